This design comes from an exercise in tuning for small area on the open sky130 flow, not from production work.
RTL that was checked went through simulation tests only; none was proved equivalent to the original.
Order is by start time. A run may have started before the one above it ended, and the first run may already hold edits.
The series may have gaps, and a smaller design here may also do less where the tests do not look.
Function not checked in runs 3 to 5, 8 and 10: the RTL went through the layout flow alone.
The clock cells of runs 8 to 24 come from the design's own scripts or RTL, not from TritonCTS.
No driver is modelled on the clock port, so clock power and skew are understated where the tree is cut down; a real chip needs a root buffer or a tree.

**flow/run.sh**
```bash
#!/bin/bash
# synth_recipe.tcl (not shown) runs the flow's synth.tcl, then flattens the netlist and writes it again
# the make line also repeats each setting of config.mk as NAME=value (left out here)
make -C /OpenROAD-flow-scripts/flow DESIGN_CONFIG=/design/flow/config.mk WORK_HOME=/design/flow/orfs CLKGATE_MAP_FILE= SYNTH_SCRIPT=/design/flow/synth_recipe.tcl finish
```
**flow/config.mk**
```make
export PLATFORM = sky130hd
export DESIGN_NAME = dhtdec
export DESIGN_NICKNAME = dhtdec
export VERILOG_FILES = /design/flow/design.v
export SDC_FILE = /design/flow/constraint.sdc
export NUM_CORES = 4
export LEC_CHECK = 0
export CAP_MARGIN = 20
export CORE_MARGIN = 2
export CORE_UTILIZATION = 40
export PLACE_DENSITY = 0.6
export SLEW_MARGIN = 20
```
**flow/constraint.sdc**
```tcl
create_clock -name core_clock -period 10.0 [get_ports {clk}]
set_input_delay 2.0000 -clock core_clock [delete_from_list [all_inputs] [get_ports {clk}]]
set_output_delay 2.0000 -clock core_clock [all_outputs]
set_load 0.01 [all_outputs]
```
**flow/design.v**
```verilog
module dhtdec (
    input  wire        clk,
    input  wire        rst,         
    input  wire        variant,     
    input  wire        pin_i,       
    output wire        pin_o,
    output wire        pin_oe,
    output wire        pin_pu,
    input  wire        cmd_valid,
    input  wire [3:0]  cmd_op,
    output reg  [1:0]  cmd_ack,
    output reg         rsp_valid,
    output reg  [63:0] rsp_data,
    output wire        done_valid,
    output wire [2:0]  done_code,
    output wire        busy
);
    localparam integer W_NOW        = 22;        
    localparam integer T_SETTLE     = 1;
    localparam integer T_LOW_V11    = 18000;
    localparam integer T_LOW_V22    = 2000;
    localparam integer T_RELEASE    = 30;
    localparam integer M_RESP       = 40;
    localparam integer M_ACK_LOW    = 100;
    localparam integer M_ACK_HIGH   = 100;
    localparam integer M_BIT_LOW    = 75;
    localparam integer T_BIT_SETTLE = 40;
    localparam integer M_BIT_HIGH   = 50;
    localparam integer MIN_PERIOD   = 3000000;
    localparam [3:0] PH_IDLE          = 4'd0;
    localparam [3:0] PH_START_SETTLE  = 4'd1;
    localparam [3:0] PH_START_LOW     = 4'd2;
    localparam [3:0] PH_START_RELEASE = 4'd3;
    localparam [3:0] PH_WAIT_RESP     = 4'd4;
    localparam [3:0] PH_WAIT_ACK_LOW  = 4'd5;
    localparam [3:0] PH_WAIT_ACK_HIGH = 4'd6;
    localparam [3:0] PH_BIT_WAIT_LOW  = 4'd7;
    localparam [3:0] PH_BIT_SETTLE    = 4'd8;
    localparam [3:0] PH_BIT_WAIT_HIGH = 4'd9;
    localparam [3:0] PH_CHECK         = 4'd10;
    localparam [2:0] RES_SUCCESS        = 3'd0;
    localparam [2:0] RES_NOT_DETECTED   = 3'd1;
    localparam [2:0] RES_SYNC_TIMEOUT   = 3'd2;
    localparam [2:0] RES_TOO_FAST_READS = 3'd3;
    localparam [2:0] RES_DATA_TIMEOUT   = 3'd4;
    localparam [2:0] RES_BAD_CHECKSUM   = 3'd5;
    localparam [1:0] ACK_NONE     = 2'd0;
    localparam [1:0] ACK_ACCEPTED = 2'd1;
    localparam [1:0] ACK_BUSY     = 2'd2;
    localparam [1:0] ACK_ILLEGAL  = 2'd3;
    localparam [3:0] OP_NOP      = 4'h0;
    localparam [3:0] OP_READ     = 4'h1;
    localparam [3:0] OP_GETRES   = 4'h2;
    localparam [3:0] OP_GETHUM   = 4'h3;
    localparam [3:0] OP_GETTEMP  = 4'h4;
    localparam [3:0] OP_GETFRAME = 4'h5;
    localparam [3:0] OP_GETTIME  = 4'h6;
    localparam [3:0] OP_GETSTAT  = 4'h7;
    reg [3:0]        phase;
    reg [31:0]       tmr;
    reg [5:0]        bitidx;
    reg [39:0]       bits;           
    reg [2:0]        last_result;
    reg [39:0]       last_frame;
    reg [15:0]       hum_x10;
    reg [15:0]       temp_x10;
    reg [W_NOW-1:0]  last_ok_time;
    reg              last_ok_valid;
    reg [W_NOW-1:0]  now;
    wire [39:0] frame;
    genvar gi;
    generate
        for (gi = 0; gi < 40; gi = gi + 1) begin : g_pack
            assign frame[39 - gi] = bits[gi];
        end
    endgenerate
    wire [7:0] b0 = frame[39:32];
    wire [7:0] b1 = frame[31:24];
    wire [7:0] b2 = frame[23:16];
    wire [7:0] b3 = frame[15:8];
    wire [7:0] b4 = frame[7:0];
    wire [7:0] sum      = b0 + b1 + b2 + b3;
    wire       csum_ok  = (sum == b4);
    wire [15:0] mag22    = {1'b0, b2[6:0], b3};
    wire [15:0] hum_dec  = variant ? {b0, b1} : (b0 * 16'd10);
    wire [15:0] temp_dec = variant ? (b2[7] ? (16'd0 - mag22) : mag22) : (b2 * 16'd10);
    wire [W_NOW-1:0] elapsed      = now - last_ok_time;
    wire             rate_limited = last_ok_valid && (elapsed < MIN_PERIOD);
    wire             idle         = (phase == PH_IDLE);
    wire             read_cmd     = cmd_valid && (cmd_op == OP_READ);
    wire             start        = read_cmd && idle && !rate_limited;
    reg        is_timed;
    reg [31:0] timed_len;
    reg        is_wait;
    reg        wait_lvl;
    reg [31:0] wait_max;
    reg [2:0]  wait_err;
    always @(*) begin
        is_timed  = 1'b0;
        timed_len = 32'd0;
        is_wait   = 1'b0;
        wait_lvl  = 1'b0;
        wait_max  = 32'd0;
        wait_err  = RES_SUCCESS;
        case (phase)
            PH_START_SETTLE:  begin is_timed = 1'b1; timed_len = T_SETTLE; end
            PH_START_LOW:     begin is_timed = 1'b1; timed_len = variant ? T_LOW_V22 : T_LOW_V11; end
            PH_START_RELEASE: begin is_timed = 1'b1; timed_len = T_RELEASE; end
            PH_BIT_SETTLE:    begin is_timed = 1'b1; timed_len = T_BIT_SETTLE; end
            PH_WAIT_RESP:     begin is_wait = 1'b1; wait_lvl = 1'b1; wait_max = M_RESP;     wait_err = RES_NOT_DETECTED;   end
            PH_WAIT_ACK_LOW:  begin is_wait = 1'b1; wait_lvl = 1'b0; wait_max = M_ACK_LOW;  wait_err = RES_SYNC_TIMEOUT;   end
            PH_WAIT_ACK_HIGH: begin is_wait = 1'b1; wait_lvl = 1'b1; wait_max = M_ACK_HIGH; wait_err = RES_TOO_FAST_READS; end
            PH_BIT_WAIT_LOW:  begin is_wait = 1'b1; wait_lvl = 1'b0; wait_max = M_BIT_LOW;  wait_err = RES_DATA_TIMEOUT;   end
            PH_BIT_WAIT_HIGH: begin is_wait = 1'b1; wait_lvl = 1'b1; wait_max = M_BIT_HIGH; wait_err = RES_DATA_TIMEOUT;   end
            default: ;
        endcase
    end
    reg [3:0]  phase_n;
    reg [31:0] tmr_n;
    reg [5:0]  bitidx_n;
    reg [39:0] bits_n;
    reg        seq_done;
    reg [2:0]  seq_code;
    reg        commit;
    always @(*) begin
        phase_n  = phase;
        tmr_n    = tmr;
        bitidx_n = bitidx;
        bits_n   = bits;
        seq_done = 1'b0;
        seq_code = RES_SUCCESS;
        commit   = 1'b0;
        if (phase == PH_IDLE) begin
            if (start) begin
                phase_n  = PH_START_SETTLE;
                tmr_n    = 32'd0;
                bitidx_n = 6'd0;
                bits_n   = 40'd0;
            end
        end else if (is_timed) begin
            if (tmr + 32'd1 >= timed_len) begin
                tmr_n   = 32'd0;
                phase_n = phase + 4'd1;
                if (phase == PH_BIT_SETTLE)
                    bits_n[bitidx] = pin_i;
            end else begin
                tmr_n = tmr + 32'd1;
            end
        end else if (is_wait) begin
            if (pin_i != wait_lvl) begin
                tmr_n = 32'd0;
                if (phase == PH_BIT_WAIT_HIGH) begin
                    if (bitidx == 6'd39) begin
                        phase_n = PH_CHECK;
                    end else begin
                        bitidx_n = bitidx + 6'd1;
                        phase_n  = PH_BIT_WAIT_LOW;
                    end
                end else begin
                    phase_n = phase + 4'd1;
                end
            end else if (tmr == wait_max) begin
                seq_done = 1'b1;
                seq_code = wait_err;
            end else begin
                tmr_n = tmr + 32'd1;
            end
        end else if (phase == PH_CHECK) begin
            seq_done = 1'b1;
            if (csum_ok) begin
                commit   = 1'b1;
                seq_code = RES_SUCCESS;
            end else begin
                seq_code = RES_BAD_CHECKSUM;
            end
        end else begin
            phase_n = PH_IDLE;
        end
        if (seq_done) begin
            phase_n  = PH_IDLE;
            tmr_n    = 32'd0;
            bitidx_n = 6'd0;
            bits_n   = 40'd0;
        end
    end
    wire [63:0] status_image = {51'd0, bitidx, phase, variant, last_ok_valid, !idle};
    reg       cmd_done;
    reg [2:0] cmd_code;
    always @(*) begin
        cmd_ack   = ACK_NONE;
        rsp_valid = 1'b0;
        rsp_data  = 64'd0;
        cmd_done  = 1'b0;
        cmd_code  = RES_SUCCESS;
        if (cmd_valid && !rst) begin
            if (cmd_op[3]) begin
                cmd_ack = ACK_ILLEGAL;
            end else begin
                cmd_ack = ACK_ACCEPTED;
                case (cmd_op)
                    OP_NOP: ;
                    OP_READ: begin
                        if (!idle) begin
                            cmd_ack = ACK_BUSY;
                        end else if (rate_limited) begin
                            cmd_done = 1'b1;
                            cmd_code = last_result;
                        end
                    end
                    OP_GETRES:   begin rsp_valid = 1'b1; rsp_data = {61'd0, last_result}; end
                    OP_GETHUM:   begin rsp_valid = 1'b1; rsp_data = {48'd0, hum_x10}; end
                    OP_GETTEMP:  begin rsp_valid = 1'b1; rsp_data = {{48{temp_x10[15]}}, temp_x10}; end
                    OP_GETFRAME: begin rsp_valid = 1'b1; rsp_data = {24'd0, last_frame}; end
                    OP_GETTIME:  begin rsp_valid = 1'b1; rsp_data = {{(64-W_NOW){1'b0}}, last_ok_time}; end
                    OP_GETSTAT:  begin rsp_valid = 1'b1; rsp_data = status_image; end
                    default: ;
                endcase
            end
        end
    end
    assign done_valid = !rst && (seq_done || cmd_done);
    assign done_code  = rst ? 3'd0 : (seq_done ? seq_code : (cmd_done ? cmd_code : 3'd0));
    assign pin_oe = (phase == PH_START_SETTLE) || (phase == PH_START_LOW) || (phase == PH_START_RELEASE);
    assign pin_o  = (phase != PH_START_LOW);
    assign pin_pu = 1'b1;
    assign busy   = !idle;
    always @(posedge clk) begin
        if (rst) begin
            phase         <= PH_IDLE;
            tmr           <= 32'd0;
            bitidx        <= 6'd0;
            bits          <= 40'd0;
            last_result   <= RES_SUCCESS;
            last_frame    <= 40'd0;
            hum_x10       <= 16'd0;
            temp_x10      <= 16'd0;
            last_ok_time  <= {W_NOW{1'b0}};
            last_ok_valid <= 1'b0;
            now           <= {W_NOW{1'b0}};
        end else begin
            now    <= now + 1'b1;
            phase  <= phase_n;
            tmr    <= tmr_n;
            bitidx <= bitidx_n;
            bits   <= bits_n;
            if (seq_done)
                last_result <= seq_code;
            if (commit) begin
                last_frame    <= frame;
                hum_x10       <= hum_dec;
                temp_x10      <= temp_dec;
                last_ok_time  <= now;
                last_ok_valid <= 1'b1;
            end
        end
    end
endmodule
```
==> reports/results.ini, run 1 <==
[worst_setup_path]
worstPathCellList=clkdlybuf4s50_1, nand2b_1, nor3_4, nand2_1, nor2_1, buf_4, clkdlybuf4s50_1
crit_family=simple AND/OR/NAND/NOR gates
endpoint=rsp_data[44]
max_stage_delay_ns=0.76
worst-path-buf-inv=3
slowest_stage=nand2_1
path_depth=7
r2r-start=tmr[0]
cpMostUsedCell=clkdlybuf4s50_1
setup.worst_path.start_class=primary input
worstSetupPathType=primary input to output port
r2r_slack_ns=4.51
reg2reg_to=bits[38]
path_max_fanout=26
endpoint_kind=output port
critPathLaunch=cmd_op[2]
cp.arrival_ns=5.30
r2r_cells=15
required_ns=8.00

[synth]
yosysSeqAreaShare_pct=29.2
synth_area_leaders=dfxtp_1, nand2_1, a21oi_1, ha_1, nor2_1
syn_area_per_cell_um2=7.50
yosysUniqueCellTypes=87
synth_mux_area_share_pct=0.875
synth.most_common_cell=nand2_1
synth_edf_count=0
synth_common_cells=nand2_1, dfxtp_1, a21oi_1, nor2_1, clkbuf_1
synth_top_cell_area_share_pct=29.2
yosysWarningCount=1
synth_fa_ha_area_share_pct=9.07
synth_simple_gate_area_share_pct=23.8
netlist_instances=1850
synth_area_mm2=0.0139
synth_comb_area_leader=compound AO/OA/AOI/OAI gates
synth_compound_area_share_pct=24.3
synth_ff_type=dfxtp_1
yosys_register_bits=202
synth_nets=1950
synth_area_leader_cell=dfxtp_1
async_flop_share_pct=0
synth_xor_xnor_area_share_pct=5.87

[sta]
hold_violations=0
fin_crit_sh_pct=73.0
fin_crit_ns=7.30
holdWs_ns=0.454
fmax_mhz=137
setup_violations=0
clock_skew_ns=0.0130
tightest_slew_ns=1.06
maxSlewHeadroom_pct=29.1
rsz0062_at_grt=no
layout_setup_ws_ns=2.70
slew_violations=0
totalNegativeSetupSlack_ns=0

[floorplanning]
die-height_um=190
ios=84
core.rowCount=68
die_area_mm2=0.0362
die-width_um=190
core_mm2=0.0344
initial_core_util_pct=40.4

[placed_design]
place_congestion=0.912
post-place-ws_ns=2.35
io_buffers=82
placed_cell_area_mm2=0.0147
hpwlAfterDp_mm=30.7

[routing]
avgRoutedWirePerCell_um=18.8
route.detailed.vias_per_inst=5.83
routed_wl_mm=43.2
drc=0
ant_nets=0
drtIter0Drc=1233
firstDrtPassIters=5
vias=13367

[final_layout]
fillCellCount=3528
layout-drive-gt1-share_pct=5.55
area_growth_pct=12.0
antenna_cells=0
final_nets=1922
fin_area_mm2=0.0155

[outcome]
outcome=no timing/DRC/antenna violations

[global_route]
grt_max_degree=102
use_met1_pct=33.7
overflow=0
globalRouteMet3Util_pct=3.85
grt_use_total_pct=23.4
grt_pass1_vias=12188
busiest_layer=met2
use_met2_pct=35.7
antenna_found_initial=0
grt_first_pass_wirelength_mm=68.4

[flow_run]
drv_cap=0

[clocking]
cts_tree=done
cts_resized=0
h-tree-depth=1
cts-hold-fix-buffers=0
numCtsBuffers=25
path_clk_slew_ns=0.06
clk_path_buf_depth=3
postCtsSetupRepairBufs=0
cts_sinks=202
cts_root_buf=clkbuf_16
insertion_delay_ns=0.53

[hold_path]
hp-class=register to register

area by class of cell:
| class | instances | area (µm²) | area share (%) |
|---|---|---|---|
| tap | 455 | 569 | 3.66 |
| sequential | 202 | 4040 | 26.0 |
| clock buffer | 36 | 707 | 4.55 |
| inverter | 65 | 244 | 1.57 |
| clock inverter | 8 | 96.3 | 0.620 |
| multi-input combinational | 1432 | 8940 | 57.5 |
| timing repair buffer | 96 | 938 | 6.04 |
per-stage QoR:
step,utilization (%),cells
2_1_floorplan,-,1850
3_3_place_gp,42.8,2249
3_5_place_dp,42.8,2249
4_1_cts,45.1,2293
5_1_grt,45.2,2294
6_report,45.2,2294
layer usage:
| layer | vias up | share of wire (%) | wire (µm) |
|---|---|---|---|
| li1 | 6503 | - | - |
| met1 | 6292 | 46 | 20000 |
| met2 | 500 | 43 | 18600 |
| met3 | 72 | 7.7 | 3310 |
| met4 | 0 | 2.9 | 1260 |
| met5 | - | 0 | 0 |
placed cells by master, fill, tap and decap left out, types with 9 or more instances in the layout:
master	synthesis	layout
a211oi_1	15	15
a21o_1	29	29
a21oi_1	190	190
a22oi_1	37	37
a31oi_1	34	34
and2_1	16	16
and3_1	22	21
buf_4	29	14
clkbuf_16	0	25
clkdlybuf4s50_1	0	80
dfxtp_1	202	202
fa_1	16	16
ha_1	75	75
inv_1	65	65
mux2i_1	11	11
nand2_1	295	295
nand2b_1	15	15
nand3_1	59	58
nand4_1	29	29
nor2_1	119	119
nor2b_1	12	12
nor3_1	41	39
nor3_2	8	9
nor4_1	16	16
o211ai_1	13	13
o21a_1	10	10
o21ai_0	89	89
o21ai_1	48	47
o22ai_1	11	11
o31ai_1	16	16
xnor2_1	51	51
xor2_1	42	42
cells by family (layout without fill, tap and decap cells):
family                     count (synthesis)  after routing
AOI/OAI and AO/OA                        550            550
xor gates and xnor gates                  93             93
adders and majority gates                 91             91
buffers and inverters                    216            205
DFF                                      202            202
muxes                                     12             12
other                                      1              1
and+or+nand+nor                          685            685
worst min-delay path by stage:
stage,startpoint,end,slack (ns),cells past startpoint
global placement,temp_x10[12],temp_x10[12],0.44,2
global route,last_frame[17],last_frame[17],0.47,2
floorplan,temp_x10[13],temp_x10[13],0.43,2
finish,temp_x10[14],temp_x10[14],0.45,2
detailed placement,temp_x10[14],temp_x10[14],0.44,2
CTS,temp_x10[14],temp_x10[14],0.45,2
registers in the layout, indices dropped and copies added (netlist names), 6 cells and up:
signal        count
last_frame       40
temp_x10         16
now              22
hum_x10          16
bits             40
last_ok_time     22
tmr              32
bitidx            6
tightest hold or removal path, stage by stage (launching register included):
cell	delay, ns
dfxtp_1	0.31
nand2_1	0.05
a21oi_1	0.05
Power of run 1 is not shown: the default activity estimate is doubtful for this run.
==> run 2, diff against run 1 <==
==> flow/design.v (replaced) <==
module dhtdec (
    input  wire        clk,
    input  wire        rst,         
    input  wire        variant,     
    input  wire        pin_i,       
    output wire        pin_o,
    output wire        pin_oe,
    output wire        pin_pu,
    input  wire        cmd_valid,
    input  wire [3:0]  cmd_op,
    output wire [1:0]  cmd_ack,
    output wire        rsp_valid,
    output wire [63:0] rsp_data,
    output wire        done_valid,
    output wire [2:0]  done_code,
    output wire        busy
);
    localparam integer MIN_PERIOD = 3000000;
    reg [3:0]  phase;
    reg [14:0] tmr;
    reg [5:0]  bitidx;
    reg [39:0] bits;
    reg [2:0]  last_result;
    reg [39:0] last_frame;
    reg [21:0] last_ok_time;
    reg        last_ok_valid;
    reg [21:0] now;
    wire idle   = (phase == 4'd0);
    wire ph1    = (phase == 4'd1);
    wire ph2    = (phase == 4'd2);
    wire ph3    = (phase == 4'd3);
    wire ph4    = (phase == 4'd4);
    wire ph5    = (phase == 4'd5);
    wire ph6    = (phase == 4'd6);
    wire ph7    = (phase == 4'd7);
    wire ph8    = (phase == 4'd8);
    wire ph9    = (phase == 4'd9);
    wire ph10   = (phase == 4'd10);
    function automatic hitk(input [14:0] t, input [14:0] k);
        hitk = ((t & k) == k);
    endfunction
    wire hit_low  = variant ? hitk(tmr, 15'd1999) : hitk(tmr, 15'd17999);
    wire is_wait  = ph4 | ph5 | ph6 | ph7 | ph9;
    wire wait_lvl = ph4 | ph6 | ph9;
    wire exit_w   = is_wait & (pin_i != wait_lvl);
    wire hit      = ph1 |
                    (ph2 & hit_low) |
                    (ph3 & hitk(tmr, 15'd29)) |
                    (ph4 & hitk(tmr, 15'd40)) |
                    ((ph5 | ph6) & hitk(tmr, 15'd100)) |
                    (ph7 & hitk(tmr, 15'd75)) |
                    (ph8 & hitk(tmr, 15'd39)) |
                    (ph9 & hitk(tmr, 15'd50));
    wire timed    = ph1 | ph2 | ph3 | ph8;
    wire adv_t    = timed & hit;
    wire fail     = is_wait & !exit_w & hit;
    wire last_bit = hitk({9'd0, bitidx}, 15'd39);
    wire [7:0] sum     = bits[39:32] + bits[31:24] + bits[23:16] + bits[15:8];
    wire       csum_ok = (sum == bits[7:0]);
    wire [21:0] elapsed      = now - last_ok_time;
    wire        rate_limited = last_ok_valid && (elapsed < MIN_PERIOD);
    wire        cv           = cmd_valid & !rst;
    wire        read_cmd     = cmd_valid & (cmd_op == 4'd1);
    wire        start        = read_cmd & idle & !rate_limited;
    wire        cmd_done     = cv & (cmd_op == 4'd1) & idle & rate_limited;
    wire        seq_done = fail | ph10;
    wire        commit   = ph10 & csum_ok;
    wire [2:0]  seq_code = ph10 ? (csum_ok ? 3'd0 : 3'd5) :
                           ph4 ? 3'd1 : ph5 ? 3'd2 : ph6 ? 3'd3 : 3'd4;
    reg [3:0] phase_n;
    always @(*) begin
        phase_n = phase;
        if (idle) begin
            if (start) phase_n = 4'd1;
        end else if (seq_done) begin
            phase_n = 4'd0;
        end else if (adv_t) begin
            phase_n = phase + 4'd1;
        end else if (exit_w) begin
            if (ph9) phase_n = last_bit ? 4'd10 : 4'd7;
            else     phase_n = phase + 4'd1;
        end
    end
    wire shift = ph8 & hit;
    always @(posedge clk) begin
        if (idle | adv_t | exit_w) tmr <= 15'd0;
        else                       tmr <= tmr + 15'd1;
        if (shift) bits <= {bits[38:0], pin_i};
        if (commit) begin
            last_frame   <= bits;
            last_ok_time <= now;
        end
        if (rst) begin
            phase         <= 4'd0;
            bitidx        <= 6'd0;
            last_result   <= 3'd0;
            last_ok_valid <= 1'b0;
            now           <= 22'd0;
        end else begin
            now   <= now + 22'd1;
            phase <= phase_n;
            if (seq_done)
                bitidx <= 6'd0;
            else if (ph9 & exit_w & !last_bit)
                bitidx <= bitidx + 6'd1;
            if (seq_done)
                last_result <= seq_code;
            if (commit)
                last_ok_valid <= 1'b1;
        end
    end
    wire [7:0]  f0 = last_frame[39:32];
    wire [7:0]  f1 = last_frame[31:24];
    wire [7:0]  f2 = last_frame[23:16];
    wire [7:0]  f3 = last_frame[15:8];
    wire [14:0] mag22    = {f2[6:0], f3};
    wire [15:0] hum_dec  = variant ? {f0, f1} : (f0 * 16'd10);
    wire [15:0] temp_dec = variant ? (f2[7] ? (16'd0 - {1'b0, mag22}) : {1'b0, mag22}) : (f2 * 16'd10);
    wire ok      = cv & !cmd_op[3];
    wire s_res   = ok & (cmd_op[2:0] == 3'd2);
    wire s_hum   = ok & (cmd_op[2:0] == 3'd3) & last_ok_valid;
    wire s_temp  = ok & (cmd_op[2:0] == 3'd4) & last_ok_valid;
    wire s_frame = ok & (cmd_op[2:0] == 3'd5) & last_ok_valid;
    wire s_time  = ok & (cmd_op[2:0] == 3'd6) & last_ok_valid;
    wire s_stat  = ok & (cmd_op[2:0] == 3'd7);
    wire [12:0] status_image = {bitidx, phase, variant, last_ok_valid, !idle};
    assign rsp_valid = ok & (cmd_op[2:1] != 2'b00);
    assign rsp_data  = ({64{s_res}}   & {61'd0, last_result}) |
                       ({64{s_hum}}   & {48'd0, hum_dec}) |
                       ({64{s_temp}}  & {{48{temp_dec[15]}}, temp_dec}) |
                       ({64{s_frame}} & {24'd0, last_frame}) |
                       ({64{s_time}}  & {42'd0, last_ok_time}) |
                       ({64{s_stat}}  & {51'd0, status_image});
    assign cmd_ack = !cv ? 2'd0 :
                     cmd_op[3] ? 2'd3 :
                     ((cmd_op[2:0] == 3'd1) & !idle) ? 2'd2 : 2'd1;
    assign done_valid = !rst & (seq_done | cmd_done);
    assign done_code  = rst ? 3'd0 : seq_done ? seq_code : cmd_done ? last_result : 3'd0;
    assign pin_oe = ph1 | ph2 | ph3;
    assign pin_o  = !ph2;
    assign pin_pu = 1'b1;
    assign busy   = !idle;
endmodule
==> run 2 against run 1 <==
  * Still clean
  * Count of clock-buffer cells in the layout is 19 lower
  * Clock skew is 0.0062 ns lower
  * Maximum frequency is 2.5% higher
  * Final cell count is 44% lower
  * Largest cell class unchanged
==> reports/results.ini, run 2 <==
[floorplanning]
ios=84
die-height_um=157
core.rowCount=56
die_area_mm2=0.0247
die-width_um=157
initial_core_util_pct=40.4
core_mm2=0.0233

[placed_design]
place_congestion=0.847
io_buffers=82
hpwlAfterDp_mm=17.3

[clocking]
numCtsBuffers=17
cts_root_buf=clkbuf_16
path_clk_slew_ns=0.06
postCtsSetupRepairBufs=0
cts_resized=0
h-tree-depth=4
insertion_delay_ns=0.43
cts_tree=done
clk_path_buf_depth=2
cts_sinks=153
cts-hold-fix-buffers=0

[routing]
vias=6922
ant_nets=0
avgRoutedWirePerCell_um=17.7
route.detailed.vias_per_inst=5.35
drtIter0Drc=556
firstDrtPassIters=6
drc=0
routed_wl_mm=23.0

[sta]
setup_violations=0
fin_crit_ns=7.12
hold_violations=0
tightest_slew_ns=0.858
holdWs_ns=0.469
fmax_mhz=140
maxSlewHeadroom_pct=42.8
clock_skew_ns=0.00682
fin_crit_sh_pct=71.2
slew_violations=0
rsz0062_at_grt=no
totalNegativeSetupSlack_ns=0

[worst_setup_path]
cp.arrival_ns=5.12
max_stage_delay_ns=0.54
endpoint_kind=output port
path_max_fanout=37
cpMostUsedCell=buf_4
setup.worst_path.start_class=primary input
crit_family=buffers and inverters
worstPathCellList=clkdlybuf4s50_1, buf_4, inv_2, nand3_1, nor4_2, buf_4, nand3_1, a21oi_4, buf_4, a21o_1, clkdlybuf4s50_1
worst-path-buf-inv=6
slowest_stage=clkdlybuf4s50_1
worstSetupPathType=primary input to output port
required_ns=8.00

[final_layout]
reg.largest.list=bits (40), last_frame (40)
final_common_cell=edfxtp_1
layout-drive-gt1-share_pct=7.18
final_cell_mix=edfxtp_1, clkdlybuf4s50_1, nor2_1
fin_util_pct=46.9
final_nets=1047
area_growth_pct=16.2
fillCellCount=2211
antenna_cells=0

[synth]
yosysUniqueCellTypes=77
synth_area_mm2=0.00939
synth_nets=998
yosysSeqAreaShare_pct=43.5
synth_edf_count=102
synth_area_leaders=edfxtp_1, dfxtp_1, ha_1, xor2_1, xnor2_1
synth_top_cell_area_share_pct=32.6
synth_common_cells=edfxtp_1, nor2_1, ha_1, inv_1, nand2_1
synth_area_leader_cell=edfxtp_1
yosys_register_bits=153
netlist_instances=914
yosysWarningCount=1
syn_area_per_cell_um2=10.3
synth.most_common_cell=edfxtp_1
synth_ff_type=edfxtp_1
async_flop_share_pct=0

[global_route]
grt_first_pass_wirelength_mm=36.5
overflow=0
grt_max_degree=64
grt_pass1_vias=6616
antenna_found_initial=0
grt_use_total_pct=19.3

[flow_run]
drv_cap=0

[hold_path]
hp-class=register to register

[outcome]
outcome=no timing/DRC/antenna violations

==> run 2: cell types whose count changed after synthesis, moves of 29 or more <==
cell	change
a21oi_1	-141
a22oi_1	-32
a31oi_1	-29
clkbuf_1	-76
dfxtp_1	-151
edfxtp_1	+102
nand2_1	-240
nor2_1	-40
o21ai_0	-56
o21ai_1	-46
==> run 2: routing by layer <==
metal | global-route usage, % | part of all wire, % | up-vias
met5 | 0 | 0 | -
met4 | 8.92 | 3.5 | 0
met3 | 2.48 | 4.2 | 46
met2 | 31.3 | 47 | 177
met1 | 25.6 | 45 | 3300
li1 | - | - | 3399
==> run 2: path summary, 6_finish.rpt <==
kind                               from              to  slack, ns  cells after the start
worst min-delay path             tmr[0]          tmr[0]       0.47                      1
worst max-delay path                rst    rsp_data[26]       2.88                     11
worst max register to register  bits[9]  last_frame[16]       5.37                     13
worst min register to register   tmr[0]          tmr[0]       0.47                      1
==> run 2: cell families (layout without fill, tap and decap cells) <==
group	Yosys count	in the layout	share of synthesized area, %
other	1	1	0.0399
adder cells (fa/ha/maj)	75	75	11.3
AO/OA/AOI/OAI	221	221	16.8
AND/OR/NAND/NOR	242	242	12.6
XOR/XNOR	92	92	8.58
flip-flops	153	153	43.5
multiplexers	10	10	1.09
buffers and inverters	120	181	6.11
==> run 2: final cells by class <==
class / instances / area [µm²] / area share [%]
clock buffer: 17 / 425 / 3.90
clock inverter: 14 / 119 / 1.09
inverter: 59 / 221 / 2.03
multi-input combinational: 641 / 4780 / 43.8
sequential: 153 / 4080 / 37.4
tap: 319 / 399 / 3.66
timing repair buffer: 91 / 883 / 8.10
==> run 2: metrics by stage <==
| stage | setup WS (ns) | instance area, µm² | std cells |
|---|---|---|---|
| 2_1_floorplan | 1.04 | 9400 | 914 |
| 3_3_place_gp | 2.83 | 10400 | 1263 |
| 3_5_place_dp | 2.80 | 10400 | 1263 |
| 4_1_cts | 2.80 | 10900 | 1294 |
| 5_1_grt | 2.65 | 10900 | 1294 |
| 6_report | 2.88 | 10900 | 1294 |
==> run 2: worst register-to-register path, cell delays in order (launching register included) <==
cell and delay, ns:
edfxtp_1 0.46, fa_1 0.56, inv_1 0.05, fa_1 0.49
inv_1 0.04, ha_1 0.21, fa_1 0.41, a21oi_1 0.19
o21bai_1 0.11, a21o_1 0.20, a21oi_1 0.17, xnor2_1 0.15
nor4_4 0.42, buf_4 0.74
Power of run 2 is not shown: the default activity estimate is doubtful for this run.
==> run 3, diff against run 2 <==
--- a/flow/design.v
+++ b/flow/design.v
@@ -16,9 +16,10 @@
     output wire        busy
 );
-    localparam integer MIN_PERIOD = 3000000;
+    localparam [21:0] MIN_PERIOD = 22'd3000000;
     reg [3:0]  phase;
     reg [14:0] tmr;
     reg [5:0]  bitidx;
-    reg [39:0] bits;
+    reg [31:0] bits;
+    reg        mism;
     reg [2:0]  last_result;
     reg [39:0] last_frame;
@@ -26,4 +27,5 @@
     reg        last_ok_valid;
     reg [21:0] now;
+    genvar i;
     wire idle   = (phase == 4'd0);
     wire ph1    = (phase == 4'd1);
@@ -56,12 +58,57 @@
     wire fail     = is_wait & !exit_w & hit;
     wire last_bit = hitk({9'd0, bitidx}, 15'd39);
-    wire [7:0] sum     = bits[39:32] + bits[31:24] + bits[23:16] + bits[15:8];
-    wire       csum_ok = (sum == bits[7:0]);
-    wire [21:0] elapsed      = now - last_ok_time;
-    wire        rate_limited = last_ok_valid && (elapsed < MIN_PERIOD);
-    wire        cv           = cmd_valid & !rst;
-    wire        read_cmd     = cmd_valid & (cmd_op == 4'd1);
-    wire        start        = read_cmd & idle & !rate_limited;
-    wire        cmd_done     = cv & (cmd_op == 4'd1) & idle & rate_limited;
+    wire sample   = ph8 & hit;
+    wire [7:0] b0 = bits[31:24];
+    wire [7:0] b1 = bits[23:16];
+    wire [7:0] b2 = bits[15:8];
+    wire [7:0] b3 = bits[7:0];
+    wire [7:0] s1, c1, s2, c2, sum;
+    wire [8:0] c3;
+    generate
+        for (i = 0; i < 8; i = i + 1) begin : g_csa
+            assign s1[i] = b0[i] ^ b1[i] ^ b2[i];
+            assign c1[i] = (b0[i] & b1[i]) | (b0[i] & b2[i]) | (b1[i] & b2[i]);
+            if (i == 0) begin : g0
+                assign s2[i] = s1[i] ^ b3[i];
+                assign c2[i] = s1[i] & b3[i];
+            end else begin : gn
+                assign s2[i] = s1[i] ^ c1[i-1] ^ b3[i];
+                assign c2[i] = (s1[i] & c1[i-1]) | (s1[i] & b3[i]) | (c1[i-1] & b3[i]);
+            end
+        end
+        assign c3[0] = 1'b0;
+        assign c3[1] = 1'b0;
+        assign sum[0] = s2[0];
+        for (i = 1; i < 8; i = i + 1) begin : g_fin
+            assign sum[i]  = s2[i] ^ c2[i-1] ^ c3[i];
+            assign c3[i+1] = (s2[i] & c2[i-1]) | (s2[i] & c3[i]) | (c2[i-1] & c3[i]);
+        end
+    endgenerate
+    wire exp_bit = sum[~bitidx[2:0]];
+    wire bad_bit = pin_i ^ exp_bit;
+    wire [22:0] bw;
+    wire [21:0] el;
+    wire [22:0] lt;
+    assign bw[0] = 1'b0;
+    assign lt[6] = 1'b0;
+    generate
+        for (i = 0; i < 22; i = i + 1) begin : g_rl
+            assign bw[i+1] = (~now[i] & last_ok_time[i]) | (~(now[i] ^ last_ok_time[i]) & bw[i]);
+            assign el[i]   = now[i] ^ last_ok_time[i] ^ bw[i];
+            if (i >= 6) begin : g_lt
+                if (MIN_PERIOD[i]) begin : g1
+                    assign lt[i+1] = ~el[i] | lt[i];
+                end else begin : g0
+                    assign lt[i+1] = ~el[i] & lt[i];
+                end
+            end
+        end
+    endgenerate
+    wire rate_limited = last_ok_valid & lt[22];
+    wire        cv       = cmd_valid & !rst;
+    wire        read_cmd = cmd_valid & (cmd_op == 4'd1);
+    wire        start    = read_cmd & idle & !rate_limited;
+    wire        cmd_done = cv & (cmd_op == 4'd1) & idle & rate_limited;
+    wire        csum_ok  = !mism;
     wire        seq_done = fail | ph10;
     wire        commit   = ph10 & csum_ok;
@@ -82,11 +129,34 @@
         end
     end
-    wire shift = ph8 & hit;
+    wire [15:0] tc;
+    wire [14:0] tmr_inc;
+    assign tc[0] = 1'b1;
+    wire [22:0] nc;
+    wire [21:0] now_inc;
+    assign nc[0] = 1'b1;
+    wire [6:0] ic;
+    wire [5:0] idx_inc;
+    assign ic[0] = 1'b1;
+    generate
+        for (i = 0; i < 15; i = i + 1) begin : g_ti
+            assign tmr_inc[i] = tmr[i] ^ tc[i];
+            assign tc[i+1]    = tmr[i] & tc[i];
+        end
+        for (i = 0; i < 22; i = i + 1) begin : g_ni
+            assign now_inc[i] = now[i] ^ nc[i];
+            assign nc[i+1]    = now[i] & nc[i];
+        end
+        for (i = 0; i < 6; i = i + 1) begin : g_ii
+            assign idx_inc[i] = bitidx[i] ^ ic[i];
+            assign ic[i+1]    = bitidx[i] & ic[i];
+        end
+    endgenerate
     always @(posedge clk) begin
         if (idle | adv_t | exit_w) tmr <= 15'd0;
-        else                       tmr <= tmr + 15'd1;
-        if (shift) bits <= {bits[38:0], pin_i};
+        else                       tmr <= tmr_inc;
+        if (sample & !bitidx[5]) bits <= {bits[30:0], pin_i};
+        if (sample & bitidx[5])  mism <= bad_bit | (mism & (bitidx[2:0] != 3'd0));
         if (commit) begin
-            last_frame   <= bits;
+            last_frame   <= {bits, sum};
             last_ok_time <= now;
         end
@@ -98,10 +168,10 @@
             now           <= 22'd0;
         end else begin
-            now   <= now + 22'd1;
+            now   <= now_inc;
             phase <= phase_n;
             if (seq_done)
                 bitidx <= 6'd0;
             else if (ph9 & exit_w & !last_bit)
-                bitidx <= bitidx + 6'd1;
+                bitidx <= idx_inc;
             if (seq_done)
                 last_result <= seq_code;
@@ -111,10 +181,40 @@
     end
     wire [7:0]  f0 = last_frame[39:32];
-    wire [7:0]  f1 = last_frame[31:24];
     wire [7:0]  f2 = last_frame[23:16];
-    wire [7:0]  f3 = last_frame[15:8];
-    wire [14:0] mag22    = {f2[6:0], f3};
-    wire [15:0] hum_dec  = variant ? {f0, f1} : (f0 * 16'd10);
-    wire [15:0] temp_dec = variant ? (f2[7] ? (16'd0 - {1'b0, mag22}) : {1'b0, mag22}) : (f2 * 16'd10);
+    wire [14:0] mag = last_frame[22:8];
+    wire        neg = last_frame[23];
+    wire [10:0] h10, t10;
+    wire [8:0]  hc, tcy;
+    assign h10[0] = 1'b0;  assign h10[1] = f0[0];  assign h10[2] = f0[1];
+    assign t10[0] = 1'b0;  assign t10[1] = f2[0];  assign t10[2] = f2[1];
+    assign hc[0] = 1'b0;
+    assign tcy[0] = 1'b0;
+    generate
+        for (i = 0; i < 8; i = i + 1) begin : g_x10
+            if (i < 6) begin : gf
+                assign h10[i+3] = f0[i] ^ f0[i+2] ^ hc[i];
+                assign hc[i+1]  = (f0[i] & f0[i+2]) | (f0[i] & hc[i]) | (f0[i+2] & hc[i]);
+                assign t10[i+3] = f2[i] ^ f2[i+2] ^ tcy[i];
+                assign tcy[i+1] = (f2[i] & f2[i+2]) | (f2[i] & tcy[i]) | (f2[i+2] & tcy[i]);
+            end else begin : gh
+                assign h10[i+3] = f0[i] ^ hc[i];
+                assign hc[i+1]  = f0[i] & hc[i];
+                assign t10[i+3] = f2[i] ^ tcy[i];
+                assign tcy[i+1] = f2[i] & tcy[i];
+            end
+        end
+    endgenerate
+    wire [15:0] hum0  = {4'd0, hc[8], h10};
+    wire [15:0] temp0 = {4'd0, tcy[8], t10};
+    wire [15:0] mor;
+    wire [15:0] temp1;
+    assign mor[0] = 1'b0;
+    generate
+        for (i = 0; i < 15; i = i + 1) begin : g_neg
+            assign temp1[i] = mag[i] ^ (neg & mor[i]);
+            assign mor[i+1] = mor[i] | mag[i];
+        end
+    endgenerate
+    assign temp1[15] = neg & mor[15];
     wire ok      = cv & !cmd_op[3];
     wire s_res   = ok & (cmd_op[2:0] == 3'd2);
@@ -124,9 +224,15 @@
     wire s_time  = ok & (cmd_op[2:0] == 3'd6) & last_ok_valid;
     wire s_stat  = ok & (cmd_op[2:0] == 3'd7);
+    wire s_hum0  = s_hum & !variant;
+    wire s_hum1  = s_hum & variant;
+    wire s_temp0 = s_temp & !variant;
+    wire s_temp1 = s_temp & variant;
     wire [12:0] status_image = {bitidx, phase, variant, last_ok_valid, !idle};
     assign rsp_valid = ok & (cmd_op[2:1] != 2'b00);
     assign rsp_data  = ({64{s_res}}   & {61'd0, last_result}) |
-                       ({64{s_hum}}   & {48'd0, hum_dec}) |
-                       ({64{s_temp}}  & {{48{temp_dec[15]}}, temp_dec}) |
+                       ({64{s_hum0}}  & {48'd0, hum0}) |
+                       ({64{s_hum1}}  & {48'd0, last_frame[39:24]}) |
+                       ({64{s_temp0}} & {48'd0, temp0}) |
+                       ({64{s_temp1}} & {{48{temp1[15]}}, temp1}) |
                        ({64{s_frame}} & {24'd0, last_frame}) |
                        ({64{s_time}}  & {42'd0, last_ok_time}) |
==> flow/flow/run.sh (new file) <==
#!/bin/bash
# Own layout flow: the standard ORFS flow (standard.sh, unchanged
# synthesis), with small port buffers and a clock tree of small buffers.
set -euo pipefail
export BUFFER_PORTS_ARGS="-buffer_cell sky130_fd_sc_hd__buf_1"
export CTS_ARGS="-sink_clustering_enable -repair_clock_nets -dont_use_dummy_load -buf_list {sky130_fd_sc_hd__clkbuf_8} -root_buf sky130_fd_sc_hd__clkbuf_8 -sink_clustering_size 20"
bash standard.sh > standard.log 2>&1
==> flow/standard.sh (new file) <==
#!/bin/bash
# synth_recipe.tcl (not shown) runs the flow's synth.tcl, then flattens the netlist and writes it again
# the make line also repeats each setting of config.mk as NAME=value (left out here)
make -C /OpenROAD-flow-scripts/flow DESIGN_CONFIG=/design/flow/config.mk WORK_HOME=/design/flow/orfs CLKGATE_MAP_FILE= SYNTH_SCRIPT=/design/flow/synth_recipe.tcl "${@:-finish}"
removed: flow/run.sh
==> run 3 against run 2 <==
  * Synthesized cell count down 22%
  * First-iteration DRC count up 6.1%
  * Maximum frequency down 25%
  * Core utilization down 2.6 points
  * Final area down 18%
  * Setup slack worse by 2.4 ns
  * Global-route usage down 1.3 points
  * Via count down 21%
==> reports/results.ini, run 3 <==
[outcome]
outcome=no timing/DRC/antenna violations

[sta]
tightest_slew_ns=0.987
fin_crit_ns=9.49
totalNegativeSetupSlack_ns=0
hold_violations=0
fin_crit_sh_pct=94.9
maxSlewHeadroom_pct=33.9
rsz0062_at_grt=no
slew_violations=0
clock_skew_ns=0.0350
fmax_mhz=105
setup_violations=0

[routing]
vias=5497
firstDrtPassIters=8
drc=0
drtIter0Drc=590
avgRoutedWirePerCell_um=18.5
route.detailed.vias_per_inst=5.28
routed_wl_mm=19.3
ant_nets=0

[placed_design]
io_buffers=82
place_congestion=0.860
dp_cells=1024
hpwlAfterDp_mm=14.5

[synth]
synth_area_leaders=edfxtp_1, dfxtp_1, fa_1, ha_1, inv_1
synth_area_leader_cell=edfxtp_1
synth_nets=820
async_flop_share_pct=0
synth_top_cell_area_share_pct=34.4
synth_edf_count=95
synth.most_common_cell=edfxtp_1
yosysWarningCount=1
netlist_instances=713
synth_ff_type=edfxtp_1
yosys_register_bits=146
yosysSeqAreaShare_pct=46.7
synth_area_mm2=0.00829
synth_common_cells=edfxtp_1, inv_1, ha_1, dfxtp_1, fa_1
syn_area_per_cell_um2=11.6
yosysUniqueCellTypes=65

[global_route]
overflow=0
grt_use_total_pct=17.9
grt_first_pass_wirelength_mm=30.0
antenna_found_initial=0
grt_max_degree=65
grt_pass1_vias=5217

[final_layout]
fin_util_pct=44.3
final_nets=880
layout-drive-gt1-share_pct=6.61
top_register=last_frame
final_cell_mix=edfxtp_1, inv_1, buf_1
multi_input_comb_area_mm2=0.00385
fillCellCount=1931
layout.cells.non_filler=1041
reg.largest.list=last_frame (40), bits (32)
seqCellArea_mm2=0.00387
largest_reg_flops=40
final_common_cell=edfxtp_1
antenna_cells=0
area_growth_pct=8.39

[hold_path]
hp-class=register to register

[clocking]
cts_tree=done
path_clk_slew_ns=0.07
postCtsSetupRepairBufs=0
clk_path_buf_depth=2
cts_sinks=146
h-tree-depth=4
insertion_delay_ns=0.45
numCtsBuffers=17
cts-hold-fix-buffers=0
cts_resized=0
cts_root_buf=clkbuf_8

[floorplanning]
initial_core_util_pct=40.8
die-width_um=148
die-height_um=148
die_area_mm2=0.0219
core.rowCount=52
core_mm2=0.0203
ios=84

[worst_setup_path]
cpMostUsedCell=fa_1
max_stage_delay_ns=0.42
path_max_fanout=4
cp.arrival_ns=7.49
endpoint_kind=output port
setup.worst_path.start_class=register
worstSetupPathType=register to output port
required_ns=8.00
slowest_stage=fa_1

[flow_run]
drv_cap=0

[run 3: changes by cell type after synthesis, moves of 18 or more]
cell,change
inv_1,+24
nand2_1,-21
a21oi_1,-29
xnor2_1,-23
nor2b_1,+20
xor2_1,-45
nor2_1,-46
o21ai_0,-23
nand3_1,-25
and2_1,+18
fa_1,+27
[run 3: cell families after synthesis]
logic type	Yosys count	synth area share [%]
simple gates	164	10.7
flops	146	46.7
compound gates	134	11.8
buf+inv	134	7.42
fa+ha+maj	98	18.7
xor+xnor	26	3.08
mux	10	1.55
other cells	1	0.0452
[run 3: per-stage QoR]
| stage | hold slack, ns | area, µm² | setup slack (ns) |
|---|---|---|---|
| floorplan | 0.407 | 8290 | 1.38 |
| global placement | 0.430 | 8740 | 0.636 |
| detailed placement | 0.431 | 8740 | 0.497 |
| CTS | 0.446 | 8970 | 0.0212 |
| global route | 0.462 | 8990 | 0.0609 |
| finish | 0.453 | 8990 | 0.513 |
[run 3: cell type report]
class	count	share of cell area, %
timing repair buffer	92	4.27
multi-input combinational	433	42.8
clock buffer	17	2.60
inverter	83	3.47
tap	270	3.76
sequential	146	43.1
[run 3: critical path, delay by kind of cell, from the launching register on]
kind,cells,cell delay (ns)
adders and majority gates,16,4.53
AOI/OAI and AO/OA,7,1.00
buffers and inverters,9,0.66
and+or+nand+nor,3,0.47
DFF,1,0.40
[run 3: final timing paths]
| kind | from | end | slack, ns | cells past startpoint |
|---|---|---|---|---|
| hold / removal | now[0] | now[0] | 0.45 | 1 |
| hold reg to reg | now[0] | now[0] | 0.45 | 1 |
| setup reg to reg | last_ok_time[1] | phase[0] | 3.03 | 34 |
| setup / recovery | last_ok_time[1] | done_code[2] | 0.51 | 35 |
[run 3: routing by layer]
layer / vias to the layer above / routed length (µm) / share of wire (%) / global-route usage [%]
met4: 0 / 355 / 1.8 / 5.38
met5: - / 0 / 0 / 0
li1: 2605 / - / - / -
met1: 2694 / 9290 / 48 / 26.5
met2: 177 / 8550 / 44 / 26.8
met3: 21 / 1080 / 5.6 / 3.55
Power of run 3 is not shown: the default activity estimate is doubtful for this run.
==> run 4, diff against run 3 <==
==> flow/design.v (replaced) <==
module dht_fa (
    input  wire a,
    input  wire b,
    input  wire c,
    output wire s,
    output wire co
);
    assign s  = a ^ b ^ c;
    assign co = (a & b) | (a & c) | (b & c);
endmodule
module dht_ha (
    input  wire a,
    input  wire b,
    output wire s,
    output wire co
);
    assign s  = a ^ b;
    assign co = a & b;
endmodule
module dht_inc #(parameter integer W = 8) (
    input  wire [W-1:0] q,
    output wire [W-1:0] y
);
    wire [W:0] c;
    assign c[0] = 1'b1;
    genvar i;
    generate
        for (i = 0; i < W - 1; i = i + 1) begin : g
            dht_ha u (.a(q[i]), .b(c[i]), .s(y[i]), .co(c[i+1]));
        end
    endgenerate
    assign y[W-1] = q[W-1] ^ c[W-1];
endmodule
module dht_sum4 (
    input  wire [7:0] b0,
    input  wire [7:0] b1,
    input  wire [7:0] b2,
    input  wire [7:0] b3,
    output wire [7:0] sum
);
    wire [7:0] s1, c1, s2, c2;
    wire [7:0] k;
    genvar i;
    generate
        for (i = 0; i < 7; i = i + 1) begin : g1
            dht_fa u (.a(b0[i]), .b(b1[i]), .c(b2[i]), .s(s1[i]), .co(c1[i]));
        end
    endgenerate
    assign s1[7] = b0[7] ^ b1[7] ^ b2[7];
    dht_ha u20 (.a(s1[0]), .b(b3[0]), .s(s2[0]), .co(c2[0]));
    generate
        for (i = 1; i < 7; i = i + 1) begin : g2
            dht_fa u (.a(s1[i]), .b(c1[i-1]), .c(b3[i]), .s(s2[i]), .co(c2[i]));
        end
    endgenerate
    assign s2[7] = s1[7] ^ c1[6] ^ b3[7];
    assign sum[0] = s2[0];
    dht_ha u31 (.a(s2[1]), .b(c2[0]), .s(sum[1]), .co(k[2]));
    generate
        for (i = 2; i < 7; i = i + 1) begin : g3
            dht_fa u (.a(s2[i]), .b(c2[i-1]), .c(k[i]), .s(sum[i]), .co(k[i+1]));
        end
    endgenerate
    assign sum[7] = s2[7] ^ c2[6] ^ k[7];
endmodule
module dht_x10 (
    input  wire [7:0]  x,
    output wire [11:0] y
);
    wire [8:0] c;
    assign y[0] = 1'b0;
    assign y[1] = x[0];
    assign y[2] = x[1];
    dht_ha u0 (.a(x[0]), .b(x[2]), .s(y[3]), .co(c[1]));
    genvar i;
    generate
        for (i = 1; i < 6; i = i + 1) begin : g
            dht_fa u (.a(x[i]), .b(x[i+2]), .c(c[i]), .s(y[i+3]), .co(c[i+1]));
        end
    endgenerate
    dht_ha u6 (.a(x[6]), .b(c[6]), .s(y[9]), .co(c[7]));
    dht_ha u7 (.a(x[7]), .b(c[7]), .s(y[10]), .co(y[11]));
endmodule
module dht_rate (
    input  wire [21:0] now,
    input  wire [21:0] last,
    output wire        lt
);
    localparam [21:0] MIN_PERIOD = 22'd3000000;    
    wire        b6 = (now[5:0] < last[5:0]);
    wire [22:6] c;
    wire [21:6] d;
    wire [22:6] l;
    assign c[6] = !b6;                             
    assign l[6] = 1'b0;
    genvar i;
    generate
        for (i = 6; i < 22; i = i + 1) begin : g
            wire nl = !last[i];
            dht_fa u (.a(now[i]), .b(nl), .c(c[i]), .s(d[i]), .co(c[i+1]));
            if (MIN_PERIOD[i]) begin : g1
                assign l[i+1] = !d[i] | l[i];
            end else begin : g0
                assign l[i+1] = !d[i] & l[i];
            end
        end
    endgenerate
    assign lt = l[22];
endmodule
module dhtdec (
    input  wire        clk,
    input  wire        rst,         
    input  wire        variant,     
    input  wire        pin_i,       
    output wire        pin_o,
    output wire        pin_oe,
    output wire        pin_pu,
    input  wire        cmd_valid,
    input  wire [3:0]  cmd_op,
    output wire [1:0]  cmd_ack,
    output wire        rsp_valid,
    output wire [63:0] rsp_data,
    output wire        done_valid,
    output wire [2:0]  done_code,
    output wire        busy
);
    reg [3:0]  phase;
    reg [14:0] tmr;
    reg [5:0]  bitidx;
    reg [31:0] bits;
    reg        mism;
    reg [2:0]  last_result;
    reg [39:0] last_frame;
    reg [21:0] last_ok_time;
    reg        last_ok_valid;
    reg [21:0] now;
    genvar i;
    wire idle   = (phase == 4'd0);
    wire ph1    = (phase == 4'd1);
    wire ph2    = (phase == 4'd2);
    wire ph3    = (phase == 4'd3);
    wire ph4    = (phase == 4'd4);
    wire ph5    = (phase == 4'd5);
    wire ph6    = (phase == 4'd6);
    wire ph7    = (phase == 4'd7);
    wire ph8    = (phase == 4'd8);
    wire ph9    = (phase == 4'd9);
    wire ph10   = (phase == 4'd10);
    wire t_low11 = !tmr[0] & tmr[1] & tmr[2] & !tmr[3] & tmr[4] & !tmr[5] & !tmr[6] &
                   tmr[7] & !tmr[8] & tmr[9] & tmr[10] & !tmr[11] & tmr[12] & tmr[14];   
    wire t_low22 = tmr[0] & !tmr[1] & !tmr[2] & tmr[3] & !tmr[4] & !tmr[5] & tmr[7] &
                   !tmr[8] & !tmr[10] & tmr[14];                                          
    wire t_29    = !tmr[0] & tmr[1] & !tmr[14];
    wire t_39    = tmr[8] & !tmr[9] & !tmr[10] & tmr[11];
    wire t_40    = tmr[9] & !tmr[10] & !tmr[11] & tmr[12];
    wire t_100   = !tmr[1] & tmr[2] & !tmr[10];
    wire t_75    = !tmr[0] & tmr[1] & !tmr[4];
    wire t_50    = !tmr[5] & tmr[6] & !tmr[7];
    wire hit_low  = variant ? t_low22 : t_low11;
    wire is_wait  = ph4 | ph5 | ph6 | ph7 | ph9;
    wire wait_lvl = ph4 | ph6 | ph9;
    wire exit_w   = is_wait & (pin_i != wait_lvl);
    wire hit      = ph1 |
                    (ph2 & hit_low) |
                    (ph3 & t_29) |
                    (ph4 & t_40) |
                    ((ph5 | ph6) & t_100) |
                    (ph7 & t_75) |
                    (ph8 & t_39) |
                    (ph9 & t_50);
    wire timed    = ph1 | ph2 | ph3 | ph8;
    wire adv_t    = timed & hit;
    wire fail     = is_wait & !exit_w & hit;
    wire last_bit = bitidx[5] & bitidx[2] & bitidx[1] & bitidx[0];    
    wire sample   = ph8 & hit;
    wire [7:0] sum;
    dht_sum4 u_sum (.b0(bits[31:24]), .b1(bits[23:16]), .b2(bits[15:8]), .b3(bits[7:0]), .sum(sum));
    wire exp_bit = sum[~bitidx[2:0]];
    wire bad_bit = pin_i ^ exp_bit;
    wire lt;
    dht_rate u_rate (.now(now), .last(last_ok_time), .lt(lt));
    wire rate_limited = last_ok_valid & lt;
    wire        cv       = cmd_valid & !rst;
    wire        read_cmd = cmd_valid & (cmd_op == 4'd1);
    wire        start    = read_cmd & idle & !rate_limited;
    wire        cmd_done = cv & (cmd_op == 4'd1) & idle & rate_limited;
    wire        csum_ok  = !mism;
    wire        seq_done = fail | ph10;
    wire        commit   = ph10 & csum_ok;
    wire [2:0]  seq_code = ph10 ? (csum_ok ? 3'd0 : 3'd5) :
                           ph4 ? 3'd1 : ph5 ? 3'd2 : ph6 ? 3'd3 : 3'd4;
    reg [3:0] phase_n;
    always @(*) begin
        phase_n = phase;
        if (idle) begin
            if (start) phase_n = 4'd1;
        end else if (seq_done) begin
            phase_n = 4'd0;
        end else if (adv_t) begin
            phase_n = phase + 4'd1;
        end else if (exit_w) begin
            if (ph9) phase_n = last_bit ? 4'd10 : 4'd7;
            else     phase_n = phase + 4'd1;
        end
    end
    wire [21:0] now_inc;
    wire [5:0]  idx_inc;
    dht_inc #(.W(22)) u_ninc (.q(now), .y(now_inc));
    dht_inc #(.W(6))  u_iinc (.q(bitidx), .y(idx_inc));
    always @(posedge clk) begin
        if (idle | adv_t | exit_w) tmr <= 15'd0;
        else                       tmr <= {tmr[13:0], !(tmr[14] ^ tmr[13])};
        if (sample & !bitidx[5]) bits <= {bits[30:0], pin_i};
        if (sample & bitidx[5])  mism <= bad_bit | (mism & (bitidx[2:0] != 3'd0));
        if (commit) begin
            last_frame   <= {bits, sum};
            last_ok_time <= now;
        end
        if (rst) begin
            phase         <= 4'd0;
            bitidx        <= 6'd0;
            last_result   <= 3'd0;
            last_ok_valid <= 1'b0;
            now           <= 22'd0;
        end else begin
            now   <= now_inc;
            phase <= phase_n;
            if (seq_done)
                bitidx <= 6'd0;
            else if (ph9 & exit_w & !last_bit)
                bitidx <= idx_inc;
            if (seq_done)
                last_result <= seq_code;
            if (commit)
                last_ok_valid <= 1'b1;
        end
    end
    wire ok      = cv & !cmd_op[3];
    wire s_res   = ok & (cmd_op[2:0] == 3'd2);
    wire s_hum   = ok & (cmd_op[2:0] == 3'd3) & last_ok_valid;
    wire s_temp  = ok & (cmd_op[2:0] == 3'd4) & last_ok_valid;
    wire s_frame = ok & (cmd_op[2:0] == 3'd5) & last_ok_valid;
    wire s_time  = ok & (cmd_op[2:0] == 3'd6) & last_ok_valid;
    wire s_stat  = ok & (cmd_op[2:0] == 3'd7);
    wire [7:0]  x10_in = cmd_op[0] ? last_frame[39:32] : last_frame[23:16];
    wire [11:0] x10;
    dht_x10 u_x10 (.x(x10_in), .y(x10));
    wire [14:0] mag = last_frame[22:8];
    wire        neg = last_frame[23];
    wire [15:0] mor;
    wire [15:0] temp1;
    assign mor[0] = 1'b0;
    generate
        for (i = 0; i < 15; i = i + 1) begin : g_neg
            assign temp1[i] = mag[i] ^ (neg & mor[i]);
            assign mor[i+1] = mor[i] | mag[i];
        end
    endgenerate
    assign temp1[15] = neg & mor[15];
    wire s_dec0  = (s_hum | s_temp) & !variant;
    wire s_hum1  = s_hum & variant;
    wire s_temp1 = s_temp & variant;
    wire [12:0] status_image = {bitidx, phase, variant, last_ok_valid, !idle};
    assign rsp_valid = ok & (cmd_op[2:1] != 2'b00);
    assign rsp_data  = ({64{s_res}}   & {61'd0, last_result}) |
                       ({64{s_dec0}}  & {52'd0, x10}) |
                       ({64{s_hum1}}  & {48'd0, last_frame[39:24]}) |
                       ({64{s_temp1}} & {{48{temp1[15]}}, temp1}) |
                       ({64{s_frame}} & {24'd0, last_frame}) |
                       ({64{s_time}}  & {42'd0, last_ok_time}) |
                       ({64{s_stat}}  & {51'd0, status_image});
    assign cmd_ack = !cv ? 2'd0 :
                     cmd_op[3] ? 2'd3 :
                     ((cmd_op[2:0] == 3'd1) & !idle) ? 2'd2 : 2'd1;
    assign done_valid = !rst & (seq_done | cmd_done);
    assign done_code  = rst ? 3'd0 : seq_done ? seq_code : cmd_done ? last_result : 3'd0;
    assign pin_oe = ph1 | ph2 | ph3;
    assign pin_o  = !ph2;
    assign pin_pu = 1'b1;
    assign busy   = !idle;
endmodule
==> run 4 against run 3 <==
  * Final area decreased by 1.9%
  * First-iteration DRC count decreased by 31%
  * Synthesized cell count increased by 0.70%
  * Final cell count increased by 0.38%
  * Maximum frequency decreased by 1.7%
  * Register-to-register slack got worse by 0.64 ns
  * Critical path type unchanged
  * Hold slack about the same
  * Global-route usage increased by 0.79 points
  * Sequential share of layout area increased by 0.86 points
  * Setup slack got worse by 0.16 ns
  * Non-clock buffer count increased by 3
  * Via count about the same
==> reports/results.ini, run 4 <==
[sta]
fmax_mhz=104
layout_setup_ws_ns=0.352
fin_crit_sh_pct=96.5
tightest_slew_ns=1.10
totalNegativeSetupSlack_ns=0
maxSlewHeadroom_pct=26.3
clock_skew_ns=0.0395
slew_violations=0
setup_violations=0
fin_crit_ns=9.65
hold_violations=0

[synth]
yosys_register_bits=146
syn_area_per_cell_um2=11.2
synth_nets=804
synth_ff_type=edfxtp_1
yosysSeqAreaShare_pct=48.1
yosysUniqueCellTypes=72
synth_area_leader_cell=edfxtp_1
synth_area_leaders=edfxtp_1, dfxtp_1, fa_1, ha_1, nand2_1
synth_common_cells=edfxtp_1, nand2_1, inv_1, dfxtp_1, ha_1
netlist_instances=718
synth_top_cell_area_share_pct=35.4
synth_edf_count=95
async_flop_share_pct=0
synth.most_common_cell=edfxtp_1
synth_area_mm2=0.00805
yosysWarningCount=1

[floorplanning]
initial_core_util_pct=41.1
ios=84
core.rowCount=51
die-width_um=146
die-height_um=146
die_area_mm2=0.0213
core_mm2=0.0196

[global_route]
grt_first_pass_wirelength_mm=30.5
grt_use_total_pct=18.7
grt_pass1_vias=5283
overflow=0
antenna_found_initial=0
grt_max_degree=66

[worst_setup_path]
worstSetupPathType=register to output port
max_stage_delay_ns=0.41
slowest_stage=fa_2
endpoint_kind=output port
r2r_cells=35
path_max_fanout=4
required_ns=8.00
cp.arrival_ns=7.65
setup.worst_path.start_class=register
cpMostUsedCell=fa_2

[routing]
drtIter0Drc=408
avgRoutedWirePerCell_um=18.9
routed_wl_mm=19.8
drc=0
route.detailed.vias_per_inst=5.26
firstDrtPassIters=7
ant_nets=0
vias=5492

[clocking]
numCtsBuffers=17
cts_tree=done
cts-hold-fix-buffers=0
h-tree-depth=4
insertion_delay_ns=0.46
cts_root_buf=clkbuf_8
cts_sinks=146
clk_path_buf_depth=2
path_clk_slew_ns=0.07

[flow_run]
drv_cap=0

[final_layout]
layout.cells.non_filler=1045
reg.largest.list=last_frame (40), bits (32)
antenna_cells=0
layout-drive-gt1-share_pct=10.5
area_growth_pct=9.48
top_register=last_frame
final_cell_mix=edfxtp_1, nand2_1, buf_1
final_nets=868
final_common_cell=edfxtp_1
largest_reg_flops=40

[placed_design]
io_buffers=82
post-place-ws_ns=-0.110
hpwlAfterDp_mm=14.5
place_congestion=0.839
dp_cells=1025

[hold_path]
worstHoldPathCells=1
hp-class=register to register

[outcome]
outcome=no timing/DRC/antenna violations

[run 4: per-stage QoR]
step | hold WS (ns) | utilization [%] | cell area [µm²]
floorplan | 0.406 | - | 8050
global placement | 0.429 | 43.4 | 8490
detailed placement | 0.434 | 43.4 | 8490
CTS | 0.451 | 44.8 | 8780
global route | 0.472 | 45.0 | 8810
finish | 0.454 | 45.0 | 8810
[run 4: timing repair]
action,4_1_cts,5_1_grt
setup endpoints to repair,4,4
gates resized for setup,17,13
setup buffers,2,1
pin swaps,5,20
cloned,0,0
[run 4: worst paths after layout]
check	end	slack, ns	start
max	done_code[0]	0.35	last_ok_time[1]
min	now[0]	0.45	now[0]
min reg2reg	now[0]	0.45	now[0]
max reg2reg	phase[0]	2.39	last_ok_time[1]
[run 4: area by class of cell]
class / instances / area, µm²
inverter: 70 / 263
sequential: 146 / 3870
timing repair buffer: 95 / 408
multi-input combinational: 452 / 3700
fill: 1862 / 10800
clock buffer: 17 / 234
tap: 265 / 332
[run 4: cell families after synthesis]
kind of cell	synth area share, %
AO/OA/AOI/OAI	10.3
XOR/XNOR	3.16
adder cells (fa/ha/maj)	15.5
buffers and inverters	6.93
flip-flops	48.1
multiplexers	2.21
other	0.0466
AND/OR/NAND/NOR	13.7
[run 4: critical path: cells and delay by family, from the launching register on]
kind,cells,cell delay [ns]
fa+ha+maj,16,4.71
compound gates,7,1.18
buf+inv,9,0.59
simple gates,3,0.39
flops,1,0.38
[run 4: per-layer routing]
layer | vias to the layer above | routed length [µm] | global-route usage, %
li1 | 2591 | - | -
met1 | 2689 | 9150 | 26.9
met2 | 188 | 9000 | 28.2
met3 | 24 | 1330 | 4.29
met4 | 0 | 303 | 5.83
met5 | - | 0 | 0
Power of run 4 is not shown: the default activity estimate is doubtful for this run.
==> run 5, diff against run 4 <==
--- a/flow/config.mk
+++ b/flow/config.mk
@@ -11,2 +11,3 @@
 export PLACE_DENSITY = 0.6
 export SLEW_MARGIN = 20
+export SYNTH_HIERARCHICAL = 1
==> run 5 against run 4 <==
  * The layout now fails its checks (setup timing)
  * Clock skew shrank 0.0071 ns
  * Maximum frequency is 8.3% lower
  * Flip-flop and latch count unchanged
  * Die area rose by 0.32%
  * Global-route usage is 0.28 points higher
  * Critical path type unchanged
==> reports/results.ini, run 5 <==
[worst_setup_path]
max_stage_delay_ns=0.45
worstSetupPathType=register to output port
setup.worst_path.start_class=register
cpMostUsedCell=fa_2
path_max_fanout=3
cp.arrival_ns=8.52
endpoint_kind=output port
path_depth=28
slowest_stage=fa_1
required_ns=8.00
r2r_cells=27
crit_family=adder cells
worst-path-buf-inv=2
r2r_slack_ns=1.87

[sta]
fin_crit_ns=10.52
setup_violations=4
maxSlewHeadroom_pct=42.9
tightest_slew_ns=0.857
slew_violations=0
hold_violations=0
clock_skew_ns=0.0325
rsz0062_at_grt=yes
fin_crit_sh_pct=105
totalNegativeSetupSlack_ns=-1.95
fmax_mhz=95.0
layout_setup_ws_ns=-0.525

[routing]
ant_nets=0
route.detailed.vias_per_inst=5.41
routed_wl_mm=20.1
firstDrtPassIters=9
vias=5520
drtIter0Drc=628
avgRoutedWirePerCell_um=19.7
drc=0

[floorplanning]
die-width_um=146
initial_core_util_pct=41.1
core_mm2=0.0197
die-height_um=146
die_area_mm2=0.0213
ios=84
core.rowCount=51

[clocking]
cts_tree=done
cts_root_buf=clkbuf_8
h-tree-depth=4
numCtsBuffers=17
clk_path_buf_depth=2
insertion_delay_ns=0.45
cts-hold-fix-buffers=0
path_clk_slew_ns=0.06
cts_sinks=146

[hold_path]
hp-class=register to register
worstHoldPathCells=1

[final_layout]
final_common_cell=edfxtp_1
final_cell_mix=edfxtp_1, nand2_1, buf_1
reg.largest.list=last_frame (40), bits (32)
layout-drive-gt1-share_pct=12.8
fillCellCount=1858
largest_reg_flops=40
final_nets=845
antenna_cells=0
area_growth_pct=10.2
top_register=last_frame

[global_route]
grt_first_pass_wirelength_mm=31.1
grt_pass1_vias=5488
antenna_found_initial=0
overflow=0
grt_max_degree=65
grt_use_total_pct=19.0

[synth]
async_flop_share_pct=0
yosysUniqueCellTypes=71
synth_top_cell_area_share_pct=35.3
synth_area_mm2=0.00808
synth_ff_type=edfxtp_1
synth_common_cells=edfxtp_1, nand2_1, dfxtp_1, ha_1, fa_1
synth_area_leaders=edfxtp_1, dfxtp_1, fa_1, ha_1, nand2_1
synth.most_common_cell=edfxtp_1
syn_area_per_cell_um2=11.7
yosys_register_bits=146
yosysSeqAreaShare_pct=48.0
synth_edf_count=95
synth_nets=778
yosysWarningCount=7
synth_area_leader_cell=edfxtp_1
netlist_instances=690

[placed_design]
io_buffers=82
hpwlAfterDp_mm=14.9
place_congestion=0.923

[outcome]
outcome=finished with violations
check.faults=setup timing

[flow_run]
drv_cap=0

==> run 5: cell types whose count changed in the layout (fill, tap and decap cells not counted), sizes merged, moves of 7 or more <==
cell and delta:
a31oi +7, a222oi +12, o21ai -10, inv -36
a21oi -9, buf +10, a22oi -9
==> run 5: worst paths after layout <==
path / start / to
setup / recovery: last_ok_time[1] / done_code[1]
hold / removal: tmr[12] / tmr[13]
setup reg to reg: last_ok_time[1] / phase[1]
hold reg to reg: tmr[12] / tmr[13]
==> run 5: cells by family (layout without fill, tap and decap cells) <==
group	count (synthesis)	after routing	share of synthesized area [%]
xor+xnor	23	23	2.84
buf+inv	91	156	5.81
fa+ha+maj	79	79	15.9
simple gates	216	216	14.1
other cells	4	4	0.186
compound gates	113	113	10.5
flops	146	146	48.0
mux	18	18	2.67
==> run 5: through the flow <==
stage | utilization (%) | instance area, µm² | hold WS (ns) | instances | setup slack (ns)
2_1_floorplan | - | 8110 | 0.421 | 690 | 0.0364
3_3_place_gp | 43.7 | 8580 | 0.443 | 1001 | -0.516
3_5_place_dp | 43.7 | 8580 | 0.442 | 1001 | -0.768
4_1_cts | 45.3 | 8900 | 0.458 | 1020 | -0.729
5_1_grt | 45.3 | 8900 | 0.488 | 1020 | -0.811
6_report | 45.3 | 8900 | 0.452 | 1020 | -0.525
==> run 5: layout make-up <==
type	count	area, µm²	area share [%]
Sequential cell	146	3870	43.5
Multi-Input combinational cell	453	3850	43.2
Clock buffer	17	234	2.63
Tap cell	265	332	3.72
Inverter	34	128	1.43
Timing Repair Buffer	105	485	5.45
==> run 5: Yosys stat by module (local to each module, per instance), a selection <==
module | times used | area (µm²) | flip-flops and latches | cells inside
dht_fa | 39 | 20.0 | 0 | 1
dht_x10 | 1 | 26.3 | 0 | 4
dht_sum4 | 1 | 70.1 | 0 | 5
dht_ha | 31 | 12.5 | 0 | 1
dhtdec | 1 | 6550 | 146 | 565
dht_rate | 1 | 239 | 0 | 42
==> run 5: repair_timing <==
action | 4_1_cts | 5_1_grt
endpoints found under the setup margin | 4 | 4
hold endpoints to repair | 0 | 0
cloned | 0 | 0
pin swaps | 10 | 7
setup buffers | 2 | 0
gates resized for setup | 22 | 0
==> run 5: layer usage <==
metal  global-route usage (%)  share of wire (%)
met5                        0                  0
met4                     6.75                2.2
met3                     4.13                4.7
met2                     30.3                 48
met1                     25.8                 45
Power of run 5 is not shown: the default activity estimate is doubtful for this run.
==> run 6, diff against run 5 <==
--- a/flow/design.v
+++ b/flow/design.v
@@ -135,4 +135,6 @@
     reg        last_ok_valid;
     reg [21:0] now;
+    wire [21:0] now_inc;
+    wire [5:0]  idx_inc;
     genvar i;
     wire idle   = (phase == 4'd0);
@@ -178,7 +180,7 @@
     wire exp_bit = sum[~bitidx[2:0]];
     wire bad_bit = pin_i ^ exp_bit;
-    wire lt;
-    dht_rate u_rate (.now(now), .last(last_ok_time), .lt(lt));
-    wire rate_limited = last_ok_valid & lt;
+    wire lt_next;
+    dht_rate u_rate (.now(now_inc), .last(last_ok_time), .lt(lt_next));
+    reg  rate_limited;
     wire        cv       = cmd_valid & !rst;
     wire        read_cmd = cmd_valid & (cmd_op == 4'd1);
@@ -204,6 +206,4 @@
         end
     end
-    wire [21:0] now_inc;
-    wire [5:0]  idx_inc;
     dht_inc #(.W(22)) u_ninc (.q(now), .y(now_inc));
     dht_inc #(.W(6))  u_iinc (.q(bitidx), .y(idx_inc));
@@ -222,4 +222,5 @@
             last_result   <= 3'd0;
             last_ok_valid <= 1'b0;
+            rate_limited  <= 1'b0;
             now           <= 22'd0;
         end else begin
@@ -234,4 +235,5 @@
             if (commit)
                 last_ok_valid <= 1'b1;
+            rate_limited <= commit | (last_ok_valid & lt_next);
         end
     end
--- a/flow/config.mk
+++ b/flow/config.mk
@@ -11,3 +11,2 @@
 export PLACE_DENSITY = 0.6
 export SLEW_MARGIN = 20
-export SYNTH_HIERARCHICAL = 1
==> run 6 against run 5 <==
  * Now clean on timing, DRC and antenna
  * Count of clock-buffer cells in the layout unchanged
  * Final area fell by 3.0%
  * Core utilization decreased by 1.1 points
  * Area after synthesis shrank 1.1%
  * Highest routed layer unchanged
==> reports/results.ini, run 6 <==
[final_layout]
top_register=last_frame
final_cell_mix=edfxtp_1, buf_1, inv_1
reg.largest.list=last_frame (40), bits (32)
layout.cells.non_filler=1009
seqCellArea_mm2=0.00389
area_growth_pct=8.13
largest_reg_flops=40
antenna_cells=0
fillCellCount=1828
final_nets=831
multi_input_comb_area_mm2=0.00354
layout-drive-gt1-share_pct=5.91
final_common_cell=edfxtp_1

[hold_path]
worstHoldPathCells=0
hp-class=register to register

[synth]
syn_area_per_cell_um2=11.6
synth_nets=775
synth_ff_type=edfxtp_1
synth_area_leader_cell=edfxtp_1
yosysUniqueCellTypes=63
yosys_register_bits=147
synth_edf_count=95
synth_area_mm2=0.00799
synth_area_leaders=edfxtp_1, dfxtp_1, fa_1, ha_1, inv_1
async_flop_share_pct=0
yosysWarningCount=1
netlist_instances=690
synth_common_cells=edfxtp_1, inv_1, dfxtp_1, nor2_1
synth.most_common_cell=edfxtp_1
synth_top_cell_area_share_pct=35.7
yosysSeqAreaShare_pct=48.7

[clocking]
cts_sinks=147
h-tree-depth=4
cts_root_buf=clkbuf_8
clk_path_buf_depth=2
cts-hold-fix-buffers=0
insertion_delay_ns=0.47
cts_resized=0
postCtsSetupRepairBufs=0
numCtsBuffers=17
path_clk_slew_ns=0.09
cts_tree=done

[global_route]
antenna_found_initial=0
grt_first_pass_wirelength_mm=29.6
grt_use_total_pct=18.2
grt_pass1_vias=5256
overflow=0
grt_max_degree=65

[floorplanning]
die_area_mm2=0.0211
core_mm2=0.0195
ios=84
core.rowCount=51
initial_core_util_pct=40.9
die-height_um=145
die-width_um=145

[routing]
route.detailed.vias_per_inst=5.32
drtIter0Drc=511
firstDrtPassIters=7
ant_nets=0
met2_length_mm=8.75
routed_wl_mm=18.7
drc=0
top_layer=met4
met3_length_mm=1.18
vias=5366
wl_met1_mm=8.32
avgRoutedWirePerCell_um=18.5

[worst_setup_path]
critPathLaunch=cmd_op[0]
worstSetupPathType=primary input to output port
r2r-start=now[1]
r2r_cells=33
r2r_slack_ns=2.39
endpoint=rsp_data[10]
cpMostUsedCell=fa_1
required_ns=8.00
worstPathCellList=buf_1, mux2i_1, inv_1, ha_1, fa_1, inv_1, fa_1, fa_1, fa_1, fa_1, inv_1, ha_1, ha_1, a222oi_1, o211ai_1, buf_1
max_stage_delay_ns=0.70
endpoint_kind=output port
cp.arrival_ns=6.08
crit_family=adder cells
slowest_stage=buf_1
reg2reg_to=rate_limited
setup.worst_path.start_class=primary input
path_max_fanout=17
path_depth=16
worst-path-buf-inv=5

[sta]
setup_violations=0
fin_crit_ns=8.08
fmax_mhz=124
totalNegativeSetupSlack_ns=0
rsz0062_at_grt=no
clock_skew_ns=0.0366
maxSlewHeadroom_pct=31.7
slew_violations=0
fin_crit_sh_pct=80.8
hold_violations=0
tightest_slew_ns=1.02

[outcome]
outcome=no timing/DRC/antenna violations

[placed_design]
hpwlAfterDp_mm=14.0
dp_cells=992
place_congestion=0.903
io_buffers=82

[flow_run]
drv_cap=0

-- run 6: metal layers --
layer  vias up  track usage, %
met5         -               0
met4         0            5.78
met3        34            4.18
met2       192            28.6
met1      2630            25.0
li1       2510               -
-- run 6: worst min-delay path by stage --
stage | startpoint | slack, ns | endpoint
detailed placement | now[20] | 0.42 | last_ok_time[20]
floorplan | now[10] | 0.41 | last_ok_time[10]
CTS | now[9] | 0.42 | last_ok_time[9]
global route | now[9] | 0.42 | last_ok_time[9]
finish | now[9] | 0.42 | last_ok_time[9]
global placement | now[5] | 0.42 | last_ok_time[5]
-- run 6: layout make-up --
cell class | count | area share, %
inverters | 74 | 3.22
well taps | 265 | 3.84
multi-input cells | 417 | 41.0
clock buffers | 17 | 2.71
flip-flops and latches | 147 | 45.1
repair buffers | 89 | 4.17
-- run 6: through the flow --
stage               setup slack [ns]  util [%]  instance area [µm²]  hold WS [ns]
global placement                2.17      43.0                 8390         0.416
finish                          1.92      44.2                 8640         0.415
floorplan                       2.49         -                 7990         0.412
detailed placement              2.01      43.0                 8390         0.421
CTS                             2.01      44.2                 8630         0.417
global route                    1.73      44.2                 8640         0.417
-- run 6: kinds of logic (layout without fill, tap and decap cells) --
family / after synthesis / after routing / share of synthesized area (%)
buffers and inverters: 126 / 180 / 7.38
multiplexers: 15 / 15 / 2.22
other: 1 / 1 / 0.0469
AND/OR/NAND/NOR: 172 / 172 / 11.7
adder cells (fa/ha/maj): 76 / 76 / 15.5
AO/OA/AOI/OAI: 121 / 121 / 10.9
flip-flops: 147 / 147 / 48.7
XOR/XNOR: 32 / 32 / 3.51
-- run 6: worst register-to-register path, delay by kind of cell, from the launching register on --
kind | cells | cell delay (ns)
and+or+nand+nor | 1 | 0.18
adders and majority gates | 19 | 5.74
AOI/OAI and AO/OA | 3 | 0.40
buffers and inverters | 8 | 0.53
xor gates and xnor gates | 2 | 0.33
DFF | 1 | 0.33
Power of run 6 is not shown: the default activity estimate is doubtful for this run.
==> run 7, diff against run 6 <==
--- a/flow/config.mk
+++ b/flow/config.mk
@@ -11,2 +11,3 @@
 export PLACE_DENSITY = 0.6
 export SLEW_MARGIN = 20
+export SYNTH_HIERARCHICAL = 1
==> run 7 against run 6 <==
  * Clock skew decreased by 0.0067 ns
  * Hold slack improved by 0.023 ns
  * Via count decreased by 3.2%
  * Wire length increased by 0.79%
  * Flip-flop and latch count unchanged
  * Register-to-register slack got worse by 1.5 ns
  * Sequential share of layout area increased by 0.54 points
  * First-iteration DRC count decreased by 33%
  * Final cell count decreased by 6.1%
  * Critical path type is now register to register
==> reports/results.ini, run 7 <==
[worst_setup_path]
endpoint_kind=register
r2r-start=now[0]
path_max_fanout=2
cp.arrival_ns=9.43
r2r_cells=29
setup.worst_path.start_class=register
required_ns=10.34
worstSetupPathType=register to register
slowest_stage=fa_1
max_stage_delay_ns=0.52
cpMostUsedCell=fa_1
reg2reg_to=rate_limited
r2r_slack_ns=0.91

[sta]
maxSlewHeadroom_pct=39.7
clock_skew_ns=0.0299
fmax_mhz=110
tightest_slew_ns=0.898
totalNegativeSetupSlack_ns=0
slew_violations=0
fin_crit_ns=9.09
layout_setup_ws_ns=0.908
rsz0062_at_grt=no
setup_violations=0
hold_violations=0
fin_crit_sh_pct=90.9

[global_route]
overflow=0
grt_pass1_vias=5166
antenna_found_initial=0
grt_first_pass_wirelength_mm=29.0
grt_use_total_pct=18.8
grt_max_degree=65

[routing]
ant_nets=0
drc=0
firstDrtPassIters=11
route.detailed.vias_per_inst=5.48
avgRoutedWirePerCell_um=19.9
drtIter0Drc=343
vias=5193
routed_wl_mm=18.8

[synth]
syn_area_per_cell_um2=12.5
netlist_instances=633
synth_mux_area_share_pct=2.97
synth_area_leaders=edfxtp_1, dfxtp_1, fa_1, ha_1, buf_4
synth_xor_xnor_area_share_pct=2.78
synth_comb_area_leader=adder cells
synth_area_leader_cell=edfxtp_1
synth_ff_type=edfxtp_1
synth_compound_area_share_pct=11.8
synth_top_cell_area_share_pct=36.0
yosysUniqueCellTypes=66
synth_fa_ha_area_share_pct=16.2
synth_nets=721
synth_area_mm2=0.00792
synth_simple_gate_area_share_pct=11.1
yosys_register_bits=147
synth_common_cells=edfxtp_1, dfxtp_1, ha_1, fa_1, inv_1
yosysSeqAreaShare_pct=49.2
synth.most_common_cell=edfxtp_1
async_flop_share_pct=0
yosysWarningCount=7
synth_edf_count=95

[hold_path]
worstHoldPathCells=0
hp-start=now[12]
hp-class=register to register
min_to=last_ok_time[12]

[clocking]
cts_tree=done
cts_sinks=147
clk_path_buf_depth=2
numCtsBuffers=17
path_clk_slew_ns=0.07
cts_resized=0
h-tree-depth=4
cts_root_buf=clkbuf_8
insertion_delay_ns=0.45
postCtsSetupRepairBufs=0
cts-hold-fix-buffers=0

[floorplanning]
ios=84
initial_core_util_pct=40.7
die-height_um=145
die-width_um=145
core_mm2=0.0195
die_area_mm2=0.0209
core.rowCount=51

[final_layout]
reg.largest.list=last_frame (40), bits (32)
final_common_cell=edfxtp_1
fin_area_mm2=0.00854
area_growth_pct=7.79
largest_reg_flops=40
layout-drive-gt1-share_pct=7.18
layout.cells.non_filler=947
final_cell_mix=edfxtp_1, buf_1, dfxtp_1
top_register=last_frame
final_nets=772
antenna_cells=0

[placed_design]
placed_cell_area_mm2=0.00830
io_buffers=82
place_congestion=0.861
hpwlAfterDp_mm=14.1
dp_cells=930
post-place-ws_ns=0.921

[flow_run]
drv_cap=0

[outcome]
outcome=no timing/DRC/antenna violations

run 7: cell count changes after synthesis, moves of 4 or more:
cell / previous run / this run
mux2_2: 2 / 8
xor2_1: 17 / 11
a222oi_1: 11 / 19
inv_1: 74 / 29
a21oi_1: 20 / 12
o21ai_0: 19 / 15
nand3_1: 13 / 9
buf_4: 24 / 28
nor3_1: 11 / 4
nor2_1: 46 / 26
nor2b_1: 20 / 27
xnor2_1: 15 / 9
run 7: how the worst max path moves through the flow:
stage,startpoint,cells after the start,endpoint
finish,now[0],29,rate_limited
floorplan,now[0],29,rate_limited
CTS,now[0],29,rate_limited
detailed placement,now[0],29,rate_limited
global route,now[0],29,rate_limited
global placement,now[0],29,rate_limited
run 7: through the flow:
stage | hold slack, ns | utilization, %
after floorplan | 0.415 | -
after global placement | 0.418 | 42.7
after detailed placement | 0.422 | 42.7
after CTS | 0.439 | 43.9
after global routing | 0.447 | 43.9
final | 0.438 | 43.9
run 7: per-layer routing:
metal  vias up  GRT usage [%]  part of all wire (%)
met5         -              0                     0
met4         0           5.37                   1.3
met3        14           3.88                   5.9
met2       182           31.3                    49
met1      2613           25.0                    44
li1       2384              -                     -
run 7: logic make-up after synthesis:
logic type,count (synthesis)
other,4
multiplexers,20
AND/OR/NAND/NOR,151
adder cells (fa/ha/maj),79
XOR/XNOR,22
buffers and inverters,88
flip-flops,147
AO/OA/AOI/OAI,122
run 7: critical path: cells and delay by family, from the launching register on:
kind                       cells  cell delay (ns)
AOI/OAI and AO/OA              4             0.55
DFF                            1             0.31
adders and majority gates     23             7.95
and+or+nand+nor                2             0.19
run 7: Yosys stat by module, one instance, submodules excluded, a selection:
module / flip-flops and latches / area, µm² / times used / cells
dht_fa: 0 / 20.0 / 39 / 1
dht_ha: 0 / 12.5 / 31 / 1
dht_rate: 0 / 239 / 1 / 42
dht_sum4: 0 / 70.1 / 1 / 5
dht_x10: 0 / 26.3 / 1 / 4
dhtdec: 147 / 6390 / 1 / 508
run 7: final cells by class:
cell class	count	area, µm²
Fill cell	1784	10900
Sequential cell	147	3890
Multi-Input combinational cell	398	3590
Timing Repair Buffer	91	375
Tap cell	265	332
Clock buffer	17	234
Inverter	29	109
Power of run 7 is not shown: the default activity estimate is doubtful for this run.
==> run 8, diff against run 7 <==
--- a/flow/design.v
+++ b/flow/design.v
@@ -23,8 +23,9 @@
 );
     wire [W:0] c;
-    assign c[0] = 1'b1;
-    genvar i;
-    generate
-        for (i = 0; i < W - 1; i = i + 1) begin : g
+    assign y[0] = !q[0];
+    assign c[1] = q[0];
+    genvar i;
+    generate
+        for (i = 1; i < W - 1; i = i + 1) begin : g
             dht_ha u (.a(q[i]), .b(c[i]), .s(y[i]), .co(c[i+1]));
         end
==> flow/flow/run.sh (replaced) <==
#!/bin/bash
# Own layout flow: the standard ORFS flow (standard.sh, with its
# standard synthesis), with two changes:
#  - ports get the smallest buffer (buf_1) instead of ORFS's pick;
#  - the clock tree is built by flow/my_cts.tcl (one root buffer and
#    CTS_NLEAF leaf buffers over location clusters of the flip-flops)
#    in place of TritonCTS.
# The output of the whole flow goes to standard.log here; each ORFS step
# also keeps its own log under orfs/logs/.
set -euo pipefail
export BUFFER_PORTS_ARGS="-buffer_cell sky130_fd_sc_hd__buf_1"
export PRE_CTS_TCL="$PWD/flow/my_cts.tcl"
export CTS_NLEAF=8
export CTS_LEAFBUF=sky130_fd_sc_hd__clkbuf_8
export CTS_ROOTBUF=sky130_fd_sc_hd__clkbuf_8
bash standard.sh > standard.log 2>&1
==> flow/flow/my_cts.tcl (new file) <==

set nleaf   [expr {[info exists ::env(CTS_NLEAF)] ? $::env(CTS_NLEAF) : 4}]
set leafbuf [expr {[info exists ::env(CTS_LEAFBUF)] ? $::env(CTS_LEAFBUF) : "sky130_fd_sc_hd__clkbuf_8"}]
set rootbuf [expr {[info exists ::env(CTS_ROOTBUF)] ? $::env(CTS_ROOTBUF) : ""}]

set db    [ord::get_db]
set block [ord::get_db_block]
set clk   [$block findNet clk]
$clk setSigType CLOCK

# sinks and their positions
set sinks {}
foreach it [$clk getITerms] {
  set inst [$it getInst]
  set box  [$inst getBBox]
  set x [expr {([$box xMin] + [$box xMax]) / 2.0}]
  set y [expr {([$box yMin] + [$box yMax]) / 2.0}]
  lappend sinks [list $it $x $y]
}
set n [llength $sinks]
puts "my_cts: $n clock sinks, $nleaf leaf buffers ($leafbuf)"

# k-means with deterministic start: sinks sorted by x, split evenly
set sorted [lsort -real -index 1 $sinks]
set cx {}; set cy {}
for {set k 0} {$k < $nleaf} {incr k} {
  set s [lindex $sorted [expr {int(($k + 0.5) * $n / $nleaf)}]]
  lappend cx [lindex $s 1]; lappend cy [lindex $s 2]
}
set assign {}
for {set iter 0} {$iter < 50} {incr iter} {
  # balanced assignment: each cluster takes at most ceil(n/nleaf) sinks,
  # sinks in order of how much they prefer their nearest centre
  set cap [expr {int(ceil(double($n) / $nleaf))}]
  set cand {}
  set i 0
  foreach s $sinks {
    set ds {}
    for {set k 0} {$k < $nleaf} {incr k} {
      set dx [expr {[lindex $s 1] - [lindex $cx $k]}]
      set dy [expr {[lindex $s 2] - [lindex $cy $k]}]
      lappend ds [list $k [expr {abs($dx) + abs($dy)}]]
    }
    set ds [lsort -real -index 1 $ds]
    set regret [expr {[llength $ds] > 1 ? [lindex $ds 1 1] - [lindex $ds 0 1] : 0}]
    lappend cand [list $i $ds $regret]
    incr i
  }
  set cand [lsort -real -decreasing -index 2 $cand]
  set cnt {}
  for {set k 0} {$k < $nleaf} {incr k} { lappend cnt 0 }
  set new [lrepeat $n 0]
  foreach c $cand {
    foreach d [lindex $c 1] {
      set k [lindex $d 0]
      if {[lindex $cnt $k] < $cap} {
        lset cnt $k [expr {[lindex $cnt $k] + 1}]
        lset new [lindex $c 0] $k
        break
      }
    }
  }
  # new centres
  set sx [lrepeat $nleaf 0.0]; set sy [lrepeat $nleaf 0.0]
  set i 0
  foreach s $sinks {
    set k [lindex $new $i]
    lset sx $k [expr {[lindex $sx $k] + [lindex $s 1]}]
    lset sy $k [expr {[lindex $sy $k] + [lindex $s 2]}]
    incr i
  }
  for {set k 0} {$k < $nleaf} {incr k} {
    if {[lindex $cnt $k] > 0} {
      lset cx $k [expr {[lindex $sx $k] / [lindex $cnt $k]}]
      lset cy $k [expr {[lindex $sy $k] / [lindex $cnt $k]}]
    }
  }
  if {$new eq $assign} { break }
  set assign $new
}
puts "my_cts: cluster sizes $cnt"

# the tree
set lmaster [$db findMaster $leafbuf]
set src $clk
if {$rootbuf ne ""} {
  set rmaster [$db findMaster $rootbuf]
  set rinst [odb::dbInst_create $block $rmaster "clkbuf_root"]
  set rnet  [odb::dbNet_create $block "clknet_root"]
  $rnet setSigType CLOCK
  [$rinst findITerm A] connect $clk
  [$rinst findITerm X] connect $rnet
  set rx 0.0; set ry 0.0
  for {set k 0} {$k < $nleaf} {incr k} { set rx [expr {$rx + [lindex $cx $k]}]; set ry [expr {$ry + [lindex $cy $k]}] }
  $rinst setLocation [expr {int($rx / $nleaf)}] [expr {int($ry / $nleaf)}]
  $rinst setPlacementStatus PLACED
  set src $rnet
}
set nets {}
for {set k 0} {$k < $nleaf} {incr k} {
  set inst [odb::dbInst_create $block $lmaster "clkbuf_leaf_$k"]
  set net  [odb::dbNet_create $block "clknet_leaf_$k"]
  $net setSigType CLOCK
  lappend nets $net
  $inst setLocation [expr {int([lindex $cx $k])}] [expr {int([lindex $cy $k])}]
  $inst setPlacementStatus PLACED
}
set i 0
foreach s $sinks {
  set it [lindex $s 0]
  set net [lindex $nets [lindex $assign $i]]
  $it disconnect
  $it connect $net
  incr i
}
for {set k 0} {$k < $nleaf} {incr k} {
  set inst [$block findInst "clkbuf_leaf_$k"]
  [$inst findITerm A] connect $src
  [$inst findITerm X] connect [lindex $nets $k]
}

# skip TritonCTS; the rest of cts.tcl runs on this tree
proc clock_tree_synthesis {args} {
  puts "my_cts: TritonCTS skipped"
  set_propagated_clock [all_clocks]
}
==> run 8 against run 7 <==
  * Flip-flop and latch count did not move
  * Clock skew barely moved
  * Critical path depth fell by 1
  * Via count fell by 0.25%
  * Critical path type unchanged
  * Die area fell by 0.31%
  * Maximum frequency rose by 0.73%
  * Synthesized cell count fell by 0.32%
  * Core utilization fell by 0.47 points
  * Wire length fell by 0.53%
  * Global-route usage fell by 0.72 points
  * Final cell count fell by 1.1%
==> reports/results.ini, run 8 <==
[outcome]
outcome=no timing/DRC/antenna violations

[clocking]
path_clk_slew_ns=0.12
insertion_delay_ns=0.42
cts-hold-fix-buffers=0
postCtsSetupRepairBufs=0
cts_resized=0

[sta]
hold_violations=0
fmax_mhz=111
clock_skew_ns=0.0303
tightest_slew_ns=0.869
fin_crit_sh_pct=90.3
maxSlewHeadroom_pct=42.1
rsz0062_at_grt=no
setup_violations=0
holdWs_ns=0.443
fin_crit_ns=9.03
slew_violations=0
totalNegativeSetupSlack_ns=0
layout_setup_ws_ns=0.974

[synth]
synth_common_cells=edfxtp_1, dfxtp_1, fa_1, ha_1, inv_1
synth_area_leader_cell=edfxtp_1
synth_ff_type=edfxtp_1
synth.most_common_cell=edfxtp_1
yosysSeqAreaShare_pct=49.3
yosys_register_bits=147
async_flop_share_pct=0
synth_nets=717
synth_area_leaders=edfxtp_1, dfxtp_1, fa_1, ha_1, buf_4
yosysUniqueCellTypes=66
synth_top_cell_area_share_pct=36.1
syn_area_per_cell_um2=12.5
synth_edf_count=95
yosysWarningCount=7
synth_area_mm2=0.00790
netlist_instances=631

[floorplanning]
core_mm2=0.0194
initial_core_util_pct=40.7
core.rowCount=51
die-height_um=144
ios=84
die-width_um=144
die_area_mm2=0.0209

[worst_setup_path]
worst-path-buf-inv=0
endpoint_kind=register
crit_family=adder cells
path_max_fanout=2
slowest_stage=fa_1
cpMostUsedCell=fa_1
required_ns=10.31
setup.worst_path.start_class=register
cp.arrival_ns=9.33
worstSetupPathType=register to register
max_stage_delay_ns=0.52

[final_layout]
largest_reg_flops=40
final_nets=760
layout-drive-gt1-share_pct=6.10
final_common_cell=edfxtp_1
final_cell_mix=edfxtp_1, buf_1, dfxtp_1
top_register=last_frame
area_growth_pct=6.62
reg.largest.list=last_frame (40), bits (32)
fillCellCount=1824
antenna_cells=0

[placed_design]
io_buffers=82
hpwlAfterDp_mm=14.2
place_congestion=0.868
post-place-ws_ns=0.996

[global_route]
overflow=0
grt_use_total_pct=18.1
grt_max_degree=65
antenna_found_initial=0
grt_first_pass_wirelength_mm=29.1
grt_pass1_vias=5187

[routing]
routed_wl_mm=18.7
drc=0
route.detailed.vias_per_inst=5.53
vias=5180
firstDrtPassIters=5
avgRoutedWirePerCell_um=20.0
drtIter0Drc=428
ant_nets=0

[flow_run]
drv_cap=0

[hold_path]
hp-class=register to register

[run 8: per-layer routing]
metal / GRT usage, % / vias to the layer above / wire [µm]
met2: 30.0 / 197 / 8890
met5: 0 / - / 0
met1: 25.0 / 2583 / 8010
li1: - / 2367 / -
met4: 5.06 / 0 / 575
met3: 2.42 / 33 / 1230
[run 8: logic make-up after synthesis]
| logic type | synth area share [%] |
|---|---|
| AND/OR/NAND/NOR | 11.1 |
| flip-flops | 49.3 |
| AO/OA/AOI/OAI | 11.9 |
| buffers and inverters | 5.93 |
| adder cells (fa/ha/maj) | 15.9 |
| XOR/XNOR | 2.79 |
| multiplexers | 2.98 |
| other | 0.0951 |
[run 8: modules after synthesis (local to each module, per instance), excerpt]
module / cells inside / area (µm²) / times used / flip-flops and latches
dht_sum4: 5 / 70.1 / 1 / 0
dhtdec: 508 / 6390 / 1 / 147
dht_rate: 42 / 239 / 1 / 0
dht_fa: 1 / 20.0 / 39 / 0
dht_x10: 4 / 26.3 / 1 / 0
dht_ha: 1 / 12.5 / 29 / 0
[run 8: cell type report]
type / count / area [µm²] / area share [%]
flip-flops and latches: 147 / 3890 / 46.3
well taps: 265 / 332 / 3.94
inverters: 31 / 116 / 1.38
plain buffers: 9 / 124 / 1.47
multi-input cells: 394 / 3580 / 42.5
repair buffers: 91 / 375 / 4.46
[run 8: metrics by stage]
step                      util (%)  area, µm²  cells
after floorplan                  -       7900    631
after global placement        42.7       8280    928
after detailed placement      42.7       8280    928
after CTS                     43.3       8410    937
after global routing          43.4       8420    937
final                         43.4       8420    937
[run 8: final timing paths]
kind	from	endpoint	slack, ns	depth (start not counted)
setup / recovery	now[1]	rate_limited	0.97	28
hold / removal	now[13]	last_ok_time[13]	0.44	0
setup reg to reg	now[1]	rate_limited	0.97	28
hold reg to reg	now[13]	last_ok_time[13]	0.44	0
[run 8: worst register-to-register path, delay by kind of cell (launching register included)]
family | cells | cell delay (ns)
compound gates | 4 | 0.54
fa+ha+maj | 22 | 7.86
flops | 1 | 0.34
simple gates | 2 | 0.19
Power of run 8 is not shown: the default activity estimate is doubtful for this run.
==> run 9, diff against run 8 <==
--- a/flow/design.v
+++ b/flow/design.v
@@ -33,4 +33,19 @@
     assign y[W-1] = q[W-1] ^ c[W-1];
 endmodule
+module dht_incc #(parameter integer W = 8) (
+    input  wire [W-1:0] q,
+    input  wire         ci,
+    output wire [W-1:0] y
+);
+    wire [W:0] c;
+    assign c[0] = ci;
+    genvar i;
+    generate
+        for (i = 0; i < W - 1; i = i + 1) begin : g
+            dht_ha u (.a(q[i]), .b(c[i]), .s(y[i]), .co(c[i+1]));
+        end
+    endgenerate
+    assign y[W-1] = q[W-1] ^ c[W-1];
+endmodule
 module dht_sum4 (
     input  wire [7:0] b0,
@@ -109,4 +124,106 @@
     assign lt = l[22];
 endmodule
+module dht_neg (
+    input  wire [14:0] mag,
+    input  wire        neg,
+    output wire [15:0] y
+);
+    wire [15:0] q;
+    assign q[0] = 1'b0;
+    genvar i;
+    generate
+        for (i = 0; i < 15; i = i + 1) begin : g
+            assign y[i]   = mag[i] ^ q[i];
+            assign q[i+1] = q[i] | (neg & mag[i]);
+        end
+    endgenerate
+    assign y[15] = q[15];
+endmodule
+module dht_sel (
+    input  wire       cv,
+    input  wire [3:0] cmd_op,
+    input  wire       variant,
+    input  wire       last_ok_valid,
+    output wire       rsp_valid,
+    output wire       s_res,
+    output wire       s_dec0,
+    output wire       s_hum1,
+    output wire       s_temp1,
+    output wire       s_frame,
+    output wire       s_time,
+    output wire       s_stat
+);
+    wire ok  = cv & !cmd_op[3];
+    wire okv = ok & last_ok_valid;
+    assign rsp_valid = ok & (cmd_op[2:1] != 2'b00);
+    assign s_res   = ok  & (cmd_op[2:0] == 3'd2);
+    assign s_dec0  = okv & !variant & ((cmd_op[2:0] == 3'd3) | (cmd_op[2:0] == 3'd4));
+    assign s_hum1  = okv & variant & (cmd_op[2:0] == 3'd3);
+    assign s_temp1 = okv & variant & (cmd_op[2:0] == 3'd4);
+    assign s_frame = okv & (cmd_op[2:0] == 3'd5);
+    assign s_time  = okv & (cmd_op[2:0] == 3'd6);
+    assign s_stat  = ok  & (cmd_op[2:0] == 3'd7);
+endmodule
+module dht_mux8 (
+    input  wire       s,
+    input  wire [7:0] a,
+    input  wire [7:0] b,
+    output wire [7:0] y
+);
+    assign y = s ? a : b;
+endmodule
+module dht_aor (
+    input  wire        s_res,
+    input  wire        s_dec0,
+    input  wire        s_hum1,
+    input  wire        s_temp1,
+    input  wire        s_frame,
+    input  wire        s_time,
+    input  wire        s_stat,
+    input  wire [2:0]  last_result,
+    input  wire [11:0] x10,
+    input  wire [15:0] temp1,
+    input  wire [39:0] last_frame,
+    input  wire [21:0] last_ok_time,
+    input  wire [12:0] status_image,
+    output wire [40:0] r
+);
+    assign r = ({41{s_res}}   & {38'd0, last_result}) |
+               ({41{s_dec0}}  & {29'd0, x10}) |
+               ({41{s_hum1}}  & {25'd0, last_frame[39:24]}) |
+               ({41{s_temp1}} & {{25{temp1[15]}}, temp1}) |
+               ({41{s_frame}} & {1'b0, last_frame}) |
+               ({41{s_time}}  & {19'd0, last_ok_time}) |
+               ({41{s_stat}}  & {28'd0, status_image});
+endmodule
+module dht_rsp (
+    input  wire        cv,
+    input  wire [3:0]  cmd_op,
+    input  wire        variant,
+    input  wire        last_ok_valid,
+    input  wire [2:0]  last_result,
+    input  wire [39:0] last_frame,
+    input  wire [21:0] last_ok_time,
+    input  wire [12:0] status_image,
+    output wire        rsp_valid,
+    output wire [63:0] rsp_data
+);
+    wire s_res, s_dec0, s_hum1, s_temp1, s_frame, s_time, s_stat;
+    dht_sel u_sel (.cv(cv), .cmd_op(cmd_op), .variant(variant), .last_ok_valid(last_ok_valid),
+                   .rsp_valid(rsp_valid), .s_res(s_res), .s_dec0(s_dec0), .s_hum1(s_hum1),
+                   .s_temp1(s_temp1), .s_frame(s_frame), .s_time(s_time), .s_stat(s_stat));
+    wire [7:0] x10_in;
+    dht_mux8 u_xm (.s(cmd_op[0]), .a(last_frame[39:32]), .b(last_frame[23:16]), .y(x10_in));
+    wire [11:0] x10;
+    dht_x10 u_x10 (.x(x10_in), .y(x10));
+    wire [15:0] temp1;
+    dht_neg u_neg (.mag(last_frame[22:8]), .neg(last_frame[23]), .y(temp1));
+    wire [40:0] r;
+    dht_aor u_aor (.s_res(s_res), .s_dec0(s_dec0), .s_hum1(s_hum1), .s_temp1(s_temp1),
+                   .s_frame(s_frame), .s_time(s_time), .s_stat(s_stat),
+                   .last_result(last_result), .x10(x10), .temp1(temp1), .last_frame(last_frame),
+                   .last_ok_time(last_ok_time), .status_image(status_image), .r(r));
+    assign rsp_data = {{23{r[40]}}, r};
+endmodule
 module dhtdec (
     input  wire        clk,
@@ -126,6 +243,7 @@
     output wire        busy
 );
+    localparam [14:0] TP = 15'b010101010101010;
     reg [3:0]  phase;
-    reg [14:0] tmr;
+    reg [14:0] tq;
     reg [5:0]  bitidx;
     reg [31:0] bits;
@@ -135,8 +253,7 @@
     reg [21:0] last_ok_time;
     reg        last_ok_valid;
+    reg        rate_limited;
     reg [21:0] now;
-    wire [21:0] now_inc;
-    wire [5:0]  idx_inc;
-    genvar i;
+    wire [14:0] tmr = tq ^ TP;
     wire idle   = (phase == 4'd0);
     wire ph1    = (phase == 4'd1);
@@ -181,7 +298,8 @@
     wire exp_bit = sum[~bitidx[2:0]];
     wire bad_bit = pin_i ^ exp_bit;
+    wire [21:0] now_inc;
+    dht_inc #(.W(22)) u_ninc (.q(now), .y(now_inc));
     wire lt_next;
     dht_rate u_rate (.now(now_inc), .last(last_ok_time), .lt(lt_next));
-    reg  rate_limited;
     wire        cv       = cmd_valid & !rst;
     wire        read_cmd = cmd_valid & (cmd_op == 4'd1);
@@ -195,21 +313,23 @@
     reg [3:0] phase_n;
     always @(*) begin
-        phase_n = phase;
-        if (idle) begin
-            if (start) phase_n = 4'd1;
-        end else if (seq_done) begin
-            phase_n = 4'd0;
-        end else if (adv_t) begin
-            phase_n = phase + 4'd1;
-        end else if (exit_w) begin
-            if (ph9) phase_n = last_bit ? 4'd10 : 4'd7;
-            else     phase_n = phase + 4'd1;
-        end
+        case (phase)
+            4'd0:    phase_n = start ? 4'd1 : 4'd0;
+            4'd1:    phase_n = 4'd2;
+            4'd2:    phase_n = hit ? 4'd3 : 4'd2;
+            4'd3:    phase_n = hit ? 4'd4 : 4'd3;
+            4'd4:    phase_n = exit_w ? 4'd5 : hit ? 4'd0 : 4'd4;
+            4'd5:    phase_n = exit_w ? 4'd6 : hit ? 4'd0 : 4'd5;
+            4'd6:    phase_n = exit_w ? 4'd7 : hit ? 4'd0 : 4'd6;
+            4'd7:    phase_n = exit_w ? 4'd8 : hit ? 4'd0 : 4'd7;
+            4'd8:    phase_n = hit ? 4'd9 : 4'd8;
+            4'd9:    phase_n = exit_w ? (last_bit ? 4'd10 : 4'd7) : hit ? 4'd0 : 4'd9;
+            default: phase_n = 4'd0;
+        endcase
     end
-    dht_inc #(.W(22)) u_ninc (.q(now), .y(now_inc));
-    dht_inc #(.W(6))  u_iinc (.q(bitidx), .y(idx_inc));
+    wire [5:0] idx_next;
+    dht_incc #(.W(6)) u_iinc (.q(bitidx), .ci(ph9 & exit_w & !last_bit), .y(idx_next));
+    wire [14:0] tmr_n = (idle | adv_t | exit_w) ? 15'd0 : {tmr[13:0], !(tmr[14] ^ tmr[13])};
     always @(posedge clk) begin
-        if (idle | adv_t | exit_w) tmr <= 15'd0;
-        else                       tmr <= {tmr[13:0], !(tmr[14] ^ tmr[13])};
+        tq <= tmr_n ^ TP;
         if (sample & !bitidx[5]) bits <= {bits[30:0], pin_i};
         if (sample & bitidx[5])  mism <= bad_bit | (mism & (bitidx[2:0] != 3'd0));
@@ -226,10 +346,7 @@
             now           <= 22'd0;
         end else begin
-            now   <= now_inc;
-            phase <= phase_n;
-            if (seq_done)
-                bitidx <= 6'd0;
-            else if (ph9 & exit_w & !last_bit)
-                bitidx <= idx_inc;
+            now    <= now_inc;
+            phase  <= phase_n;
+            bitidx <= seq_done ? 6'd0 : idx_next;
             if (seq_done)
                 last_result <= seq_code;
@@ -239,38 +356,8 @@
         end
     end
-    wire ok      = cv & !cmd_op[3];
-    wire s_res   = ok & (cmd_op[2:0] == 3'd2);
-    wire s_hum   = ok & (cmd_op[2:0] == 3'd3) & last_ok_valid;
-    wire s_temp  = ok & (cmd_op[2:0] == 3'd4) & last_ok_valid;
-    wire s_frame = ok & (cmd_op[2:0] == 3'd5) & last_ok_valid;
-    wire s_time  = ok & (cmd_op[2:0] == 3'd6) & last_ok_valid;
-    wire s_stat  = ok & (cmd_op[2:0] == 3'd7);
-    wire [7:0]  x10_in = cmd_op[0] ? last_frame[39:32] : last_frame[23:16];
-    wire [11:0] x10;
-    dht_x10 u_x10 (.x(x10_in), .y(x10));
-    wire [14:0] mag = last_frame[22:8];
-    wire        neg = last_frame[23];
-    wire [15:0] mor;
-    wire [15:0] temp1;
-    assign mor[0] = 1'b0;
-    generate
-        for (i = 0; i < 15; i = i + 1) begin : g_neg
-            assign temp1[i] = mag[i] ^ (neg & mor[i]);
-            assign mor[i+1] = mor[i] | mag[i];
-        end
-    endgenerate
-    assign temp1[15] = neg & mor[15];
-    wire s_dec0  = (s_hum | s_temp) & !variant;
-    wire s_hum1  = s_hum & variant;
-    wire s_temp1 = s_temp & variant;
-    wire [12:0] status_image = {bitidx, phase, variant, last_ok_valid, !idle};
-    assign rsp_valid = ok & (cmd_op[2:1] != 2'b00);
-    assign rsp_data  = ({64{s_res}}   & {61'd0, last_result}) |
-                       ({64{s_dec0}}  & {52'd0, x10}) |
-                       ({64{s_hum1}}  & {48'd0, last_frame[39:24]}) |
-                       ({64{s_temp1}} & {{48{temp1[15]}}, temp1}) |
-                       ({64{s_frame}} & {24'd0, last_frame}) |
-                       ({64{s_time}}  & {42'd0, last_ok_time}) |
-                       ({64{s_stat}}  & {51'd0, status_image});
+    dht_rsp u_rsp (.cv(cv), .cmd_op(cmd_op), .variant(variant), .last_ok_valid(last_ok_valid),
+                   .last_result(last_result), .last_frame(last_frame), .last_ok_time(last_ok_time),
+                   .status_image({bitidx, phase, variant, last_ok_valid, !idle}),
+                   .rsp_valid(rsp_valid), .rsp_data(rsp_data));
     assign cmd_ack = !cv ? 2'd0 :
                      cmd_op[3] ? 2'd3 :
--- a/flow/flow/run.sh
+++ b/flow/flow/run.sh
@@ -3,5 +3,6 @@
 # standard synthesis), with two changes:
 #  - ports get the smallest buffer (buf_1) instead of ORFS's pick;
-#  - the clock tree is built by flow/my_cts.tcl (one root buffer and
+#  - combinational cells start at their smallest size, and the clock tree
+#    is built by flow/my_cts.tcl (one root buffer and
 #    CTS_NLEAF leaf buffers over location clusters of the flip-flops)
 #    in place of TritonCTS.
@@ -11,5 +12,5 @@
 export BUFFER_PORTS_ARGS="-buffer_cell sky130_fd_sc_hd__buf_1"
 export PRE_CTS_TCL="$PWD/flow/my_cts.tcl"
-export CTS_NLEAF=8
+export CTS_NLEAF=9
 export CTS_LEAFBUF=sky130_fd_sc_hd__clkbuf_8
 export CTS_ROOTBUF=sky130_fd_sc_hd__clkbuf_8
--- a/flow/flow/my_cts.tcl
+++ b/flow/flow/my_cts.tcl
@@ -1,2 +1,26 @@
+# Sourced as PRE_CTS_TCL by ORFS's cts.tcl.
+#
+# 1. Combinational cells are set to their smallest drive strength (the
+#    timing repair that cts.tcl and the later steps run sizes up again
+#    where a path needs it).
+#
+
+set n 0
+foreach inst [get_cells *] {
+  set m [get_property $inst ref_name]
+  if {[regexp {df|tap|buf|conb|fill|decap|diode|clkinv|dly} $m]} { continue }
+  if {![regexp {^(sky130_fd_sc_hd__\w+)_([0-9]+)$} $m -> base d]} { continue }
+  if {$d <= 1} { continue }
+  set a [get_property [get_lib_cells */$m] area]
+  foreach s {0 1} {
+    set c [get_lib_cells -quiet */${base}_$s]
+    if {$c ne "" && [get_property $c area] < $a} {
+      replace_cell $inst $c
+      incr n
+      break
+    }
+  }
+}
+puts "downsize: $n cells"
 
 set nleaf   [expr {[info exists ::env(CTS_NLEAF)] ? $::env(CTS_NLEAF) : 4}]
==> run 9 against run 8 <==
  * Synthesized cell count rose by 6.7%
  * Largest cell class unchanged
  * Flip-flop and latch count did not move
  * Area after synthesis rose by 0.54%
==> reports/results.ini, run 9 <==
[worst_setup_path]
r2r-start=now[1]
required_ns=10.31
r2r_slack_ns=0.98
endpoint_kind=register
max_stage_delay_ns=0.54
cpMostUsedCell=fa_1
path_max_fanout=2
setup.worst_path.start_class=register
worstSetupPathType=register to register
slowest_stage=fa_1
reg2reg_to=rate_limited
cp.arrival_ns=9.33
r2r_cells=29

[floorplanning]
die-height_um=145
ios=84
initial_core_util_pct=40.8
core_mm2=0.0195
die_area_mm2=0.0210
core.rowCount=51
die-width_um=145

[global_route]
overflow=0
busiest_layer=met2
grt_pass1_vias=5188
grt_use_total_pct=18.1
use_met1_pct=27.0
grt_first_pass_wirelength_mm=29.3
antenna_found_initial=0
grt_max_degree=66
globalRouteMet3Util_pct=1.28
use_met2_pct=28.8

[final_layout]
reg.largest.list=last_frame (40), bits (32)
final_common_cell=edfxtp_1
largest_reg_flops=40
top_register=last_frame
final_cell_mix=edfxtp_1, buf_1, nand2_1
area_growth_pct=4.71
final_nets=799
fin_area_mm2=0.00831
fin_util_pct=42.7
antenna_cells=0
layout-drive-gt1-share_pct=3.64

[sta]
fin_crit_ns=9.02
fmax_mhz=111
fin_crit_sh_pct=90.2
tightest_slew_ns=0.915
clock_skew_ns=0.0252
slew_violations=0
rsz0062_at_grt=no
setup_violations=0
hold_violations=0
maxSlewHeadroom_pct=39.0
totalNegativeSetupSlack_ns=0

[synth]
netlist_instances=673
synth_edf_count=95
yosysSeqAreaShare_pct=49.1
syn_area_per_cell_um2=11.8
yosys_register_bits=147
synth.most_common_cell=edfxtp_1
synth_area_leader_cell=edfxtp_1
yosysUniqueCellTypes=69
synth_nets=756
async_flop_share_pct=0
synth_ff_type=edfxtp_1
synth_area_leaders=edfxtp_1, dfxtp_1, fa_1, ha_1, a22oi_1
synth_common_cells=edfxtp_1, nand2_1, dfxtp_1, a22oi_1, fa_1
synth_top_cell_area_share_pct=35.9
yosysWarningCount=7
synth_area_mm2=0.00794

[clocking]
postCtsSetupRepairBufs=0
insertion_delay_ns=0.43
cts_resized=0
cts-hold-fix-buffers=0
path_clk_slew_ns=0.11

[hold_path]
hp-class=register to register
hp-start=tq[12]
min_to=tq[13]
worstHoldPathCells=1

[routing]
drtIter0Drc=478
drc=0
firstDrtPassIters=5
route.detailed.vias_per_inst=5.46
vias=5345
routed_wl_mm=19.0
ant_nets=0
avgRoutedWirePerCell_um=19.4

[placed_design]
placed_cell_area_mm2=0.00829
hpwlAfterDp_mm=14.0
place_congestion=0.935
io_buffers=82

[flow_run]
drv_cap=0

[outcome]
outcome=no timing/DRC/antenna violations

## run 9: cell count changes in the layout (fill, tap and decap cells not counted), sizes merged, moves of 8 or more
| cell | change |
|---|---|
| and2 | -17 |
| nand3 | +10 |
| mux2i | -8 |
| nand2 | +52 |
| a21o | -20 |
| nor2 | +12 |
| xnor2 | +9 |
| a222oi | -15 |
| a22oi | +36 |
| nor3 | +10 |
| xor2 | -9 |
## run 9: cells by family after synthesis
logic type,count (synthesis),synth area share (%)
AOI/OAI and AO/OA,105,10.0
DFF,147,49.1
and+or+nand+nor,219,14.0
xor gates and xnor gates,22,2.77
buffers and inverters,90,6.08
other,2,0.0946
muxes,14,2.62
adders and majority gates,74,15.4
## run 9: metal layers
layer / up-vias / wire, µm
met1: 2665 / 8840
met5: - / 0
met3: 28 / 1020
met4: 0 / 518
met2: 193 / 8580
li1: 2459 / -
## run 9: Yosys stat by module (local to each module, per instance), a selection
| module | cells inside | cell area [µm²] | flops+latches | copies in the design |
|---|---|---|---|---|
| dht_sel | 17 | 105 | 0 | 1 |
| dht_sum4 | 5 | 70.1 | 0 | 1 |
| dht_neg | 40 | 278 | 0 | 1 |
| dhtdec | 337 | 5040 | 147 | 1 |
| dht_mux8 | 9 | 131 | 0 | 1 |
| dht_x10 | 4 | 26.3 | 0 | 1 |
| dht_aor | 124 | 701 | 0 | 1 |
| dht_ha | 1 | 12.5 | 0 | 30 |
| dht_rsp | 23 | 173 | 0 | 1 |
| dht_fa | 1 | 20.0 | 0 | 39 |
| dht_rate | 42 | 239 | 0 | 1 |
## run 9: through the flow
step | std cells | setup WS [ns] | hold WS [ns]
floorplan | 673 | 1.40 | 0.358
global placement | 969 | 1.27 | 0.380
detailed placement | 969 | 1.01 | 0.384
CTS | 979 | 0.971 | 0.409
global route | 979 | 0.635 | 0.421
finish | 979 | 0.979 | 0.404
## run 9: critical path: cells and delay by family (launching register included)
kind	cells	cell delay [ns]
flops	1	0.34
compound gates	4	0.48
simple gates	3	0.26
fa+ha+maj	22	7.83
## run 9: cell type report
| cell class | count | area [µm²] |
|---|---|---|
| plain buffers | 10 | 138 |
| fillers | 1839 | 11200 |
| inverters | 32 | 120 |
| multi-input cells | 436 | 3470 |
| flip-flops and latches | 147 | 3890 |
| well taps | 265 | 332 |
| repair buffers | 89 | 360 |
## run 9: worst max-delay path by stage
stage | start | endpoint | slack, ns | cells after the start
6_report | now[1] | rate_limited | 0.98 | 29
5_1_grt | now[1] | rate_limited | 0.64 | 29
4_1_cts | now[1] | rate_limited | 0.97 | 29
3_5_place_dp | now[1] | rate_limited | 1.01 | 29
3_3_place_gp | now[1] | rate_limited | 1.27 | 29
2_1_floorplan | now[1] | rate_limited | 1.40 | 29
Power of run 9 is not shown: the default activity estimate is doubtful for this run.
==> run 10, diff against run 9 <==
--- a/flow/design.v
+++ b/flow/design.v
@@ -18,19 +18,4 @@
     assign co = a & b;
 endmodule
-module dht_inc #(parameter integer W = 8) (
-    input  wire [W-1:0] q,
-    output wire [W-1:0] y
-);
-    wire [W:0] c;
-    assign y[0] = !q[0];
-    assign c[1] = q[0];
-    genvar i;
-    generate
-        for (i = 1; i < W - 1; i = i + 1) begin : g
-            dht_ha u (.a(q[i]), .b(c[i]), .s(y[i]), .co(c[i+1]));
-        end
-    endgenerate
-    assign y[W-1] = q[W-1] ^ c[W-1];
-endmodule
 module dht_incc #(parameter integer W = 8) (
     input  wire [W-1:0] q,
@@ -98,25 +83,44 @@
     dht_ha u7 (.a(x[7]), .b(c[7]), .s(y[10]), .co(y[11]));
 endmodule
+module dht_ninc #(parameter integer W = 8) (
+    input  wire [W-1:0] q,
+    output wire [W-1:0] ny
+);
+    wire [W:0] c;
+    assign c[0] = 1'b1;
+    genvar i;
+    generate
+        for (i = 0; i < W; i = i + 1) begin : g
+            assign ny[i]  = !(q[i] ^ c[i]);
+            assign c[i+1] = q[i] & c[i];
+        end
+    endgenerate
+endmodule
 module dht_rate (
-    input  wire [21:0] now,
+    input  wire [21:0] nnow,
     input  wire [21:0] last,
     output wire        lt
 );
     localparam [21:0] MIN_PERIOD = 22'd3000000;    
-    wire        b6 = (now[5:0] < last[5:0]);
     wire [22:6] c;
-    wire [21:6] d;
+    wire [21:6] e;                                 
     wire [22:6] l;
-    assign c[6] = !b6;                             
-    assign l[6] = 1'b0;
+    wire [6:0] lc;
+    assign lc[0] = 1'b0;
     genvar i;
     generate
+        for (i = 0; i < 6; i = i + 1) begin : gl
+            assign lc[i+1] = (nnow[i] & last[i]) | (nnow[i] & lc[i]) | (last[i] & lc[i]);
+        end
+    endgenerate
+    assign c[6] = lc[6];
+    assign l[6] = 1'b0;
+    generate
         for (i = 6; i < 22; i = i + 1) begin : g
-            wire nl = !last[i];
-            dht_fa u (.a(now[i]), .b(nl), .c(c[i]), .s(d[i]), .co(c[i+1]));
+            dht_fa u (.a(nnow[i]), .b(last[i]), .c(c[i]), .s(e[i]), .co(c[i+1]));
             if (MIN_PERIOD[i]) begin : g1
-                assign l[i+1] = !d[i] | l[i];
+                assign l[i+1] = e[i] | l[i];
             end else begin : g0
-                assign l[i+1] = !d[i] & l[i];
+                assign l[i+1] = e[i] & l[i];
             end
         end
@@ -298,8 +302,8 @@
     wire exp_bit = sum[~bitidx[2:0]];
     wire bad_bit = pin_i ^ exp_bit;
-    wire [21:0] now_inc;
-    dht_inc #(.W(22)) u_ninc (.q(now), .y(now_inc));
+    wire [21:0] nnow_inc;                           
+    dht_ninc #(.W(22)) u_ninc (.q(now), .ny(nnow_inc));
     wire lt_next;
-    dht_rate u_rate (.now(now_inc), .last(last_ok_time), .lt(lt_next));
+    dht_rate u_rate (.nnow(nnow_inc), .last(last_ok_time), .lt(lt_next));
     wire        cv       = cmd_valid & !rst;
     wire        read_cmd = cmd_valid & (cmd_op == 4'd1);
@@ -346,5 +350,5 @@
             now           <= 22'd0;
         end else begin
-            now    <= now_inc;
+            now    <= ~nnow_inc;
             phase  <= phase_n;
             bitidx <= seq_done ? 6'd0 : idx_next;
==> run 10 against run 9 <==
  * Critical path depth fell by 1
  * Via count rose by 0.52%
  * First-iteration DRC count fell by 14%
  * Final area fell by 1.1%
  * Synthesized cell count fell by 0.30%
  * Area after synthesis fell by 1.2%
  * Critical path type unchanged
  * Largest cell class unchanged
==> reports/results.ini, run 10 <==
[sta]
slew_violations=0
layout_setup_ws_ns=1.26
clock_skew_ns=0.0268
totalNegativeSetupSlack_ns=0
fmax_mhz=114
tightest_slew_ns=0.997
setup_violations=0
fin_crit_sh_pct=87.4
hold_violations=0
maxSlewHeadroom_pct=33.4
fin_crit_ns=8.74
rsz0062_at_grt=no

[placed_design]
io_buffers=82
hpwlAfterDp_mm=13.9
place_congestion=0.923
post-place-ws_ns=1.22

[synth]
synth_xor_xnor_area_share_pct=2.81
syn_area_per_cell_um2=11.7
netlist_instances=671
synth_comb_area_leader=adder cells
synth_compound_area_share_pct=10.5
yosysSeqAreaShare_pct=49.7
synth_fa_ha_area_share_pct=14.7
synth.most_common_cell=edfxtp_1
synth_area_mm2=0.00784
synth_area_leaders=edfxtp_1, dfxtp_1, fa_1, ha_1, a22oi_1
yosys_register_bits=147
yosysUniqueCellTypes=69
yosysWarningCount=7
synth_edf_count=95
synth_top_cell_area_share_pct=36.4
synth_nets=749
synth_ff_type=edfxtp_1
synth_common_cells=edfxtp_1, nand2_1, nor2_1, dfxtp_1, a22oi_1
synth_simple_gate_area_share_pct=13.4
synth_area_leader_cell=edfxtp_1
synth_mux_area_share_pct=2.65
async_flop_share_pct=0

[worst_setup_path]
cp.arrival_ns=9.08
crit_family=adder cells
cpMostUsedCell=fa_1
required_ns=10.34
setup.worst_path.start_class=register
worstSetupPathType=register to register
slowest_stage=fa_1
max_stage_delay_ns=0.47
path_max_fanout=4
worst-path-buf-inv=1
endpoint_kind=register

[global_route]
overflow=0
antenna_found_initial=0
busiest_layer=met2
grt_first_pass_wirelength_mm=28.4
globalRouteMet3Util_pct=1.99
use_met2_pct=29.3
grt_max_degree=66
use_met1_pct=24.6
grt_pass1_vias=5165
grt_use_total_pct=17.6

[routing]
ant_nets=0
avgRoutedWirePerCell_um=19.0
drtIter0Drc=413
routed_wl_mm=18.6
firstDrtPassIters=7
drc=0
route.detailed.vias_per_inst=5.50
vias=5373

[flow_run]
drv_cap=0

[final_layout]
final_common_cell=edfxtp_1
fin_util_pct=42.5
layout-drive-gt1-share_pct=3.65
reg.largest.list=last_frame (40), bits (32)
fillCellCount=1824
final_cell_mix=edfxtp_1, buf_1, nand2_1
area_growth_pct=4.83
final_nets=792
top_register=last_frame
antenna_cells=0
largest_reg_flops=40

[clocking]
insertion_delay_ns=0.45
postCtsSetupRepairBufs=0
cts-hold-fix-buffers=0
cts_resized=0
path_clk_slew_ns=0.12

[floorplanning]
core_mm2=0.0193
die-height_um=144
ios=84
initial_core_util_pct=40.6
die_area_mm2=0.0207
core.rowCount=51
die-width_um=144

[hold_path]
hp-class=register to register

[outcome]
outcome=no timing/DRC/antenna violations

run 10: changes by cell type in the layout (fill, tap and decap cells not counted), sizes merged, moves of 2 or more:
| cell | change |
|---|---|
| ha | -5 |
| nor2 | +23 |
| nand2 | -2 |
| a31oi | +3 |
| inv | -2 |
| nor2b | -22 |
run 10: area by class of cell:
cell class                      instances  area [µm²]  share of cell area (%)
Buffer                                 10         138                    1.67
Sequential cell                       147        3890                    47.4
Timing Repair Buffer                   90         368                    4.47
Tap cell                              265         332                    4.03
Inverter                               30         113                    1.37
Multi-Input combinational cell        435        3380                    41.1
run 10: kinds of logic after synthesis:
group | after synthesis
buf+inv | 89
compound gates | 110
flops | 147
fa+ha+maj | 69
other cells | 2
xor+xnor | 22
simple gates | 218
mux | 14
run 10: stage by stage:
step	cell area (µm²)	cells	hold slack [ns]
floorplan	7840	671	0.358
global placement	8190	967	0.371
detailed placement	8190	967	0.377
CTS	8210	977	0.401
global route	8220	977	0.430
finish	8220	977	0.398
run 10: per-module statistics from Yosys, one instance, submodules excluded, excerpt:
module,cells inside,flip-flops and latches,cell area [µm²],times used
dhtdec,337,147,4980,1
dht_neg,40,0,278,1
dht_rsp,23,0,173,1
dht_mux8,9,0,131,1
dht_rate,20,0,124,1
dht_sel,17,0,105,1
dht_sum4,5,0,70.1,1
dht_x10,4,0,26.3,1
dht_ha,1,0,12.5,10
run 10: path summary, 6_finish.rpt:
check | start | endpoint | slack (ns) | cells after the start
hold reg to reg | tq[12] | tq[13] | 0.40 | 1
setup reg to reg | now[0] | rate_limited | 1.26 | 28
hold / removal | tq[12] | tq[13] | 0.40 | 1
setup / recovery | now[0] | rate_limited | 1.26 | 28
run 10: per-layer routing:
| layer | routed length [µm] | part of all wire, % |
|---|---|---|
| met4 | 563 | 3.0 |
| met1 | 8230 | 44 |
| met3 | 1140 | 6.1 |
| met2 | 8670 | 47 |
| met5 | 0 | 0 |
run 10: worst register-to-register path: cells and delay by family, from the launching register on:
kind	cells	cell delay (ns)
simple gates	2	0.27
compound gates	4	0.56
buf+inv	1	0.06
flops	1	0.35
fa+ha+maj	21	7.38
Power of run 10 is not shown: the default activity estimate is doubtful for this run.
==> run 11, diff against run 10 <==
--- a/flow/design.v
+++ b/flow/design.v
@@ -33,35 +33,29 @@
     assign y[W-1] = q[W-1] ^ c[W-1];
 endmodule
-module dht_sum4 (
-    input  wire [7:0] b0,
-    input  wire [7:0] b1,
-    input  wire [7:0] b2,
-    input  wire [7:0] b3,
-    output wire [7:0] sum
+module dht_horner (
+    input  wire [7:0] acc,
+    input  wire [2:0] n,
+    output wire [7:0] y
 );
-    wire [7:0] s1, c1, s2, c2;
-    wire [7:0] k;
+    wire [8:2] k;
+    assign y[0] = n[0];
+    dht_ha u1 (.a(acc[0]), .b(n[1]), .s(y[1]), .co(k[2]));
+    dht_fa u2 (.a(acc[1]), .b(n[2]), .c(k[2]), .s(y[2]), .co(k[3]));
     genvar i;
     generate
-        for (i = 0; i < 7; i = i + 1) begin : g1
-            dht_fa u (.a(b0[i]), .b(b1[i]), .c(b2[i]), .s(s1[i]), .co(c1[i]));
+        for (i = 3; i < 7; i = i + 1) begin : g
+            dht_ha u (.a(acc[i-1]), .b(k[i]), .s(y[i]), .co(k[i+1]));
         end
     endgenerate
-    assign s1[7] = b0[7] ^ b1[7] ^ b2[7];
-    dht_ha u20 (.a(s1[0]), .b(b3[0]), .s(s2[0]), .co(c2[0]));
-    generate
-        for (i = 1; i < 7; i = i + 1) begin : g2
-            dht_fa u (.a(s1[i]), .b(c1[i-1]), .c(b3[i]), .s(s2[i]), .co(c2[i]));
-        end
-    endgenerate
-    assign s2[7] = s1[7] ^ c1[6] ^ b3[7];
-    assign sum[0] = s2[0];
-    dht_ha u31 (.a(s2[1]), .b(c2[0]), .s(sum[1]), .co(k[2]));
-    generate
-        for (i = 2; i < 7; i = i + 1) begin : g3
-            dht_fa u (.a(s2[i]), .b(c2[i-1]), .c(k[i]), .s(sum[i]), .co(k[i+1]));
-        end
-    endgenerate
-    assign sum[7] = s2[7] ^ c2[6] ^ k[7];
+    assign y[7] = acc[6] ^ k[7];
+endmodule
+module dht_pop4 (
+    input  wire [3:0] t,
+    output wire [2:0] n
+);
+    wire s, c0, c1;
+    dht_fa u0 (.a(t[0]), .b(t[1]), .c(t[2]), .s(s), .co(c0));
+    dht_ha u1 (.a(s), .b(t[3]), .s(n[0]), .co(c1));
+    dht_ha u2 (.a(c0), .b(c1), .s(n[1]), .co(n[2]));
 endmodule
 module dht_x10 (
@@ -252,4 +246,5 @@
     reg [5:0]  bitidx;
     reg [31:0] bits;
+    reg [7:0]  acc;
     reg        mism;
     reg [2:0]  last_result;
@@ -298,8 +293,11 @@
     wire last_bit = bitidx[5] & bitidx[2] & bitidx[1] & bitidx[0];    
     wire sample   = ph8 & hit;
-    wire [7:0] sum;
-    dht_sum4 u_sum (.b0(bits[31:24]), .b1(bits[23:16]), .b2(bits[15:8]), .b3(bits[7:0]), .sum(sum));
-    wire exp_bit = sum[~bitidx[2:0]];
-    wire bad_bit = pin_i ^ exp_bit;
+    wire       rot = ph8 & bitidx[5] & (bitidx[2:0] == 3'd0) & !tmr[7] & !tmr[9];
+    wire [2:0] pop;
+    dht_pop4 u_pop (.t({bits[31], bits[23], bits[15], bits[7]}), .n(pop));
+    wire [2:0] acc_n = rot ? pop : {2'b00, acc[7]};
+    wire [7:0] acc_next;
+    dht_horner u_hor (.acc(acc), .n(acc_n), .y(acc_next));
+    wire bad_bit = pin_i ^ acc[7];
     wire [21:0] nnow_inc;                           
     dht_ninc #(.W(22)) u_ninc (.q(now), .ny(nnow_inc));
@@ -336,8 +334,9 @@
     always @(posedge clk) begin
         tq <= tmr_n ^ TP;
-        if (sample & !bitidx[5]) bits <= {bits[30:0], pin_i};
+        if ((sample & !bitidx[5]) | rot) bits <= {bits[30:0], rot ? bits[31] : pin_i};
+        if (rot | (sample & bitidx[5]))  acc <= acc_next;
         if (sample & bitidx[5])  mism <= bad_bit | (mism & (bitidx[2:0] != 3'd0));
         if (commit) begin
-            last_frame   <= {bits, sum};
+            last_frame   <= {bits[7:0], bits[31:8], acc};
             last_ok_time <= now;
         end
==> flow/flow/run.sh (replaced) <==
#!/bin/bash
# Own layout flow: the standard ORFS flow (standard.sh, with its
# standard synthesis), with these changes:
#  - ports get the smallest buffer (buf_1) instead of ORFS's pick;
#  - before clock tree synthesis, combinational cells are set to their
#    smallest size (the later timing repair sizes up where needed);
#  - the clock tree is built by flow/my_cts.tcl (one root buffer and
#    CTS_NLEAF leaf buffers over location clusters of the flip-flops) in
#    place of TritonCTS, and flow/post_cts.tcl strengthens any leaf buffer
#    whose flip-flops would see a clock slew above CTS_SLEW_TARGET (ns).
# The output of the whole flow goes to standard.log here; each ORFS step
# also keeps its own log under orfs/logs/.
set -euo pipefail
export BUFFER_PORTS_ARGS="-buffer_cell sky130_fd_sc_hd__buf_1"
export PRE_CTS_TCL="$PWD/flow/my_cts.tcl"
export POST_CTS_TCL="$PWD/flow/post_cts.tcl"
export CTS_NLEAF=9
export CTS_LEAFBUF=sky130_fd_sc_hd__clkbuf_8
export CTS_ROOTBUF=sky130_fd_sc_hd__clkbuf_16
export CTS_SLEW_TARGET=0.118
bash standard.sh > standard.log 2>&1
--- a/flow/flow/my_cts.tcl
+++ b/flow/flow/my_cts.tcl
@@ -45,61 +45,34 @@
 puts "my_cts: $n clock sinks, $nleaf leaf buffers ($leafbuf)"
 
-# k-means with deterministic start: sinks sorted by x, split evenly
-set sorted [lsort -real -index 1 $sinks]
-set cx {}; set cy {}
-for {set k 0} {$k < $nleaf} {incr k} {
-  set s [lindex $sorted [expr {int(($k + 0.5) * $n / $nleaf)}]]
-  lappend cx [lindex $s 1]; lappend cy [lindex $s 2]
+# clusters by recursive bisection: each set is cut across its longer side,
+# in proportion to the number of leaves each part gets
+proc bisect {items k} {
+  if {$k <= 1} { return [list $items] }
+  set xs {}; set ys {}
+  foreach s $items { lappend xs [lindex $s 1]; lappend ys [lindex $s 2] }
+  set xs [lsort -real $xs]; set ys [lsort -real $ys]
+  set w [expr {[lindex $xs end] - [lindex $xs 0]}]
+  set h [expr {[lindex $ys end] - [lindex $ys 0]}]
+  set idx [expr {$w >= $h ? 1 : 2}]
+  set sorted [lsort -real -index $idx $items]
+  set k1 [expr {$k / 2}]
+  set k2 [expr {$k - $k1}]
+  set n [llength $sorted]
+  set cut [expr {int(round(double($n) * $k1 / $k))}]
+  return [concat [bisect [lrange $sorted 0 [expr {$cut - 1}]] $k1] \
+                 [bisect [lrange $sorted $cut end] $k2]]
 }
-set assign {}
-for {set iter 0} {$iter < 50} {incr iter} {
-  # balanced assignment: each cluster takes at most ceil(n/nleaf) sinks,
-  # sinks in order of how much they prefer their nearest centre
-  set cap [expr {int(ceil(double($n) / $nleaf))}]
-  set cand {}
-  set i 0
-  foreach s $sinks {
-    set ds {}
-    for {set k 0} {$k < $nleaf} {incr k} {
-      set dx [expr {[lindex $s 1] - [lindex $cx $k]}]
-      set dy [expr {[lindex $s 2] - [lindex $cy $k]}]
-      lappend ds [list $k [expr {abs($dx) + abs($dy)}]]
-    }
-    set ds [lsort -real -index 1 $ds]
-    set regret [expr {[llength $ds] > 1 ? [lindex $ds 1 1] - [lindex $ds 0 1] : 0}]
-    lappend cand [list $i $ds $regret]
-    incr i
-  }
-  set cand [lsort -real -decreasing -index 2 $cand]
-  set cnt {}
-  for {set k 0} {$k < $nleaf} {incr k} { lappend cnt 0 }
-  set new [lrepeat $n 0]
-  foreach c $cand {
-    foreach d [lindex $c 1] {
-      set k [lindex $d 0]
-      if {[lindex $cnt $k] < $cap} {
-        lset cnt $k [expr {[lindex $cnt $k] + 1}]
-        lset new [lindex $c 0] $k
-        break
-      }
-    }
-  }
-  # new centres
-  set sx [lrepeat $nleaf 0.0]; set sy [lrepeat $nleaf 0.0]
-  set i 0
-  foreach s $sinks {
-    set k [lindex $new $i]
-    lset sx $k [expr {[lindex $sx $k] + [lindex $s 1]}]
-    lset sy $k [expr {[lindex $sy $k] + [lindex $s 2]}]
-    incr i
-  }
-  for {set k 0} {$k < $nleaf} {incr k} {
-    if {[lindex $cnt $k] > 0} {
-      lset cx $k [expr {[lindex $sx $k] / [lindex $cnt $k]}]
-      lset cy $k [expr {[lindex $sy $k] / [lindex $cnt $k]}]
-    }
-  }
-  if {$new eq $assign} { break }
-  set assign $new
+set idxd {}
+set i 0
+foreach s $sinks { lappend idxd [list $i [lindex $s 1] [lindex $s 2]]; incr i }
+set groups [bisect $idxd $nleaf]
+set assign [lrepeat $n 0]
+set cx {}; set cy {}; set cnt {}
+set k 0
+foreach g $groups {
+  set sx 0.0; set sy 0.0
+  foreach s $g { lset assign [lindex $s 0] $k; set sx [expr {$sx + [lindex $s 1]}]; set sy [expr {$sy + [lindex $s 2]}] }
+  lappend cx [expr {$sx / [llength $g]}]; lappend cy [expr {$sy / [llength $g]}]; lappend cnt [llength $g]
+  incr k
 }
 puts "my_cts: cluster sizes $cnt"
==> flow/flow/post_cts.tcl (new file) <==
# Sourced as POST_CTS_TCL by ORFS's cts.tcl, after its legalisation and
# timing repair: a leaf clock buffer whose flip-flop clock pins would see
# too slow a slew is swapped for the next stronger clock buffer.
set limit [expr {[info exists ::env(CTS_SLEW_TARGET)] ? $::env(CTS_SLEW_TARGET) : 0.105}]
estimate_parasitics -placement
set changed 0
foreach c [get_cells clkbuf_leaf_*] {
  set x [get_pins -of_objects $c -filter "direction==output"]
  set mx 0
  foreach p [get_pins -of_objects [get_nets -of_objects $x] -filter "direction==input"] {
    set s [get_property $p slew_max]
    if {$s > $mx} { set mx $s }
  }
  if {$mx > $limit} {
    set m [get_property $c ref_name]
    set up [string map {clkbuf_8 clkbuf_16 clkbuf_4 clkbuf_8 clkbuf_2 clkbuf_4} $m]
    if {$up ne $m} {
      puts "post_cts: [get_name $c] slew [format %.3f $mx] > $limit: $m -> $up"
      replace_cell $c [get_lib_cells */$up]
      incr changed
    }
  }
}
if {$changed} {
  detailed_placement
  check_placement -verbose
  estimate_parasitics -placement
}
set mx 0
foreach p [get_pins -hierarchical */CLK] { set s [get_property $p slew_max]; if {$s > $mx} { set mx $s } }
puts "post_cts: max flip-flop clock slew [format %.3f $mx]"
==> run 11 against run 10 <==
  * Sequential share of layout area grew 3.3 points
  * Register-to-register slack is essentially flat
  * Synthesized cell count is the same
  * Die area increased by 0.20%
  * Critical path depth shrank 1
  * Hold slack got worse by 0.0053 ns
==> reports/results.ini, run 11 <==
[sta]
rsz0062_at_grt=no
tightest_slew_ns=1.01
maxSlewHeadroom_pct=32.2
fmax_mhz=115
fin_crit_ns=8.73
slew_violations=0
clock_skew_ns=0.0151
setup_violations=0
fin_crit_sh_pct=87.3
totalNegativeSetupSlack_ns=0
hold_violations=0

[worst_setup_path]
path_max_fanout=4
cpMostUsedCell=fa_1
required_ns=10.27
worst-path-buf-inv=1
crit_family=adder cells
setup.worst_path.start_class=register
max_stage_delay_ns=0.48
slowest_stage=fa_1
endpoint_kind=register
cp.arrival_ns=9.01
worstSetupPathType=register to register

[synth]
synth_ff_type=edfxtp_1
yosysSeqAreaShare_pct=52.6
yosysWarningCount=7
synth_common_cells=edfxtp_1, nand2_1, nor2_1, dfxtp_1, a22oi_1
async_flop_share_pct=0
synth_area_leaders=edfxtp_1, dfxtp_1, fa_1, ha_1, a22oi_1
synth.most_common_cell=edfxtp_1
yosys_register_bits=155
synth_top_cell_area_share_pct=39.4
synth_edf_count=103
synth_area_leader_cell=edfxtp_1
synth_nets=738
syn_area_per_cell_um2=11.7
netlist_instances=671
synth_area_mm2=0.00786
yosysUniqueCellTypes=70

[outcome]
outcome=no timing/DRC/antenna violations

[global_route]
grt_max_degree=65
overflow=0
grt_use_total_pct=17.0
grt_first_pass_wirelength_mm=28.0
grt_pass1_vias=5013
antenna_found_initial=0

[floorplanning]
ios=84
core.rowCount=51
initial_core_util_pct=40.5
die-width_um=144
core_mm2=0.0194
die_area_mm2=0.0208
die-height_um=144

[final_layout]
final_nets=779
final_common_cell=edfxtp_1
fillCellCount=1882
reg.largest.list=last_frame (40), bits (32)
top_register=last_frame
largest_reg_flops=40
antenna_cells=0
layout-drive-gt1-share_pct=3.52
final_cell_mix=edfxtp_1, buf_1, nand2_1
area_growth_pct=3.82

[routing]
drtIter0Drc=423
avgRoutedWirePerCell_um=18.4
firstDrtPassIters=8
routed_wl_mm=18.0
drc=0
ant_nets=0
vias=5319
route.detailed.vias_per_inst=5.46

[clocking]
insertion_delay_ns=0.38
path_clk_slew_ns=0.11

[placed_design]
hpwlAfterDp_mm=13.2
io_buffers=82
place_congestion=0.822

[hold_path]
hp-class=register to register

[flow_run]
drv_cap=0

[run 11: changes by cell type after synthesis, moves of 6 or more]
| cell | delta |
|---|---|
| a21oi_1 | +10 |
| edfxtp_1 | +8 |
| fa_1 | -16 |
| clkbuf_8 | +7 |
| and2_1 | +6 |
[run 11: cells by family (layout without fill, tap and decap cells)]
kind of cell,Yosys count,in the layout,share of synthesized area [%]
AOI/OAI and AO/OA,117,117,11.0
xor gates and xnor gates,20,20,2.23
adders and majority gates,58,58,11.4
buffers and inverters,93,132,7.18
DFF,155,155,52.6
muxes,10,10,1.82
other,2,2,0.0956
and+or+nand+nor,216,216,13.7
[run 11: per-layer routing]
metal  wire length [µm]  GRT usage (%)  vias to the layer above
met4                511           3.99                        0
met3               1290           1.62                       32
li1                   -              -                     2473
met2               7740           26.1                      222
met1               8420           26.2                     2592
met5                  0              0                        -
[run 11: area by class of cell]
type	count	area, µm²	share of cell area [%]
sequential	155	4130	50.7
multi-input combinational	423	3060	37.5
timing repair buffer	89	360	4.42
tap	265	332	4.06
buffer	10	149	1.83
inverter	33	124	1.52
[run 11: worst reg2reg max path, stage by stage, from the launching register on]
cell and delay [ns]:
dfxtp_1 0.35, ha_1 0.20, ha_1 0.18, ha_1 0.18
ha_1 0.18, ha_1 0.27, inv_1 0.06, o21ai_0 0.17
o22ai_1 0.12, fa_1 0.39, fa_1 0.39, fa_1 0.40
fa_1 0.39, fa_1 0.40, fa_1 0.39, fa_1 0.39
fa_1 0.39, fa_1 0.39, fa_1 0.39, fa_1 0.39
fa_1 0.40, fa_1 0.39, fa_1 0.39, fa_1 0.40
fa_1 0.48, nor4_1 0.22, a31oi_1 0.13, o21a_1 0.19
[run 11: per-module statistics from Yosys (local to each module, per instance), a selection]
module      flip-flops and latches  copies in the design  cells inside
dhtdec                         155                     1           351
dht_aor                          0                     1           124
dht_neg                          0                     1            40
dht_rsp                          0                     1            23
dht_mux8                         0                     1             9
dht_rate                         0                     1            20
dht_sel                          0                     1            17
dht_x10                          0                     1             4
dht_fa                           0                    23             1
dht_horner                       0                     1             2
dht_ha                           0                    15             1
[run 11: path summary, 6_finish.rpt]
path                             start           end  slack [ns]  depth (start not counted)
worst max-delay path            now[0]  rate_limited        1.27                         27
worst min-delay path            tq[12]        tq[13]        0.39                          1
worst max register to register  now[0]  rate_limited        1.27                         27
worst min register to register  tq[12]        tq[13]        0.39                          1
[run 11: per-stage QoR]
step / instance area (µm²) / utilization [%] / hold slack, ns / instances / worst slack, ns
5_1_grt: 8160 / 42.1 / 0.430 / 975 / 0.944
3_5_place_dp: 8130 / 41.9 / 0.370 / 965 / 1.29
2_1_floorplan: 7860 / - / 0.358 / 671 / 1.70
6_report: 8160 / 42.1 / 0.393 / 975 / 1.27
3_3_place_gp: 8130 / 41.9 / 0.369 / 965 / 1.49
Power of run 11 is not shown: the default activity estimate is doubtful for this run.
==> run 12, diff against run 11 <==
--- a/flow/design.v
+++ b/flow/design.v
@@ -241,8 +241,8 @@
     output wire        busy
 );
-    localparam [14:0] TP = 15'b010101010101010;
+    localparam [6:0] TP = 7'b1010101 ^ 7'b1111111;
     reg [3:0]  phase;
-    reg [14:0] tq;
-    reg [5:0]  bitidx;
+    reg [6:0]  tq;
+    reg [7:0]  thi;
     reg [31:0] bits;
     reg [7:0]  acc;
@@ -254,5 +254,6 @@
     reg        rate_limited;
     reg [21:0] now;
-    wire [14:0] tmr = tq ^ TP;
+    wire [6:0] t = tq ^ TP;
+    wire [5:0] bitidx = thi[5:0];      
     wire idle   = (phase == 4'd0);
     wire ph1    = (phase == 4'd1);
@@ -266,14 +267,15 @@
     wire ph9    = (phase == 4'd9);
     wire ph10   = (phase == 4'd10);
-    wire t_low11 = !tmr[0] & tmr[1] & tmr[2] & !tmr[3] & tmr[4] & !tmr[5] & !tmr[6] &
-                   tmr[7] & !tmr[8] & tmr[9] & tmr[10] & !tmr[11] & tmr[12] & tmr[14];   
-    wire t_low22 = tmr[0] & !tmr[1] & !tmr[2] & tmr[3] & !tmr[4] & !tmr[5] & tmr[7] &
-                   !tmr[8] & !tmr[10] & tmr[14];                                          
-    wire t_29    = !tmr[0] & tmr[1] & !tmr[14];
-    wire t_39    = tmr[8] & !tmr[9] & !tmr[10] & tmr[11];
-    wire t_40    = tmr[9] & !tmr[10] & !tmr[11] & tmr[12];
-    wire t_100   = !tmr[1] & tmr[2] & !tmr[10];
-    wire t_75    = !tmr[0] & tmr[1] & !tmr[4];
-    wire t_50    = !tmr[5] & tmr[6] & !tmr[7];
+    wire t_29  = !t[1] & !t[4] & t[5];
+    wire t_39  = !t[1] & !t[2] & t[3] & !t[4];
+    wire t_40  = !t[2] & !t[3] & t[4] & !t[5];
+    wire t_100 = !t[0] & t[1] & t[2] & !t[3] & t[4] & !t[5] & !t[6];
+    wire t_75  = t[0] & !t[1] & !t[2] & t[3] & !t[5];
+    wire t_50  = !t[0] & t[1] & !t[3] & t[4];
+    wire t_92  = t[0] & t[1] & !t[2] & !t[3] & t[4] & !t[6];
+    wire t_94  = !t[0] & t[1] & t[2] & !t[4] & !t[5] & t[6];
+    wire wrap  = (t == 7'b1000000);                  
+    wire t_low11 = thi[7] & thi[3] & thi[2] & thi[0] & t_92;
+    wire t_low22 = thi[3] & thi[2] & thi[1] & thi[0] & t_94;
     wire hit_low  = variant ? t_low22 : t_low11;
     wire is_wait  = ph4 | ph5 | ph6 | ph7 | ph9;
@@ -293,5 +295,5 @@
     wire last_bit = bitidx[5] & bitidx[2] & bitidx[1] & bitidx[0];    
     wire sample   = ph8 & hit;
-    wire       rot = ph8 & bitidx[5] & (bitidx[2:0] == 3'd0) & !tmr[7] & !tmr[9];
+    wire       rot = ph8 & bitidx[5] & (bitidx[2:0] == 3'd0) & !t[0] & t[1];
     wire [2:0] pop;
     dht_pop4 u_pop (.t({bits[31], bits[23], bits[15], bits[7]}), .n(pop));
@@ -329,9 +331,9 @@
         endcase
     end
-    wire [5:0] idx_next;
-    dht_incc #(.W(6)) u_iinc (.q(bitidx), .ci(ph9 & exit_w & !last_bit), .y(idx_next));
-    wire [14:0] tmr_n = (idle | adv_t | exit_w) ? 15'd0 : {tmr[13:0], !(tmr[14] ^ tmr[13])};
+    wire [7:0] thi_next;
+    dht_incc #(.W(8)) u_hinc (.q(thi), .ci((ph2 & wrap) | (ph9 & exit_w & !last_bit)), .y(thi_next));
+    wire [6:0] t_n = (idle | adv_t | exit_w) ? 7'd0 : {t[5:0], !(t[6] ^ t[5])};
     always @(posedge clk) begin
-        tq <= tmr_n ^ TP;
+        tq <= t_n ^ TP;
         if ((sample & !bitidx[5]) | rot) bits <= {bits[30:0], rot ? bits[31] : pin_i};
         if (rot | (sample & bitidx[5]))  acc <= acc_next;
@@ -343,5 +345,5 @@
         if (rst) begin
             phase         <= 4'd0;
-            bitidx        <= 6'd0;
+            thi           <= 8'd0;
             last_result   <= 3'd0;
             last_ok_valid <= 1'b0;
@@ -351,5 +353,5 @@
             now    <= ~nnow_inc;
             phase  <= phase_n;
-            bitidx <= seq_done ? 6'd0 : idx_next;
+            thi    <= (seq_done | (ph2 & hit)) ? 8'd0 : thi_next;
             if (seq_done)
                 last_result <= seq_code;
@@ -361,5 +363,5 @@
     dht_rsp u_rsp (.cv(cv), .cmd_op(cmd_op), .variant(variant), .last_ok_valid(last_ok_valid),
                    .last_result(last_result), .last_frame(last_frame), .last_ok_time(last_ok_time),
-                   .status_image({bitidx, phase, variant, last_ok_valid, !idle}),
+                   .status_image({bitidx & {6{!ph2}}, phase, variant, last_ok_valid, !idle}),
                    .rsp_valid(rsp_valid), .rsp_data(rsp_data));
     assign cmd_ack = !cv ? 2'd0 :
==> run 12 against run 11 <==
  * Setup slack improved by 0.042 ns
  * Largest cell class unchanged
  * Hold slack improved by 0.038 ns
  * First-iteration DRC count increased by 17%
  * Area after synthesis decreased by 2.1%
  * Register-to-register slack improved by 0.04 ns
  * Final cell count decreased by 3.2%
  * Core utilization increased by 0.95 points
  * Wire length decreased by 0.11%
  * Clock skew increased by 0.0051 ns
  * Critical path type unchanged
==> reports/results.ini, run 12 <==
[outcome]
outcome=no timing/DRC/antenna violations

[synth]
synth_edf_count=103
async_flop_share_pct=0
synth_common_cells=edfxtp_1, nand2_1, nor2_1, dfxtp_1, a22oi_1
synth_area_mm2=0.00769
yosysWarningCount=7
synth_ff_type=edfxtp_1
netlist_instances=668
yosys_register_bits=149
synth_area_leaders=edfxtp_1, dfxtp_1, ha_1, fa_1, a22oi_1
yosysUniqueCellTypes=74
synth_area_leader_cell=edfxtp_1
synth_nets=737
synth_top_cell_area_share_pct=40.2
yosysSeqAreaShare_pct=52.2
syn_area_per_cell_um2=11.5
synth.most_common_cell=edfxtp_1

[sta]
fmax_mhz=115
slew_violations=0
maxSlewHeadroom_pct=39.8
tightest_slew_ns=0.903
totalNegativeSetupSlack_ns=0
setup_violations=0
hold_violations=0
clock_skew_ns=0.0202
rsz0062_at_grt=no
fin_crit_ns=8.69
holdWs_ns=0.430
fin_crit_sh_pct=86.9

[floorplanning]
ios=84
die-width_um=143
die-height_um=143
core.rowCount=50
die_area_mm2=0.0204
core_mm2=0.0188
initial_core_util_pct=41.0

[routing]
drc=0
routed_wl_mm=17.9
ant_nets=0
vias=5180
drtIter0Drc=496
route.detailed.vias_per_inst=5.49
firstDrtPassIters=5
avgRoutedWirePerCell_um=19.0

[worst_setup_path]
r2r_slack_ns=1.31
max_stage_delay_ns=0.46
required_ns=10.27
r2r_cells=27
r2r-start=now[0]
cp.arrival_ns=8.96
setup.worst_path.start_class=register
crit_family=adder cells
endpoint_kind=register
reg2reg_to=rate_limited
slowest_stage=fa_1
path_max_fanout=4
worst-path-buf-inv=1
worstSetupPathType=register to register
cpMostUsedCell=fa_1

[placed_design]
place_congestion=0.923
hpwlAfterDp_mm=13.4
io_buffers=82
placed_cell_area_mm2=0.00801

[final_layout]
top_register=last_frame
area_growth_pct=4.88
final_nets=781
fin_util_pct=43.0
antenna_cells=0
reg.largest.list=last_frame (40), bits (32)
final_common_cell=edfxtp_1
largest_reg_flops=40
final_cell_mix=edfxtp_1, buf_1, nand2_1
layout-drive-gt1-share_pct=3.52
fin_area_mm2=0.00807

[global_route]
overflow=0
grt_first_pass_wirelength_mm=28.1
grt_pass1_vias=5145
antenna_found_initial=0
grt_max_degree=66
grt_use_total_pct=17.4

[hold_path]
hp-class=register to register
hp-start=tq[2]
worstHoldPathCells=1
min_to=tq[3]

[flow_run]
drv_cap=0

[clocking]
insertion_delay_ns=0.38
path_clk_slew_ns=0.11

run 12: routing by layer:
layer	routed length, µm	GRT usage, %	part of all wire (%)
met3	933	1.51	5.2
met1	8050	24.6	45
met2	8550	29.8	48
met5	0	0	0
met4	401	3.07	2.2
run 12: worst max-delay path by stage:
stage / startpoint / to / slack, ns / depth (start not counted)
detailed placement: now[0] / rate_limited / 1.21 / 27
floorplan: now[0] / rate_limited / 1.70 / 27
global route: now[0] / rate_limited / 1.03 / 27
finish: now[0] / rate_limited / 1.31 / 27
global placement: now[0] / rate_limited / 1.49 / 27
run 12: worst reg2reg max path: stages (launching register included):
cell	delay, ns
dfxtp_1	0.35
ha_1	0.20
ha_1	0.18
ha_1	0.18
ha_1	0.19
ha_1	0.27
inv_1	0.06
o21ai_0	0.17
o22ai_1	0.13
fa_1	0.40
fa_1	0.39
fa_1	0.40
fa_1	0.39
fa_1	0.39
fa_1	0.39
fa_1	0.38
fa_1	0.38
fa_1	0.39
fa_1	0.38
fa_1	0.38
fa_1	0.39
fa_1	0.40
fa_1	0.40
fa_1	0.40
fa_1	0.46
nor4_1	0.20
a31oi_1	0.12
o21a_1	0.20
run 12: logic make-up (layout without fill, tap and decap cells):
logic type / count (synthesis) / in the layout / synth area share [%]
AOI/OAI and AO/OA: 109 / 109 / 10.3
xor gates and xnor gates: 20 / 20 / 2.28
adders and majority gates: 61 / 61 / 12.1
and+or+nand+nor: 229 / 229 / 15.0
other: 2 / 2 / 0.0976
DFF: 149 / 149 / 52.2
buffers and inverters: 88 / 130 / 6.19
muxes: 10 / 10 / 1.84
run 12: layout make-up:
cell class / count / area, µm²
multi-input cells: 431 / 3130
plain buffers: 10 / 160
repair buffers: 89 / 360
well taps: 234 / 293
flip-flops and latches: 149 / 4010
inverters: 31 / 116
fillers: 1762 / 10700
run 12: modules after synthesis, one instance, submodules excluded, excerpt:
module	cell area [µm²]	times used	cells inside	flops+latches
dhtdec	5120	1	346	149
dht_sel	105	1	17	0
dht_mux8	131	1	9	0
dht_aor	701	1	124	0
dht_horner	16.3	1	2	0
dht_x10	26.3	1	4	0
dht_rsp	173	1	23	0
dht_neg	278	1	40	0
dht_rate	124	1	20	0
run 12: per-stage QoR:
stage / std cells / worst slack, ns
after floorplan: 668 / 1.70
after global placement: 934 / 1.49
after detailed placement: 934 / 1.21
after global routing: 944 / 1.03
final: 944 / 1.31
Power of run 12 is not shown: the default activity estimate is doubtful for this run.
==> run 13, diff against run 12 <==
--- a/flow/design.v
+++ b/flow/design.v
@@ -77,4 +77,18 @@
     dht_ha u7 (.a(x[7]), .b(c[7]), .s(y[10]), .co(y[11]));
 endmodule
+module dht_xnor (
+    input  wire a,
+    input  wire b,
+    output wire y
+);
+    assign y = !(a ^ b);
+endmodule
+module dht_and (
+    input  wire a,
+    input  wire b,
+    output wire y
+);
+    assign y = a & b;
+endmodule
 module dht_ninc #(parameter integer W = 8) (
     input  wire [W-1:0] q,
@@ -83,9 +97,11 @@
     wire [W:0] c;
     assign c[0] = 1'b1;
+    assign ny[0] = q[0];
+    assign c[1] = q[0];
     genvar i;
     generate
-        for (i = 0; i < W; i = i + 1) begin : g
-            assign ny[i]  = !(q[i] ^ c[i]);
-            assign c[i+1] = q[i] & c[i];
+        for (i = 1; i < W; i = i + 1) begin : g
+            dht_xnor u (.a(q[i]), .b(c[i]), .y(ny[i]));
+            dht_and v (.a(q[i]), .b(c[i]), .y(c[i+1]));
         end
     endgenerate
==> run 13 against run 12 <==
  * Clock skew rose by 0.0080 ns
  * Register-to-register slack improved by 0.24 ns
  * Still clean
  * Critical path type unchanged
  * Die area fell by 0.32%
  * Flip-flop and latch count did not move
  * Sequential share of layout area rose by 0.15 points
  * Synthesized cell count did not move
  * Maximum frequency rose by 2.8%
==> reports/results.ini, run 13 <==
[outcome]
outcome=no timing/DRC/antenna violations

[placed_design]
place_congestion=0.914
post-place-ws_ns=1.45
hpwlAfterDp_mm=13.8
io_buffers=82
placed_cell_area_mm2=0.00799

[flow_run]
drv_cap=0

[final_layout]
final_nets=761
reg.largest.list=last_frame (40), bits (32)
largest_reg_flops=40
top_register=last_frame
layout-drive-gt1-share_pct=3.52
final_cell_mix=edfxtp_1, buf_1, nand2_1
area_growth_pct=4.89
fin_area_mm2=0.00805
antenna_cells=0
fin_util_pct=42.9
final_common_cell=edfxtp_1
fillCellCount=1832

[synth]
yosysWarningCount=7
yosysUniqueCellTypes=74
synth_area_leaders=edfxtp_1, dfxtp_1, fa_1, a22oi_1, xnor2_1
synth_area_mm2=0.00767
synth_common_cells=edfxtp_1, nand2_1, nor2_1, dfxtp_1, a22oi_1
synth_top_cell_area_share_pct=40.3
netlist_instances=668
yosys_register_bits=149
synth_ff_type=edfxtp_1
synth_nets=717
synth.most_common_cell=edfxtp_1
yosysSeqAreaShare_pct=52.3
synth_area_leader_cell=edfxtp_1
async_flop_share_pct=0
synth_edf_count=103
syn_area_per_cell_um2=11.5

[sta]
tightest_slew_ns=0.895
layout_setup_ws_ns=1.55
clock_skew_ns=0.0282
fin_crit_sh_pct=84.5
maxSlewHeadroom_pct=40.4
hold_violations=0
fmax_mhz=118
rsz0062_at_grt=no
totalNegativeSetupSlack_ns=0
setup_violations=0
fin_crit_ns=8.45
slew_violations=0

[routing]
vias=5189
firstDrtPassIters=4
drc=0
routed_wl_mm=18.6
drtIter0Drc=456
ant_nets=0
avgRoutedWirePerCell_um=19.7
route.detailed.vias_per_inst=5.50

[floorplanning]
ios=84
die-width_um=142
core.rowCount=50
die-height_um=142
initial_core_util_pct=40.9
core_mm2=0.0188
die_area_mm2=0.0203

[clocking]
path_clk_slew_ns=0.12
insertion_delay_ns=0.38

[worst_setup_path]
cpMostUsedCell=fa_1
setup.worst_path.start_class=register
endpoint=rate_limited
r2r_cells=26
max_stage_delay_ns=0.46
r2r_slack_ns=1.55
crit_family=adder cells
slowest_stage=fa_1
required_ns=10.27
reg2reg_to=rate_limited
worst-path-buf-inv=0
r2r-start=now[0]
worstSetupPathType=register to register
critPathLaunch=now[0]
endpoint_kind=register
path_depth=26
path_max_fanout=5
cp.arrival_ns=8.72

[global_route]
grt_max_degree=65
grt_first_pass_wirelength_mm=29.3
busiest_layer=met2
grt_pass1_vias=5280
use_met2_pct=30.8
use_met1_pct=25.8
overflow=0
globalRouteMet3Util_pct=1.65
grt_use_total_pct=18.4
antenna_found_initial=0

[hold_path]
hp-class=register to register

-- run 13: cell families (layout without fill, tap and decap cells) --
logic type                 count (synthesis)  count (layout)  synth area share (%)
AOI/OAI and AO/OA                        109             109                  10.4
xor gates and xnor gates                  40              40                  4.57
DFF                                      149             149                  52.3
muxes                                     10              10                  1.84
adders and majority gates                 41              41                  8.91
buffers and inverters                     68             110                  5.24
and+or+nand+nor                          249             249                  16.6
other                                      2               2                0.0979
-- run 13: worst min path at each step --
stage	to	slack [ns]	depth (start not counted)	startpoint
final	tq[3]	0.44	1	tq[2]
after global routing	tq[3]	0.46	1	tq[2]
after detailed placement	tq[3]	0.42	1	tq[2]
after global placement	tq[3]	0.41	1	tq[2]
after floorplan	tq[3]	0.39	1	tq[2]
-- run 13: per-stage QoR --
stage               cells  hold slack [ns]
floorplan             668            0.389
global placement      934            0.413
detailed placement    934            0.424
global route          944            0.460
finish                944            0.436
-- run 13: layout make-up --
class	instances	area, µm²	share of cell area (%)
flip-flops and latches	149	4010	49.9
multi-input cells	451	3180	39.5
repair buffers	89	360	4.48
well taps	234	293	3.64
plain buffers	10	160	1.99
inverters	11	41.3	0.513
-- run 13: modules after synthesis (local to each module, per instance), excerpt --
module	flops+latches	cell area [µm²]	copies in the design	cells inside
dhtdec	149	5120	1	346
dht_aor	0	701	1	124
dht_fa	0	20.0	23	1
dht_xnor	0	8.76	21	1
dht_ha	0	12.5	17	1
dht_rsp	0	173	1	23
dht_neg	0	278	1	40
dht_mux8	0	131	1	9
dht_x10	0	26.3	1	4
dht_sel	0	105	1	17
dht_and	0	6.26	20	1
dht_rate	0	124	1	20
dht_horner	0	16.3	1	2
-- run 13: layer usage --
layer,vias up,share of wire [%]
met5,-,0
met4,0,2.9
met3,36,5.2
met2,155,47
met1,2535,44
li1,2463,-
Power of run 13 is not shown: the default activity estimate is doubtful for this run.
==> run 14, diff against run 13 <==
--- a/flow/flow/run.sh
+++ b/flow/flow/run.sh
@@ -15,5 +15,5 @@
 export PRE_CTS_TCL="$PWD/flow/my_cts.tcl"
 export POST_CTS_TCL="$PWD/flow/post_cts.tcl"
-export CTS_NLEAF=9
+export CTS_NLEAF=8
 export CTS_LEAFBUF=sky130_fd_sc_hd__clkbuf_8
 export CTS_ROOTBUF=sky130_fd_sc_hd__clkbuf_16
--- a/flow/config.mk
+++ b/flow/config.mk
@@ -8,6 +8,6 @@
 export CAP_MARGIN = 20
 export CORE_MARGIN = 2
-export CORE_UTILIZATION = 40
-export PLACE_DENSITY = 0.6
+export CORE_UTILIZATION = 55
+export PLACE_DENSITY = 0.75
 export SLEW_MARGIN = 20
 export SYNTH_HIERARCHICAL = 1
==> run 14 against run 13 <==
  * First-iteration DRC count rose by 20%
  * Hold slack improved by 0.014 ns
  * Critical path type unchanged
  * Critical endpoint unchanged
  * Register-to-register slack got worse by 0.21 ns
  * Highest routed layer unchanged
  * Final cell count fell by 5.8%
  * Core utilization rose by 15 points
  * Synthesized cell count did not move
==> reports/results.ini, run 14 <==
[synth]
synth_ff_type=edfxtp_1
synth_compound_area_share_pct=10.4
yosysWarningCount=7
yosys_register_bits=149
yosysUniqueCellTypes=74
synth_mux_area_share_pct=1.84
synth_xor_xnor_area_share_pct=4.57
synth_fa_ha_area_share_pct=8.91
synth_simple_gate_area_share_pct=16.6
synth_area_leaders=edfxtp_1, dfxtp_1, fa_1, a22oi_1, xnor2_1
synth_top_cell_area_share_pct=40.3
syn_area_per_cell_um2=11.5
yosysSeqAreaShare_pct=52.3
synth_area_mm2=0.00767
async_flop_share_pct=0
synth.most_common_cell=edfxtp_1
synth_nets=717
synth_common_cells=edfxtp_1, nand2_1, nor2_1, dfxtp_1, a22oi_1
synth_edf_count=103
netlist_instances=668
synth_comb_area_leader=simple AND/OR/NAND/NOR gates
synth_area_leader_cell=edfxtp_1

[global_route]
grt_pass1_vias=5132
overflow=0
antenna_found_initial=0
grt_use_total_pct=24.3
grt_first_pass_wirelength_mm=28.1
grt_max_degree=65

[sta]
tightest_slew_ns=1.15
clock_skew_ns=0.0186
layout_setup_ws_ns=1.33
fin_crit_ns=8.67
slew_violations=0
fin_crit_sh_pct=86.7
setup_violations=0
hold_violations=0
maxSlewHeadroom_pct=23.1
totalNegativeSetupSlack_ns=0
rsz0062_at_grt=no
fmax_mhz=115

[floorplanning]
initial_core_util_pct=55.7
ios=84
die-height_um=122
core.rowCount=43
die-width_um=122
core_mm2=0.0138
die_area_mm2=0.0149

[worst_setup_path]
endpoint_kind=register
path_max_fanout=5
cp.arrival_ns=8.93
cpMostUsedCell=fa_1
slowest_stage=fa_1
r2r_slack_ns=1.33
required_ns=10.26
max_stage_delay_ns=0.47
worstSetupPathType=register to register
setup.worst_path.start_class=register

[final_layout]
area_growth_pct=3.65
final_common_cell=edfxtp_1
final_nets=760
final_cell_mix=edfxtp_1, buf_1, nand2_1
antenna_cells=0
reg.largest.list=last_frame (40), bits (32)
layout-drive-gt1-share_pct=3.24
largest_reg_flops=40
top_register=last_frame

[flow_run]
drv_cap=0

[routing]
avgRoutedWirePerCell_um=20.6
drc=0
firstDrtPassIters=5
route.detailed.vias_per_inst=6.01
drtIter0Drc=549
ant_nets=0
vias=5340
routed_wl_mm=18.3

[hold_path]
hp-class=register to register

[placed_design]
place_congestion=0.961
hpwlAfterDp_mm=13.4
post-place-ws_ns=1.33
io_buffers=82

[outcome]
outcome=no timing/DRC/antenna violations

[clocking]
path_clk_slew_ns=0.12
insertion_delay_ns=0.37

-- run 14: area by class of cell --
class / instances / area, µm²
fill: 1205 / 5820
sequential: 149 / 4010
multi-input combinational: 451 / 3170
timing repair buffer: 89 / 360
tap: 180 / 225
buffer: 9 / 135
inverter: 11 / 41.3
-- run 14: logic make-up (layout without fill, tap and decap cells) --
group | after synthesis | after routing
mux | 10 | 10
xor+xnor | 40 | 40
flops | 149 | 149
buf+inv | 68 | 109
fa+ha+maj | 41 | 41
compound gates | 109 | 109
simple gates | 249 | 249
other cells | 2 | 2
-- run 14: per-stage QoR --
stage,std cells,hold WS (ns),utilization (%),instance area [µm²]
finish,889,0.450,57.7,7950
floorplan,668,0.389,-,7670
global route,889,0.471,57.7,7950
global placement,880,0.423,57.5,7920
detailed placement,880,0.434,57.5,7920
-- run 14: modules after synthesis, one instance, submodules excluded, excerpt --
module	area [µm²]	flops+latches	copies in the design	cells inside
dht_fa	20.0	0	23	1
dht_xnor	8.76	0	21	1
dht_x10	26.3	0	1	4
dht_aor	701	0	1	124
dht_and	6.26	0	20	1
dhtdec	5120	149	1	346
dht_rsp	173	0	1	23
dht_sel	105	0	1	17
dht_ha	12.5	0	17	1
dht_rate	124	0	1	20
-- run 14: worst paths after layout --
| kind | startpoint | end | cells after the start |
|---|---|---|---|
| worst min register to register | tq[2] | tq[3] | 1 |
| worst min-delay path | tq[2] | tq[3] | 1 |
| worst max register to register | now[0] | rate_limited | 26 |
| worst max-delay path | now[0] | rate_limited | 26 |
-- run 14: critical path, delay by kind of cell (launching register included) --
family / cells / cell delay [ns]
XOR/XNOR: 1 / 0.13
AND/OR/NAND/NOR: 5 / 0.91
adder cells (fa/ha/maj): 16 / 6.48
AO/OA/AOI/OAI: 4 / 0.63
flip-flops: 1 / 0.43
-- run 14: routing by layer --
| metal | share of wire [%] | up-vias | wire, µm | global-route usage (%) |
|---|---|---|---|---|
| met5 | 0 | - | 0 | 0 |
| met3 | 6.2 | 28 | 1140 | 1.87 |
| li1 | - | 2455 | - | - |
| met1 | 43 | 2653 | 7800 | 34.9 |
| met2 | 49 | 204 | 9020 | 41.3 |
| met4 | 1.8 | 0 | 328 | 4.02 |
Power of run 14 is not shown: the default activity estimate is doubtful for this run.
==> run 15, diff against run 14 <==
--- a/flow/flow/run.sh
+++ b/flow/flow/run.sh
@@ -18,4 +18,4 @@
 export CTS_LEAFBUF=sky130_fd_sc_hd__clkbuf_8
 export CTS_ROOTBUF=sky130_fd_sc_hd__clkbuf_16
-export CTS_SLEW_TARGET=0.118
+export CTS_SLEW_TARGET=0.112
 bash standard.sh > standard.log 2>&1
==> run 15 against run 14 <==
  * Still clean on timing, DRC and antenna
  * Via count increased by 0.19%
  * Area after synthesis stayed put
  * Clock skew up 0.0021 ns
  * Critical path depth is the same
  * Final cell count did not move
  * Final area up 0.46%
  * Sequential share of layout area fell by 0.23 points
  * Critical endpoint unchanged
==> reports/results.ini, run 15 <==
[outcome]
outcome=no timing/DRC/antenna violations

[sta]
clock_skew_ns=0.0207
rsz0062_at_grt=no
fin_crit_sh_pct=86.1
holdWs_ns=0.440
tightest_slew_ns=0.935
fin_crit_ns=8.61
hold_violations=0
maxSlewHeadroom_pct=37.7
slew_violations=0
setup_violations=0
fmax_mhz=116
totalNegativeSetupSlack_ns=0

[worst_setup_path]
path_max_fanout=5
setup.worst_path.start_class=register
worst-path-buf-inv=0
worstSetupPathType=register to register
cp.arrival_ns=8.88
cpMostUsedCell=fa_1
r2r_slack_ns=1.39
slowest_stage=fa_1
reg2reg_to=rate_limited
max_stage_delay_ns=0.47
required_ns=10.28
endpoint_kind=register
crit_family=adder cells
r2r-start=now[0]
r2r_cells=26

[floorplanning]
initial_core_util_pct=55.7
core_mm2=0.0138
die_area_mm2=0.0149
die-width_um=122
core.rowCount=43
ios=84
die-height_um=122

[clocking]
path_clk_slew_ns=0.10
insertion_delay_ns=0.37

[global_route]
grt_max_degree=65
antenna_found_initial=0
grt_pass1_vias=5135
grt_first_pass_wirelength_mm=28.2
overflow=0
grt_use_total_pct=24.4

[routing]
route.detailed.vias_per_inst=6.02
routed_wl_mm=18.3
drc=0
avgRoutedWirePerCell_um=20.6
firstDrtPassIters=7
ant_nets=0
drtIter0Drc=575
vias=5350

[final_layout]
reg.largest.list=last_frame (40), bits (32)
top_register=last_frame
area_growth_pct=4.13
final_common_cell=edfxtp_1
fillCellCount=1207
layout-drive-gt1-share_pct=3.39
largest_reg_flops=40
final_cell_mix=edfxtp_1, buf_1, nand2_1
antenna_cells=0
fin_util_pct=58.0
fin_area_mm2=0.00799
final_nets=760

[synth]
netlist_instances=668
yosysSeqAreaShare_pct=52.3
async_flop_share_pct=0
synth.most_common_cell=edfxtp_1
synth_area_leaders=edfxtp_1, dfxtp_1, fa_1, a22oi_1, xnor2_1
synth_area_mm2=0.00767
synth_edf_count=103
yosysWarningCount=7
synth_ff_type=edfxtp_1
syn_area_per_cell_um2=11.5
synth_nets=717
synth_top_cell_area_share_pct=40.3
synth_area_leader_cell=edfxtp_1
synth_common_cells=edfxtp_1, nand2_1, nor2_1, dfxtp_1, a22oi_1
yosysUniqueCellTypes=74
yosys_register_bits=149

[flow_run]
drv_cap=0

[placed_design]
io_buffers=82
place_congestion=0.961
hpwlAfterDp_mm=13.4
placed_cell_area_mm2=0.00792

[hold_path]
worstHoldPathCells=1
hp-start=tq[2]
min_to=tq[3]
hp-class=register to register

==> run 15: changes by cell type in the layout (fill, tap and decap cells not counted) <==
cell / delta
clkbuf_16: +3
clkbuf_8: -3
nor2_1: -1
nor2_2: +1
==> run 15: per-stage QoR <==
step	setup WS, ns	instances
global route	1.03	889
detailed placement	1.33	880
floorplan	1.94	668
finish	1.39	889
global placement	1.71	880
==> run 15: logic make-up after synthesis <==
kind of cell / synth area share (%)
AOI/OAI and AO/OA: 10.4
xor gates and xnor gates: 4.57
adders and majority gates: 8.91
buffers and inverters: 5.24
DFF: 52.3
muxes: 1.84
other: 0.0979
and+or+nand+nor: 16.6
==> run 15: worst max path at each step <==
stage | from | end | cells past startpoint
6_report | now[0] | rate_limited | 26
2_1_floorplan | now[1] | rate_limited | 26
5_1_grt | now[0] | rate_limited | 26
3_3_place_gp | now[0] | rate_limited | 26
3_5_place_dp | now[0] | rate_limited | 26
==> run 15: layer usage <==
metal / global-route usage (%) / vias to the layer above / share of wire [%]
met5: 0 / - / 0
met1: 35.4 / 2660 / 43
li1: - / 2460 / -
met3: 1.31 / 26 / 5.6
met2: 41.4 / 204 / 50
met4: 4.53 / 0 / 2.0
==> run 15: per-module statistics from Yosys, one instance, submodules excluded, a selection <==
module | flip-flops and latches | cells | cell area (µm²)
dht_ha | 0 | 1 | 12.5
dht_xnor | 0 | 1 | 8.76
dht_neg | 0 | 40 | 278
dht_sel | 0 | 17 | 105
dht_horner | 0 | 2 | 16.3
dht_mux8 | 0 | 9 | 131
dhtdec | 149 | 346 | 5120
dht_aor | 0 | 124 | 701
dht_fa | 0 | 1 | 20.0
dht_and | 0 | 1 | 6.26
dht_rsp | 0 | 23 | 173
==> run 15: worst register-to-register path: cells and delay by family, from the launching register on <==
kind | cells | cell delay, ns
AND/OR/NAND/NOR | 5 | 0.90
XOR/XNOR | 1 | 0.13
adder cells (fa/ha/maj) | 16 | 6.47
flip-flops | 1 | 0.41
AO/OA/AOI/OAI | 4 | 0.61
==> run 15: area by class of cell <==
class	instances	area (µm²)	share of cell area, %
flip-flops and latches	149	4010	50.3
plain buffers	9	169	2.11
multi-input cells	451	3180	39.8
inverters	11	41.3	0.517
repair buffers	89	360	4.51
well taps	180	225	2.82
Power of run 15 is not shown: the default activity estimate is doubtful for this run.
==> run 16, diff against run 15 <==
--- a/flow/config.mk
+++ b/flow/config.mk
@@ -8,6 +8,6 @@
 export CAP_MARGIN = 20
 export CORE_MARGIN = 2
-export CORE_UTILIZATION = 55
-export PLACE_DENSITY = 0.75
+export CORE_UTILIZATION = 70
+export PLACE_DENSITY = 0.85
 export SLEW_MARGIN = 20
 export SYNTH_HIERARCHICAL = 1
==> run 16 against run 15 <==
  * Final cell count decreased by 4.5%
  * Synthesized cell count unchanged
  * Sequential share of layout area increased by 0.25 points
  * Die area down 21%
  * Final area shrank 0.49%
  * Critical path type unchanged
  * Critical endpoint unchanged
  * Highest routed layer unchanged
==> reports/results.ini, run 16 <==
[synth]
netlist_instances=668
yosysSeqAreaShare_pct=52.3
synth_top_cell_area_share_pct=40.3
synth_area_leaders=edfxtp_1, dfxtp_1, fa_1, a22oi_1, xnor2_1
yosysWarningCount=7
async_flop_share_pct=0
synth.most_common_cell=edfxtp_1
yosys_register_bits=149
synth_area_mm2=0.00767
yosysUniqueCellTypes=74
syn_area_per_cell_um2=11.5
synth_common_cells=edfxtp_1, nand2_1, nor2_1, dfxtp_1, a22oi_1
synth_edf_count=103
synth_ff_type=edfxtp_1
synth_nets=717
synth_area_leader_cell=edfxtp_1

[sta]
hold_violations=0
fmax_mhz=115
setup_violations=0
rsz0062_at_grt=no
tightest_slew_ns=0.924
slew_violations=0
fin_crit_ns=8.72
clock_skew_ns=0.0217
fin_crit_sh_pct=87.2
totalNegativeSetupSlack_ns=0
maxSlewHeadroom_pct=38.3

[global_route]
overflow=0
antenna_found_initial=0
grt_use_total_pct=29.2
grt_pass1_vias=5065
grt_max_degree=65
grt_first_pass_wirelength_mm=26.7

[clocking]
path_clk_slew_ns=0.11
insertion_delay_ns=0.37

[routing]
ant_nets=0
routed_wl_mm=17.4
vias=5406
route.detailed.vias_per_inst=6.37
drc=0
drtIter0Drc=770
avgRoutedWirePerCell_um=20.4
firstDrtPassIters=7

[worst_setup_path]
endpoint_kind=register
r2r_slack_ns=1.28
worstSetupPathType=register to register
r2r_cells=26
required_ns=10.28
cp.arrival_ns=8.99
path_max_fanout=5
setup.worst_path.start_class=register

[final_layout]
final_nets=760
layout.cells.non_filler=849
fin_util_pct=74.0
final_common_cell=edfxtp_1
largest_reg_flops=40
seqCellArea_mm2=0.00401
fillCellCount=764
layout-drive-gt1-share_pct=3.39
multi_input_comb_area_mm2=0.00318
final_cell_mix=edfxtp_1, buf_1, nand2_1
area_growth_pct=3.62
reg.largest.list=last_frame (40), bits (32)
antenna_cells=0
top_register=last_frame

[hold_path]
worstHoldPathCells=1
hp-class=register to register

[floorplanning]
die-height_um=109
die-width_um=109
die_area_mm2=0.0118
ios=84
initial_core_util_pct=71.4
core.rowCount=38
core_mm2=0.0107

[placed_design]
hpwlAfterDp_mm=12.5
io_buffers=82
place_congestion=0.904
dp_cells=840

[flow_run]
drv_cap=0

[outcome]
outcome=no timing/DRC/antenna violations

-- run 16: cells by family (layout without fill, tap and decap cells) --
kind of cell	Yosys count	after routing	synth area share [%]
XOR/XNOR	40	40	4.57
buffers and inverters	68	109	5.24
adder cells (fa/ha/maj)	41	41	8.91
AO/OA/AOI/OAI	109	109	10.4
AND/OR/NAND/NOR	249	249	16.6
flip-flops	149	149	52.3
other	2	2	0.0979
multiplexers	10	10	1.84
-- run 16: critical path, cell delays in order (launching register included) --
cell and delay (ns):
dfxtp_1 0.41, and2_1 0.21, and2_1 0.18, and2_1 0.17, and2_1 0.18, xnor2_1 0.13, o21ai_0 0.20, o22ai_1 0.12
fa_1 0.40, fa_1 0.42, fa_1 0.45, fa_1 0.40, fa_1 0.39, fa_1 0.41, fa_1 0.39, fa_1 0.39
fa_1 0.41, fa_1 0.39, fa_1 0.40, fa_1 0.40, fa_1 0.41, fa_1 0.42, fa_1 0.40, fa_1 0.46
nor4_1 0.20, a31oi_1 0.12, o21a_1 0.19
-- run 16: cell type report --
| class | instances | share of cell area [%] |
|---|---|---|
| flip-flops and latches | 149 | 50.5 |
| multi-input cells | 451 | 40.0 |
| repair buffers | 89 | 4.53 |
| plain buffers | 9 | 2.27 |
| well taps | 140 | 2.20 |
| inverters | 11 | 0.520 |
-- run 16: final timing paths --
path	endpoint	startpoint
worst max-delay path	rate_limited	now[0]
worst max register to register	rate_limited	now[0]
worst min register to register	tq[3]	tq[2]
worst min-delay path	tq[3]	tq[2]
-- run 16: per-stage QoR --
step                worst slack (ns)  hold slack, ns  area [µm²]
global placement                1.72           0.417        7870
detailed placement              1.31           0.426        7870
global route                   0.877           0.465        7950
floorplan                       1.94           0.389        7670
finish                          1.28           0.444        7950
-- run 16: per-layer routing --
metal  routed length [µm]  share of wire, %  vias up  track usage, %
met2                 8590                49      286            49.0
met1                 6880                40     2608            40.9
met3                 1390               8.0       51            3.35
met5                    0                 0        -               0
met4                  504               2.9        0            8.24
li1                     -                 -     2461               -
-- run 16: Yosys stat by module (local to each module, per instance), a selection --
module / cells / copies in the design / flops+latches
dht_mux8: 9 / 1 / 0
dht_rate: 20 / 1 / 0
dht_sel: 17 / 1 / 0
dht_neg: 40 / 1 / 0
dht_horner: 2 / 1 / 0
dhtdec: 346 / 1 / 149
dht_fa: 1 / 23 / 0
dht_xnor: 1 / 21 / 0
dht_rsp: 23 / 1 / 0
dht_ha: 1 / 17 / 0
Power of run 16 is not shown: the default activity estimate is doubtful for this run.
==> run 17, diff against run 16 <==
--- a/flow/design.v
+++ b/flow/design.v
@@ -257,5 +257,6 @@
     output wire        busy
 );
-    localparam [6:0] TP = 7'b1010101 ^ 7'b1111111;
+    localparam [6:0] TP = 7'b0101010;
+    localparam [6:0] T0 = 7'b0111011;
     reg [3:0]  phase;
     reg [6:0]  tq;
@@ -283,13 +284,13 @@
     wire ph9    = (phase == 4'd9);
     wire ph10   = (phase == 4'd10);
-    wire t_29  = !t[1] & !t[4] & t[5];
-    wire t_39  = !t[1] & !t[2] & t[3] & !t[4];
-    wire t_40  = !t[2] & !t[3] & t[4] & !t[5];
-    wire t_100 = !t[0] & t[1] & t[2] & !t[3] & t[4] & !t[5] & !t[6];
-    wire t_75  = t[0] & !t[1] & !t[2] & t[3] & !t[5];
-    wire t_50  = !t[0] & t[1] & !t[3] & t[4];
-    wire t_92  = t[0] & t[1] & !t[2] & !t[3] & t[4] & !t[6];
-    wire t_94  = !t[0] & t[1] & t[2] & !t[4] & !t[5] & t[6];
-    wire wrap  = (t == 7'b1000000);                  
+    wire t_29  = t[0] & t[3] & !t[4] & t[5] & !t[6];
+    wire t_39  = !t[0] & !t[2] & !t[4];
+    wire t_40  = t[0] & !t[3] & !t[5];
+    wire t_100 = !t[0] & !t[1] & !t[2] & !t[3] & !t[5] & !t[6];
+    wire t_75  = !t[1] & !t[2] & !t[4] & !t[6];
+    wire t_50  = !t[2] & t[3] & !t[4] & !t[6];
+    wire t_92  = !t[0] & !t[1] & !t[4] & !t[5] & !t[6];
+    wire t_94  = !t[0] & !t[1] & !t[2] & !t[3] & !t[6];
+    wire wrap  = (t == 7'b0011101);                  
     wire t_low11 = thi[7] & thi[3] & thi[2] & thi[0] & t_92;
     wire t_low22 = thi[3] & thi[2] & thi[1] & thi[0] & t_94;
@@ -311,5 +312,5 @@
     wire last_bit = bitidx[5] & bitidx[2] & bitidx[1] & bitidx[0];    
     wire sample   = ph8 & hit;
-    wire       rot = ph8 & bitidx[5] & (bitidx[2:0] == 3'd0) & !t[0] & t[1];
+    wire       rot = ph8 & bitidx[5] & (bitidx[2:0] == 3'd0) & !t[1] & !t[6];
     wire [2:0] pop;
     dht_pop4 u_pop (.t({bits[31], bits[23], bits[15], bits[7]}), .n(pop));
@@ -349,5 +350,5 @@
     wire [7:0] thi_next;
     dht_incc #(.W(8)) u_hinc (.q(thi), .ci((ph2 & wrap) | (ph9 & exit_w & !last_bit)), .y(thi_next));
-    wire [6:0] t_n = (idle | adv_t | exit_w) ? 7'd0 : {t[5:0], !(t[6] ^ t[5])};
+    wire [6:0] t_n = (idle | adv_t | exit_w) ? T0 : {t[5:0], t[0] ^ t[6]};
     always @(posedge clk) begin
         tq <= t_n ^ TP;
--- a/flow/flow/run.sh
+++ b/flow/flow/run.sh
@@ -18,4 +18,4 @@
 export CTS_LEAFBUF=sky130_fd_sc_hd__clkbuf_8
 export CTS_ROOTBUF=sky130_fd_sc_hd__clkbuf_16
-export CTS_SLEW_TARGET=0.112
+export CTS_SLEW_TARGET=0.118
 bash standard.sh > standard.log 2>&1
--- a/flow/config.mk
+++ b/flow/config.mk
@@ -8,6 +8,6 @@
 export CAP_MARGIN = 20
 export CORE_MARGIN = 2
-export CORE_UTILIZATION = 70
-export PLACE_DENSITY = 0.85
+export CORE_UTILIZATION = 55
+export PLACE_DENSITY = 0.75
 export SLEW_MARGIN = 20
 export SYNTH_HIERARCHICAL = 1
==> run 17 against run 16 <==
  * Flip-flop and latch count unchanged
  * Clock skew up 0.0044 ns
  * Setup slack better by 0.099 ns
  * Wire length down 2.7%
==> reports/results.ini, run 17 <==
[synth]
netlist_instances=664
synth_area_mm2=0.00776
async_flop_share_pct=0
synth_common_cells=edfxtp_1, nand2_1, nor2_1, a22oi_1, dfxtp_1
synth_top_cell_area_share_pct=39.8
synth_ff_type=edfxtp_1
synth_area_leaders=edfxtp_1, dfxtp_1, fa_1, a22oi_1, xnor2_1
syn_area_per_cell_um2=11.7
yosys_register_bits=149
yosysUniqueCellTypes=74
yosysWarningCount=7
synth_nets=713
synth.most_common_cell=edfxtp_1
synth_area_leader_cell=edfxtp_1
synth_edf_count=103
yosysSeqAreaShare_pct=51.7

[sta]
tightest_slew_ns=0.962
totalNegativeSetupSlack_ns=0
setup_violations=0
slew_violations=0
maxSlewHeadroom_pct=35.8
rsz0062_at_grt=no
fin_crit_sh_pct=86.2
hold_violations=0
fin_crit_ns=8.62
fmax_mhz=116
clock_skew_ns=0.0260

[routing]
avgRoutedWirePerCell_um=19.1
routed_wl_mm=16.9
firstDrtPassIters=8
ant_nets=0
drc=0
drtIter0Drc=562
vias=5191
route.detailed.vias_per_inst=5.87

[flow_run]
drv_cap=0

[placed_design]
io_buffers=82
place_congestion=0.881
hpwlAfterDp_mm=12.5

[worst_setup_path]
worstSetupPathType=register to register
crit_family=adder cells
endpoint_kind=register
path_max_fanout=5
required_ns=10.25
cpMostUsedCell=fa_1
slowest_stage=fa_1
path_depth=27
cp.arrival_ns=8.86
r2r_cells=27
worst-path-buf-inv=0
max_stage_delay_ns=0.46
setup.worst_path.start_class=register

[global_route]
overflow=0
grt_first_pass_wirelength_mm=26.1
grt_pass1_vias=5082
antenna_found_initial=0
grt_max_degree=65
grt_use_total_pct=22.0

[hold_path]
worstHoldPathCells=0
hp-class=register to register

[final_layout]
antenna_cells=0
seqCellArea_mm2=0.00401
final_nets=755
final_cell_mix=edfxtp_1, buf_1, nand2_1
reg.largest.list=last_frame (40), bits (32)
final_common_cell=edfxtp_1
top_register=last_frame
area_growth_pct=2.76
layout-drive-gt1-share_pct=4.26
largest_reg_flops=40
fillCellCount=1174
multi_input_comb_area_mm2=0.00317

[floorplanning]
die-height_um=123
initial_core_util_pct=56.2
die_area_mm2=0.0151
ios=84
core_mm2=0.0138
core.rowCount=43
die-width_um=123

[clocking]
insertion_delay_ns=0.37
path_clk_slew_ns=0.12

[outcome]
outcome=no timing/DRC/antenna violations

run 17: changes by cell type after synthesis, sizes merged, moves of 5 or more:
| cell | change |
|---|---|
| a21oi | +5 |
| a31oi | +5 |
| nand2 | -9 |
| nand3 | -6 |
| or3b | -5 |
run 17: final cells by class:
type / instances / area share, %
tap: 180 / 2.82
buffer: 9 / 1.83
inverter: 13 / 0.612
timing repair buffer: 91 / 4.67
multi-input combinational: 442 / 39.8
sequential: 149 / 50.3
run 17: worst paths after layout:
| check | startpoint | end | slack, ns |
|---|---|---|---|
| worst max register to register | now[0] | rate_limited | 1.38 |
| worst min register to register | bits[29] | last_frame[29] | 0.44 |
| worst max-delay path | now[0] | rate_limited | 1.38 |
| worst min-delay path | bits[29] | last_frame[29] | 0.44 |
run 17: stage by stage:
stage | std cells | cell area (µm²) | hold WS (ns) | utilization, % | setup slack, ns
3_5_place_dp | 874 | 7990 | 0.431 | 57.8 | 1.41
5_1_grt | 884 | 7980 | 0.452 | 57.7 | 1.05
2_1_floorplan | 664 | 7760 | 0.414 | - | 1.92
3_3_place_gp | 874 | 7990 | 0.425 | 57.8 | 1.73
6_report | 884 | 7980 | 0.443 | 57.7 | 1.38
run 17: per-layer routing:
| layer | part of all wire (%) | global-route usage, % |
|---|---|---|
| met4 | 2.8 | 5.53 |
| met3 | 5.5 | 1.86 |
| met2 | 50 | 38.4 |
| met5 | 0 | 0 |
| met1 | 42 | 29.8 |
run 17: Yosys stat by module (local to each module, per instance), excerpt:
module	copies in the design	flip-flops and latches	cells
dht_and	20	0	1
dht_fa	23	0	1
dht_rate	1	0	20
dht_rsp	1	0	23
dht_sel	1	0	17
dht_x10	1	0	4
run 17: cells by family (layout without fill, tap and decap cells):
group	count (synthesis)	count (layout)	share of synthesized area [%]
compound gates	118	118	11.7
simple gates	230	230	15.5
xor+xnor	40	40	4.51
mux	12	12	2.11
buf+inv	73	113	5.67
flops	149	149	51.7
other cells	2	2	0.0967
fa+ha+maj	40	40	8.67
Power of run 17 is not shown: the default activity estimate is doubtful for this run.
==> run 18, diff against run 17 <==
--- a/flow/flow/run.sh
+++ b/flow/flow/run.sh
@@ -17,5 +17,5 @@
 export CTS_NLEAF=8
 export CTS_LEAFBUF=sky130_fd_sc_hd__clkbuf_8
-export CTS_ROOTBUF=sky130_fd_sc_hd__clkbuf_16
+export CTS_ROOTBUF=sky130_fd_sc_hd__clkbuf_8
 export CTS_SLEW_TARGET=0.118
 bash standard.sh > standard.log 2>&1
==> run 18 against run 17 <==
  * Critical path type unchanged
  * Setup slack improved by 0.028 ns
  * Core utilization fell by 0.082 points
  * Critical endpoint unchanged
  * Die area did not move
  * Sequential share of layout area rose by 0.071 points
  * Flip-flop and latch count did not move
  * Highest routed layer unchanged
  * Register-to-register slack improved by 0.03 ns
  * Area after synthesis did not move
  * Final area fell by 0.14%
  * Critical path depth did not move
  * Maximum frequency rose by 0.32%
==> reports/results.ini, run 18 <==
[synth]
synth_area_mm2=0.00776
synth_area_leader_cell=edfxtp_1
synth_ff_type=edfxtp_1
netlist_instances=664
synth_edf_count=103
synth_top_cell_area_share_pct=39.8
async_flop_share_pct=0
yosys_register_bits=149
synth.most_common_cell=edfxtp_1
yosysWarningCount=7
synth_common_cells=edfxtp_1, nand2_1, nor2_1, a22oi_1, dfxtp_1
yosysSeqAreaShare_pct=51.7
yosysUniqueCellTypes=74
syn_area_per_cell_um2=11.7
synth_area_leaders=edfxtp_1, dfxtp_1, fa_1, a22oi_1, xnor2_1
synth_nets=713

[global_route]
antenna_found_initial=0
grt_max_degree=65
grt_use_total_pct=22.0
grt_first_pass_wirelength_mm=26.1
overflow=0
grt_pass1_vias=5082

[sta]
totalNegativeSetupSlack_ns=0
fin_crit_sh_pct=85.9
rsz0062_at_grt=no
tightest_slew_ns=0.958
setup_violations=0
hold_violations=0
maxSlewHeadroom_pct=36.1
fmax_mhz=116
fin_crit_ns=8.59
slew_violations=0
clock_skew_ns=0.0271

[floorplanning]
die-height_um=123
core.rowCount=43
die-width_um=123
initial_core_util_pct=56.2
core_mm2=0.0138
ios=84
die_area_mm2=0.0151

[final_layout]
largest_reg_flops=40
final_common_cell=edfxtp_1
final_cell_mix=edfxtp_1, buf_1, nand2_1
final_nets=755
fin_util_pct=57.6
top_register=last_frame
area_growth_pct=2.61
reg.largest.list=last_frame (40), bits (32)
layout-drive-gt1-share_pct=4.26
antenna_cells=0

[routing]
route.detailed.vias_per_inst=5.90
vias=5215
ant_nets=0
avgRoutedWirePerCell_um=19.0
routed_wl_mm=16.8
drtIter0Drc=579
firstDrtPassIters=6
drc=0

[clocking]
path_clk_slew_ns=0.12
insertion_delay_ns=0.42

[placed_design]
io_buffers=82
place_congestion=0.881
hpwlAfterDp_mm=12.5

[worst_setup_path]
endpoint_kind=register
required_ns=10.30
r2r_cells=27
cp.arrival_ns=8.89
path_max_fanout=5
r2r_slack_ns=1.41
worstSetupPathType=register to register
setup.worst_path.start_class=register

[hold_path]
hp-class=register to register
worstHoldPathCells=0

[outcome]
outcome=no timing/DRC/antenna violations

[flow_run]
drv_cap=0

[run 18: cell counts after synthesis]
No cell type changed its count.
[run 18: stage by stage]
stage,cells,hold slack (ns),setup WS [ns],area (µm²)
after global routing,884,0.452,1.05,7970
after global placement,874,0.425,1.73,7990
final,884,0.440,1.41,7970
after floorplan,664,0.414,1.92,7760
after detailed placement,874,0.431,1.41,7990
[run 18: metal layers]
metal	global-route usage, %	wire length, µm	share of wire (%)
met1	29.8	6870	41
met2	38.4	8390	50
met3	1.86	1050	6.3
met5	0	0	0
met4	5.46	495	2.9
[run 18: critical path, stage by stage (launching register included)]
cell,delay (ns)
dfxtp_1,0.43
and2_1,0.18
and2_1,0.17
and2_1,0.17
and2_1,0.16
xnor2_1,0.13
o21ai_0,0.19
o22ai_1,0.12
fa_1,0.39
fa_1,0.41
fa_1,0.40
fa_1,0.39
fa_1,0.38
fa_1,0.38
fa_1,0.39
fa_1,0.40
fa_1,0.39
fa_1,0.39
fa_1,0.39
fa_1,0.39
fa_1,0.40
fa_1,0.40
fa_1,0.41
fa_1,0.46
nor4_1,0.19
a31oi_1,0.13
a21oi_1,0.15
nor2_1,0.05
[run 18: area by class of cell]
class / count / area [µm²]
Tap cell: 180 / 225
Inverter: 13 / 48.8
Buffer: 9 / 135
Sequential cell: 149 / 4010
Multi-Input combinational cell: 442 / 3170
Fill cell: 1177 / 5860
Timing Repair Buffer: 91 / 373
[run 18: cell families after synthesis]
logic type	share of synthesized area, %
AO/OA/AOI/OAI	11.7
AND/OR/NAND/NOR	15.5
buffers and inverters	5.67
other	0.0967
flip-flops	51.7
XOR/XNOR	4.51
multiplexers	2.11
adder cells (fa/ha/maj)	8.67
[run 18: worst paths after layout]
| path | start | to |
|---|---|---|
| worst max-delay path | now[0] | rate_limited |
| worst min-delay path | bits[29] | last_frame[29] |
| worst max register to register | now[0] | rate_limited |
| worst min register to register | bits[29] | last_frame[29] |
[run 18: modules after synthesis (local to each module, per instance), a selection]
module	cells	copies in the design	cell area (µm²)
dht_x10	4	1	26.3
dht_mux8	9	1	131
dht_neg	40	1	278
dht_horner	2	1	16.3
dhtdec	342	1	5210
dht_aor	124	1	701
dht_xnor	1	21	8.76
dht_ha	1	17	12.5
dht_and	1	20	6.26
Power of run 18 is not shown: the default activity estimate is doubtful for this run.
==> run 19, diff against run 18 <==
--- a/flow/flow/run.sh
+++ b/flow/flow/run.sh
@@ -17,5 +17,5 @@
 export CTS_NLEAF=8
 export CTS_LEAFBUF=sky130_fd_sc_hd__clkbuf_8
-export CTS_ROOTBUF=sky130_fd_sc_hd__clkbuf_8
+export CTS_ROOTBUF=sky130_fd_sc_hd__clkbuf_16
 export CTS_SLEW_TARGET=0.118
 bash standard.sh > standard.log 2>&1
--- a/flow/config.mk
+++ b/flow/config.mk
@@ -6,8 +6,8 @@
 export NUM_CORES = 4
 export LEC_CHECK = 0
-export CAP_MARGIN = 20
+export CAP_MARGIN = 5
 export CORE_MARGIN = 2
 export CORE_UTILIZATION = 55
 export PLACE_DENSITY = 0.75
-export SLEW_MARGIN = 20
+export SLEW_MARGIN = 5
 export SYNTH_HIERARCHICAL = 1
==> run 19 against run 18 <==
  * Flip-flop and latch count did not move
  * Highest routed layer unchanged
  * Wire length rose by 0.15%
  * Via count decreased by 0.48%
  * Final area down 0.11%
  * Critical path type unchanged
  * Setup slack got worse by 0.0070 ns
  * Area after synthesis unchanged
  * Register-to-register slack about the same
  * Die area unchanged
==> reports/results.ini, run 19 <==
[sta]
maxSlewHeadroom_pct=19.1
slew_violations=0
tightest_slew_ns=1.20
hold_violations=0
fin_crit_ns=8.60
clock_skew_ns=0.0268
fmax_mhz=116
setup_violations=0
totalNegativeSetupSlack_ns=0
fin_crit_sh_pct=86.0
rsz0062_at_grt=no

[routing]
met2_length_mm=8.39
avgRoutedWirePerCell_um=19.1
wl_met1_mm=7.03
firstDrtPassIters=7
top_layer=met4
ant_nets=0
routed_wl_mm=16.8
met3_length_um=938
vias=5190
drtIter0Drc=583
drc=0
route.detailed.vias_per_inst=5.88

[worst_setup_path]
required_ns=10.24
path_max_fanout=5
endpoint_kind=register
r2r_slack_ns=1.40
worstSetupPathType=register to register
reg2reg_to=rate_limited
r2r_cells=27
r2r-start=now[0]
setup.worst_path.start_class=register
critPathLaunch=now[0]
cp.arrival_ns=8.84
endpoint=rate_limited

[final_layout]
largest_reg_flops=40
antenna_cells=0
top_register=last_frame
area_growth_pct=2.50
final_cell_mix=edfxtp_1, buf_1, nand2_1
reg.largest.list=last_frame (40), bits (32)
final_common_cell=edfxtp_1
final_nets=754
layout-drive-gt1-share_pct=3.70

[floorplanning]
core.rowCount=43
die-height_um=123
die_area_mm2=0.0151
initial_core_util_pct=56.2
die-width_um=123
ios=84
core_mm2=0.0138

[synth]
synth_area_leader_cell=edfxtp_1
synth_nets=713
synth_common_cells=edfxtp_1, nand2_1, nor2_1, a22oi_1, dfxtp_1
synth_area_mm2=0.00776
synth.most_common_cell=edfxtp_1
synth_edf_count=103
synth_top_cell_area_share_pct=39.8
synth_ff_type=edfxtp_1
yosysSeqAreaShare_pct=51.7
syn_area_per_cell_um2=11.7
yosysUniqueCellTypes=74
synth_area_leaders=edfxtp_1, dfxtp_1, fa_1, a22oi_1, xnor2_1
yosys_register_bits=149
netlist_instances=664
async_flop_share_pct=0
yosysWarningCount=7

[global_route]
overflow=0
grt_first_pass_wirelength_mm=26.1
grt_pass1_vias=5082
grt_max_degree=65
antenna_found_initial=0
grt_use_total_pct=22.0

[clocking]
path_clk_slew_ns=0.12
insertion_delay_ns=0.37

[placed_design]
hpwlAfterDp_mm=12.5
io_buffers=82
place_congestion=0.881

[outcome]
outcome=no timing/DRC/antenna violations

[hold_path]
worstHoldPathCells=0
hp-class=register to register

[flow_run]
drv_cap=0

[run 19: cell count changes in the layout (fill, tap and decap cells not counted), sizes merged]
cell,change
buf,-1
[run 19: layout make-up]
cell class                 count  area [µm²]
fill                        1173        5870
sequential                   149        4010
inverter                      13        48.8
buffer                         9         146
timing repair buffer          90         368
tap                          180         225
multi-input combinational    442        3160
[run 19: metrics by stage]
stage | util, % | cells | hold WS, ns | setup WS, ns | cell area, µm²
floorplan | - | 664 | 0.414 | 1.92 | 7760
global placement | 57.8 | 874 | 0.425 | 1.73 | 7990
detailed placement | 57.8 | 874 | 0.431 | 1.41 | 7990
global route | 57.6 | 883 | 0.452 | 1.05 | 7960
finish | 57.6 | 883 | 0.444 | 1.40 | 7960
[run 19: per-layer routing]
metal / vias up / global-route usage [%]
met5: - / 0
met4: 0 / 5.53
met3: 32 / 1.86
met2: 176 / 38.4
met1: 2541 / 29.8
li1: 2441 / -
[run 19: worst min path at each step]
stage	from	end
2_1_floorplan	tq[3]	tq[4]
3_3_place_gp	bits[27]	bits[28]
3_5_place_dp	bits[9]	bits[10]
5_1_grt	bits[29]	last_frame[29]
6_report	bits[29]	last_frame[29]
[run 19: kinds of logic (layout without fill, tap and decap cells)]
group           count (synthesis)  count (layout)  share of synthesized area [%]
other cells                     2               2                         0.0967
simple gates                  230             230                           15.5
xor+xnor                       40              40                           4.51
buf+inv                        73             112                           5.67
compound gates                118             118                           11.7
mux                            12              12                           2.11
fa+ha+maj                      40              40                           8.67
flops                         149             149                           51.7
[run 19: critical path, cell delays in order (launching register included)]
cell	delay [ns]
dfxtp_1	0.43
and2_1	0.18
and2_1	0.17
and2_1	0.17
and2_1	0.16
xnor2_1	0.13
o21ai_0	0.19
o22ai_1	0.12
fa_1	0.39
fa_1	0.41
fa_1	0.40
fa_1	0.39
fa_1	0.38
fa_1	0.38
fa_1	0.39
fa_1	0.40
fa_1	0.39
fa_1	0.39
fa_1	0.39
fa_1	0.39
fa_1	0.40
fa_1	0.40
fa_1	0.41
fa_1	0.46
nor4_1	0.19
a31oi_1	0.13
a21oi_1	0.15
nor2_1	0.05
[run 19: modules after synthesis, one instance, submodules excluded, a selection]
module	area (µm²)	times used	flip-flops and latches
dht_ha	12.5	17	0
dht_rsp	173	1	0
dht_aor	701	1	0
dhtdec	5210	1	149
dht_mux8	131	1	0
dht_rate	124	1	0
Power of run 19 is not shown: the default activity estimate is doubtful for this run.
==> run 20, diff against run 19 <==
--- a/flow/flow/run.sh
+++ b/flow/flow/run.sh
@@ -17,5 +17,5 @@
 export CTS_NLEAF=8
 export CTS_LEAFBUF=sky130_fd_sc_hd__clkbuf_8
-export CTS_ROOTBUF=sky130_fd_sc_hd__clkbuf_16
+export CTS_ROOTBUF=sky130_fd_sc_hd__clkbuf_8
 export CTS_SLEW_TARGET=0.118
 bash standard.sh > standard.log 2>&1
==> run 20 against run 19 <==
  * Still clean
  * Synthesized cell count is the same
  * First-iteration DRC count decreased by 5.1%
  * Hold slack worse by 0.00052 ns
  * Final area is 0.14% lower
  * Largest cell class unchanged
==> reports/results.ini, run 20 <==
[outcome]
outcome=no timing/DRC/antenna violations

[clocking]
insertion_delay_ns=0.42
path_clk_slew_ns=0.12

[sta]
maxSlewHeadroom_pct=18.2
layout_setup_ws_ns=1.40
tightest_slew_ns=1.22
fin_crit_sh_pct=86.0
fmax_mhz=116
fin_crit_ns=8.60
clock_skew_ns=0.0262
rsz0062_at_grt=no
slew_violations=0
setup_violations=0
hold_violations=0
totalNegativeSetupSlack_ns=0

[placed_design]
place_congestion=0.881
io_buffers=82
hpwlAfterDp_mm=12.5
dp_cells=874
placed_cell_area_mm2=0.00799
post-place-ws_ns=1.41

[synth]
async_flop_share_pct=0
synth_nets=713
synth.most_common_cell=edfxtp_1
synth_area_leader_cell=edfxtp_1
yosys_register_bits=149
yosysUniqueCellTypes=74
synth_edf_count=103
synth_area_leaders=edfxtp_1, dfxtp_1, fa_1, a22oi_1, xnor2_1
netlist_instances=664
synth_top_cell_area_share_pct=39.8
yosysSeqAreaShare_pct=51.7
syn_area_per_cell_um2=11.7
synth_common_cells=edfxtp_1, nand2_1, nor2_1, a22oi_1, dfxtp_1
synth_ff_type=edfxtp_1
yosysWarningCount=7
synth_area_mm2=0.00776

[floorplanning]
core.rowCount=43
initial_core_util_pct=56.2
die-height_um=123
core_mm2=0.0138
die_area_mm2=0.0151
die-width_um=123
ios=84

[final_layout]
reg.largest.list=last_frame (40), bits (32)
multi_input_comb_area_mm2=0.00316
antenna_cells=0
layout.cells.non_filler=883
largest_reg_flops=40
final_nets=754
layout-drive-gt1-share_pct=3.70
seqCellArea_mm2=0.00401
area_growth_pct=2.35
final_common_cell=edfxtp_1
fin_area_mm2=0.00795
fillCellCount=1176
final_cell_mix=edfxtp_1, buf_1, nand2_1
top_register=last_frame

[worst_setup_path]
r2r_slack_ns=1.40
setup.worst_path.start_class=register
cp.arrival_ns=8.90
worstSetupPathType=register to register
path_max_fanout=5
required_ns=10.30
endpoint_kind=register

[global_route]
overflow=0
grt_use_total_pct=22.0
grt_max_degree=65
grt_pass1_vias=5082
grt_first_pass_wirelength_mm=26.1
antenna_found_initial=0

[routing]
drtIter0Drc=553
route.detailed.vias_per_inst=5.89
routed_wl_mm=16.8
drc=0
avgRoutedWirePerCell_um=19.0
ant_nets=0
vias=5200
firstDrtPassIters=8

[flow_run]
drv_cap=0

[hold_path]
hp-class=register to register

==> run 20: cell counts after synthesis <==
Identical to the previous run, type by type.
==> run 20: worst paths after layout <==
kind,startpoint,end,cells past startpoint
worst max-delay path,now[0],rate_limited,27
worst min-delay path,bits[29],last_frame[29],0
worst max register to register,now[0],rate_limited,27
worst min register to register,bits[29],last_frame[29],0
==> run 20: worst max-delay path, cell delays in order, from the launching register on <==
cell     delay [ns]
dfxtp_1        0.43
and2_1         0.18
and2_1         0.16
and2_1         0.17
and2_1         0.17
xnor2_1        0.13
o21ai_0        0.19
o22ai_1        0.12
fa_1           0.39
fa_1           0.41
fa_1           0.40
fa_1           0.39
fa_1           0.38
fa_1           0.38
fa_1           0.39
fa_1           0.40
fa_1           0.39
fa_1           0.39
fa_1           0.39
fa_1           0.39
fa_1           0.40
fa_1           0.40
fa_1           0.41
fa_1           0.46
nor4_1         0.19
a31oi_1        0.13
a21oi_1        0.15
nor2_1         0.05
==> run 20: final cells by class <==
| cell class | count | area share [%] |
|---|---|---|
| Sequential cell | 149 | 50.5 |
| Multi-Input combinational cell | 442 | 39.7 |
| Timing Repair Buffer | 90 | 4.63 |
| Tap cell | 180 | 2.83 |
| Buffer | 9 | 1.70 |
| Inverter | 13 | 0.614 |
==> run 20: Yosys stat by module, one instance, submodules excluded, a selection <==
| module | area [µm²] | flops+latches |
|---|---|---|
| dht_neg | 278 | 0 |
| dht_fa | 20.0 | 0 |
| dht_mux8 | 131 | 0 |
| dht_aor | 701 | 0 |
| dhtdec | 5210 | 149 |
| dht_x10 | 26.3 | 0 |
| dht_xnor | 8.76 | 0 |
| dht_sel | 105 | 0 |
| dht_horner | 16.3 | 0 |
| dht_and | 6.26 | 0 |
==> run 20: routing by layer <==
layer | up-vias | GRT usage [%] | part of all wire [%]
met5 | - | 0 | 0
met4 | 0 | 5.46 | 2.8
met3 | 32 | 1.86 | 6.5
met2 | 199 | 38.4 | 49
met1 | 2527 | 29.8 | 41
li1 | 2442 | - | -
==> run 20: cell families after synthesis <==
group / synth area share [%]
mux: 2.11
compound gates: 11.7
simple gates: 15.5
buf+inv: 5.67
xor+xnor: 4.51
flops: 51.7
other cells: 0.0967
fa+ha+maj: 8.67
==> run 20: per-stage QoR <==
| step | hold WS [ns] | utilization [%] |
|---|---|---|
| after global placement | 0.425 | 57.8 |
| after detailed placement | 0.431 | 57.8 |
| after global routing | 0.452 | 57.5 |
| after floorplan | 0.414 | - |
| final | 0.444 | 57.5 |
Power of run 20 is not shown: the default activity estimate is doubtful for this run.
==> run 21, diff against run 20 <==
--- a/flow/design.v
+++ b/flow/design.v
@@ -159,4 +159,5 @@
     input  wire       variant,
     input  wire       last_ok_valid,
+    input  wire       ph2,
     output wire       rsp_valid,
     output wire       s_res,
@@ -166,5 +167,6 @@
     output wire       s_frame,
     output wire       s_time,
-    output wire       s_stat
+    output wire       s_stat,
+    output wire       s_statb
 );
     wire ok  = cv & !cmd_op[3];
@@ -178,4 +180,5 @@
     assign s_time  = okv & (cmd_op[2:0] == 3'd6);
     assign s_stat  = ok  & (cmd_op[2:0] == 3'd7);
+    assign s_statb = s_stat & !ph2;      
 endmodule
 module dht_mux8 (
@@ -195,4 +198,5 @@
     input  wire        s_time,
     input  wire        s_stat,
+    input  wire        s_statb,
     input  wire [2:0]  last_result,
     input  wire [11:0] x10,
@@ -209,5 +213,6 @@
                ({41{s_frame}} & {1'b0, last_frame}) |
                ({41{s_time}}  & {19'd0, last_ok_time}) |
-               ({41{s_stat}}  & {28'd0, status_image});
+               ({41{s_stat}}  & {35'd0, status_image[6:0]}) |
+               ({41{s_statb}} & {28'd0, status_image[12:7], 7'd0});
 endmodule
 module dht_rsp (
@@ -220,11 +225,12 @@
     input  wire [21:0] last_ok_time,
     input  wire [12:0] status_image,
+    input  wire        ph2,
     output wire        rsp_valid,
     output wire [63:0] rsp_data
 );
-    wire s_res, s_dec0, s_hum1, s_temp1, s_frame, s_time, s_stat;
+    wire s_res, s_dec0, s_hum1, s_temp1, s_frame, s_time, s_stat, s_statb;
     dht_sel u_sel (.cv(cv), .cmd_op(cmd_op), .variant(variant), .last_ok_valid(last_ok_valid),
-                   .rsp_valid(rsp_valid), .s_res(s_res), .s_dec0(s_dec0), .s_hum1(s_hum1),
-                   .s_temp1(s_temp1), .s_frame(s_frame), .s_time(s_time), .s_stat(s_stat));
+                   .ph2(ph2), .rsp_valid(rsp_valid), .s_res(s_res), .s_dec0(s_dec0), .s_hum1(s_hum1),
+                   .s_temp1(s_temp1), .s_frame(s_frame), .s_time(s_time), .s_stat(s_stat), .s_statb(s_statb));
     wire [7:0] x10_in;
     dht_mux8 u_xm (.s(cmd_op[0]), .a(last_frame[39:32]), .b(last_frame[23:16]), .y(x10_in));
@@ -235,5 +241,5 @@
     wire [40:0] r;
     dht_aor u_aor (.s_res(s_res), .s_dec0(s_dec0), .s_hum1(s_hum1), .s_temp1(s_temp1),
-                   .s_frame(s_frame), .s_time(s_time), .s_stat(s_stat),
+                   .s_frame(s_frame), .s_time(s_time), .s_stat(s_stat), .s_statb(s_statb),
                    .last_result(last_result), .x10(x10), .temp1(temp1), .last_frame(last_frame),
                    .last_ok_time(last_ok_time), .status_image(status_image), .r(r));
@@ -380,5 +386,5 @@
     dht_rsp u_rsp (.cv(cv), .cmd_op(cmd_op), .variant(variant), .last_ok_valid(last_ok_valid),
                    .last_result(last_result), .last_frame(last_frame), .last_ok_time(last_ok_time),
-                   .status_image({bitidx & {6{!ph2}}, phase, variant, last_ok_valid, !idle}),
+                   .status_image({bitidx, phase, variant, last_ok_valid, !idle}), .ph2(ph2),
                    .rsp_valid(rsp_valid), .rsp_data(rsp_data));
     assign cmd_ack = !cv ? 2'd0 :
==> run 21 against run 20 <==
  * Critical path depth is 1 lower
  * Core utilization is essentially flat
  * Setup slack improved by 0.045 ns
  * Largest cell class unchanged
  * Maximum frequency up 0.52%
  * Synthesized cell count down 0.75%
  * Wire length is 3.6% higher
==> reports/results.ini, run 21 <==
[global_route]
antenna_found_initial=0
grt_pass1_vias=5150
grt_use_total_pct=23.3
grt_first_pass_wirelength_mm=27.2
grt_max_degree=65
overflow=0

[worst_setup_path]
worst-path-buf-inv=0
r2r_slack_ns=1.45
crit_family=adder cells
endpoint_kind=register
r2r-start=now[0]
path_max_fanout=5
r2r_cells=26
max_stage_delay_ns=0.47
cp.arrival_ns=8.86
reg2reg_to=rate_limited
setup.worst_path.start_class=register
worstSetupPathType=register to register
required_ns=10.31
slowest_stage=fa_1
cpMostUsedCell=fa_1

[routing]
route.detailed.vias_per_inst=5.97
drtIter0Drc=592
routed_wl_mm=17.4
drc=0
firstDrtPassIters=6
ant_nets=0
vias=5235
avgRoutedWirePerCell_um=19.9

[synth]
syn_area_per_cell_um2=11.7
synth_ff_type=edfxtp_1
yosysWarningCount=7
synth.most_common_cell=edfxtp_1
synth_nets=708
yosys_register_bits=149
synth_top_cell_area_share_pct=40.3
netlist_instances=659
synth_common_cells=edfxtp_1, nand2_1, nor2_1, a22oi_1, dfxtp_1
async_flop_share_pct=0
yosysUniqueCellTypes=74
synth_area_mm2=0.00768
synth_edf_count=103
synth_area_leader_cell=edfxtp_1
synth_area_leaders=edfxtp_1, dfxtp_1, fa_1, a22oi_1, xnor2_1
yosysSeqAreaShare_pct=52.3

[outcome]
outcome=no timing/DRC/antenna violations

[final_layout]
fillCellCount=1189
final_common_cell=edfxtp_1
final_nets=748
layout-drive-gt1-share_pct=3.73
antenna_cells=0
reg.largest.list=last_frame (40), bits (32)
final_cell_mix=edfxtp_1, buf_1, nand2_1
area_growth_pct=3.11
largest_reg_flops=40
top_register=last_frame

[floorplanning]
die_area_mm2=0.0149
die-width_um=122
initial_core_util_pct=55.8
core_mm2=0.0138
ios=84
core.rowCount=43
die-height_um=122

[clocking]
insertion_delay_ns=0.41
path_clk_slew_ns=0.11

[sta]
maxSlewHeadroom_pct=18.9
fmax_mhz=117
fin_crit_ns=8.55
tightest_slew_ns=1.21
hold_violations=0
slew_violations=0
setup_violations=0
rsz0062_at_grt=no
clock_skew_ns=0.0223
fin_crit_sh_pct=85.5
totalNegativeSetupSlack_ns=0

[hold_path]
hp-start=tq[1]
worstHoldPathCells=1
hp-class=register to register
min_to=tq[2]

[flow_run]
drv_cap=0

[placed_design]
hpwlAfterDp_mm=13.0
io_buffers=82
place_congestion=0.889

[run 21: area by class of cell]
type | count | area [µm²] | area share [%]
inverters | 10 | 37.5 | 0.474
multi-input cells | 441 | 3150 | 39.8
well taps | 180 | 225 | 2.84
plain buffers | 9 | 135 | 1.71
flip-flops and latches | 149 | 4010 | 50.7
repair buffers | 88 | 353 | 4.46
[run 21: logic make-up (layout without fill, tap and decap cells)]
logic type | Yosys count | after routing | synth area share (%)
simple gates | 231 | 231 | 15.3
buf+inv | 69 | 107 | 5.47
compound gates | 117 | 117 | 11.5
flops | 149 | 149 | 52.3
mux | 11 | 11 | 1.99
fa+ha+maj | 40 | 40 | 8.77
xor+xnor | 40 | 40 | 4.56
other cells | 2 | 2 | 0.0978
[run 21: worst register-to-register path: cells and delay by family, from the launching register on]
| kind | cells | cell delay, ns |
|---|---|---|
| xor gates and xnor gates | 1 | 0.12 |
| AOI/OAI and AO/OA | 4 | 0.60 |
| and+or+nand+nor | 5 | 0.88 |
| adders and majority gates | 16 | 6.43 |
| DFF | 1 | 0.41 |
[run 21: how the worst max path moves through the flow]
stage               depth (start not counted)            to    from  slack, ns
floorplan                                  26  rate_limited  now[1]       1.94
global placement                           26  rate_limited  now[0]       1.76
detailed placement                         26  rate_limited  now[0]       1.42
global route                               26  rate_limited  now[0]       1.09
finish                                     26  rate_limited  now[0]       1.45
[run 21: per-layer routing]
| metal | vias up | part of all wire, % | track usage (%) |
|---|---|---|---|
| met5 | - | 0 | 0 |
| met3 | 32 | 5.5 | 1.92 |
| met4 | 0 | 2.8 | 6.32 |
| met2 | 200 | 50 | 40.1 |
| li1 | 2428 | - | - |
| met1 | 2575 | 42 | 31.8 |
[run 21: Yosys stat by module (local to each module, per instance), a selection]
module,cells inside,flops+latches,copies in the design
dht_x10,4,0,1
dht_aor,123,0,1
dht_rsp,23,0,1
dht_horner,2,0,1
dht_mux8,9,0,1
dht_xnor,1,0,21
dht_and,1,0,20
[run 21: metrics by stage]
step	hold slack, ns	std cells	setup slack [ns]	cell area [µm²]	util (%)
floorplan	0.396	659	1.94	7680	-
global placement	0.421	868	1.76	7890	57.3
finish	0.446	877	1.45	7920	57.5
global route	0.463	877	1.09	7920	57.5
detailed placement	0.431	868	1.42	7890	57.3
Power of run 21 is not shown: the default activity estimate is doubtful for this run.
==> run 22, diff against run 21 <==
--- a/flow/flow/my_cts.tcl
+++ b/flow/flow/my_cts.tcl
@@ -76,4 +76,66 @@
   incr k
 }
+
+# refinement: balanced k-means (each cluster at most ceil(n/k) sinks) from
+# the bisection's centres; kept if its worst cluster is smaller, measured
+# as sinks + 0.2 per um of bounding box half-perimeter
+proc worst {sinks assign nleaf} {
+  set w 0
+  for {set k 0} {$k < $nleaf} {incr k} {
+    set xs {}; set ys {}
+    set i 0
+    foreach s $sinks { if {[lindex $assign $i] == $k} { lappend xs [lindex $s 1]; lappend ys [lindex $s 2] }; incr i }
+    if {[llength $xs] == 0} continue
+    set xs [lsort -real $xs]; set ys [lsort -real $ys]
+    set m [expr {[llength $xs] + 0.2e-3 * ([lindex $xs end] - [lindex $xs 0] + [lindex $ys end] - [lindex $ys 0])}]
+    if {$m > $w} { set w $m }
+  }
+  return $w
+}
+set best_assign $assign
+set best_w [worst $sinks $assign $nleaf]
+puts "my_cts: bisection worst cluster [format %.1f $best_w]"
+set cap [expr {int(ceil(double($n) / $nleaf))}]
+set kassign $assign
+for {set iter 0} {$iter < 30} {incr iter} {
+  set cand {}
+  set i 0
+  foreach s $sinks {
+    set ds {}
+    for {set k 0} {$k < $nleaf} {incr k} {
+      lappend ds [list $k [expr {abs([lindex $s 1] - [lindex $cx $k]) + abs([lindex $s 2] - [lindex $cy $k])}]]
+    }
+    set ds [lsort -real -index 1 $ds]
+    lappend cand [list $i $ds [expr {[lindex $ds 1 1] - [lindex $ds 0 1]}]]
+    incr i
+  }
+  set cand [lsort -real -decreasing -index 2 $cand]
+  set kc [lrepeat $nleaf 0]
+  set new [lrepeat $n 0]
+  foreach c $cand {
+    foreach d [lindex $c 1] {
+      set k [lindex $d 0]
+      if {[lindex $kc $k] < $cap} { lset kc $k [expr {[lindex $kc $k] + 1}]; lset new [lindex $c 0] $k; break }
+    }
+  }
+  set sx [lrepeat $nleaf 0.0]; set sy [lrepeat $nleaf 0.0]
+  set i 0
+  foreach s $sinks {
+    set k [lindex $new $i]
+    lset sx $k [expr {[lindex $sx $k] + [lindex $s 1]}]; lset sy $k [expr {[lindex $sy $k] + [lindex $s 2]}]
+    incr i
+  }
+  for {set k 0} {$k < $nleaf} {incr k} {
+    if {[lindex $kc $k] > 0} { lset cx $k [expr {[lindex $sx $k] / [lindex $kc $k]}]; lset cy $k [expr {[lindex $sy $k] / [lindex $kc $k]}] }
+  }
+  set w [worst $sinks $new $nleaf]
+  if {$w < $best_w} { set best_w $w; set best_assign $new; set best_cx $cx; set best_cy $cy; set best_cnt $kc }
+  if {$new eq $kassign} break
+  set kassign $new
+}
+if {$best_assign ne $assign} {
+  set assign $best_assign; set cx $best_cx; set cy $best_cy; set cnt $best_cnt
+  puts "my_cts: k-means refinement kept, worst cluster [format %.1f $best_w]"
+}
 puts "my_cts: cluster sizes $cnt"
 
==> run 22 against run 21 <==
  * Maximum frequency down 0.19%
  * Final area down 0.14%
  * Global-route usage down 0.081 points
  * Still clean on timing, DRC and antenna
==> reports/results.ini, run 22 <==
[synth]
synth_area_mm2=0.00768
synth_nets=708
synth_common_cells=edfxtp_1, nand2_1, nor2_1, a22oi_1, dfxtp_1
yosysUniqueCellTypes=74
synth_top_cell_area_share_pct=40.3
yosysWarningCount=7
synth_area_leader_cell=edfxtp_1
netlist_instances=659
synth_xor_xnor_area_share_pct=4.56
synth_edf_count=103
syn_area_per_cell_um2=11.7
synth_fa_ha_area_share_pct=8.77
synth_compound_area_share_pct=11.5
synth_comb_area_leader=simple AND/OR/NAND/NOR gates
synth_area_leaders=edfxtp_1, dfxtp_1, fa_1, a22oi_1, xnor2_1
synth_ff_type=edfxtp_1
async_flop_share_pct=0
synth_mux_area_share_pct=1.99
yosys_register_bits=149
yosysSeqAreaShare_pct=52.3
synth.most_common_cell=edfxtp_1
synth_simple_gate_area_share_pct=15.3

[worst_setup_path]
worstSetupPathType=register to register
r2r_slack_ns=1.43
required_ns=10.31
reg2reg_to=rate_limited
slowest_stage=fa_1
endpoint=rate_limited
r2r-start=now[0]
cp.arrival_ns=8.88
path_max_fanout=5
setup.worst_path.start_class=register
path_depth=26
crit_family=adder cells
r2r_cells=26
endpoint_kind=register
critPathLaunch=now[0]
max_stage_delay_ns=0.47
cpMostUsedCell=fa_1
worst-path-buf-inv=0

[outcome]
outcome=no timing/DRC/antenna violations

[routing]
firstDrtPassIters=6
avgRoutedWirePerCell_um=19.9
ant_nets=0
routed_wl_mm=17.5
route.detailed.vias_per_inst=6.05
drtIter0Drc=534
vias=5309
drc=0

[floorplanning]
core.rowCount=43
die_area_mm2=0.0149
initial_core_util_pct=55.8
die-width_um=122
die-height_um=122
core_mm2=0.0138
ios=84

[final_layout]
reg.largest.list=last_frame (40), bits (32)
fin_util_pct=57.4
final_cell_mix=edfxtp_1, buf_1, nand2_1
final_nets=748
largest_reg_flops=40
area_growth_pct=2.97
fin_area_mm2=0.00791
layout-drive-gt1-share_pct=3.73
top_register=last_frame
fillCellCount=1191
final_common_cell=edfxtp_1
antenna_cells=0

[sta]
fin_crit_sh_pct=85.7
maxSlewHeadroom_pct=15.7
fmax_mhz=117
fin_crit_ns=8.57
rsz0062_at_grt=no
slew_violations=0
totalNegativeSetupSlack_ns=0
hold_violations=0
setup_violations=0
tightest_slew_ns=1.26
clock_skew_ns=0.0115

[global_route]
grt_use_total_pct=23.2
grt_first_pass_wirelength_mm=27.2
antenna_found_initial=0
grt_pass1_vias=5157
grt_max_degree=65
overflow=0

[placed_design]
hpwlAfterDp_mm=13.0
placed_cell_area_mm2=0.00789
io_buffers=82
place_congestion=0.889

[hold_path]
hp-class=register to register
hp-start=tq[1]

[clocking]
insertion_delay_ns=0.41
path_clk_slew_ns=0.11

[flow_run]
drv_cap=0

-- run 22: area by class of cell --
cell class                 count  area, µm²  area share [%]
buffer                         9        124            1.57
sequential                   149       4010            50.8
tap                          180        225            2.85
multi-input combinational    441       3150            39.9
inverter                      10       37.5           0.475
timing repair buffer          88        353            4.46
-- run 22: modules after synthesis (local to each module, per instance), a selection --
module	times used	cell area, µm²	flops+latches	cells
dhtdec	1	5120	149	337
dht_aor	1	701	0	123
dht_x10	1	26.3	0	4
dht_horner	1	16.3	0	2
dht_ha	17	12.5	0	1
dht_xnor	21	8.76	0	1
dht_and	20	6.26	0	1
-- run 22: how the worst min path moves through the flow --
stage,end,slack [ns],cells past startpoint
6_report,tq[2],0.45,1
3_3_place_gp,tq[4],0.42,1
3_5_place_dp,bits[27],0.43,0
2_1_floorplan,tq[4],0.40,1
5_1_grt,tq[2],0.47,1
-- run 22: logic make-up (layout without fill, tap and decap cells) --
group,count (synthesis),in the layout
muxes,11,11
adders and majority gates,40,40
AOI/OAI and AO/OA,117,117
xor gates and xnor gates,40,40
other,2,2
DFF,149,149
buffers and inverters,69,107
and+or+nand+nor,231,231
-- run 22: routing by layer --
metal	GRT usage [%]	vias to the layer above	part of all wire (%)
li1	-	2429	-
met1	31.8	2631	41
met2	39.7	210	50
met3	2.01	39	5.7
met4	6.39	0	3.0
met5	0	-	0
-- run 22: per-stage QoR --
step           setup WS (ns)  instances  hold WS, ns
2_1_floorplan           1.94        659        0.396
3_3_place_gp            1.76        868        0.421
3_5_place_dp            1.42        868        0.431
5_1_grt                 1.09        877        0.469
6_report                1.43        877        0.447
Power of run 22 is not shown: the default activity estimate is doubtful for this run.
==> run 23, diff against run 22 <==
--- a/flow/config.mk
+++ b/flow/config.mk
@@ -8,6 +8,6 @@
 export CAP_MARGIN = 5
 export CORE_MARGIN = 2
-export CORE_UTILIZATION = 55
-export PLACE_DENSITY = 0.75
+export CORE_UTILIZATION = 65
+export PLACE_DENSITY = 0.8
 export SLEW_MARGIN = 5
 export SYNTH_HIERARCHICAL = 1
==> run 23 against run 22 <==
  * Core utilization grew 11 points
  * Synthesized cell count stayed put
  * Wire length decreased by 3.1%
  * Flip-flop and latch count unchanged
  * Via count shrank 0.98%
  * Sequential share of layout area up 0.32 points
  * Final cell count fell by 4.2%
  * Critical path type unchanged
  * Highest routed layer unchanged
  * Clock skew about the same
  * Setup slack gained 0.061 ns
  * Hold slack improved by 0.0044 ns
  * Critical path depth is the same
==> reports/results.ini, run 23 <==
[outcome]
outcome=no timing/DRC/antenna violations

[global_route]
overflow=0
grt_pass1_vias=5093
use_met2_pct=45.6
antenna_found_initial=0
busiest_layer=met2
globalRouteMet3Util_pct=2.89
grt_max_degree=65
grt_first_pass_wirelength_mm=26.9
grt_use_total_pct=26.1
use_met1_pct=36.0

[synth]
synth_area_mm2=0.00768
netlist_instances=659
synth.most_common_cell=edfxtp_1
synth_ff_type=edfxtp_1
synth_nets=708
yosysUniqueCellTypes=74
synth_edf_count=103
synth_top_cell_area_share_pct=40.3
yosysWarningCount=7
yosys_register_bits=149
yosysSeqAreaShare_pct=52.3
async_flop_share_pct=0
syn_area_per_cell_um2=11.7
synth_common_cells=edfxtp_1, nand2_1, nor2_1, a22oi_1, dfxtp_1
synth_area_leader_cell=edfxtp_1
synth_area_leaders=edfxtp_1, dfxtp_1, fa_1, a22oi_1, xnor2_1

[sta]
fmax_mhz=118
setup_violations=0
rsz0062_at_grt=no
fin_crit_sh_pct=85.1
holdWs_ns=0.452
fin_crit_ns=8.51
tightest_slew_ns=1.24
clock_skew_ns=0.0116
slew_violations=0
maxSlewHeadroom_pct=17.1
hold_violations=0
totalNegativeSetupSlack_ns=0

[routing]
firstDrtPassIters=6
ant_nets=0
vias=5257
avgRoutedWirePerCell_um=20.1
route.detailed.vias_per_inst=6.26
drtIter0Drc=716
routed_wl_mm=16.9
drc=0

[floorplanning]
ios=84
die-height_um=113
die-width_um=113
core_mm2=0.0115
core.rowCount=39
die_area_mm2=0.0127
initial_core_util_pct=67.0

[final_layout]
multi_input_comb_area_mm2=0.00315
largest_reg_flops=40
top_register=last_frame
final_common_cell=edfxtp_1
area_growth_pct=2.33
final_nets=748
final_cell_mix=edfxtp_1, buf_1, nand2_1
fillCellCount=859
seqCellArea_mm2=0.00401
layout-drive-gt1-share_pct=3.59
antenna_cells=0
reg.largest.list=last_frame (40), bits (32)

[worst_setup_path]
max_stage_delay_ns=0.49
required_ns=10.31
cpMostUsedCell=fa_1
cp.arrival_ns=8.82
endpoint_kind=register
slowest_stage=fa_1
worstSetupPathType=register to register
path_max_fanout=5
setup.worst_path.start_class=register

[placed_design]
io_buffers=82
place_congestion=0.909
hpwlAfterDp_mm=12.4

[hold_path]
hp-class=register to register

[clocking]
insertion_delay_ns=0.41
path_clk_slew_ns=0.10

[flow_run]
drv_cap=0

run 23: worst max-delay path, delay by kind of cell, from the launching register on:
| family | cells | cell delay [ns] |
|---|---|---|
| compound gates | 4 | 0.61 |
| xor+xnor | 1 | 0.13 |
| fa+ha+maj | 16 | 6.39 |
| flops | 1 | 0.42 |
| simple gates | 5 | 0.87 |
run 23: path summary, 6_finish.rpt:
kind / slack, ns / endpoint / startpoint / cells after the start
setup / recovery: 1.49 / rate_limited / now[0] / 26
hold / removal: 0.45 / bits[7] / bits[6] / 0
setup reg to reg: 1.49 / rate_limited / now[0] / 26
hold reg to reg: 0.45 / bits[7] / bits[6] / 0
run 23: logic make-up (layout without fill, tap and decap cells):
kind of cell,Yosys count,after routing,share of synthesized area [%]
flip-flops,149,149,52.3
multiplexers,11,11,1.99
buffers and inverters,69,107,5.47
XOR/XNOR,40,40,4.56
AND/OR/NAND/NOR,231,231,15.3
other,2,2,0.0978
AO/OA/AOI/OAI,117,117,11.5
adder cells (fa/ha/maj),40,40,8.77
run 23: through the flow:
stage	area (µm²)	util, %	worst slack, ns	cells
after floorplan	7680	-	1.94	659
after global placement	7850	68.4	1.76	831
after detailed placement	7850	68.4	1.46	831
after global routing	7860	68.5	1.07	840
final	7860	68.5	1.49	840
run 23: per-layer routing:
layer  up-vias  part of all wire, %
met5         -                    0
met4         0                  2.1
met3        29                  6.9
met2       240                   51
met1      2554                   40
li1       2434                    -
run 23: Yosys stat by module, one instance, submodules excluded, excerpt:
module,flops+latches,cells
dhtdec,149,337
dht_aor,0,123
dht_neg,0,40
dht_rsp,0,23
dht_mux8,0,9
dht_rate,0,20
dht_sel,0,18
dht_x10,0,4
dht_fa,0,1
dht_horner,0,2
dht_ha,0,1
dht_xnor,0,1
dht_and,0,1
run 23: cell type report:
class,instances,share of cell area (%)
sequential,149,51.1
multi-input combinational,441,40.1
timing repair buffer,88,4.49
tap,143,2.28
inverter,10,0.478
buffer,9,1.58
Power of run 23 is not shown: the default activity estimate is doubtful for this run.
==> run 24, diff against run 23 <==
--- a/flow/config.mk
+++ b/flow/config.mk
@@ -8,6 +8,6 @@
 export CAP_MARGIN = 5
 export CORE_MARGIN = 2
-export CORE_UTILIZATION = 65
-export PLACE_DENSITY = 0.8
+export CORE_UTILIZATION = 55
+export PLACE_DENSITY = 0.85
 export SLEW_MARGIN = 5
 export SYNTH_HIERARCHICAL = 1
==> run 24 against run 23 <==
  * Still clean
  * Via count is 0.67% higher
  * Final area is 0.73% higher
  * First-iteration DRC count is 9.4% lower
  * Hold slack worse by 0.010 ns
  * Critical path type unchanged
  * Largest cell class unchanged
==> reports/results.ini, run 24 <==
[outcome]
outcome=no timing/DRC/antenna violations

[worst_setup_path]
r2r_slack_ns=1.50
path_max_fanout=5
r2r_cells=26
r2r-start=now[0]
setup.worst_path.start_class=register
required_ns=10.30
endpoint_kind=register
worstSetupPathType=register to register
reg2reg_to=rate_limited
cp.arrival_ns=8.80

[sta]
slew_violations=0
maxSlewHeadroom_pct=16.1
totalNegativeSetupSlack_ns=0
fin_crit_ns=8.50
rsz0062_at_grt=no
clock_skew_ns=0.0298
fmax_mhz=118
hold_violations=0
fin_crit_sh_pct=85.0
setup_violations=0
tightest_slew_ns=1.25

[routing]
routed_wl_mm=16.9
vias=5292
avgRoutedWirePerCell_um=19.3
drc=0
drtIter0Drc=649
firstDrtPassIters=5
ant_nets=0
route.detailed.vias_per_inst=6.03

[synth]
yosys_register_bits=149
synth_ff_type=edfxtp_1
yosysWarningCount=7
synth_top_cell_area_share_pct=40.3
synth_area_leaders=edfxtp_1, dfxtp_1, fa_1, a22oi_1, xnor2_1
synth_edf_count=103
async_flop_share_pct=0
synth_nets=708
synth_area_leader_cell=edfxtp_1
yosysUniqueCellTypes=74
syn_area_per_cell_um2=11.7
synth_area_mm2=0.00768
netlist_instances=659
yosysSeqAreaShare_pct=52.3
synth.most_common_cell=edfxtp_1
synth_common_cells=edfxtp_1, nand2_1, nor2_1, a22oi_1, dfxtp_1

[placed_design]
hpwlAfterDp_mm=12.4
place_congestion=0.926
io_buffers=82
dp_cells=868

[global_route]
grt_max_degree=65
antenna_found_initial=0
grt_first_pass_wirelength_mm=26.3
grt_use_total_pct=22.2
grt_pass1_vias=5017
overflow=0

[final_layout]
final_cell_mix=edfxtp_1, buf_1, nand2_1
largest_reg_flops=40
area_growth_pct=3.08
antenna_cells=0
top_register=last_frame
layout.cells.non_filler=877
final_common_cell=edfxtp_1
reg.largest.list=last_frame (40), bits (32)
layout-drive-gt1-share_pct=3.59
final_nets=748

[floorplanning]
core.rowCount=43
initial_core_util_pct=55.8
die-width_um=122
core_mm2=0.0138
die-height_um=122
ios=84
die_area_mm2=0.0149

[clocking]
path_clk_slew_ns=0.11
insertion_delay_ns=0.40

[hold_path]
worstHoldPathCells=1
hp-start=tq[1]
min_to=tq[2]
hp-class=register to register

[flow_run]
drv_cap=0

==> run 24: cell count changes in the layout (fill, tap and decap cells not counted) <==
| cell | delta |
|---|---|
| clkbuf_16 | +1 |
| clkbuf_8 | -1 |
==> run 24: layout make-up <==
cell class                 instances  area (µm²)
fill                            1152        5860
buffer                             9         135
inverter                          10        37.5
multi-input combinational        441        3150
timing repair buffer              88         353
sequential                       149        4010
tap                              180         225
==> run 24: metal layers <==
layer | wire length [µm] | GRT usage, %
met4 | 370 | 3.88
met5 | 0 | 0
met3 | 1520 | 3.04
met2 | 8060 | 36.8
met1 | 6940 | 32.0
==> run 24: how the worst max path moves through the flow <==
stage,from,end,cells past startpoint
6_report,now[0],rate_limited,26
5_1_grt,now[0],rate_limited,26
3_5_place_dp,now[0],rate_limited,26
3_3_place_gp,now[0],rate_limited,26
2_1_floorplan,now[1],rate_limited,26
==> run 24: worst max-delay path: stages, from the launching register on <==
cell and delay (ns):
dfxtp_1 0.42, and2_1 0.18, and2_1 0.16, and2_1 0.17, and2_1 0.17, xnor2_1 0.13
o21ai_0 0.19, o22ai_1 0.13, fa_1 0.39, fa_1 0.38, fa_1 0.38, fa_1 0.40
fa_1 0.40, fa_1 0.39, fa_1 0.39, fa_1 0.39, fa_1 0.39, fa_1 0.38
fa_1 0.39, fa_1 0.39, fa_1 0.38, fa_1 0.39, fa_1 0.40, fa_1 0.48
nor4_1 0.19, a31oi_1 0.13, o21a_1 0.19
==> run 24: modules after synthesis, one instance, submodules excluded, a selection <==
module	cells inside	copies in the design
dht_neg	40	1
dht_rsp	23	1
dht_sel	18	1
dht_x10	4	1
dht_fa	1	23
dht_horner	2	1
dht_xnor	1	21
dht_and	1	20
==> run 24: cell families after synthesis <==
group | share of synthesized area [%]
adder cells (fa/ha/maj) | 8.77
multiplexers | 1.99
AO/OA/AOI/OAI | 11.5
buffers and inverters | 5.47
XOR/XNOR | 4.56
AND/OR/NAND/NOR | 15.3
other | 0.0978
flip-flops | 52.3
==> run 24: per-stage QoR <==
stage / util, % / hold slack (ns) / setup WS [ns] / instance area, µm²
final: 57.5 / 0.441 / 1.50 / 7920
after global placement: 57.3 / 0.417 / 1.77 / 7890
after global routing: 57.5 / 0.471 / 1.14 / 7920
after floorplan: - / 0.396 / 1.94 / 7680
after detailed placement: 57.3 / 0.431 / 1.51 / 7890
Power of run 24 is not shown: the default activity estimate is doubtful for this run.

[static timing again, ports no longer ideal]
The results above use ideal ports. As a check the final layouts listed here were re-extracted and re-timed, cells and wires unchanged.
Step 1, drivers: a clkbuf_16 drives clk and a buf_2 each remaining input, both assumed.
Step 2, shift: input delay + t, output delay - t, t = (earliest + latest rising clock arrival at the registers) / 2. This alone moves slack from input paths to output paths.
Three values: no drivers, after step 1, after step 2; two values: the first two.
run | t (ns) | slack for setup (ns) | clock arrival spread, ns | worst slew at a driven data input, ns
run 1 | 0.579 | 2.703 / 2.651 / 2.662 | 0.013 / 0.013 | 0.07
run 2 | 0.475 | 2.882 / 2.862 / 2.862 | 0.008 / 0.007 | 0.03
run 3 | 0.477 | 0.513 / 0.471 / 0.948 | 0.036 / 0.036 | 0.04
run 4 | 0.476 | 0.352 / 0.312 / 0.788 | 0.044 / 0.044 | 0.04
run 5 | 0.467 | -0.525 / -0.564 / -0.097 | 0.037 / 0.037 | 0.03
run 6 | 0.491 | 1.918 / 1.889 / 1.889 | 0.042 / 0.043 | 0.03
run 7 | 0.473 | 0.908 / 0.908 / 0.908 | 0.032 / 0.032 | 0.04
run 8 | 0.440 | 0.974 / 0.974 / 0.974 | 0.033 / 0.033 | 0.04
run 9 | 0.460 | 0.979 / 0.979 / 0.979 | 0.025 / 0.025 | 0.03
run 10 | 0.479 | 1.257 / 1.257 / 1.257 | 0.027 / 0.027 | 0.04
run 11 | 0.412 | 1.268 / 1.268 / 1.268 | 0.015 / 0.016 | 0.03
run 12 | 0.407 | 1.310 / 1.310 / 1.310 | 0.020 / 0.020 | 0.04
run 13 | 0.404 | 1.547 / 1.547 / 1.547 | 0.029 / 0.029 | 0.07
run 14 | 0.399 | 1.335 / 1.335 / 1.335 | 0.019 / 0.019 | 0.05
run 15 | 0.402 | 1.392 / 1.392 / 1.392 | 0.023 / 0.022 | 0.05
run 16 | 0.394 | 1.284 / 1.284 / 1.284 | 0.022 / 0.023 | 0.03
run 17 | 0.393 | 1.383 / 1.383 / 1.383 | 0.026 / 0.026 | 0.03
run 18 | 0.440 | 1.411 / 1.411 / 1.411 | 0.027 / 0.027 | 0.03
run 19 | 0.390 | 1.404 / 1.404 / 1.404 | 0.027 / 0.027 | 0.03
run 20 | 0.439 | 1.402 / 1.402 / 1.402 | 0.027 / 0.027 | 0.03
run 21 | 0.433 | 1.447 / 1.447 / 1.447 | 0.023 / 0.022 | 0.03
run 22 | 0.437 | 1.430 / 1.430 / 1.430 | 0.012 / 0.012 | 0.03
run 23 | 0.441 | 1.492 / 1.492 / 1.492 | 0.013 / 0.012 | 0.03
run 24 | 0.421 | 1.504 / 1.504 / 1.504 | 0.029 / 0.030 | 0.03
The setup slack of run 1, which loses most, moves by -0.052 ns with the drivers and by -0.041 ns with both steps.
